This is an optimization exercise on Yosys and OpenROAD, whose aim is small area, a short achievable clock period and few clock cycles per item, not a production implementation.
At most, simulation tests tie the RTL to the original design; equivalence was not proved.
The runs stand in the order in which they began. Some may have run side by side, so a run need not build on the results above it, and the first need not be the original design.
The series may have gaps, and a smaller design here may also do less where the tests do not look.
The RTL of runs 4 to 6 and 8 to 11 was laid out without a check of its function.
No activity file was given, so power comes from the tool's default toggle rates.

<file path="flow/config.mk">
export PLATFORM = sky130hd
export DESIGN_NAME = mano_engine
export DESIGN_NICKNAME = mano_engine
export VERILOG_FILES = /design/flow/design.v
export SDC_FILE = /design/flow/constraint.sdc
export NUM_CORES = 4
export LEC_CHECK = 0
export CAP_MARGIN = 20
export CORE_MARGIN = 2
export CORE_UTILIZATION = 40
export SLEW_MARGIN = 20
</file>
<file path="flow/constraint.sdc">
create_clock -name core_clock -period 7.0 [get_ports {clk}]
set_input_delay 1.4000 -clock core_clock [delete_from_list [all_inputs] [get_ports {clk}]]
set_output_delay 1.4000 -clock core_clock [all_outputs]
set_load 0.01 [all_outputs]
</file>
<file path="flow/design.v">
module mano_engine (
    input  wire        clk,
    input  wire        rst,
    input  wire        cmd_valid,
    output wire        cmd_ready,
    input  wire [1:0]  cmd_op,
    input  wire        cmd_fgi,
    input  wire        cmd_fgo,
    input  wire [7:0]  cmd_inpr,
    output wire        resp_valid,
    output reg         resp_error,
    output reg         resp_interrupt,
    output wire        mem_req,
    output wire        mem_we,
    output reg  [11:0] mem_addr,
    output reg  [15:0] mem_wdata,
    input  wire        mem_ack,
    input  wire [15:0] mem_rdata,
    output reg  [15:0] ir,
    output reg  [15:0] ac,
    output wire [15:0] dr,
    output reg  [11:0] pc,
    output reg  [11:0] ar,
    output reg  [15:0] mar,
    output wire [15:0] tr,
    output reg         flag_i,
    output reg         flag_e,
    output reg         flag_r,
    output reg         flag_ien,
    output reg         flag_fgi,
    output reg         flag_fgo,
    output reg  [7:0]  inpr,
    output reg  [7:0]  outr,
    output reg         halted
);
    localparam OP_LOAD = 2'd0;
    localparam OP_STEP = 2'd1;
    localparam OP_BACK = 2'd2;
    localparam OP_DUMP = 2'd3;
    localparam HIST_DEPTH = 16;
    localparam HP = 4;                    
    localparam SNAP_W  = 95;
    localparam FRAME_W = SNAP_W + 1 + 12 + 16;
    localparam S_IDLE    = 4'd0;
    localparam S_FETCH   = 4'd1;
    localparam S_DECODE  = 4'd2;
    localparam S_OPRD    = 4'd3;
    localparam S_INDIR   = 4'd4;
    localparam S_OPRD2   = 4'd5;
    localparam S_EXEC    = 4'd6;
    localparam S_MEMWR   = 4'd7;
    localparam S_FINISH  = 4'd8;
    localparam S_INT_RD  = 4'd9;
    localparam S_INT_WR  = 4'd10;
    localparam S_PUSH    = 4'd11;
    localparam S_BACK    = 4'd12;
    localparam S_BACK_WR = 4'd13;
    localparam S_DONE    = 4'd14;
    reg [3:0] state;
    reg       loaded;
    assign dr = 16'h0000;
    assign tr = 16'h0000;
    reg [11:0] pc_before;
    reg        h_before;
    reg        memw_valid;
    reg [11:0] memw_addr;
    reg [15:0] memw_data;
    reg [FRAME_W-1:0] hist [0:HIST_DEPTH-1];
    reg [HP-1:0]      htop;
    reg [HP:0]        hcount;
    wire [SNAP_W-1:0] snapshot = {ir, ac, pc, ar, mar, flag_i, flag_e, flag_r,
                                  flag_ien, flag_fgi, flag_fgo, inpr, outr, halted};
    wire [FRAME_W-1:0] top_frame  = hist[htop];
    wire [FRAME_W-1:0] prev_frame = hist[htop - 1'b1];
    wire [2:0]  opcode = ir[14:12];
    wire [15:0] mar_inc = mar + 16'd1;
    wire [11:0] ar_inc  = ar + 12'd1;
    wire [11:0] pc_inc  = pc + 12'd1;
    assign cmd_ready  = (state == S_IDLE);
    assign resp_valid = (state == S_DONE);
    assign mem_req = (state == S_FETCH) || (state == S_OPRD) || (state == S_OPRD2) ||
                     (state == S_MEMWR) || (state == S_INT_RD) || (state == S_INT_WR) ||
                     (state == S_BACK_WR);
    assign mem_we  = (state == S_MEMWR) || (state == S_INT_WR) || (state == S_BACK_WR);
    reg [11:0] wr_addr;
    reg [15:0] wr_data;
    always @(*) begin
        mem_addr  = 12'd0;
        mem_wdata = 16'd0;
        case (state)
            S_FETCH:   mem_addr = pc;
            S_OPRD:    mem_addr = ar;
            S_OPRD2:   mem_addr = ar;
            S_MEMWR:   begin mem_addr = wr_addr; mem_wdata = wr_data; end
            S_INT_RD:  mem_addr = 12'd0;
            S_INT_WR:  begin mem_addr = 12'd0; mem_wdata = {4'b0000, pc}; end
            S_BACK_WR: begin mem_addr = wr_addr; mem_wdata = wr_data; end
            default:   ;
        endcase
    end
    always @(posedge clk) begin
        if (rst) begin
            state          <= S_IDLE;
            loaded         <= 1'b0;
            resp_error     <= 1'b0;
            resp_interrupt <= 1'b0;
        end else begin
            case (state)
                S_IDLE: begin
                    if (cmd_valid) begin
                        resp_error     <= 1'b0;
                        resp_interrupt <= 1'b0;
                        case (cmd_op)
                            OP_LOAD: begin
                                ir       <= 16'd0;
                                ac       <= 16'd0;
                                pc       <= 12'd0;
                                ar       <= 12'd0;
                                mar      <= 16'd0;
                                flag_i   <= 1'b0;
                                flag_e   <= 1'b0;
                                flag_r   <= 1'b0;
                                flag_ien <= 1'b0;
                                flag_fgi <= 1'b0;
                                flag_fgo <= 1'b0;
                                inpr     <= 8'd0;
                                outr     <= 8'd0;
                                halted   <= 1'b0;
                                hist[0]  <= {FRAME_W{1'b0}};
                                htop     <= {HP{1'b0}};
                                hcount   <= 1;
                                loaded   <= 1'b1;
                                state    <= S_DONE;
                            end
                            OP_STEP: begin
                                if (!loaded) begin
                                    resp_error <= 1'b1;
                                    state      <= S_DONE;
                                end else begin
                                    flag_fgi   <= cmd_fgi;
                                    flag_fgo   <= cmd_fgo;
                                    inpr       <= cmd_inpr;
                                    pc_before  <= pc;
                                    h_before   <= halted;
                                    memw_valid <= 1'b0;
                                    memw_addr  <= 12'd0;
                                    memw_data  <= 16'd0;
                                    state      <= flag_r ? S_INT_RD : S_FETCH;
                                end
                            end
                            OP_BACK: begin
                                if (!loaded || hcount == 1) begin
                                    resp_error <= 1'b1;
                                    state      <= S_DONE;
                                end else begin
                                    state <= S_BACK;
                                end
                            end
                            default: state <= S_DONE;
                        endcase
                    end
                end
                S_FETCH: begin
                    if (mem_ack) begin
                        ar    <= pc;
                        mar   <= mem_rdata;
                        ir    <= mem_rdata;
                        pc    <= pc_inc;
                        state <= S_DECODE;
                    end
                end
                S_DECODE: begin
                    ar     <= ir[11:0];
                    flag_i <= ir[15];
                    state  <= (opcode != 3'd7) ? S_OPRD : S_EXEC;
                end
                S_OPRD: begin
                    if (mem_ack) begin
                        mar   <= mem_rdata;
                        state <= flag_i ? S_INDIR : S_EXEC;
                    end
                end
                S_INDIR: begin
                    ar    <= mar[11:0];
                    state <= S_OPRD2;
                end
                S_OPRD2: begin
                    if (mem_ack) begin
                        mar   <= mem_rdata;
                        state <= S_EXEC;
                    end
                end
                S_EXEC: begin
                    state <= S_FINISH;
                    case (opcode)
                        3'd0: ac <= ac & mar;                        
                        3'd1: begin                                  
                            ac     <= ac + mar;
                            flag_e <= ac[15] & mar[15];
                        end
                        3'd2: ac <= mar;                             
                        3'd3: begin                                  
                            wr_addr    <= ar;
                            wr_data    <= ac;
                            memw_valid <= 1'b1;
                            memw_addr  <= ar;
                            memw_data  <= mar;
                            state      <= S_MEMWR;
                        end
                        3'd4: pc <= ar;                              
                        3'd5: begin                                  
                            wr_addr    <= ar;
                            wr_data    <= {4'b0000, pc};
                            memw_valid <= 1'b1;
                            memw_addr  <= ar;
                            memw_data  <= mar;
                            ar         <= ar_inc;
                            pc         <= ar_inc;
                            state      <= S_MEMWR;
                        end
                        3'd6: begin                                  
                            mar        <= mar_inc;
                            wr_addr    <= ar;
                            wr_data    <= mar_inc;
                            memw_valid <= 1'b1;
                            memw_addr  <= ar;
                            memw_data  <= mar;
                            if (mar_inc == 16'd0)
                                pc <= pc_inc;
                            state      <= S_MEMWR;
                        end
                        default: begin                               
                            case (ir)
                                16'h7800: ac <= 16'd0;                               
                                16'h7400: flag_e <= 1'b0;                            
                                16'h7200: ac <= ~ac;                                 
                                16'h7100: flag_e <= ~flag_e;                         
                                16'h7080: begin                                      
                                    ac     <= {flag_e, ac[15:1]};
                                    flag_e <= ac[0];
                                end
                                16'h7040: begin                                      
                                    ac     <= {ac[14:0], flag_e};
                                    flag_e <= ac[15];
                                end
                                16'h7020: ac <= ac + 16'd1;                          
                                16'h7010: if (!ac[15]) pc <= pc_inc;                 
                                16'h7008: if (ac[15]) pc <= pc_inc;                  
                                16'h7004: if (ac == 16'd0) pc <= pc_inc;             
                                16'h7002: if (!flag_e) pc <= pc_inc;                 
                                16'h7001: halted <= 1'b1;                            
                                16'hF800: begin                                      
                                    ac[7:0]  <= inpr;
                                    flag_fgi <= 1'b0;
                                end
                                16'hF400: begin                                      
                                    outr     <= ac[7:0];
                                    flag_fgo <= 1'b0;
                                end
                                16'hF200: if (flag_fgi) pc <= pc_inc;                
                                16'hF100: if (flag_fgo) pc <= pc_inc;                
                                16'hF080: flag_ien <= 1'b1;                          
                                16'hF040: flag_ien <= 1'b0;                          
                                default: ;                                           
                            endcase
                        end
                    endcase
                end
                S_MEMWR: begin
                    if (mem_ack)
                        state <= S_FINISH;
                end
                S_FINISH: begin
                    flag_r <= flag_ien & (flag_fgi | flag_fgo);
                    if (ir == 16'h7001)
                        pc <= pc - 12'd1;
                    state <= S_PUSH;
                end
                S_INT_RD: begin
                    if (mem_ack) begin
                        memw_valid <= 1'b1;
                        memw_addr  <= 12'd0;
                        memw_data  <= mem_rdata;
                        state      <= S_INT_WR;
                    end
                end
                S_INT_WR: begin
                    if (mem_ack) begin
                        pc             <= 12'd1;
                        flag_ien       <= 1'b0;
                        flag_r         <= 1'b0;
                        halted         <= 1'b0;
                        resp_interrupt <= 1'b1;
                        state          <= S_PUSH;
                    end
                end
                S_PUSH: begin
                    if (pc != pc_before || !h_before) begin
                        hist[htop + 1'b1] <= {snapshot, memw_valid, memw_addr, memw_data};
                        htop              <= htop + 1'b1;
                        if (hcount != HIST_DEPTH)
                            hcount <= hcount + 1'b1;
                    end
                    state <= S_DONE;
                end
                S_BACK: begin
                    {ir, ac, pc, ar, mar, flag_i, flag_e, flag_r, flag_ien,
                     flag_fgi, flag_fgo, inpr, outr, halted} <= prev_frame[FRAME_W-1 -: SNAP_W];
                    htop   <= htop - 1'b1;
                    hcount <= hcount - 1'b1;
                    if (top_frame[28]) begin
                        wr_addr <= top_frame[27:16];
                        wr_data <= top_frame[15:0];
                        state   <= S_BACK_WR;
                    end else begin
                        state <= S_DONE;
                    end
                end
                S_BACK_WR: begin
                    if (mem_ack)
                        state <= S_DONE;
                end
                S_DONE: state <= S_IDLE;
                default: state <= S_IDLE;
            endcase
        end
    end
endmodule
</file>
<file path="flow/run.sh">
#!/bin/bash
# synth_recipe.tcl (not shown) runs the flow's synth.tcl, then flattens the netlist and writes it again
# the make line also repeats each setting of config.mk as NAME=value (left out here)
make -C /OpenROAD-flow-scripts/flow DESIGN_CONFIG=/design/flow/config.mk WORK_HOME=/design/flow/orfs CLKGATE_MAP_FILE= SYNTH_SCRIPT=/design/flow/synth_recipe.tcl finish
</file>
==> flow_metrics.env, run 1 <==
export IMPL_cts_root_buffer_cell="sky130_fd_sc_hd__clkbuf_16"
export IMPL_hold_buffers=0
export IMPL_drv_cap=0
export IMPL_cts_post_setup_buffers_inserted=0
export IMPL_min_delay_path_class="reg -> reg"
export IMPL_outcome="finished clean"
export IMPL_first_global_vias=46160
export IMPL_cts_resized_gates=0
export IMPL_min_period_ns=5.261
export IMPL_least_margin_pin_slew_ns=1.152
export IMPL_yosys_cell_count_top_type="sky130_fd_sc_hd__edfxtp_1"
export IMPL_gp_routability_congestion=0.8974
export IMPL_crit_path_max_fanout=24
export IMPL_leakagePower_uw=0.02805
export IMPL_clock_fmax_mhz=190.1
export IMPL_worst_ir_drop_vdd_uv=302.0
export IMPL_synth_ff_latch_count=2169
export IMPL_timing_critical_path_slowest_stage_cell="sky130_fd_sc_hd__dfxtp_1"
export IMPL_fin_worst_skew_ns=0.05291
export IMPL_drt_initial_drc_count=6372
export IMPL_synth_seq_area_share_pct=73.46
export IMPL_post_dp_cell_area_sq_um=94350
export IMPL_globalRoute_totalOverflow=0
export IMPL_worstSetupStartpointType="register"
export IMPL_die_height_um=474.4
export IMPL_portBuffers=160
export IMPL_register_area_sq_um=65030
export IMPL_drt_antenna_violating_nets=0
export IMPL_crit_path_cell_trace="nand2b_1 -> a21oi_1 -> buf_4 -> a222oi_1 -> inv_1 -> clkdlybuf4s50_1"
export IMPL_rows=172
export IMPL_slew_viol_final=0
export IMPL_clock_latency_ns=0.88
export IMPL_worst_path_buf_inv=3
export IMPL_cts_clk_slew_worst_paths_ns=0.06
export IMPL_initial_cell_density_of_the_core_pct=40.25
export IMPL_design_final_nets=4727
export IMPL_dr_pass1_iters=9
export IMPL_design_area_sq_um=101200
export IMPL_global_routing_met1_resource_utilization_pct=29.46
export IMPL_post_synth_top_area_fraction_pct=73.21
export IMPL_required_ns=5.60
export IMPL_routed_wirelength_mm=248.7
export IMPL_hold_viol=0
export IMPL_clock_sink_count=2169
export IMPL_setup_violations_final=0
export IMPL_multiInputGateArea_sq_um=22300
export IMPL_syn2layout_area_growth_pct=14.35
export IMPL_critical_path_max_stage_delay_ns=0.88
export IMPL_post_route_period_util_pct=75.16
export IMPL_yosysWarningCount=1
export IMPL_cts_bufs_inserted=209
export IMPL_cts_max_level=4
export IMPL_count_of_vias_placed_by_the_detailed_router=46300
export IMPL_worst_hold_slack_ns=0.5383
export IMPL_path_delay_family="compound AO/OA/AOI/OAI gates"
export IMPL_grtUsageMet2_pct=35.58
export IMPL_synthFlopType="sky130_fd_sc_hd__edfxtp_1"
export IMPL_synth_top_cells_by_count="sky130_fd_sc_hd__edfxtp_1 (2158), sky130_fd_sc_hd__mux4_2 (606), sky130_fd_sc_hd__nand2_1 (199), sky130_fd_sc_hd__clkbuf_1 (178), sky130_fd_sc_hd__and2_1 (127)"
export IMPL_dp_cells=7407
export IMPL_die_width_um=474.4
export IMPL_die_area_sq_um=225100
export IMPL_share_of_layout_cells_above_drive_strength_1_pct=22.82
export IMPL_grt_busiest_layer="met2"
export IMPL_avgViaCountPerCell=5.937
export IMPL_biggest_area_contributors_in_the_synthesized_netlist="sky130_fd_sc_hd__edfxtp_1 (73%), sky130_fd_sc_hd__mux4_2 (15%), sky130_fd_sc_hd__and2_1 (0.90%)"
export IMPL_placeableCoreArea_sq_um=219900
export IMPL_pin_count_of_the_biggest_net_entering_global_routing=128
export IMPL_power_per_cell_area_nw_per_um2=337.8
export IMPL_synth_largest_area_cell="sky130_fd_sc_hd__edfxtp_1"
export IMPL_cts_tree="built"
export IMPL_n_fill_cell=18440
export IMPL_rel_slew_slack_pct=22.98
export IMPL_synth_enable_flop_cells=2158
export IMPL_grt_first_pass_wirelength_mm=351.5
export IMPL_num_io_pins=193
export IMPL_layout_cells_non_filler=7799
export IMPL_synthesis_area_per_instance_sq_um=19.95
export IMPL_grt_use_met3_pct=4.256
export IMPL_syn_inst=4438
export IMPL_grt_setup_unrepaired="false"
export IMPL_post_drt_wl_per_cell_um=31.89
export IMPL_synth_async_reset_ratio_pct=0
export IMPL_post_route_setup_tns_ns=0
export IMPL_worst_ep_arrival_time_ns=3.86
export IMPL_groute_usage_overall_pct=22.05
export IMPL_dp_final_hpwl_mm=143.6
export IMPL_timing_critical_path_to_type="primary output"
export IMPL_antenna_found_initial=12
export IMPL_detail_route_drc_violations=0
export IMPL_path_class="reg -> out"
export IMPL_synth_cell_type_count=86
export IMPL_ctsLongestPathBuffers=3
export IMPL_mappedNetlistArea_sq_um=88520
==> final timing paths <==
path	startpoint	cells after the start	slack [ns]	endpoint
setup / recovery	state[3]	6	1.74	mem_addr[5]
hold / removal	loaded	2	0.54	loaded
setup reg to reg	state[0]	6	1.79	hist[14][63]
hold reg to reg	loaded	2	0.54	loaded
==> report_power, final <==
part / switching (uW) / internal [uW]
combinational: 4530 / 3040
sequential: 768 / 14600
clock: 4930 / 6290
total: 10200 / 24000
==> layer usage <==
metal,up-vias,routed length [um]
li1,18860,-
met1,24800,96540
met2,2206,121200
met3,430,20490
met4,6,10460
met5,-,52
==> sequential cells by signal, summed over array words and instances (netlist names), 4 cells and up, named ones only <==
register,flops
ac,16
ar,12
hcount,5
hist,1984
htop,4
inpr,8
ir,16
mar,16
memw_addr,12
memw_data,16
outr,8
pc,12
pc_before,12
state,4
wr_addr,12
wr_data,16
==> metrics by stage <==
step                total power [uW]  utilization (%)  worst slack [ns]
global placement               23160            42.88             1.382
CTS                            34330            45.99             1.631
finish                         34190            46.02             1.739
floorplan                      20000                -            -1.054
detailed placement             23180            42.90             1.297
global route                   35230            46.02             1.606
==> cell usage in the layout (no fill, tap or decap), types with 21 or more instances in the layout <==
cell	Yosys	layout
sky130_fd_sc_hd__a221oi_1	22	21
sky130_fd_sc_hd__nand2_1	199	198
sky130_fd_sc_hd__o21ai_0	79	79
sky130_fd_sc_hd__a222oi_1	23	23
sky130_fd_sc_hd__edfxtp_1	2158	2158
sky130_fd_sc_hd__o21ai_1	22	22
sky130_fd_sc_hd__a22oi_1	21	21
sky130_fd_sc_hd__clkbuf_16	0	211
sky130_fd_sc_hd__nor2_1	108	101
sky130_fd_sc_hd__mux2i_1	31	31
sky130_fd_sc_hd__xnor2_1	45	43
sky130_fd_sc_hd__clkinv_2	0	33
sky130_fd_sc_hd__ha_1	31	30
sky130_fd_sc_hd__a21oi_1	95	91
sky130_fd_sc_hd__nor3_1	37	24
sky130_fd_sc_hd__buf_12	0	37
sky130_fd_sc_hd__buf_4	39	105
sky130_fd_sc_hd__nand3_1	66	65
sky130_fd_sc_hd__mux4_2	606	606
sky130_fd_sc_hd__and2_1	127	127
sky130_fd_sc_hd__clkdlybuf4s50_1	0	160
sky130_fd_sc_hd__inv_1	41	41
sky130_fd_sc_hd__xor2_1	34	33
sky130_fd_sc_hd__a22o_1	58	58
sky130_fd_sc_hd__conb_1	1	32
sky130_fd_sc_hd__clkbuf_1	178	47
sky130_fd_sc_hd__clkinv_1	2	51
==> cell type report <==
| cell class | instances | area share [%] |
|---|---|---|
| antenna | 3 | 0.007417 |
| clock inverter | 126 | 1.304 |
| timing repair buffer | 306 | 3.166 |
| clock buffer | 260 | 5.418 |
| tap | 2958 | 3.656 |
| sequential | 2169 | 64.25 |
| inverter | 45 | 0.1669 |
| multi-input combinational | 1932 | 22.03 |
==> worst register-to-register path: cells and delay by family, from the launching register on <==
| family | cells | cell delay (ns) |
|---|---|---|
| buffers and inverters | 1 | 0.54 |
| AND/OR/NAND/NOR | 4 | 2.74 |
| AO/OA/AOI/OAI | 1 | 0.55 |
| flip-flops | 1 | 0.95 |
==> kinds of logic (layout without fill, tap and decap cells) <==
kind of cell | after synthesis | in the layout | share of synthesized area, %
buf+inv | 368 | 737 | 1.864
other cells | 1 | 35 | 0.004236
compound gates | 477 | 477 | 3.775
xor+xnor | 79 | 79 | 0.7817
fa+ha+maj | 32 | 32 | 0.4608
mux | 641 | 641 | 15.82
simple gates | 671 | 671 | 3.836
flops | 2169 | 2169 | 73.46
Testbench counts, summed over its fixed seeds: cycles 224,616, commands 32,000.
==> run 2, diff against run 1 <==
==> flow/design.v (replaced) <==
module mano_engine (
    input  wire        clk,
    input  wire        rst,
    input  wire        cmd_valid,
    output wire        cmd_ready,
    input  wire [1:0]  cmd_op,
    input  wire        cmd_fgi,
    input  wire        cmd_fgo,
    input  wire [7:0]  cmd_inpr,
    output wire        resp_valid,
    output reg         resp_error,
    output reg         resp_interrupt,
    output wire        mem_req,
    output wire        mem_we,
    output wire [11:0] mem_addr,
    output wire [15:0] mem_wdata,
    input  wire        mem_ack,
    input  wire [15:0] mem_rdata,
    output reg  [15:0] ir,
    output reg  [15:0] ac,
    output wire [15:0] dr,
    output reg  [11:0] pc,
    output reg  [11:0] ar,
    output reg  [15:0] mar,
    output wire [15:0] tr,
    output wire        flag_i,
    output reg         flag_e,
    output wire        flag_r,
    output reg         flag_ien,
    output reg         flag_fgi,
    output reg         flag_fgo,
    output reg  [7:0]  inpr,
    output reg  [7:0]  outr,
    output reg         halted
);
    localparam OP_LOAD = 2'd0;
    localparam OP_STEP = 2'd1;
    localparam OP_BACK = 2'd2;
    localparam OP_DUMP = 2'd3;
    localparam FW = 96;
    assign dr = 16'h0000;
    assign tr = 16'h0000;
    assign flag_i = ir[15];
    assign flag_r = flag_ien & (flag_fgi | flag_fgo);
    reg s_idle, s_f, s_op, s_op2, s_wr, s_resp;
    reg loaded;
    reg st_int;                  
    reg push;                    
    reg typ;                     
    reg [11:0] wr_addr;
    reg [15:0] wr_data;
    reg        sh_v;             
    reg [11:0] sh_a;
    reg [15:0] sh_d;
    reg [FW-1:0] hist [0:15];
    reg [3:0]    htop;
    reg [4:0]    hcount;
    wire acc    = s_idle & cmd_valid;
    wire c_step = cmd_op == OP_STEP;
    wire step0  = acc & c_step & loaded;
    assign cmd_ready  = s_idle;
    assign resp_valid = s_resp | (s_wr & mem_ack);
    assign mem_req    = (s_idle & cmd_valid & c_step & loaded) | s_f | s_op | s_op2 | s_wr;
    assign mem_we     = s_wr;
    wire int_n = s_idle ? flag_r : st_int;
    assign mem_addr  = s_wr ? wr_addr : (s_op | s_op2) ? ar : (int_n ? 12'd0 : pc);
    assign mem_wdata = wr_data;
    wire       fgi_n  = s_idle ? cmd_fgi  : flag_fgi;
    wire       fgo_n  = s_idle ? cmd_fgo  : flag_fgo;
    wire [7:0] inpr_n = s_idle ? cmd_inpr : inpr;
    wire fack = mem_ack & ((s_idle & cmd_valid & c_step & loaded) | s_f);
    wire oack = mem_ack & (s_op | s_op2);
    wire [15:0] rd = mem_rdata;
    wire [11:0] pc_inc = pc + 12'd1;
    wire [11:0] pc_inc2 = pc + 12'd2;
    wire [11:0] ar_inc = ar + 12'd1;
    wire [11:0] pc_dec = pc - 12'd1;
    wire is_hlt = rd == 16'h7001;
    wire skip7 = (rd == 16'h7010 & ~ac[15]) | (rd == 16'h7008 & ac[15]) |
                 (rd == 16'h7004 & ac == 16'd0) | (rd == 16'h7002 & ~flag_e) |
                 (rd == 16'hF200 & fgi_n) | (rd == 16'hF100 & fgo_n);
    wire [3:0]    ridx = htop - 4'd1;
    wire [FW-1:0] rf   = hist[ridx];
    wire        rf_typ  = rf[95];
    wire [15:0] rf_ir   = rf[94:79];
    wire [15:0] rf_ac   = rf[78:63];
    wire [11:0] rf_ar   = rf[62:51];
    wire [15:0] rf_mar  = rf[50:35];
    wire [15:0] rf_var  = rf[15:0];
    wire [2:0]  rf_op   = rf_ir[14:12];
    wire [FW-1:0] wf = {typ, ir, ac, ar, mar, flag_e, flag_fgi, flag_fgo, inpr, outr,
                        typ ? sh_d : {2'b00, pc, flag_ien, halted}};
    always @(posedge clk) begin
        if (push & (s_resp | s_wr))
            hist[htop + 4'd1] <= wf;
    end
    always @(posedge clk) begin
        if (rst) begin
            s_idle <= 1'b1;
            s_f    <= 1'b0;
            s_op   <= 1'b0;
            s_op2  <= 1'b0;
            s_wr   <= 1'b0;
            s_resp <= 1'b0;
            loaded <= 1'b0;
        end else begin
            if (s_idle) begin
                if (cmd_valid) begin
                    resp_error     <= 1'b0;
                    resp_interrupt <= 1'b0;
                    push           <= 1'b0;
                    case (cmd_op)
                        OP_LOAD: begin
                            ir       <= 16'd0;
                            ac       <= 16'd0;
                            pc       <= 12'd0;
                            ar       <= 12'd0;
                            mar      <= 16'd0;
                            flag_e   <= 1'b0;
                            flag_ien <= 1'b0;
                            flag_fgi <= 1'b0;
                            flag_fgo <= 1'b0;
                            inpr     <= 8'd0;
                            outr     <= 8'd0;
                            halted   <= 1'b0;
                            typ      <= 1'b0;
                            sh_v     <= 1'b0;
                            htop     <= 4'd15;
                            hcount   <= 5'd0;
                            push     <= 1'b1;
                            loaded   <= 1'b1;
                            s_idle   <= 1'b0;
                            s_resp   <= 1'b1;
                        end
                        OP_STEP: begin
                            s_idle <= 1'b0;
                            if (!loaded) begin
                                resp_error <= 1'b1;
                                s_resp     <= 1'b1;
                            end else begin
                                flag_fgi <= cmd_fgi;
                                flag_fgo <= cmd_fgo;
                                inpr     <= cmd_inpr;
                                st_int   <= flag_r;
                                if (!mem_ack)
                                    s_f <= 1'b1;
                            end
                        end
                        OP_BACK: begin
                            s_idle <= 1'b0;
                            if (!loaded || hcount == 5'd1) begin
                                resp_error <= 1'b1;
                                s_resp     <= 1'b1;
                            end else begin
                                ir       <= rf_ir;
                                ac       <= rf_ac;
                                ar       <= rf_ar;
                                mar      <= rf_mar;
                                flag_e   <= rf[34];
                                flag_fgi <= rf[33];
                                flag_fgo <= rf[32];
                                inpr     <= rf[31:24];
                                outr     <= rf[23:16];
                                pc       <= rf_typ ? 12'd1 : rf_var[13:2];
                                flag_ien <= ~rf_typ & rf_var[1];
                                halted   <= ~rf_typ & rf_var[0];
                                htop     <= htop - 4'd1;
                                hcount   <= hcount - 5'd1;
                                wr_addr  <= sh_a;
                                wr_data  <= sh_d;
                                sh_v     <= rf_typ | rf_op == 3'd3 | rf_op == 3'd5 | rf_op == 3'd6;
                                sh_a     <= rf_typ ? 12'd0 : (rf_op == 3'd5) ? rf_ar - 12'd1 : rf_ar;
                                sh_d     <= rf_typ ? rf_var : (rf_op == 3'd6) ? rf_mar - 16'd1 : rf_mar;
                                if (sh_v) s_wr   <= 1'b1;
                                else      s_resp <= 1'b1;
                            end
                        end
                        default: begin
                            s_idle <= 1'b0;
                            s_resp <= 1'b1;
                        end
                    endcase
                end
            end
            if (fack) begin
                s_f <= 1'b0;
                if (int_n) begin
                    pc             <= 12'd1;
                    flag_ien       <= 1'b0;
                    halted         <= 1'b0;
                    wr_addr        <= 12'd0;
                    wr_data        <= {4'b0000, pc};
                    typ            <= 1'b1;
                    resp_interrupt <= 1'b1;
                    push           <= (pc != 12'd1) | ~halted;
                    if ((pc != 12'd1) | ~halted) begin
                        sh_v <= 1'b1;
                        sh_a <= 12'd0;
                        sh_d <= rd;
                    end
                    s_wr <= 1'b1;
                end else begin
                    ir  <= rd;
                    ar  <= rd[11:0];
                    mar <= rd;
                    typ <= 1'b0;
                    if (rd[14:12] == 3'd7) begin
                        push <= ~is_hlt | ~halted;
                        if (~is_hlt | ~halted)
                            sh_v <= 1'b0;
                        pc <= is_hlt ? pc : skip7 ? pc_inc2 : pc_inc;
                        case (rd)
                            16'h7800: ac <= 16'd0;
                            16'h7400: flag_e <= 1'b0;
                            16'h7200: ac <= ~ac;
                            16'h7100: flag_e <= ~flag_e;
                            16'h7080: begin
                                ac     <= {flag_e, ac[15:1]};
                                flag_e <= ac[0];
                            end
                            16'h7040: begin
                                ac     <= {ac[14:0], flag_e};
                                flag_e <= ac[15];
                            end
                            16'h7020: ac <= ac + 16'd1;
                            16'h7001: halted <= 1'b1;
                            16'hF800: begin
                                ac[7:0]  <= inpr_n;
                                flag_fgi <= 1'b0;
                            end
                            16'hF400: begin
                                outr     <= ac[7:0];
                                flag_fgo <= 1'b0;
                            end
                            16'hF080: flag_ien <= 1'b1;
                            16'hF040: flag_ien <= 1'b0;
                            default: ;
                        endcase
                        s_resp <= 1'b1;
                    end else begin
                        pc   <= pc_inc;
                        s_op <= 1'b1;
                    end
                end
            end
            if (oack) begin
                s_op  <= 1'b0;
                s_op2 <= 1'b0;
                mar   <= rd;
                if (s_op & ir[15]) begin
                    ar    <= rd[11:0];
                    s_op2 <= 1'b1;
                end else begin
                    case (ir[14:12])
                        3'd0: begin
                            ac     <= ac & rd;
                            push   <= 1'b1;
                            sh_v   <= 1'b0;
                            s_resp <= 1'b1;
                        end
                        3'd1: begin
                            ac     <= ac + rd;
                            flag_e <= ac[15] & rd[15];
                            push   <= 1'b1;
                            sh_v   <= 1'b0;
                            s_resp <= 1'b1;
                        end
                        3'd2: begin
                            ac     <= rd;
                            push   <= 1'b1;
                            sh_v   <= 1'b0;
                            s_resp <= 1'b1;
                        end
                        3'd3: begin
                            wr_addr <= ar;
                            wr_data <= ac;
                            push    <= 1'b1;
                            sh_v    <= 1'b1;
                            sh_a    <= ar;
                            sh_d    <= rd;
                            s_wr    <= 1'b1;
                        end
                        3'd4: begin
                            pc     <= ar;
                            push   <= (ar != pc_dec) | ~halted;
                            if ((ar != pc_dec) | ~halted)
                                sh_v <= 1'b0;
                            s_resp <= 1'b1;
                        end
                        3'd5: begin
                            wr_addr <= ar;
                            wr_data <= {4'b0000, pc};
                            ar      <= ar_inc;
                            pc      <= ar_inc;
                            push    <= (ar_inc != pc_dec) | ~halted;
                            if ((ar_inc != pc_dec) | ~halted) begin
                                sh_v <= 1'b1;
                                sh_a <= ar;
                                sh_d <= rd;
                            end
                            s_wr    <= 1'b1;
                        end
                        default: begin   
                            mar     <= rd + 16'd1;
                            wr_addr <= ar;
                            wr_data <= rd + 16'd1;
                            if (rd == 16'hFFFF)
                                pc <= pc_inc;
                            push    <= 1'b1;
                            sh_v    <= 1'b1;
                            sh_a    <= ar;
                            sh_d    <= rd;
                            s_wr    <= 1'b1;
                        end
                    endcase
                end
            end
            if (s_resp | (s_wr & mem_ack)) begin
                s_resp <= 1'b0;
                s_wr   <= 1'b0;
                s_idle <= 1'b1;
                if (push) begin
                    htop <= htop + 4'd1;
                    if (hcount != 5'd16)
                        hcount <= hcount + 5'd1;
                end
            end
        end
    end
endmodule
==> flow_metrics.env, run 2 <==
export IMPL_outcome="finished clean"
export IMPL_register_area_sq_um=51190
export IMPL_die_height_um=434.7
export IMPL_power_per_cell_area_nw_per_um2=283.5
export IMPL_rows=158
export IMPL_synth_async_reset_ratio_pct=0
export IMPL_power_total_uw=23840
export IMPL_cts_bufs_inserted=172
export IMPL_synth_top_cells_by_count="sky130_fd_sc_hd__edfxtp_1 (1700), sky130_fd_sc_hd__mux4_2 (456), sky130_fd_sc_hd__nand2_1 (303), sky130_fd_sc_hd__clkbuf_1 (182), sky130_fd_sc_hd__nor2_1 (179)"
export IMPL_largest_register="hist"
export IMPL_path_class="in -> out"
export IMPL_drt_antenna_violating_nets=0
export IMPL_grt_setup_unrepaired="false"
export IMPL_count_of_vias_placed_by_the_detailed_router=42210
export IMPL_avgViaCountPerCell=5.976
export IMPL_drv_cap=0
export IMPL_cts_post_setup_buffers_inserted=0
export IMPL_antenna_found_initial=4
export IMPL_biggest_area_contributors_in_the_synthesized_netlist="sky130_fd_sc_hd__edfxtp_1 (69%), sky130_fd_sc_hd__mux4_2 (14%), sky130_fd_sc_hd__nand2_1 (1.5%)"
export IMPL_min_period_ns=5.329
export IMPL_post_drt_wl_per_cell_um=30.90
export IMPL_least_margin_pin_slew_ns=1.247
export IMPL_clock_fmax_mhz=187.6
export IMPL_hold_path_startpoint="s_op2"
export IMPL_cts_root_buffer_cell="sky130_fd_sc_hd__clkbuf_16"
export IMPL_clock_latency_ns=0.83
export IMPL_crit_path_max_fanout=14
export IMPL_clock_sink_count=1707
export IMPL_globalRoute_totalOverflow=0
export IMPL_post_synth_top_area_fraction_pct=68.81
export IMPL_synth_largest_area_cell="sky130_fd_sc_hd__edfxtp_1"
export IMPL_synth_enable_flop_cells=1700
export IMPL_pin_count_of_the_biggest_net_entering_global_routing=111
export IMPL_cts_clk_slew_worst_paths_ns=0.07
export IMPL_cts_tree="built"
export IMPL_largest_register_ffs=1536
export IMPL_syn_inst=4298
export IMPL_syn2layout_area_growth_pct=13.38
export IMPL_timing_critical_path_to_type="primary output"
export IMPL_yosysWarningCount=1
export IMPL_mappedNetlistArea_sq_um=74190
export IMPL_min_delay_path_class="reg -> reg"
export IMPL_share_of_layout_cells_above_drive_strength_1_pct=20.05
export IMPL_leakagePower_uw=0.02692
export IMPL_placeableCoreArea_sq_um=184800
export IMPL_layout_commonest_cell="sky130_fd_sc_hd__edfxtp_1"
export IMPL_detail_route_drc_violations=0
export IMPL_leading_cell_types_in_the_layout_fill_and_taps_excluded="sky130_fd_sc_hd__edfxtp_1 (1700), sky130_fd_sc_hd__mux4_2 (456), sky130_fd_sc_hd__nand2_1 (302)"
export IMPL_dp_final_hpwl_mm=129.6
export IMPL_dr_pass1_iters=6
export IMPL_holdPathStages=2
export IMPL_slew_viol_final=0
export IMPL_initial_cell_density_of_the_core_pct=40.14
export IMPL_routed_wirelength_mm=218.2
export IMPL_setup_violations_final=0
export IMPL_hold_viol=0
export IMPL_fin_worst_skew_ns=0.03675
export IMPL_die_width_um=434.7
export IMPL_design_final_nets=4520
export IMPL_hold_buffers=0
export IMPL_first_global_vias=41520
export IMPL_synth_seq_area_share_pct=69.00
export IMPL_post_route_period_util_pct=76.13
export IMPL_synth_cell_type_count=81
export IMPL_portBuffers=160
export IMPL_reg2reg_from="htop[1]"
export IMPL_worst_ep_arrival_time_ns=3.93
export IMPL_num_io_pins=193
export IMPL_utilization_after_layout_pct=45.50
export IMPL_synthesis_area_per_instance_sq_um=17.26
export IMPL_gp_routability_congestion=0.9839
export IMPL_multiInputGateArea_sq_um=21180
export IMPL_synthFlopType="sky130_fd_sc_hd__edfxtp_1"
export IMPL_die_area_sq_um=188900
export IMPL_worst_ir_drop_vdd_uv=225.1
export IMPL_r2r_slack_ns=1.82
export IMPL_worstSetupStartpointType="input port"
export IMPL_required_ns=5.60
export IMPL_hold_path_end="s_op2"
export IMPL_yosys_cell_count_top_type="sky130_fd_sc_hd__edfxtp_1"
export IMPL_groute_usage_overall_pct=22.99
export IMPL_n_fill_cell=15750
export IMPL_rel_slew_slack_pct=16.89
export IMPL_drt_initial_drc_count=5229
export IMPL_regToRegEndpoint="sh_d[10]"
export IMPL_cts_resized_gates=0
export IMPL_grt_first_pass_wirelength_mm=309.8
export IMPL_ctsLongestPathBuffers=3
export IMPL_synth_ff_latch_count=1707
export IMPL_cts_max_level=4
export IMPL_ff2ff_path_depth=13
## run 2: worst max path at each step
| stage | from | to | slack [ns] | depth (start not counted) |
|---|---|---|---|---|
| floorplan | htop[0] | hist[5][0] | -0.44 | 14 |
| global placement | mem_rdata[0] | ac[4] | 1.56 | 14 |
| detailed placement | mem_rdata[0] | ac[0] | 1.56 | 14 |
| CTS | cmd_op[1] | mem_req | 1.71 | 7 |
| global route | htop[0] | sh_d[10] | 1.56 | 10 |
| finish | cmd_op[1] | mem_req | 1.67 | 7 |
## run 2: cell type report
type	instances	share of cell area, %
diodes	3	0.008925
clock buffers	209	5.308
clock inverters	99	1.086
inverters	38	0.1755
multi-input cells	2194	25.18
flip-flops and latches	1707	60.86
well taps	2480	3.689
repair buffers	332	3.692
## run 2: kinds of logic (layout without fill, tap and decap cells)
kind of cell / Yosys count / in the layout / synth area share [%]
fa+ha+maj: 43 / 43 / 0.7353
compound gates: 614 / 614 / 5.343
buf+inv: 428 / 678 / 2.936
simple gates: 812 / 812 / 5.129
other cells: 1 / 35 / 0.005055
mux: 560 / 560 / 15.27
flops: 1707 / 1707 / 69.00
xor+xnor: 133 / 133 / 1.580
## run 2: stage by stage
step	setup TNS [ns]	hold WS [ns]	cells	setup slack (ns)	cell area, sq um
floorplan	-605.62	0.5149	4329	-0.4380	74310
global placement	0	0.5742	6750	1.559	78690
detailed placement	0	0.5713	6751	1.560	78710
CTS	0	0.5817	7059	1.708	84090
global route	0	0.6247	7061	1.556	84110
finish	0	0.5821	7062	1.671	84110
## run 2: power breakdown
group	switching (uW)	internal (uW)
Clock	3950	5030
Combinational	1900	1290
Sequential	200	11500
Total	6040	17800
## run 2: metal layers
layer	part of all wire [%]	vias up	track usage [%]	wire length, um
met5	0.0060	-	0	13
met4	5.1	2	10.96	11080
met3	7.2	450	3.632	15710
met2	48	1971	37.00	104700
met1	40	22230	30.67	86640
li1	-	17550	-	-
## run 2: critical path: stages
cell and delay [ns]:
sky130_fd_sc_hd__clkdlybuf4s50_1 0.50, sky130_fd_sc_hd__inv_1 0.09, sky130_fd_sc_hd__ha_1 0.18, sky130_fd_sc_hd__buf_4 0.20, sky130_fd_sc_hd__a41o_1 0.27, sky130_fd_sc_hd__or4_1 0.69
sky130_fd_sc_hd__clkdlybuf4s50_1 0.59
Testbench counts for the RTL of run 2, summed over its fixed seeds: cycles 82,208, commands 32,000.
==> run 3, diff against run 2 <==
--- a/flow/config.mk
+++ b/flow/config.mk
@@ -8,4 +8,5 @@
 export CAP_MARGIN = 20
 export CORE_MARGIN = 2
 export CORE_UTILIZATION = 40
+export SETUP_SLACK_MARGIN = 2.5
 export SLEW_MARGIN = 20
==> flow_metrics.env, run 3 <==
export IMPL_outcome="finished clean"
export IMPL_gp_routability_congestion=0.9729
export IMPL_grt_first_pass_wirelength_mm=315.6
export IMPL_setup_violations_final=0
export IMPL_path_class="reg -> reg"
export IMPL_cts_clk_slew_worst_paths_ns=0.06
export IMPL_synth_async_reset_ratio_pct=0
export IMPL_path_common_cell="sky130_fd_sc_hd__mux4_2"
export IMPL_syn_inst=4298
export IMPL_synth_top_cells_by_count="sky130_fd_sc_hd__edfxtp_1 (1700), sky130_fd_sc_hd__mux4_2 (456), sky130_fd_sc_hd__nand2_1 (303), sky130_fd_sc_hd__clkbuf_1 (182), sky130_fd_sc_hd__nor2_1 (179)"
export IMPL_synthesis_area_per_instance_sq_um=17.26
export IMPL_min_period_ns=4.463
export IMPL_globalRoute_totalOverflow=0
export IMPL_hold_buffers=0
export IMPL_worst_ep_arrival_time_ns=5.04
export IMPL_synthFlopType="sky130_fd_sc_hd__edfxtp_1"
export IMPL_post_synth_top_area_fraction_pct=68.81
export IMPL_drt_initial_drc_count=5012
export IMPL_antenna_found_initial=9
export IMPL_worst_ir_drop_vdd_uv=201.7
export IMPL_biggest_area_contributors_in_the_synthesized_netlist="sky130_fd_sc_hd__edfxtp_1 (69%), sky130_fd_sc_hd__mux4_2 (14%), sky130_fd_sc_hd__nand2_1 (1.5%)"
export IMPL_synth_cell_type_count=81
export IMPL_least_margin_pin_slew_ns=1.024
export IMPL_dp_final_hpwl_mm=130.9
export IMPL_cts_bufs_inserted=179
export IMPL_drt_antenna_violating_nets=0
export IMPL_clock_fmax_mhz=224.1
export IMPL_rows=158
export IMPL_synth_seq_area_share_pct=69.00
export IMPL_fin_worst_skew_ns=0.06338
export IMPL_die_height_um=434.7
export IMPL_placeableCoreArea_sq_um=184800
export IMPL_routed_wirelength_mm=223.6
export IMPL_yosysWarningCount=1
export IMPL_cell_depth_of_the_worst_setup_path=11
export IMPL_timing_critical_path_slowest_stage_cell="sky130_fd_sc_hd__mux4_2"
export IMPL_num_io_pins=193
export IMPL_holdPathStages=2
export IMPL_crit_path_cell_trace="inv_1 -> ha_4 -> buf_16 -> mux4_2 -> mux4_2 -> or3_1 -> or4_4 -> nor3b_2 -> xnor2_1 -> a22o_1 -> a22oi_2"
export IMPL_drv_cap=0
export IMPL_post_route_period_util_pct=63.76
export IMPL_synth_ff_latch_count=1707
export IMPL_cts_root_buffer_cell="sky130_fd_sc_hd__clkbuf_16"
export IMPL_path_delay_family="simple AND/OR/NAND/NOR gates"
export IMPL_dr_pass1_iters=6
export IMPL_post_drt_wl_per_cell_um=31.48
export IMPL_grt_setup_unrepaired="true"
export IMPL_cts_tree="built"
export IMPL_hold_viol=0
export IMPL_min_delay_path_class="reg -> reg"
export IMPL_rel_slew_slack_pct=31.74
export IMPL_worst_hold_slack_ns=0.5999
export IMPL_worst_path_buf_inv=2
export IMPL_layout_commonest_cell="sky130_fd_sc_hd__edfxtp_1"
export IMPL_synth_largest_area_cell="sky130_fd_sc_hd__edfxtp_1"
export IMPL_pin_count_of_the_biggest_net_entering_global_routing=103
export IMPL_first_global_vias=41950
export IMPL_worstSetupStartpointType="register"
export IMPL_post_route_setup_tns_ns=0
export IMPL_leakagePower_uw=0.02729
export IMPL_n_fill_cell=15710
export IMPL_power_per_cell_area_nw_per_um2=285.5
export IMPL_critical_path_max_stage_delay_ns=0.62
export IMPL_avgViaCountPerCell=5.991
export IMPL_slew_viol_final=0
export IMPL_synth_enable_flop_cells=1700
export IMPL_share_of_layout_cells_above_drive_strength_1_pct=21.13
export IMPL_largest_register_ffs=1536
export IMPL_ctsLongestPathBuffers=3
export IMPL_clock_sink_count=1707
export IMPL_design_final_nets=4553
export IMPL_timing_critical_path_to_type="register"
export IMPL_largest_register="hist"
export IMPL_clock_latency_ns=0.85
export IMPL_detail_route_drc_violations=0
export IMPL_initial_cell_density_of_the_core_pct=40.14
export IMPL_mappedNetlistArea_sq_um=74190
export IMPL_portBuffers=160
export IMPL_die_width_um=434.7
export IMPL_crit_path_max_fanout=30
export IMPL_leading_cell_types_in_the_layout_fill_and_taps_excluded="sky130_fd_sc_hd__edfxtp_1 (1700), sky130_fd_sc_hd__mux4_2 (456), sky130_fd_sc_hd__nand2_1 (302)"
export IMPL_ff2ff_path_depth=11
export IMPL_required_ns=7.58
export IMPL_syn2layout_area_growth_pct=14.50
export IMPL_die_area_sq_um=188900
export IMPL_yosys_cell_count_top_type="sky130_fd_sc_hd__edfxtp_1"
export IMPL_groute_usage_overall_pct=23.51
export IMPL_register_area_sq_um=51190
export IMPL_count_of_vias_placed_by_the_detailed_router=42560
export IMPL_multiInputGateArea_sq_um=21280
export IMPL_cts_max_level=4
==> run 3: cell counts after synthesis <==
No cell type changed its count.
==> run 3: per-layer routing <==
| metal | GRT usage, % | routed length [um] | vias up |
|---|---|---|---|
| met5 | 0 | 0 | - |
| met4 | 9.569 | 9615 | 0 |
| met3 | 3.982 | 16570 | 427 |
| met2 | 37.99 | 107400 | 2013 |
| met1 | 31.71 | 90040 | 22500 |
| li1 | - | - | 17620 |
==> run 3: worst reg2reg max path: cells and delay by family (launching register included) <==
kind / cells / cell delay [ns]
buffers and inverters: 2 / 0.40
XOR/XNOR: 1 / 0.26
AND/OR/NAND/NOR: 3 / 1.25
AO/OA/AOI/OAI: 2 / 0.37
multiplexers: 2 / 0.99
adder cells (fa/ha/maj): 1 / 0.47
flip-flops: 1 / 0.45
==> run 3: path summary, 6_finish.rpt <==
check	to	from	slack, ns
max	sh_d[13]	htop[1]	2.54
min	s_op2	s_op2	0.60
max reg2reg	sh_d[13]	htop[1]	2.54
min reg2reg	s_op2	s_op2	0.60
==> run 3: cell families (layout without fill, tap and decap cells) <==
kind of cell / after synthesis / in the layout / synth area share, %
buffers and inverters: 428 / 718 / 2.936
AO/OA/AOI/OAI: 614 / 614 / 5.343
multiplexers: 560 / 560 / 15.27
XOR/XNOR: 133 / 133 / 1.580
AND/OR/NAND/NOR: 812 / 812 / 5.129
other: 1 / 37 / 0.005055
adder cells (fa/ha/maj): 43 / 43 / 0.7353
flip-flops: 1707 / 1707 / 69.00
==> run 3: what timing repair did <==
item | in CTS | in global routing
setup buffers | 15 | 5
setup endpoints to repair | 56 | 30
resized for setup | 41 | 19
cloned | 3 | 2
pin swaps | 4 | 4
==> run 3: report_power, final <==
| part | switching (uW) | internal (uW) | leakage, uW |
|---|---|---|---|
| logic | 1920 | 1350 | 0.00904 |
| clock network | 4080 | 5240 | 0.00273 |
| registers | 185 | 11500 | 0.0155 |
==> run 3: metrics by stage <==
| stage | utilization, % | area [sq um] | total power, uW | instances | setup slack (ns) |
|---|---|---|---|---|---|
| 2_1_floorplan | - | 74610 | 13920 | 4329 | 1.962 |
| 3_3_place_gp | 42.57 | 78690 | 15040 | 6751 | 1.555 |
| 3_5_place_dp | 42.57 | 78690 | 15050 | 6751 | 1.473 |
| 4_1_cts | 45.84 | 84730 | 24370 | 7091 | 2.299 |
| 5_1_grt | 45.95 | 84930 | 24970 | 7100 | 2.475 |
| 6_report | 45.95 | 84940 | 24250 | 7104 | 2.537 |
==> run 3: final cells by class <==
class / instances / share of cell area [%]
diodes: 5 / 0.01473
multi-input cells: 2194 / 25.05
inverters: 38 / 0.1723
repair buffers: 358 / 4.130
flip-flops and latches: 1707 / 60.26
well taps: 2480 / 3.653
clock inverters: 92 / 1.220
clock buffers: 230 / 5.499
==> run 4, diff against run 3 <==
--- a/flow/design.v
+++ b/flow/design.v
@@ -50,8 +50,11 @@
     reg [11:0] wr_addr;
     reg [15:0] wr_data;
     reg        sh_v;             
-    reg [11:0] sh_a;
-    reg [15:0] sh_d;
+    reg [11:0] sh_a;             
+    reg [15:0] sh_d;             
+    reg        sh_da, sh_dd;
+    wire       req_busy = s_f | s_op | s_op2 | s_wr;
+    wire       idle_ld  = s_idle & loaded;
     reg [FW-1:0] hist [0:15];
     reg [3:0]    htop;
     reg [4:0]    hcount;
@@ -60,7 +63,7 @@
     wire step0  = acc & c_step & loaded;
     assign cmd_ready  = s_idle;
     assign resp_valid = s_resp | (s_wr & mem_ack);
-    assign mem_req    = (s_idle & cmd_valid & c_step & loaded) | s_f | s_op | s_op2 | s_wr;
+    assign mem_req    = (idle_ld & cmd_valid & ~cmd_op[1] & cmd_op[0]) | req_busy;
     assign mem_we     = s_wr;
     wire int_n = s_idle ? flag_r : st_int;
     assign mem_addr  = s_wr ? wr_addr : (s_op | s_op2) ? ar : (int_n ? 12'd0 : pc);
@@ -68,7 +71,7 @@
     wire       fgi_n  = s_idle ? cmd_fgi  : flag_fgi;
     wire       fgo_n  = s_idle ? cmd_fgo  : flag_fgo;
     wire [7:0] inpr_n = s_idle ? cmd_inpr : inpr;
-    wire fack = mem_ack & ((s_idle & cmd_valid & c_step & loaded) | s_f);
+    wire fack = mem_ack & ((idle_ld & cmd_valid & ~cmd_op[1] & cmd_op[0]) | s_f);
     wire oack = mem_ack & (s_op | s_op2);
     wire [15:0] rd = mem_rdata;
     wire [11:0] pc_inc = pc + 12'd1;
@@ -166,11 +169,13 @@
                                 halted   <= ~rf_typ & rf_var[0];
                                 htop     <= htop - 4'd1;
                                 hcount   <= hcount - 5'd1;
-                                wr_addr  <= sh_a;
-                                wr_data  <= sh_d;
+                                wr_addr  <= sh_da ? sh_a - 12'd1 : sh_a;
+                                wr_data  <= sh_dd ? sh_d - 16'd1 : sh_d;
                                 sh_v     <= rf_typ | rf_op == 3'd3 | rf_op == 3'd5 | rf_op == 3'd6;
-                                sh_a     <= rf_typ ? 12'd0 : (rf_op == 3'd5) ? rf_ar - 12'd1 : rf_ar;
-                                sh_d     <= rf_typ ? rf_var : (rf_op == 3'd6) ? rf_mar - 16'd1 : rf_mar;
+                                sh_a     <= rf_typ ? 12'd0 : rf_ar;
+                                sh_d     <= rf_typ ? rf_var : rf_mar;
+                                sh_da    <= ~rf_typ & rf_op == 3'd5;
+                                sh_dd    <= ~rf_typ & rf_op == 3'd6;
                                 if (sh_v) s_wr   <= 1'b1;
                                 else      s_resp <= 1'b1;
                             end
@@ -196,6 +201,8 @@
                     if ((pc != 12'd1) | ~halted) begin
                         sh_v <= 1'b1;
                         sh_a <= 12'd0;
+                        sh_da <= 1'b0;
+                        sh_dd <= 1'b0;
                         sh_d <= rd;
                     end
                     s_wr <= 1'b1;
@@ -277,6 +284,8 @@
                             push    <= 1'b1;
                             sh_v    <= 1'b1;
                             sh_a    <= ar;
+                            sh_da   <= 1'b0;
+                            sh_dd   <= 1'b0;
                             sh_d    <= rd;
                             s_wr    <= 1'b1;
                         end
@@ -296,6 +305,8 @@
                             if ((ar_inc != pc_dec) | ~halted) begin
                                 sh_v <= 1'b1;
                                 sh_a <= ar;
+                                sh_da <= 1'b0;
+                                sh_dd <= 1'b0;
                                 sh_d <= rd;
                             end
                             s_wr    <= 1'b1;
@@ -309,6 +320,8 @@
                             push    <= 1'b1;
                             sh_v    <= 1'b1;
                             sh_a    <= ar;
+                            sh_da   <= 1'b0;
+                            sh_dd   <= 1'b0;
                             sh_d    <= rd;
                             s_wr    <= 1'b1;
                         end
--- a/flow/config.mk
+++ b/flow/config.mk
@@ -8,5 +8,7 @@
 export CAP_MARGIN = 20
 export CORE_MARGIN = 2
 export CORE_UTILIZATION = 40
+export CTS_BUF_LIST = sky130_fd_sc_hd__clkbuf_4
+export CTS_CLUSTER_SIZE = 24
 export SETUP_SLACK_MARGIN = 2.5
 export SLEW_MARGIN = 20
==> flow_metrics.env, run 4 <==
export IMPL_path_delay_family="compound AO/OA/AOI/OAI gates"
export IMPL_grt_first_pass_wirelength_mm=318.7
export IMPL_first_global_vias=44670
export IMPL_yosys_cell_count_top_type="sky130_fd_sc_hd__edfxtp_1"
export IMPL_timing_critical_path_to_type="primary output"
export IMPL_path_class="reg -> out"
export IMPL_yosysWarningCount=1
export IMPL_rows=158
export IMPL_die_area_sq_um=190300
export IMPL_critical_path_max_stage_delay_ns=0.43
export IMPL_post_synth_top_area_fraction_pct=68.38
export IMPL_grt_setup_unrepaired="true"
export IMPL_synth_ff_latch_count=1709
export IMPL_avgViaCountPerCell=5.855
export IMPL_placeableCoreArea_sq_um=185600
export IMPL_detail_route_drc_violations=0
export IMPL_power_per_cell_area_nw_per_um2=271.5
export IMPL_timing_critical_path_slowest_stage_cell="sky130_fd_sc_hd__edfxtp_1"
export IMPL_dr_pass1_iters=8
export IMPL_crit_path_max_fanout=5
export IMPL_syn2layout_area_growth_pct=13.48
export IMPL_crit_path_cell_trace="o21a_1 -> mux2_4 -> buf_4 -> nor3_2 -> a21oi_1 -> o21ai_2 -> buf_2"
export IMPL_power_total_uw=23030
export IMPL_synth_async_reset_ratio_pct=0
export IMPL_clock_sink_count=1709
export IMPL_rel_slew_slack_pct=20.43
export IMPL_die_height_um=436.3
export IMPL_routed_wirelength_mm=220.3
export IMPL_slew_viol_final=0
export IMPL_gp_routability_congestion=0.9450
export IMPL_share_of_layout_cells_above_drive_strength_1_pct=28.34
export IMPL_drt_antenna_violating_nets=0
export IMPL_utilization_after_layout_pct=45.69
export IMPL_fin_worst_skew_ns=0.1244
export IMPL_clock_latency_ns=1.43
export IMPL_post_route_setup_tns_ns=0
export IMPL_leakagePower_uw=0.02777
export IMPL_drv_cap=0
export IMPL_synthFlopType="sky130_fd_sc_hd__edfxtp_1"
export IMPL_num_io_pins=193
export IMPL_pin_count_of_the_biggest_net_entering_global_routing=132
export IMPL_post_drt_wl_per_cell_um=29.16
export IMPL_required_ns=5.60
export IMPL_antenna_found_initial=12
export IMPL_ctsLongestPathBuffers=4
export IMPL_design_final_nets=4852
export IMPL_least_margin_pin_slew_ns=1.193
export IMPL_cts_max_level=5
export IMPL_worst_path_buf_inv=2
export IMPL_synth_seq_area_share_pct=68.57
export IMPL_dp_final_hpwl_mm=126.7
export IMPL_leading_cell_types_in_the_layout_fill_and_taps_excluded="sky130_fd_sc_hd__edfxtp_1 (1702), sky130_fd_sc_hd__clkbuf_4 (645), sky130_fd_sc_hd__mux4_2 (445)"
export IMPL_setup_violations_final=0
export IMPL_n_fill_cell=16110
export IMPL_globalRoute_totalOverflow=0
export IMPL_die_width_um=436.3
export IMPL_synth_cell_type_count=93
export IMPL_synth_enable_flop_cells=1702
export IMPL_cts_clk_slew_worst_paths_ns=0.06
export IMPL_biggest_area_contributors_in_the_synthesized_netlist="sky130_fd_sc_hd__edfxtp_1 (68%), sky130_fd_sc_hd__mux4_2 (13%), sky130_fd_sc_hd__nand2_1 (1.5%)"
export IMPL_portBuffers=160
export IMPL_count_of_vias_placed_by_the_detailed_router=44230
export IMPL_post_route_period_util_pct=64.92
export IMPL_cts_tree="built"
export IMPL_synth_largest_area_cell="sky130_fd_sc_hd__edfxtp_1"
export IMPL_layout_commonest_cell="sky130_fd_sc_hd__edfxtp_1"
export IMPL_cts_bufs_inserted=445
export IMPL_worst_ir_drop_vdd_uv=168.9
export IMPL_largest_register="hist"
export IMPL_synth_top_cells_by_count="sky130_fd_sc_hd__edfxtp_1 (1702), sky130_fd_sc_hd__mux4_2 (445), sky130_fd_sc_hd__nand2_1 (308), sky130_fd_sc_hd__a21oi_1 (178), sky130_fd_sc_hd__clkbuf_1 (177)"
export IMPL_worst_ep_arrival_time_ns=3.14
export IMPL_drt_initial_drc_count=4996
export IMPL_largest_register_ffs=1536
export IMPL_worstSetupStartpointType="register"
export IMPL_clock_fmax_mhz=220.1
export IMPL_groute_usage_overall_pct=23.00
export IMPL_initial_cell_density_of_the_core_pct=40.26
export IMPL_synthesis_area_per_instance_sq_um=17.13
export IMPL_mappedNetlistArea_sq_um=74740
export IMPL_outcome="finished clean"
export IMPL_min_delay_path_class="reg -> reg"
export IMPL_syn_inst=4364
export IMPL_min_period_ns=4.544
export IMPL_hold_viol=0
export IMPL_cts_root_buffer_cell="sky130_fd_sc_hd__clkbuf_4"
run 4: cell families (layout without fill, tap and decap cells):
kind of cell | count (synthesis) | count (layout) | share of synthesized area, %
xor+xnor | 131 | 131 | 1.621
fa+ha+maj | 43 | 43 | 0.7299
compound gates | 649 | 649 | 5.566
other cells | 1 | 43 | 0.005017
buf+inv | 457 | 1125 | 3.248
mux | 563 | 563 | 15.06
flops | 1709 | 1709 | 68.57
simple gates | 811 | 811 | 5.198
run 4: where the power goes:
group | internal (uW) | switching, uW | total [uW]
combinational | 1210 | 1780 | 2990
sequential | 11500 | 159 | 11600
clock | 4420 | 3980 | 8410
total | 17100 | 5920 | 23000
run 4: repair_timing:
| action | 4_1_cts | 5_1_grt |
|---|---|---|
| resized for setup | 99 | 12 |
| hold buffers | 0 | 0 |
| cloned | 0 | 0 |
| setup buffers | 31 | 9 |
| endpoints found under the setup margin | 90 | 78 |
| pin swaps | 15 | 15 |
run 4: stage by stage:
step           hold WS, ns  setup WS [ns]  instance area [sq um]  std cells
2_1_floorplan       0.4763          1.985                  74920       4395
3_3_place_gp        0.4928          1.181                  78900       6770
3_5_place_dp        0.5248          1.035                  78900       6770
4_1_cts             0.5220          2.216                  84670       7534
5_1_grt             0.5618          2.308                  84810       7549
6_report            0.5620          2.456                  84820       7554
run 4: tightest hold or removal path, stage by stage (launching register included):
cell	delay, ns
sky130_fd_sc_hd__dfxtp_1	0.35
sky130_fd_sc_hd__a21oi_1	0.08
sky130_fd_sc_hd__nor2_1	0.09
run 4: path summary, 6_finish.rpt:
check	start	end	slack, ns	cells past startpoint
worst max register to register	pc[1]	sh_d[2]	2.75	10
worst min register to register	s_op2	s_op2	0.56	2
worst max-delay path	flag_fgi	mem_addr[10]	2.46	7
worst min-delay path	s_op2	s_op2	0.56	2
run 4: metal layers:
layer  up-vias  track usage [%]  share of wire (%)
met1     22990            30.71                 40
li1      18540                -                  -
met2      2244            36.63                 48
met4         2            10.08                4.0
met5         -                0             0.0032
met3       450            4.579                7.8
run 4: cell type report:
type,instances,area (sq um),share of cell area [%]
clock inverters,88,541.8,0.6387
diodes,11,27.53,0.03245
flip-flops and latches,1709,51260,60.43
well taps,2480,3103,3.658
repair buffers,351,3298,3.889
multi-input cells,2229,21590,25.46
clock buffers,645,4842,5.709
inverters,41,157.7,0.1859
==> run 5, diff against run 4 <==
--- a/flow/design.v
+++ b/flow/design.v
@@ -47,7 +47,7 @@
     reg st_int;                  
     reg push;                    
     reg typ;                     
-    reg [11:0] wr_addr;
+    reg [11:0] maddr;            
     reg [15:0] wr_data;
     reg        sh_v;             
     reg [11:0] sh_a;             
@@ -57,6 +57,7 @@
     wire       idle_ld  = s_idle & loaded;
     reg [FW-1:0] hist [0:15];
     reg [3:0]    htop;
+    reg [3:0]    hm1, hp1;        
     reg [4:0]    hcount;
     wire acc    = s_idle & cmd_valid;
     wire c_step = cmd_op == OP_STEP;
@@ -66,7 +67,7 @@
     assign mem_req    = (idle_ld & cmd_valid & ~cmd_op[1] & cmd_op[0]) | req_busy;
     assign mem_we     = s_wr;
     wire int_n = s_idle ? flag_r : st_int;
-    assign mem_addr  = s_wr ? wr_addr : (s_op | s_op2) ? ar : (int_n ? 12'd0 : pc);
+    assign mem_addr  = maddr;
     assign mem_wdata = wr_data;
     wire       fgi_n  = s_idle ? cmd_fgi  : flag_fgi;
     wire       fgo_n  = s_idle ? cmd_fgo  : flag_fgo;
@@ -82,8 +83,7 @@
     wire skip7 = (rd == 16'h7010 & ~ac[15]) | (rd == 16'h7008 & ac[15]) |
                  (rd == 16'h7004 & ac == 16'd0) | (rd == 16'h7002 & ~flag_e) |
                  (rd == 16'hF200 & fgi_n) | (rd == 16'hF100 & fgo_n);
-    wire [3:0]    ridx = htop - 4'd1;
-    wire [FW-1:0] rf   = hist[ridx];
+    wire [FW-1:0] rf   = hist[hm1];
     wire        rf_typ  = rf[95];
     wire [15:0] rf_ir   = rf[94:79];
     wire [15:0] rf_ac   = rf[78:63];
@@ -95,7 +95,7 @@
                         typ ? sh_d : {2'b00, pc, flag_ien, halted}};
     always @(posedge clk) begin
         if (push & (s_resp | s_wr))
-            hist[htop + 4'd1] <= wf;
+            hist[hp1] <= wf;
     end
     always @(posedge clk) begin
         if (rst) begin
@@ -129,6 +129,8 @@
                             typ      <= 1'b0;
                             sh_v     <= 1'b0;
                             htop     <= 4'd15;
+                            hm1      <= 4'd14;
+                            hp1      <= 4'd0;
                             hcount   <= 5'd0;
                             push     <= 1'b1;
                             loaded   <= 1'b1;
@@ -168,8 +170,10 @@
                                 flag_ien <= ~rf_typ & rf_var[1];
                                 halted   <= ~rf_typ & rf_var[0];
                                 htop     <= htop - 4'd1;
+                                hm1      <= htop - 4'd2;
+                                hp1      <= htop;
                                 hcount   <= hcount - 5'd1;
-                                wr_addr  <= sh_da ? sh_a - 12'd1 : sh_a;
+                                maddr    <= sh_da ? sh_a - 12'd1 : sh_a;
                                 wr_data  <= sh_dd ? sh_d - 16'd1 : sh_d;
                                 sh_v     <= rf_typ | rf_op == 3'd3 | rf_op == 3'd5 | rf_op == 3'd6;
                                 sh_a     <= rf_typ ? 12'd0 : rf_ar;
@@ -193,7 +197,6 @@
                     pc             <= 12'd1;
                     flag_ien       <= 1'b0;
                     halted         <= 1'b0;
-                    wr_addr        <= 12'd0;
                     wr_data        <= {4'b0000, pc};
                     typ            <= 1'b1;
                     resp_interrupt <= 1'b1;
@@ -245,8 +248,9 @@
                         endcase
                         s_resp <= 1'b1;
                     end else begin
-                        pc   <= pc_inc;
-                        s_op <= 1'b1;
+                        pc    <= pc_inc;
+                        maddr <= rd[11:0];
+                        s_op  <= 1'b1;
                     end
                 end
             end
@@ -256,6 +260,7 @@
                 mar   <= rd;
                 if (s_op & ir[15]) begin
                     ar    <= rd[11:0];
+                    maddr <= rd[11:0];
                     s_op2 <= 1'b1;
                 end else begin
                     case (ir[14:12])
@@ -279,7 +284,6 @@
                             s_resp <= 1'b1;
                         end
                         3'd3: begin
-                            wr_addr <= ar;
                             wr_data <= ac;
                             push    <= 1'b1;
                             sh_v    <= 1'b1;
@@ -297,7 +301,6 @@
                             s_resp <= 1'b1;
                         end
                         3'd5: begin
-                            wr_addr <= ar;
                             wr_data <= {4'b0000, pc};
                             ar      <= ar_inc;
                             pc      <= ar_inc;
@@ -313,7 +316,6 @@
                         end
                         default: begin   
                             mar     <= rd + 16'd1;
-                            wr_addr <= ar;
                             wr_data <= rd + 16'd1;
                             if (rd == 16'hFFFF)
                                 pc <= pc_inc;
@@ -332,8 +334,11 @@
                 s_resp <= 1'b0;
                 s_wr   <= 1'b0;
                 s_idle <= 1'b1;
+                maddr  <= flag_r ? 12'd0 : pc;
                 if (push) begin
                     htop <= htop + 4'd1;
+                    hm1  <= htop;
+                    hp1  <= htop + 4'd2;
                     if (hcount != 5'd16)
                         hcount <= hcount + 5'd1;
                 end
==> flow/flow/run.sh (new file) <==
#!/bin/bash
# Standard layout, with port buffers of a faster cell than buffer_ports picks.
export BUFFER_PORTS_ARGS="-buffer_cell sky130_fd_sc_hd__buf_4"
bash standard.sh > standard.log 2>&1
==> flow/standard.sh (new file) <==
#!/bin/bash
# synth_recipe.tcl (not shown) runs the flow's synth.tcl, then flattens the netlist and writes it again
# the make line also repeats each setting of config.mk as NAME=value (left out here)
make -C /OpenROAD-flow-scripts/flow DESIGN_CONFIG=/design/flow/config.mk WORK_HOME=/design/flow/orfs CLKGATE_MAP_FILE= SYNTH_SCRIPT=/design/flow/synth_recipe.tcl "${@:-finish}"
--- a/flow/config.mk
+++ b/flow/config.mk
@@ -8,7 +8,5 @@
 export CAP_MARGIN = 20
 export CORE_MARGIN = 2
 export CORE_UTILIZATION = 40
-export CTS_BUF_LIST = sky130_fd_sc_hd__clkbuf_4
-export CTS_CLUSTER_SIZE = 24
-export SETUP_SLACK_MARGIN = 2.5
+export SETUP_SLACK_MARGIN = 3.5
 export SLEW_MARGIN = 20
removed: flow/run.sh
==> flow_metrics.env, run 5 <==
export IMPL_worst_ep_arrival_time_ns=2.56
export IMPL_required_ns=5.60
export IMPL_die_width_um=435.0
export IMPL_biggest_area_contributors_in_the_synthesized_netlist="sky130_fd_sc_hd__edfxtp_1 (69%), sky130_fd_sc_hd__mux4_2 (14%), sky130_fd_sc_hd__buf_4 (1.1%)"
export IMPL_cts_clk_slew_worst_paths_ns=0.06
export IMPL_synthSimpleGateAreaFrac_pct=4.249
export IMPL_min_period_ns=3.959
export IMPL_synth_largest_area_cell="sky130_fd_sc_hd__edfxtp_1"
export IMPL_groute_usage_overall_pct=22.80
export IMPL_pin_count_of_the_biggest_net_entering_global_routing=168
export IMPL_main_combinational_cell_family_by_area_after_synthesis="multiplexers"
export IMPL_syn_inst=4177
export IMPL_dr_pass1_iters=6
export IMPL_drt_antenna_violating_nets=0
export IMPL_cts_tree="built"
export IMPL_largest_register_ffs=1536
export IMPL_largest_register="hist"
export IMPL_cts_bufs_inserted=177
export IMPL_drv_cap=0
export IMPL_first_global_vias=41540
export IMPL_cts_root_buffer_cell="sky130_fd_sc_hd__clkbuf_16"
export IMPL_placeableCoreArea_sq_um=185000
export IMPL_mappedNetlistArea_sq_um=74290
export IMPL_synthesized_area_fraction_occupied_by_ao_oa_aoi_and_oai_cells_pct=5.751
export IMPL_rel_slew_slack_pct=15.98
export IMPL_layout_commonest_cell="sky130_fd_sc_hd__edfxtp_1"
export IMPL_post_route_period_util_pct=56.56
export IMPL_clock_fmax_mhz=252.6
export IMPL_slew_viol_final=0
export IMPL_routed_wirelength_mm=219.8
export IMPL_worst_ir_drop_vdd_uv=219.0
export IMPL_fin_worst_skew_ns=0.06605
export IMPL_post_synth_xor_area_fraction_pct=1.512
export IMPL_outcome="finished clean"
export IMPL_die_height_um=435.0
export IMPL_post_synth_top_area_fraction_pct=69.12
export IMPL_hold_viol=0
export IMPL_yosys_cell_count_top_type="sky130_fd_sc_hd__edfxtp_1"
export IMPL_dp_final_hpwl_mm=123.7
export IMPL_num_io_pins=193
export IMPL_worstSetupStartpointType="input port"
export IMPL_globalRoute_totalOverflow=0
export IMPL_synth_top_cells_by_count="sky130_fd_sc_hd__edfxtp_1 (1710), sky130_fd_sc_hd__mux4_2 (470), sky130_fd_sc_hd__nor2_1 (193), sky130_fd_sc_hd__nand2_1 (191), sky130_fd_sc_hd__clkbuf_1 (169)"
export IMPL_hold_buffers=0
export IMPL_cts_max_level=4
export IMPL_power_per_cell_area_nw_per_um2=285.4
export IMPL_synth_async_reset_ratio_pct=0
export IMPL_drt_initial_drc_count=5316
export IMPL_synth_seq_area_share_pct=69.41
export IMPL_grt_first_pass_wirelength_mm=311.5
export IMPL_synth_ff_latch_count=1721
export IMPL_share_of_layout_cells_above_drive_strength_1_pct=26.40
export IMPL_synthesis_area_per_instance_sq_um=17.79
export IMPL_worst_hold_slack_ns=0.5271
export IMPL_min_delay_path_class="reg -> reg"
export IMPL_setup_violations_final=0
export IMPL_grt_setup_unrepaired="true"
export IMPL_synth_enable_flop_cells=1710
export IMPL_design_final_nets=4424
export IMPL_syn2layout_area_growth_pct=14.22
export IMPL_crit_path_max_fanout=5
export IMPL_post_route_setup_tns_ns=0
export IMPL_synthFlopType="sky130_fd_sc_hd__edfxtp_1"
export IMPL_leading_cell_types_in_the_layout_fill_and_taps_excluded="sky130_fd_sc_hd__edfxtp_1 (1710), sky130_fd_sc_hd__mux4_2 (470), sky130_fd_sc_hd__buf_4 (292)"
export IMPL_utilization_after_layout_pct=45.86
export IMPL_fraction_of_the_mapped_netlist_area_in_adder_cells_pct=0.7343
export IMPL_portBuffers=160
export IMPL_count_of_vias_placed_by_the_detailed_router=42080
export IMPL_synth_cell_type_count=87
export IMPL_post_drt_wl_per_cell_um=31.50
export IMPL_initial_cell_density_of_the_core_pct=40.15
export IMPL_timing_critical_path_to_type="primary output"
export IMPL_path_class="in -> out"
export IMPL_rows=158
export IMPL_leakagePower_uw=0.02718
export IMPL_least_margin_pin_slew_ns=1.260
export IMPL_yosys_mux_area_fraction_pct=15.48
export IMPL_ctsLongestPathBuffers=3
export IMPL_detail_route_drc_violations=0
export IMPL_die_area_sq_um=189200
export IMPL_antenna_found_initial=13
export IMPL_gp_routability_congestion=0.9710
export IMPL_clock_latency_ns=0.85
export IMPL_yosysWarningCount=1
export IMPL_clock_sink_count=1721
export IMPL_avgViaCountPerCell=6.031
-- run 5: cell types whose count changed in the layout (fill, tap and decap cells not counted), moves of 34 or more --
cell and delta:
sky130_fd_sc_hd__clkbuf_4 -645, sky130_fd_sc_hd__nand2_1 -117, sky130_fd_sc_hd__buf_4 +131, sky130_fd_sc_hd__clkbuf_16 +183, sky130_fd_sc_hd__a221oi_1 +34, sky130_fd_sc_hd__and3_1 -43, sky130_fd_sc_hd__clkdlybuf4s50_1 -147
-- run 5: cell type report --
type	count	area [sq um]
antenna	8	20.02
clock buffer	215	4656
clock inverter	104	1124
fill	15810	100200
inverter	43	172.7
multi-input combinational	2065	21150
sequential	1721	51590
tap	2480	3103
timing repair buffer	341	3047
-- run 5: routing by layer --
layer | global-route usage (%) | wire, um
met1 | 31.02 | 89090
met2 | 35.71 | 103100
met3 | 4.284 | 17160
met4 | 10.43 | 10380
met5 | 0 | 0
-- run 5: worst max-delay path, cell delays in order --
cell and delay (ns):
sky130_fd_sc_hd__buf_8 0.10, sky130_fd_sc_hd__and2_4 0.14, sky130_fd_sc_hd__a41o_1 0.24, sky130_fd_sc_hd__or4_4 0.51, sky130_fd_sc_hd__buf_6 0.16
-- run 5: report_power, final --
part	internal, uW	switching, uW	leakage, uW
clock network	5300	4080	0.00280
logic	1340	1720	0.00873
registers	11500	225	0.0156
total	18200	6030	0.0272
-- run 5: stage by stage --
stage	setup slack, ns	total power, uW	cell area, sq um	instances
after detailed placement	2.056	14950	78150	6592
after CTS	2.933	24350	84390	6938
after global placement	2.101	14930	78070	6588
after global routing	3.022	24960	84860	6977
after floorplan	2.528	13920	74550	4208
final	3.041	24220	84860	6977
-- run 5: cells by family (layout without fill, tap and decap cells) --
group                      count (synthesis)  in the layout
and+or+nand+nor                          659            660
muxes                                    557            557
buffers and inverters                    425            703
adders and majority gates                 43             43
xor gates and xnor gates                 122            122
other                                      1             40
DFF                                     1721           1721
AOI/OAI and AO/OA                        649            651
-- run 5: path summary, 6_finish.rpt --
path              depth (start not counted)  startpoint       end  slack [ns]
setup / recovery                          5   cmd_valid   mem_req        3.04
hold / removal                            1      hm1[3]  register        0.53
setup reg to reg                         10    flag_fgi  maddr[4]        3.47
hold reg to reg                           1      hm1[3]  register        0.53
-- run 5: what timing repair did --
action / in CTS / in global routing
resized for setup: 54 / 33
endpoints found under the hold margin: 0 / 0
setup endpoints to repair: 132 / 83
gates cloned: 2 / 4
pin swaps: 6 / 8
setup buffers: 25 / 27
==> run 6, diff against run 5 <==
--- a/flow/config.mk
+++ b/flow/config.mk
@@ -8,5 +8,7 @@
 export CAP_MARGIN = 20
 export CORE_MARGIN = 2
 export CORE_UTILIZATION = 40
+export CTS_CLUSTER_DIAMETER = 100
+export CTS_CLUSTER_SIZE = 30
 export SETUP_SLACK_MARGIN = 3.5
 export SLEW_MARGIN = 20
==> flow_metrics.env, run 6 <==
export IMPL_outcome="finished clean"
export IMPL_switching_share_pct=25.49
export IMPL_synth_seq_area_share_pct=69.41
export IMPL_synth_cell_type_count=87
export IMPL_synthesis_area_per_instance_sq_um=17.79
export IMPL_post_drt_wl_per_cell_um=32.20
export IMPL_grt_first_pass_wirelength_mm=307.6
export IMPL_design_final_nets=4307
export IMPL_initial_cell_density_of_the_core_pct=40.15
export IMPL_drv_cap=0
export IMPL_die_width_um=435.0
export IMPL_drt_initial_drc_count=5185
export IMPL_cts_clk_slew_worst_paths_ns=0.11
export IMPL_worst_hold_slack_ns=0.5395
export IMPL_power_share_sequential_pct=58.8
export IMPL_syn_inst=4177
export IMPL_largest_register_ffs=1536
export IMPL_yosysWarningCount=1
export IMPL_synth_top_cells_by_count="sky130_fd_sc_hd__edfxtp_1 (1710), sky130_fd_sc_hd__mux4_2 (470), sky130_fd_sc_hd__nor2_1 (193), sky130_fd_sc_hd__nand2_1 (191), sky130_fd_sc_hd__clkbuf_1 (169)"
export IMPL_setup_violations_final=0
export IMPL_power_per_cell_area_nw_per_um2=246.5
export IMPL_ctsLongestPathBuffers=3
export IMPL_clock_latency_ns=0.75
export IMPL_min_period_ns=3.942
export IMPL_rel_slew_slack_pct=24.84
export IMPL_combPwrFrac_pct=15.3
export IMPL_dp_final_hpwl_mm=123.7
export IMPL_globalRoute_totalOverflow=0
export IMPL_layout_commonest_cell="sky130_fd_sc_hd__edfxtp_1"
export IMPL_leading_cell_types_in_the_layout_fill_and_taps_excluded="sky130_fd_sc_hd__edfxtp_1 (1710), sky130_fd_sc_hd__mux4_2 (470), sky130_fd_sc_hd__buf_4 (282)"
export IMPL_largest_register="hist"
export IMPL_grt_setup_unrepaired="true"
export IMPL_post_route_setup_tns_ns=0
export IMPL_mappedNetlistArea_sq_um=74290
export IMPL_syn2layout_area_growth_pct=9.217
export IMPL_switching_power_uw=5099
export IMPL_timing_critical_path_to_type="primary output"
export IMPL_required_ns=5.60
export IMPL_crit_path_max_fanout=4
export IMPL_avgViaCountPerCell=6.091
export IMPL_dr_pass1_iters=8
export IMPL_num_io_pins=193
export IMPL_design_area_sq_um=81140
export IMPL_portBuffers=160
export IMPL_detail_route_drc_violations=0
export IMPL_worst_ep_arrival_time_ns=2.54
export IMPL_count_of_vias_placed_by_the_detailed_router=41070
export IMPL_pin_count_of_the_biggest_net_entering_global_routing=168
export IMPL_leakagePower_uw=0.02534
export IMPL_synth_async_reset_ratio_pct=0
export IMPL_cts_tree="built"
export IMPL_fin_worst_skew_ns=0.04763
export IMPL_slew_viol_final=0
export IMPL_clock_fmax_mhz=253.7
export IMPL_worstSetupStartpointType="input port"
export IMPL_cts_root_buffer_cell="sky130_fd_sc_hd__clkbuf_16"
export IMPL_cts_bufs_inserted=70
export IMPL_biggest_area_contributors_in_the_synthesized_netlist="sky130_fd_sc_hd__edfxtp_1 (69%), sky130_fd_sc_hd__mux4_2 (14%), sky130_fd_sc_hd__buf_4 (1.1%)"
export IMPL_synth_enable_flop_cells=1710
export IMPL_die_height_um=435.0
export IMPL_share_of_layout_cells_above_drive_strength_1_pct=23.89
export IMPL_rows=158
export IMPL_antenna_found_initial=13
export IMPL_post_dp_cell_area_sq_um=78150
export IMPL_path_class="in -> out"
export IMPL_pwr_share_clk_pct=25.9
export IMPL_least_margin_pin_slew_ns=1.127
export IMPL_drt_antenna_violating_nets=0
export IMPL_yosys_cell_count_top_type="sky130_fd_sc_hd__edfxtp_1"
export IMPL_hold_viol=0
export IMPL_groute_usage_overall_pct=22.45
export IMPL_placeableCoreArea_sq_um=185000
export IMPL_synth_ff_latch_count=1721
export IMPL_gp_routability_congestion=0.9710
export IMPL_hold_buffers=0
export IMPL_post_synth_top_area_fraction_pct=69.12
export IMPL_clock_sink_count=1721
export IMPL_min_delay_path_class="reg -> reg"
export IMPL_p_int_uw=14900
export IMPL_synthFlopType="sky130_fd_sc_hd__edfxtp_1"
export IMPL_post_route_period_util_pct=56.31
export IMPL_worst_ir_drop_vdd_uv=156.6
export IMPL_cts_max_level=3
export IMPL_die_area_sq_um=189200
export IMPL_synth_largest_area_cell="sky130_fd_sc_hd__edfxtp_1"
export IMPL_first_global_vias=40320
export IMPL_routed_wirelength_mm=217.1
==> run 6: cell counts after synthesis <==
Identical to the previous run, type by type.
==> run 6: critical path: stages <==
cell and delay [ns]:
sky130_fd_sc_hd__buf_8 0.10, sky130_fd_sc_hd__and2_4 0.13, sky130_fd_sc_hd__a41o_1 0.25, sky130_fd_sc_hd__or4_4 0.49, sky130_fd_sc_hd__buf_6 0.16
==> run 6: timing repair <==
item	in CTS	in global routing
endpoints found under the setup margin	139	87
gates cloned	3	4
resized for setup	61	37
pin swaps	7	9
setup buffers	21	20
==> run 6: logic make-up after synthesis <==
kind of cell / Yosys count / synth area share, %
xor gates and xnor gates: 122 / 1.512
adders and majority gates: 43 / 0.7343
AOI/OAI and AO/OA: 649 / 5.751
muxes: 557 / 15.48
DFF: 1721 / 69.41
and+or+nand+nor: 659 / 4.249
other: 1 / 0.005048
buffers and inverters: 425 / 2.851
==> run 6: path summary, 6_finish.rpt <==
kind	startpoint	endpoint	slack, ns	cells past startpoint
setup / recovery	cmd_valid	mem_req	3.06	5
hold / removal	hm1[0]	register	0.54	1
setup reg to reg	flag_fgi	maddr[7]	3.42	10
hold reg to reg	hm1[0]	register	0.54	1
==> run 6: power by group through the flow <==
stage               combinational (uW)  clock, uW  sequential, uW
CTS                               3010       5300           11800
global placement                  2920          0           12000
floorplan                         2010          0           11900
detailed placement                2930          0           12000
finish                            3050       5190           11800
global route                      3230       5620           11800
==> run 6: per-layer routing <==
| layer | vias up | GRT usage (%) | part of all wire (%) |
|---|---|---|---|
| met5 | - | 0 | 0 |
| met4 | 0 | 9.319 | 4.2 |
| met3 | 327 | 3.277 | 7.3 |
| met2 | 1849 | 35.76 | 48 |
| met1 | 21970 | 31.06 | 41 |
| li1 | 16930 | - | - |
==> run 6: per-stage QoR <==
step	total power (uW)	cells	util, %	worst slack [ns]
after floorplan	13920	4208	-	2.528
after global placement	14930	6588	42.19	2.101
after detailed placement	14950	6592	42.24	2.056
after CTS	20080	6708	43.62	2.933
after global routing	20640	6740	43.85	3.049
final	20000	6742	43.85	3.058
==> run 6: cell type report <==
cell class              count  area (sq um)
repair buffers            331          2969
inverters                  43         172.7
flip-flops and latches   1721         51590
diodes                     10         25.02
fillers                 16120        103900
multi-input cells        2065         21210
clock buffers              79          1849
clock inverters            13         227.7
well taps                2480          3103
==> run 7, diff against run 6 <==
--- a/flow/design.v
+++ b/flow/design.v
@@ -53,7 +53,7 @@
     reg [11:0] sh_a;             
     reg [15:0] sh_d;             
     reg        sh_da, sh_dd;
-    wire       req_busy = s_f | s_op | s_op2 | s_wr;
+    reg        req_busy;         
     wire       idle_ld  = s_idle & loaded;
     reg [FW-1:0] hist [0:15];
     reg [3:0]    htop;
@@ -64,9 +64,9 @@
     wire step0  = acc & c_step & loaded;
     assign cmd_ready  = s_idle;
     assign resp_valid = s_resp | (s_wr & mem_ack);
-    assign mem_req    = (idle_ld & cmd_valid & ~cmd_op[1] & cmd_op[0]) | req_busy;
+    assign mem_req    = s_idle & cmd_valid | req_busy;
     assign mem_we     = s_wr;
-    wire int_n = s_idle ? flag_r : st_int;
+    wire int_n = st_int;
     assign mem_addr  = maddr;
     assign mem_wdata = wr_data;
     wire       fgi_n  = s_idle ? cmd_fgi  : flag_fgi;
@@ -74,6 +74,17 @@
     wire [7:0] inpr_n = s_idle ? cmd_inpr : inpr;
     wire fack = mem_ack & ((idle_ld & cmd_valid & ~cmd_op[1] & cmd_op[0]) | s_f);
     wire oack = mem_ack & (s_op | s_op2);
+    wire fphase  = (idle_ld & cmd_valid & ~cmd_op[1] & cmd_op[0]) | s_f;
+    wire back_go = idle_ld & cmd_valid & cmd_op == OP_BACK & hcount != 5'd1;
+    wire wr_op   = ir[14:12] == 3'd3 | ir[14:12] == 3'd5 | ir[14:12] == 3'd6;
+    wire req_busy_n =
+        (fphase & ~mem_ack) |
+        (fphase & mem_ack & (int_n | mem_rdata[14:12] != 3'd7)) |
+        ((s_op | s_op2) & ~mem_ack) |
+        (s_op & mem_ack & ir[15]) |
+        ((s_op & ~ir[15] | s_op2) & mem_ack & wr_op) |
+        (back_go & sh_v) |
+        (s_wr & ~mem_ack);
     wire [15:0] rd = mem_rdata;
     wire [11:0] pc_inc = pc + 12'd1;
     wire [11:0] pc_inc2 = pc + 12'd2;
@@ -106,7 +117,11 @@
             s_wr   <= 1'b0;
             s_resp <= 1'b0;
             loaded <= 1'b0;
+            req_busy <= 1'b0;
         end else begin
+            req_busy <= req_busy_n;
+            if (s_resp | s_wr | (s_idle & ~cmd_valid))
+                st_int <= flag_r;
             if (s_idle) begin
                 if (cmd_valid) begin
                     resp_error     <= 1'b0;
@@ -146,7 +161,6 @@
                                 flag_fgi <= cmd_fgi;
                                 flag_fgo <= cmd_fgo;
                                 inpr     <= cmd_inpr;
-                                st_int   <= flag_r;
                                 if (!mem_ack)
                                     s_f <= 1'b1;
                             end
--- a/flow/config.mk
+++ b/flow/config.mk
@@ -8,7 +8,5 @@
 export CAP_MARGIN = 20
 export CORE_MARGIN = 2
 export CORE_UTILIZATION = 40
-export CTS_CLUSTER_DIAMETER = 100
-export CTS_CLUSTER_SIZE = 30
 export SETUP_SLACK_MARGIN = 3.5
 export SLEW_MARGIN = 20
==> flow_metrics.env, run 7 <==
export IMPL_pin_count_of_the_biggest_net_entering_global_routing=100
export IMPL_detail_route_drc_violations=0
export IMPL_design_final_nets=4469
export IMPL_switching_share_pct=24.87
export IMPL_cts_tree="built"
export IMPL_power_per_cell_area_nw_per_um2=283.9
export IMPL_critical_path_max_stage_delay_ns=0.74
export IMPL_setup_violations_final=0
export IMPL_timing_critical_path_to_type="register"
export IMPL_layout_commonest_cell="sky130_fd_sc_hd__edfxtp_1"
export IMPL_grt_setup_unrepaired="true"
export IMPL_post_route_setup_tns_ns=0
export IMPL_path_common_cell="sky130_fd_sc_hd__mux4_2"
export IMPL_dr_pass1_iters=6
export IMPL_cts_root_buffer_cell="sky130_fd_sc_hd__clkbuf_16"
export IMPL_die_width_um=436.5
export IMPL_mappedNetlistArea_sq_um=74810
export IMPL_worst_hold_slack_ns=0.5010
export IMPL_required_ns=7.50
export IMPL_largest_register_ffs=1536
export IMPL_synthFlopType="sky130_fd_sc_hd__edfxtp_1"
export IMPL_cts_clk_slew_worst_paths_ns=0.06
export IMPL_num_io_pins=193
export IMPL_die_area_sq_um=190500
export IMPL_synth_enable_flop_cells=1710
export IMPL_n_fill_cell=15670
export IMPL_synth_cell_type_count=96
export IMPL_fin_worst_skew_ns=0.04760
export IMPL_register_area_sq_um=51610
export IMPL_antenna_found_initial=10
export IMPL_avgViaCountPerCell=6.109
export IMPL_portBuffers=160
export IMPL_worstSetupStartpointType="register"
export IMPL_min_delay_path_class="reg -> reg"
export IMPL_worst_ir_drop_vdd_uv=190.8
export IMPL_leading_cell_types_in_the_layout_fill_and_taps_excluded="sky130_fd_sc_hd__edfxtp_1 (1710), sky130_fd_sc_hd__mux4_2 (474), sky130_fd_sc_hd__buf_4 (319)"
export IMPL_ctsLongestPathBuffers=3
export IMPL_rows=158
export IMPL_largest_register="hist"
export IMPL_leakagePower_uw=0.02717
export IMPL_combPwrFrac_pct=12.6
export IMPL_syn_inst=4225
export IMPL_share_of_layout_cells_above_drive_strength_1_pct=26.89
export IMPL_synth_async_reset_ratio_pct=0
export IMPL_cts_max_level=4
export IMPL_hold_viol=0
export IMPL_post_dp_cell_area_sq_um=78740
export IMPL_synth_largest_area_cell="sky130_fd_sc_hd__edfxtp_1"
export IMPL_yosys_cell_count_top_type="sky130_fd_sc_hd__edfxtp_1"
export IMPL_first_global_vias=41930
export IMPL_cts_bufs_inserted=176
export IMPL_power_share_sequential_pct=48.8
export IMPL_dp_final_hpwl_mm=127.1
export IMPL_synth_top_cells_by_count="sky130_fd_sc_hd__edfxtp_1 (1710), sky130_fd_sc_hd__mux4_2 (474), sky130_fd_sc_hd__nand2_1 (184), sky130_fd_sc_hd__nor2_1 (180), sky130_fd_sc_hd__clkbuf_1 (175)"
export IMPL_post_route_period_util_pct=51.30
export IMPL_pwr_share_clk_pct=38.7
export IMPL_crit_path_max_fanout=90
export IMPL_yosysWarningCount=1
export IMPL_switching_power_uw=6018
export IMPL_rel_slew_slack_pct=18.81
export IMPL_globalRoute_totalOverflow=0
export IMPL_slew_viol_final=0
export IMPL_clock_sink_count=1722
export IMPL_hold_buffers=0
export IMPL_min_period_ns=3.591
export IMPL_count_of_vias_placed_by_the_detailed_router=42870
export IMPL_gp_routability_congestion=0.9270
export IMPL_grt_first_pass_wirelength_mm=314.6
export IMPL_drv_cap=0
export IMPL_synth_seq_area_share_pct=68.96
export IMPL_clock_latency_ns=0.85
export IMPL_die_height_um=436.5
export IMPL_synthesis_area_per_instance_sq_um=17.71
export IMPL_worst_ep_arrival_time_ns=4.09
export IMPL_outcome="finished clean"
export IMPL_synth_ff_latch_count=1722
export IMPL_least_margin_pin_slew_ns=1.213
export IMPL_initial_cell_density_of_the_core_pct=40.30
export IMPL_post_synth_top_area_fraction_pct=68.64
export IMPL_syn2layout_area_growth_pct=13.93
export IMPL_biggest_area_contributors_in_the_synthesized_netlist="sky130_fd_sc_hd__edfxtp_1 (69%), sky130_fd_sc_hd__mux4_2 (14%), sky130_fd_sc_hd__buf_4 (1.1%)"
export IMPL_placeableCoreArea_sq_um=185600
export IMPL_p_int_uw=18180
export IMPL_design_area_sq_um=85240
export IMPL_path_class="reg -> reg"
export IMPL_post_drt_wl_per_cell_um=31.74
export IMPL_groute_usage_overall_pct=22.93
export IMPL_clock_fmax_mhz=278.5
export IMPL_crit_path_cell_trace="buf_12 -> mux4_2 -> mux4_2 -> a221oi_1 -> a21oi_1"
export IMPL_timing_critical_path_slowest_stage_cell="sky130_fd_sc_hd__a221oi_1"
export IMPL_routed_wirelength_mm=222.7
export IMPL_drt_initial_drc_count=5454
export IMPL_drt_antenna_violating_nets=0
export IMPL_multiInputGateArea_sq_um=21590
## run 7: timing repair
item,CTS,global route
pin swaps,6,4
gates resized for setup,38,27
cloned,3,1
setup endpoints to repair,104,60
setup buffers,28,20
## run 7: power groups by stage
| stage | Sequential [uW] | Combinational [uW] | Clock (uW) |
|---|---|---|---|
| 2_1_floorplan | 11900 | 1990 | 0 |
| 3_3_place_gp | 12000 | 2890 | 0 |
| 3_5_place_dp | 12100 | 2900 | 0 |
| 4_1_cts | 11800 | 2990 | 9510 |
| 5_1_grt | 11800 | 3210 | 9890 |
| 6_report | 11800 | 3040 | 9360 |
## run 7: critical path, delay by kind of cell, from the launching register on
family | cells | cell delay [ns]
DFF | 1 | 0.71
buffers and inverters | 1 | 0.48
AOI/OAI and AO/OA | 2 | 1.02
muxes | 2 | 0.90
## run 7: kinds of logic after synthesis
logic type	count (synthesis)	share of synthesized area, %
AOI/OAI and AO/OA	669	6.012
other	1	0.005012
xor gates and xnor gates	121	1.427
muxes	560	15.54
buffers and inverters	439	2.890
adders and majority gates	43	0.7292
and+or+nand+nor	670	4.442
DFF	1722	68.96
## run 7: worst paths after layout
path | startpoint | depth (start not counted) | to | slack (ns)
setup / recovery | register | 5 | ir[0] | 3.41
hold / removal | hm1[0] | 1 | register | 0.50
setup reg to reg | register | 5 | ir[0] | 3.41
hold reg to reg | hm1[0] | 1 | register | 0.50
## run 7: layer usage
| layer | track usage, % | vias to the layer above | part of all wire, % |
|---|---|---|---|
| met1 | 30.42 | 22810 | 40 |
| met2 | 37.03 | 2026 | 48 |
| met3 | 3.839 | 466 | 7.1 |
| li1 | - | 17560 | - |
| met4 | 10.67 | 6 | 4.9 |
| met5 | 0 | - | 0.022 |
## run 7: cell type report
cell class	count	share of cell area, %
flip-flops and latches	1722	60.55
multi-input cells	2097	25.33
clock buffers	212	5.399
well taps	2480	3.640
repair buffers	352	3.532
clock inverters	106	1.308
inverters	45	0.2275
diodes	3	0.008807
## run 7: through the flow
stage | worst slack [ns] | total power (uW) | utilization (%) | cells
floorplan | 3.038 | 13920 | - | 4256
global route | 3.438 | 24920 | 45.92 | 7016
CTS | 3.462 | 24310 | 45.75 | 6992
detailed placement | 1.649 | 14950 | 42.42 | 6643
finish | 3.409 | 24200 | 45.92 | 7017
global placement | 1.850 | 14940 | 42.40 | 6642
Testbench counts for the RTL of run 7, summed over its fixed seeds: cycles 82,208, commands 32,000.
==> run 8, diff against run 7 <==
--- a/flow/design.v
+++ b/flow/design.v
@@ -47,6 +47,8 @@
     reg st_int;                  
     reg push;                    
     reg typ;                     
+    reg [2:0] opc;               
+    reg       ind;               
     reg [11:0] maddr;            
     reg [15:0] wr_data;
     reg        sh_v;             
@@ -76,13 +78,13 @@
     wire oack = mem_ack & (s_op | s_op2);
     wire fphase  = (idle_ld & cmd_valid & ~cmd_op[1] & cmd_op[0]) | s_f;
     wire back_go = idle_ld & cmd_valid & cmd_op == OP_BACK & hcount != 5'd1;
-    wire wr_op   = ir[14:12] == 3'd3 | ir[14:12] == 3'd5 | ir[14:12] == 3'd6;
+    wire wr_op   = opc == 3'd3 | opc == 3'd5 | opc == 3'd6;
     wire req_busy_n =
         (fphase & ~mem_ack) |
         (fphase & mem_ack & (int_n | mem_rdata[14:12] != 3'd7)) |
         ((s_op | s_op2) & ~mem_ack) |
-        (s_op & mem_ack & ir[15]) |
-        ((s_op & ~ir[15] | s_op2) & mem_ack & wr_op) |
+        (s_op & mem_ack & ind) |
+        ((s_op & ~ind | s_op2) & mem_ack & wr_op) |
         (back_go & sh_v) |
         (s_wr & ~mem_ack);
     wire [15:0] rd = mem_rdata;
@@ -264,6 +266,8 @@
                     end else begin
                         pc    <= pc_inc;
                         maddr <= rd[11:0];
+                        opc   <= rd[14:12];
+                        ind   <= rd[15];
                         s_op  <= 1'b1;
                     end
                 end
@@ -272,12 +276,12 @@
                 s_op  <= 1'b0;
                 s_op2 <= 1'b0;
                 mar   <= rd;
-                if (s_op & ir[15]) begin
+                if (s_op & ind) begin
                     ar    <= rd[11:0];
                     maddr <= rd[11:0];
                     s_op2 <= 1'b1;
                 end else begin
-                    case (ir[14:12])
+                    case (opc)
                         3'd0: begin
                             ac     <= ac & rd;
                             push   <= 1'b1;
--- a/flow/config.mk
+++ b/flow/config.mk
@@ -8,5 +8,7 @@
 export CAP_MARGIN = 20
 export CORE_MARGIN = 2
 export CORE_UTILIZATION = 40
-export SETUP_SLACK_MARGIN = 3.5
+export CTS_CLUSTER_DIAMETER = 70
+export CTS_CLUSTER_SIZE = 20
+export SETUP_SLACK_MARGIN = 4.0
 export SLEW_MARGIN = 20
==> flow_metrics.env, run 8 <==
export IMPL_post_synth_top_area_fraction_pct=69.13
export IMPL_globalRoute_totalOverflow=0
export IMPL_worst_ep_arrival_time_ns=3.87
export IMPL_antenna_found_initial=9
export IMPL_synth_enable_flop_cells=1714
export IMPL_dp_cells=6705
export IMPL_rel_slew_slack_pct=28.49
export IMPL_fin_worst_skew_ns=0.04654
export IMPL_path_class="reg -> reg"
export IMPL_ctsLongestPathBuffers=3
export IMPL_groute_usage_overall_pct=25.14
export IMPL_drt_antenna_violating_nets=0
export IMPL_yosysWarningCount=1
export IMPL_slew_viol_final=0
export IMPL_biggest_area_contributors_in_the_synthesized_netlist="sky130_fd_sc_hd__edfxtp_1 (69%), sky130_fd_sc_hd__mux4_2 (13%), sky130_fd_sc_hd__a22oi_1 (1.4%)"
export IMPL_pin_count_of_the_biggest_net_entering_global_routing=110
export IMPL_synth_cell_type_count=80
export IMPL_cts_clk_slew_worst_paths_ns=0.08
export IMPL_timing_critical_path_slowest_stage_cell="sky130_fd_sc_hd__or3b_4"
export IMPL_leakagePower_uw=0.02873
export IMPL_final_setup_worst_slack_ns=3.656
export IMPL_worst_ir_drop_vdd_uv=210.9
export IMPL_layout_cells_non_filler=7230
export IMPL_die_height_um=435.4
export IMPL_grt_setup_unrepaired="true"
export IMPL_detail_route_drc_violations=0
export IMPL_post_route_period_util_pct=47.77
export IMPL_hold_buffers=0
export IMPL_num_io_pins=193
export IMPL_cts_max_level=3
export IMPL_min_delay_path_class="reg -> reg"
export IMPL_routed_wirelength_mm=246.1
export IMPL_cts_root_buffer_cell="sky130_fd_sc_hd__clkbuf_16"
export IMPL_post_drt_wl_per_cell_um=34.04
export IMPL_dr_pass1_iters=7
export IMPL_r2r_slack_ns=3.66
export IMPL_cts_bufs_inserted=110
export IMPL_cts_tree="built"
export IMPL_critical_path_max_stage_delay_ns=0.42
export IMPL_drv_cap=0
export IMPL_min_period_ns=3.344
export IMPL_post_route_setup_tns_ns=0
export IMPL_synth_seq_area_share_pct=69.46
export IMPL_detailedPlace_worstSlack_ns=2.197
export IMPL_hold_viol=0
export IMPL_layout_commonest_cell="sky130_fd_sc_hd__edfxtp_1"
export IMPL_dp_final_hpwl_mm=134.0
export IMPL_synth_largest_area_cell="sky130_fd_sc_hd__edfxtp_1"
export IMPL_syn_inst=4272
export IMPL_drt_initial_drc_count=6089
export IMPL_portBuffers=160
export IMPL_mappedNetlistArea_sq_um=74450
export IMPL_clock_latency_ns=0.79
export IMPL_share_of_layout_cells_above_drive_strength_1_pct=31.78
export IMPL_design_final_nets=4765
export IMPL_gp_routability_congestion=0.9738
export IMPL_synthesis_area_per_instance_sq_um=17.43
export IMPL_grt_first_pass_wirelength_mm=339.8
export IMPL_first_global_vias=42970
export IMPL_synth_top_cells_by_count="sky130_fd_sc_hd__edfxtp_1 (1714), sky130_fd_sc_hd__mux4_2 (443), sky130_fd_sc_hd__nand2_1 (216), sky130_fd_sc_hd__nor2_1 (194), sky130_fd_sc_hd__clkbuf_1 (191)"
export IMPL_worst_hold_slack_ns=0.5292
export IMPL_outcome="finished clean"
export IMPL_synthFlopType="sky130_fd_sc_hd__edfxtp_1"
export IMPL_leading_cell_types_in_the_layout_fill_and_taps_excluded="sky130_fd_sc_hd__edfxtp_1 (1714), sky130_fd_sc_hd__buf_4 (459), sky130_fd_sc_hd__mux4_2 (443)"
export IMPL_worstSetupStartpointType="register"
export IMPL_initial_cell_density_of_the_core_pct=40.19
export IMPL_syn2layout_area_growth_pct=17.94
export IMPL_avgViaCountPerCell=6.246
export IMPL_timing_critical_path_to_type="register"
export IMPL_crit_path_max_fanout=7
export IMPL_clock_fmax_mhz=299.0
export IMPL_clock_sink_count=1726
export IMPL_yosys_cell_count_top_type="sky130_fd_sc_hd__edfxtp_1"
export IMPL_least_margin_pin_slew_ns=1.069
export IMPL_die_width_um=435.4
export IMPL_largest_register_ffs=1536
export IMPL_synth_ff_latch_count=1726
export IMPL_power_per_cell_area_nw_per_um2=251.5
export IMPL_utilization_after_layout_pct=47.40
export IMPL_setup_violations_final=0
export IMPL_placeableCoreArea_sq_um=185200
export IMPL_largest_register="hist"
export IMPL_die_area_sq_um=189600
export IMPL_synth_async_reset_ratio_pct=0
export IMPL_rows=158
export IMPL_required_ns=7.53
export IMPL_crit_path_cell_trace="buf_6 -> inv_8 -> ha_4 -> or3b_4 -> nor3_4 -> xnor3_1 -> nor4b_4 -> o2111ai_4 -> and2_4 -> nor2_8 -> buf_12 -> mux2_4"
export IMPL_count_of_vias_placed_by_the_detailed_router=45160
-- run 8: cell count changes after synthesis, sizes merged, moves of 8 or more --
cell,before,now
buf,219,199
a21oi,148,160
clkbuf,175,192
xor2,33,47
nor2,180,195
a22oi,74,137
a211oi,45,36
o31ai,11,24
nand2,184,216
or3,25,9
xnor2,88,68
mux2,44,36
mux4,474,443
-- run 8: worst paths after layout --
kind / startpoint / endpoint / cells after the start
worst max-delay path: pc[1] / sh_d[7] / 12
worst min register to register: hm1[0] / register / 1
worst max register to register: pc[1] / sh_d[7] / 12
worst min-delay path: hm1[0] / register / 1
-- run 8: metal layers --
| layer | vias to the layer above | wire length (um) | track usage, % |
|---|---|---|---|
| met5 | - | 33 | 0 |
| met4 | 4 | 14040 | 11.79 |
| met3 | 608 | 21920 | 4.253 |
| met2 | 2642 | 115000 | 39.58 |
| met1 | 23740 | 95090 | 34.21 |
| li1 | 18160 | - | - |
-- run 8: kinds of logic after synthesis --
family	synth area share, %
flops	69.46
other cells	0.005037
buf+inv	2.835
mux	14.50
xor+xnor	1.413
compound gates	6.585
simple gates	4.472
fa+ha+maj	0.7327
-- run 8: power by group --
part	internal [uW]	switching (uW)	leakage [uW]
sequential	11600	157	0.0157
clock	3090	3600	0.00164
combinational	1640	2050	0.0114
-- run 8: through the flow --
stage | power [uW] | cell area [sq um]
finish | 22090 | 87810
CTS | 21970 | 86180
detailed placement | 14920 | 78440
global placement | 14900 | 78430
global route | 22680 | 87800
floorplan | 13840 | 74720
-- run 8: final cells by class --
| cell class | count | area (sq um) |
|---|---|---|
| Sequential cell | 1726 | 51730 |
| Fill cell | 15640 | 97430 |
| Timing Repair Buffer | 662 | 7343 |
| Antenna cell | 5 | 12.51 |
| Inverter | 37 | 166.4 |
| Multi-Input combinational cell | 2153 | 22110 |
| Tap cell | 2480 | 3103 |
| Clock inverter | 50 | 561.8 |
| Clock buffer | 117 | 2779 |
-- run 8: worst max-delay path: cells and delay by family (launching register included) --
family          cells  cell delay [ns]
flops               1             0.38
xor+xnor            1             0.28
simple gates        5             1.41
mux                 1             0.30
buf+inv             3             0.38
fa+ha+maj           1             0.13
compound gates      1             0.19
-- run 8: timing repair --
| item | CTS | global route |
|---|---|---|
| setup buffers | 225 | 78 |
| resized for setup | 368 | 149 |
| pin swaps | 48 | 67 |
| endpoints found under the setup margin | 411 | 215 |
| gates cloned | 35 | 15 |
==> run 9, diff against run 8 <==
--- a/flow/config.mk
+++ b/flow/config.mk
@@ -7,7 +7,7 @@
 export LEC_CHECK = 0
 export CAP_MARGIN = 20
 export CORE_MARGIN = 2
-export CORE_UTILIZATION = 40
+export CORE_UTILIZATION = 55
 export CTS_CLUSTER_DIAMETER = 70
 export CTS_CLUSTER_SIZE = 20
 export SETUP_SLACK_MARGIN = 4.0
==> flow_metrics.env, run 9 <==
export IMPL_largest_register="hist"
export IMPL_clock_fmax_mhz=284.8
export IMPL_outcome="finished clean"
export IMPL_antenna_found_initial=8
export IMPL_synth_cell_type_count=80
export IMPL_drt_initial_drc_count=7017
export IMPL_worst_hold_slack_ns=0.5086
export IMPL_yosysWarningCount=1
export IMPL_rel_slew_slack_pct=21.21
export IMPL_dr_pass1_iters=9
export IMPL_grt_first_pass_wirelength_mm=329.4
export IMPL_biggest_area_contributors_in_the_synthesized_netlist="sky130_fd_sc_hd__edfxtp_1 (69%), sky130_fd_sc_hd__mux4_2 (13%), sky130_fd_sc_hd__a22oi_1 (1.4%)"
export IMPL_holdPathStages=1
export IMPL_required_ns=5.60
export IMPL_path_class="in -> out"
export IMPL_design_final_nets=4760
export IMPL_ff2ff_path_depth=14
export IMPL_initial_cell_density_of_the_core_pct=55.58
export IMPL_synth_async_reset_ratio_pct=0
export IMPL_power_per_cell_area_nw_per_um2=258.3
export IMPL_detail_route_drc_violations=0
export IMPL_synth_ff_latch_count=1726
export IMPL_utilization_after_layout_pct=64.97
export IMPL_grt_setup_unrepaired="true"
export IMPL_cts_tree="built"
export IMPL_mappedNetlistArea_sq_um=74450
export IMPL_least_margin_pin_slew_ns=1.182
export IMPL_synth_largest_area_cell="sky130_fd_sc_hd__edfxtp_1"
export IMPL_die_area_sq_um=138300
export IMPL_worst_ir_drop_vdd_uv=236.2
export IMPL_layout_commonest_cell="sky130_fd_sc_hd__edfxtp_1"
export IMPL_slew_viol_final=0
export IMPL_placeableCoreArea_sq_um=134000
export IMPL_portBuffers=160
export IMPL_routed_wirelength_mm=238.1
export IMPL_count_of_vias_placed_by_the_detailed_router=45320
export IMPL_rows=134
export IMPL_setup_violations_final=0
export IMPL_gp_routability_congestion=0.9834
export IMPL_drt_antenna_violating_nets=0
export IMPL_post_drt_wl_per_cell_um=36.49
export IMPL_syn_inst=4272
export IMPL_synth_top_cells_by_count="sky130_fd_sc_hd__edfxtp_1 (1714), sky130_fd_sc_hd__mux4_2 (443), sky130_fd_sc_hd__nand2_1 (216), sky130_fd_sc_hd__nor2_1 (194), sky130_fd_sc_hd__clkbuf_1 (191)"
export IMPL_share_of_layout_cells_above_drive_strength_1_pct=31.99
export IMPL_syn2layout_area_growth_pct=16.90
export IMPL_num_io_pins=193
export IMPL_clock_sink_count=1726
export IMPL_hold_buffers=0
export IMPL_largest_register_ffs=1536
export IMPL_reg2reg_from="pc[1]"
export IMPL_post_synth_top_area_fraction_pct=69.13
export IMPL_post_route_period_util_pct=50.15
export IMPL_regToRegEndpoint="sh_d[4]"
export IMPL_hold_path_startpoint="hm1[0]"
export IMPL_post_route_setup_tns_ns=0
export IMPL_cts_root_buffer_cell="sky130_fd_sc_hd__clkbuf_16"
export IMPL_dp_final_hpwl_mm=131.2
export IMPL_drv_cap=0
export IMPL_cts_clk_slew_worst_paths_ns=0.08
export IMPL_leading_cell_types_in_the_layout_fill_and_taps_excluded="sky130_fd_sc_hd__edfxtp_1 (1714), sky130_fd_sc_hd__buf_4 (454), sky130_fd_sc_hd__mux4_2 (443)"
export IMPL_timing_critical_path_to_type="primary output"
export IMPL_worstSetupStartpointType="input port"
export IMPL_crit_path_max_fanout=2
export IMPL_avgViaCountPerCell=6.945
export IMPL_leakagePower_uw=0.02868
export IMPL_yosys_cell_count_top_type="sky130_fd_sc_hd__edfxtp_1"
export IMPL_fin_worst_skew_ns=0.02033
export IMPL_synth_enable_flop_cells=1714
export IMPL_cts_bufs_inserted=117
export IMPL_hold_viol=0
export IMPL_die_height_um=371.9
export IMPL_r2r_slack_ns=3.65
export IMPL_ctsLongestPathBuffers=3
export IMPL_cts_max_level=3
export IMPL_synthesis_area_per_instance_sq_um=17.43
export IMPL_first_global_vias=42500
export IMPL_die_width_um=371.9
export IMPL_globalRoute_totalOverflow=0
export IMPL_min_period_ns=3.511
export IMPL_worst_ep_arrival_time_ns=2.11
export IMPL_min_delay_path_class="reg -> reg"
export IMPL_synth_seq_area_share_pct=69.46
export IMPL_pin_count_of_the_biggest_net_entering_global_routing=97
export IMPL_synthFlopType="sky130_fd_sc_hd__edfxtp_1"
export IMPL_groute_usage_overall_pct=34.13
export IMPL_clock_latency_ns=0.77
-- run 9: kinds of logic (layout without fill, tap and decap cells) --
| kind of cell | Yosys count | in the layout | share of synthesized area (%) |
|---|---|---|---|
| xor+xnor | 117 | 117 | 1.413 |
| flops | 1726 | 1726 | 69.46 |
| mux | 518 | 518 | 14.50 |
| simple gates | 697 | 702 | 4.472 |
| buf+inv | 428 | 875 | 2.835 |
| other cells | 1 | 34 | 0.005037 |
| fa+ha+maj | 43 | 43 | 0.7327 |
| compound gates | 742 | 742 | 6.585 |
-- run 9: cell type report --
cell class	count	area (sq um)
Fill cell	9276	46930
Tap cell	1768	2212
Clock buffer	129	3015
Sequential cell	1726	51730
Timing Repair Buffer	649	7034
Clock inverter	60	740.7
Multi-Input combinational cell	2154	22120
Antenna cell	2	5.005
Inverter	37	173.9
-- run 9: stage by stage --
step / area [sq um] / setup WS [ns] / total power, uW / std cells
after global placement: 77600 / 2.444 / 14920 / 5996
after CTS: 85200 / 3.506 / 22330 / 6423
after global routing: 87030 / 3.484 / 23080 / 6523
after detailed placement: 77640 / 2.382 / 14930 / 5999
final: 87030 / 3.489 / 22480 / 6525
after floorplan: 74720 / 2.701 / 13840 / 4303
-- run 9: layer usage --
metal  part of all wire [%]  global-route usage (%)  vias to the layer above  routed length [um]
met5                  0.023                       0                        -                  54
met4                    4.1                   10.92                       10                9852
met1                     39                   50.44                    23740               93930
met2                     45                   51.20                     2888              107700
met3                     11                   7.391                      507               26590
li1                       -                       -                    18170                   -
-- run 9: where the power goes --
part / internal (uW) / switching [uW] / leakage (uW) / total [uW]
Clock: 3470 / 3680 / 0.00183 / 7150
Combinational: 1590 / 2030 / 0.0112 / 3620
Sequential: 11600 / 150 / 0.0157 / 11700
-- run 9: worst max-delay path: stages --
cell and delay (ns):
sky130_fd_sc_hd__buf_12 0.11, sky130_fd_sc_hd__a21oi_4 0.16, sky130_fd_sc_hd__clkinvlp_4 0.24, sky130_fd_sc_hd__buf_6 0.20
-- run 9: what timing repair did --
action,in CTS,in global routing
gates resized for setup,321,187
endpoints found under the setup margin,611,215
setup buffers,208,88
pin swaps,63,62
cloned,27,12
-- run 9: worst max path at each step --
stage / end / slack [ns] / start / depth (start not counted)
after floorplan: register / 2.70 / rst / 2
after global placement: pc[8] / 2.44 / cmd_op[0] / 12
after detailed placement: pc[8] / 2.38 / cmd_op[0] / 12
after CTS: resp_valid / 3.51 / mem_ack / 4
after global routing: resp_valid / 3.48 / mem_ack / 4
final: resp_valid / 3.49 / mem_ack / 4
==> run 10, diff against run 9 <==
--- a/flow/design.v
+++ b/flow/design.v
@@ -49,6 +49,7 @@
     reg typ;                     
     reg [2:0] opc;               
     reg       ind;               
+    reg       eqb, eqs;          
     reg [11:0] maddr;            
     reg [15:0] wr_data;
     reg        sh_v;             
@@ -92,6 +93,7 @@
     wire [11:0] pc_inc2 = pc + 12'd2;
     wire [11:0] ar_inc = ar + 12'd1;
     wire [11:0] pc_dec = pc - 12'd1;
+    wire [11:0] pc_dec2 = pc - 12'd2;
     wire is_hlt = rd == 16'h7001;
     wire skip7 = (rd == 16'h7010 & ~ac[15]) | (rd == 16'h7008 & ac[15]) |
                  (rd == 16'h7004 & ac == 16'd0) | (rd == 16'h7002 & ~flag_e) |
@@ -104,6 +106,29 @@
     wire [15:0] rf_mar  = rf[50:35];
     wire [15:0] rf_var  = rf[15:0];
     wire [2:0]  rf_op   = rf_ir[14:12];
+    wire c_load = s_idle & cmd_valid & cmd_op == OP_LOAD;
+    wire f_op7  = fack & ~int_n & rd[14:12] == 3'd7;
+    wire o_ex   = oack & ~(s_op & ind);
+    wire [15:0] ac7 = rd[15] ? {ac[15:8], inpr_n} :
+                      rd[11] ? 16'd0 :
+                      rd[9]  ? ~ac :
+                      rd[7]  ? {flag_e, ac[15:1]} :
+                      rd[6]  ? {ac[14:0], flag_e} : ac + 16'd1;
+    wire ac7_we = rd == 16'h7800 | rd == 16'h7200 | rd == 16'h7080 | rd == 16'h7040 |
+                  rd == 16'h7020 | rd == 16'hF800;
+    wire [15:0] acm = opc == 3'd0 ? ac & rd : opc == 3'd1 ? ac + rd : rd;
+    wire [15:0] ac_d = (s_op | s_op2) ? acm :
+                       (s_idle & ~cmd_op[0]) ? (cmd_op[1] ? rf_ac : 16'd0) : ac7;
+    wire ac_we = c_load | back_go | (f_op7 & ac7_we) | (o_ex & (opc == 3'd0 | opc == 3'd1 | opc == 3'd2));
+    wire e7 = rd[10] ? 1'b0 : rd[8] ? ~flag_e : rd[7] ? ac[0] : ac[15];
+    wire e7_we = rd == 16'h7400 | rd == 16'h7100 | rd == 16'h7080 | rd == 16'h7040;
+    wire e_d = (s_op | s_op2) ? ac[15] & rd[15] :
+               (s_idle & ~cmd_op[0]) ? (cmd_op[1] & rf[34]) : e7;
+    wire e_we = c_load | back_go | (f_op7 & e7_we) | (o_ex & opc == 3'd1);
+    always @(posedge clk) begin
+        if (ac_we) ac <= ac_d;
+        if (e_we) flag_e <= e_d;
+    end
     wire [FW-1:0] wf = {typ, ir, ac, ar, mar, flag_e, flag_fgi, flag_fgo, inpr, outr,
                         typ ? sh_d : {2'b00, pc, flag_ien, halted}};
     always @(posedge clk) begin
@@ -132,11 +157,9 @@
                     case (cmd_op)
                         OP_LOAD: begin
                             ir       <= 16'd0;
-                            ac       <= 16'd0;
                             pc       <= 12'd0;
                             ar       <= 12'd0;
                             mar      <= 16'd0;
-                            flag_e   <= 1'b0;
                             flag_ien <= 1'b0;
                             flag_fgi <= 1'b0;
                             flag_fgo <= 1'b0;
@@ -174,10 +197,8 @@
                                 s_resp     <= 1'b1;
                             end else begin
                                 ir       <= rf_ir;
-                                ac       <= rf_ac;
                                 ar       <= rf_ar;
                                 mar      <= rf_mar;
-                                flag_e   <= rf[34];
                                 flag_fgi <= rf[33];
                                 flag_fgo <= rf[32];
                                 inpr     <= rf[31:24];
@@ -236,22 +257,8 @@
                             sh_v <= 1'b0;
                         pc <= is_hlt ? pc : skip7 ? pc_inc2 : pc_inc;
                         case (rd)
-                            16'h7800: ac <= 16'd0;
-                            16'h7400: flag_e <= 1'b0;
-                            16'h7200: ac <= ~ac;
-                            16'h7100: flag_e <= ~flag_e;
-                            16'h7080: begin
-                                ac     <= {flag_e, ac[15:1]};
-                                flag_e <= ac[0];
-                            end
-                            16'h7040: begin
-                                ac     <= {ac[14:0], flag_e};
-                                flag_e <= ac[15];
-                            end
-                            16'h7020: ac <= ac + 16'd1;
                             16'h7001: halted <= 1'b1;
                             16'hF800: begin
-                                ac[7:0]  <= inpr_n;
                                 flag_fgi <= 1'b0;
                             end
                             16'hF400: begin
@@ -268,6 +275,8 @@
                         maddr <= rd[11:0];
                         opc   <= rd[14:12];
                         ind   <= rd[15];
+                        eqb   <= rd[11:0] == pc;
+                        eqs   <= rd[11:0] == pc_dec;
                         s_op  <= 1'b1;
                     end
                 end
@@ -279,24 +288,22 @@
                 if (s_op & ind) begin
                     ar    <= rd[11:0];
                     maddr <= rd[11:0];
+                    eqb   <= rd[11:0] == pc_dec;
+                    eqs   <= rd[11:0] == pc_dec2;
                     s_op2 <= 1'b1;
                 end else begin
                     case (opc)
                         3'd0: begin
-                            ac     <= ac & rd;
                             push   <= 1'b1;
                             sh_v   <= 1'b0;
                             s_resp <= 1'b1;
                         end
                         3'd1: begin
-                            ac     <= ac + rd;
-                            flag_e <= ac[15] & rd[15];
                             push   <= 1'b1;
                             sh_v   <= 1'b0;
                             s_resp <= 1'b1;
                         end
                         3'd2: begin
-                            ac     <= rd;
                             push   <= 1'b1;
                             sh_v   <= 1'b0;
                             s_resp <= 1'b1;
@@ -313,8 +320,8 @@
                         end
                         3'd4: begin
                             pc     <= ar;
-                            push   <= (ar != pc_dec) | ~halted;
-                            if ((ar != pc_dec) | ~halted)
+                            push   <= ~eqb | ~halted;
+                            if (~eqb | ~halted)
                                 sh_v <= 1'b0;
                             s_resp <= 1'b1;
                         end
@@ -322,8 +329,8 @@
                             wr_data <= {4'b0000, pc};
                             ar      <= ar_inc;
                             pc      <= ar_inc;
-                            push    <= (ar_inc != pc_dec) | ~halted;
-                            if ((ar_inc != pc_dec) | ~halted) begin
+                            push    <= ~eqs | ~halted;
+                            if (~eqs | ~halted) begin
                                 sh_v <= 1'b1;
                                 sh_a <= ar;
                                 sh_da <= 1'b0;
--- a/flow/config.mk
+++ b/flow/config.mk
@@ -7,7 +7,7 @@
 export LEC_CHECK = 0
 export CAP_MARGIN = 20
 export CORE_MARGIN = 2
-export CORE_UTILIZATION = 55
+export CORE_UTILIZATION = 40
 export CTS_CLUSTER_DIAMETER = 70
 export CTS_CLUSTER_SIZE = 20
 export SETUP_SLACK_MARGIN = 4.0
==> flow_metrics.env, run 10 <==
export IMPL_outcome="finished clean"
export IMPL_synthFlopType="sky130_fd_sc_hd__edfxtp_1"
export IMPL_synth_ff_latch_count=1728
export IMPL_post_route_setup_tns_ns=0
export IMPL_hold_path_startpoint="hm1[1]"
export IMPL_synth_seq_area_share_pct=69.11
export IMPL_worstSetupStartpointType="input port"
export IMPL_cts_bufs_inserted=113
export IMPL_post_route_period_util_pct=48.74
export IMPL_clock_sink_count=1728
export IMPL_largest_register="hist"
export IMPL_drv_cap=0
export IMPL_least_margin_pin_slew_ns=1.035
export IMPL_slew_viol_final=0
export IMPL_grt_first_pass_wirelength_mm=326.9
export IMPL_detail_route_drc_violations=0
export IMPL_crit_path_cell_trace="buf_12 -> a21oi_4 -> clkinvlp_4 -> buf_6"
export IMPL_post_synth_top_area_fraction_pct=68.79
export IMPL_design_area_sq_um=87320
export IMPL_first_global_vias=42190
export IMPL_share_of_layout_cells_above_drive_strength_1_pct=30.84
export IMPL_ff2ff_path_depth=8
export IMPL_rows=158
export IMPL_fin_worst_skew_ns=0.03623
export IMPL_dr_pass1_iters=8
export IMPL_mappedNetlistArea_sq_um=74910
export IMPL_drt_antenna_violating_nets=0
export IMPL_synth_enable_flop_cells=1716
export IMPL_leakagePower_uw=0.02810
export IMPL_pin_count_of_the_biggest_net_entering_global_routing=101
export IMPL_timing_critical_path_to_type="primary output"
export IMPL_synthesis_area_per_instance_sq_um=17.63
export IMPL_num_io_pins=193
export IMPL_gp_routability_congestion=0.9671
export IMPL_yosys_cell_count_top_type="sky130_fd_sc_hd__edfxtp_1"
export IMPL_n_fill_cell=15660
export IMPL_rel_slew_slack_pct=30.98
export IMPL_layout_commonest_cell="sky130_fd_sc_hd__edfxtp_1"
export IMPL_biggest_area_contributors_in_the_synthesized_netlist="sky130_fd_sc_hd__edfxtp_1 (69%), sky130_fd_sc_hd__mux4_2 (14%), sky130_fd_sc_hd__buf_4 (1.3%)"
export IMPL_clock_fmax_mhz=293.1
export IMPL_required_ns=5.60
export IMPL_synth_async_reset_ratio_pct=0
export IMPL_initial_cell_density_of_the_core_pct=40.31
export IMPL_min_delay_path_class="reg -> reg"
export IMPL_drt_initial_drc_count=5662
export IMPL_die_height_um=436.7
export IMPL_crit_path_max_fanout=2
export IMPL_utilization_after_layout_pct=46.99
export IMPL_hold_viol=0
export IMPL_dp_final_hpwl_mm=131.3
export IMPL_cts_max_level=3
export IMPL_avgViaCountPerCell=6.156
export IMPL_antenna_found_initial=16
export IMPL_synth_largest_area_cell="sky130_fd_sc_hd__edfxtp_1"
export IMPL_globalRoute_totalOverflow=0
export IMPL_syn_inst=4248
export IMPL_die_width_um=436.7
export IMPL_post_drt_wl_per_cell_um=32.98
export IMPL_cts_root_buffer_cell="sky130_fd_sc_hd__clkbuf_16"
export IMPL_cts_tree="built"
export IMPL_power_per_cell_area_nw_per_um2=256.0
export IMPL_leading_cell_types_in_the_layout_fill_and_taps_excluded="sky130_fd_sc_hd__edfxtp_1 (1716), sky130_fd_sc_hd__mux4_2 (463), sky130_fd_sc_hd__buf_4 (397)"
export IMPL_worst_hold_slack_ns=0.5078
export IMPL_worst_ep_arrival_time_ns=2.01
export IMPL_post_dp_cell_area_sq_um=78610
export IMPL_critical_path_max_stage_delay_ns=0.18
export IMPL_placeableCoreArea_sq_um=185800
export IMPL_count_of_vias_placed_by_the_detailed_router=44090
export IMPL_grt_setup_unrepaired="true"
export IMPL_syn2layout_area_growth_pct=16.57
export IMPL_min_period_ns=3.412
export IMPL_worst_ir_drop_vdd_uv=211.7
export IMPL_regToRegEndpoint="sh_v"
export IMPL_clock_latency_ns=0.80
export IMPL_yosysWarningCount=1
export IMPL_groute_usage_overall_pct=24.00
export IMPL_synth_cell_type_count=96
export IMPL_routed_wirelength_mm=236.2
export IMPL_cts_clk_slew_worst_paths_ns=0.08
export IMPL_portBuffers=160
export IMPL_design_final_nets=4699
export IMPL_register_area_sq_um=51790
export IMPL_synth_top_cells_by_count="sky130_fd_sc_hd__edfxtp_1 (1716), sky130_fd_sc_hd__mux4_2 (462), sky130_fd_sc_hd__nor2_1 (235), sky130_fd_sc_hd__nand2_1 (201), sky130_fd_sc_hd__a21oi_1 (172)"
export IMPL_r2r_slack_ns=3.88
export IMPL_multiInputGateArea_sq_um=21850
export IMPL_holdPathStages=1
export IMPL_die_area_sq_um=190700
export IMPL_setup_violations_final=0
export IMPL_timing_critical_path_slowest_stage_cell="sky130_fd_sc_hd__clkinvlp_4"
export IMPL_path_class="in -> out"
export IMPL_ctsLongestPathBuffers=3
export IMPL_largest_register_ffs=1536
==> run 10: worst max-delay path by stage <==
stage | from | end | slack, ns | cells past startpoint
finish | mem_ack | resp_valid | 3.59 | 4
CTS | cmd_valid | mem_req | 3.51 | 4
detailed placement | cmd_op[0] | register | 2.09 | 12
global route | mem_ack | resp_valid | 3.58 | 4
global placement | cmd_op[0] | maddr[6] | 2.11 | 11
floorplan | hp1[0] | hist[12][0] | 3.14 | 2
==> run 10: report_power, final <==
group / internal (uW) / switching [uW]
clock network: 3220 / 3690
registers: 11600 / 168
logic: 1720 / 1980
==> run 10: final cells by class <==
| cell class | count | area share, % |
|---|---|---|
| flip-flops and latches | 1728 | 59.31 |
| clock inverters | 44 | 0.6906 |
| clock buffers | 121 | 3.321 |
| repair buffers | 609 | 7.821 |
| repair inverters | 1 | 0.008597 |
| well taps | 2480 | 3.554 |
| multi-input cells | 2121 | 25.02 |
| inverters | 49 | 0.2479 |
| diodes | 9 | 0.02579 |
==> run 10: kinds of logic (layout without fill, tap and decap cells) <==
| family | after synthesis | count (layout) | share of synthesized area, % |
|---|---|---|---|
| other | 1 | 41 | 0.005006 |
| and+or+nand+nor | 722 | 728 | 4.550 |
| buffers and inverters | 436 | 824 | 3.220 |
| AOI/OAI and AO/OA | 680 | 680 | 5.921 |
| xor gates and xnor gates | 109 | 109 | 1.274 |
| DFF | 1728 | 1728 | 69.11 |
| adders and majority gates | 44 | 44 | 0.7450 |
| muxes | 528 | 528 | 15.17 |
==> run 10: critical path: cells and delay by family <==
kind	cells	cell delay (ns)
compound gates	1	0.15
buf+inv	3	0.45
==> run 10: timing repair <==
item                       CTS  global route
setup endpoints to repair  821           194
hold buffers                 0             0
gates cloned                29            16
setup buffers              164            99
gates resized for setup    280           159
pin swaps                   18            44
==> run 10: stage by stage <==
step | power, uW | setup slack [ns] | instances
floorplan | 13990 | 3.136 | 4279
global placement | 15000 | 2.105 | 6680
detailed placement | 15010 | 2.093 | 6680
CTS | 22140 | 3.505 | 7038
global route | 22930 | 3.583 | 7159
finish | 22350 | 3.588 | 7162
==> run 10: per-layer routing <==
layer / up-vias / track usage [%] / part of all wire (%)
met5: - / 0 / 0.017
met4: 8 / 9.110 / 4.3
met3: 449 / 3.569 / 8.1
met2: 2320 / 39.68 / 49
met1: 23370 / 32.19 / 39
li1: 17940 / - / -
==> run 11, diff against run 10 <==
--- a/flow/config.mk
+++ b/flow/config.mk
@@ -10,5 +10,5 @@
 export CORE_UTILIZATION = 40
 export CTS_CLUSTER_DIAMETER = 70
 export CTS_CLUSTER_SIZE = 20
-export SETUP_SLACK_MARGIN = 4.0
+export SETUP_SLACK_MARGIN = 4.5
 export SLEW_MARGIN = 20
==> flow_metrics.env, run 11 <==
export IMPL_cts_root_buffer_cell="sky130_fd_sc_hd__clkbuf_16"
export IMPL_multiInputGateArea_sq_um=23030
export IMPL_required_ns=5.60
export IMPL_leading_cell_types_in_the_layout_fill_and_taps_excluded="sky130_fd_sc_hd__edfxtp_1 (1716), sky130_fd_sc_hd__mux4_2 (475), sky130_fd_sc_hd__buf_4 (390)"
export IMPL_largest_register_ffs=1536
export IMPL_pin_count_of_the_biggest_net_entering_global_routing=86
export IMPL_r2r_slack_ns=3.98
export IMPL_cts_clk_slew_worst_paths_ns=0.08
export IMPL_holdPathStages=2
export IMPL_synth_top_cells_by_count="sky130_fd_sc_hd__edfxtp_1 (1716), sky130_fd_sc_hd__mux4_2 (462), sky130_fd_sc_hd__nor2_1 (235), sky130_fd_sc_hd__nand2_1 (201), sky130_fd_sc_hd__a21oi_1 (172)"
export IMPL_rel_slew_slack_pct=27.18
export IMPL_first_global_vias=44510
export IMPL_cts_tree="built"
export IMPL_synth_enable_flop_cells=1716
export IMPL_clock_latency_ns=0.82
export IMPL_groute_usage_overall_pct=26.80
export IMPL_post_route_setup_tns_ns=0
export IMPL_slew_viol_final=0
export IMPL_dr_pass1_iters=9
export IMPL_hold_path_end="s_op2"
export IMPL_post_drt_wl_per_cell_um=35.19
export IMPL_die_height_um=436.7
export IMPL_antenna_found_initial=6
export IMPL_fin_worst_skew_ns=0.04326
export IMPL_count_of_vias_placed_by_the_detailed_router=46910
export IMPL_hold_viol=0
export IMPL_switching_share_pct=26.46
export IMPL_initial_cell_density_of_the_core_pct=40.31
export IMPL_dp_cells=6680
export IMPL_synth_async_reset_ratio_pct=0
export IMPL_mappedNetlistArea_sq_um=74910
export IMPL_cts_bufs_inserted=110
export IMPL_p_int_uw=16940
export IMPL_drt_initial_drc_count=7037
export IMPL_ff2ff_path_depth=11
export IMPL_least_margin_pin_slew_ns=1.090
export IMPL_largest_register="hist"
export IMPL_power_share_sequential_pct=50.9
export IMPL_syn_inst=4248
export IMPL_grt_first_pass_wirelength_mm=358.8
export IMPL_pwr_share_clk_pct=29.0
export IMPL_yosysWarningCount=1
export IMPL_grt_setup_unrepaired="true"
export IMPL_combPwrFrac_pct=20.1
export IMPL_regToRegEndpoint="pc[10]"
export IMPL_biggest_area_contributors_in_the_synthesized_netlist="sky130_fd_sc_hd__edfxtp_1 (69%), sky130_fd_sc_hd__mux4_2 (14%), sky130_fd_sc_hd__buf_4 (1.3%)"
export IMPL_crit_path_max_fanout=2
export IMPL_worst_ep_arrival_time_ns=1.97
export IMPL_timing_critical_path_to_type="primary output"
export IMPL_outcome="finished clean"
export IMPL_rows=158
export IMPL_min_period_ns=3.370
export IMPL_leakagePower_uw=0.03104
export IMPL_die_area_sq_um=190700
export IMPL_drv_cap=0
export IMPL_post_synth_top_area_fraction_pct=68.79
export IMPL_avgViaCountPerCell=6.269
export IMPL_die_width_um=436.7
export IMPL_worstSetupStartpointType="input port"
export IMPL_synth_largest_area_cell="sky130_fd_sc_hd__edfxtp_1"
export IMPL_n_fill_cell=14870
export IMPL_min_delay_path_class="reg -> reg"
export IMPL_num_io_pins=193
export IMPL_synth_seq_area_share_pct=69.11
export IMPL_power_per_cell_area_nw_per_um2=244.8
export IMPL_register_area_sq_um=51790
export IMPL_synthesis_area_per_instance_sq_um=17.63
export IMPL_setup_violations_final=0
export IMPL_design_final_nets=5017
export IMPL_globalRoute_totalOverflow=0
export IMPL_worst_ir_drop_vdd_uv=224.5
export IMPL_clock_fmax_mhz=296.7
export IMPL_hold_buffers=0
export IMPL_synthFlopType="sky130_fd_sc_hd__edfxtp_1"
export IMPL_ctsLongestPathBuffers=3
export IMPL_cts_max_level=3
export IMPL_synth_ff_latch_count=1728
export IMPL_layout_cells_non_filler=7482
export IMPL_placeableCoreArea_sq_um=185800
export IMPL_routed_wirelength_mm=263.3
export IMPL_detail_route_drc_violations=0
export IMPL_syn2layout_area_growth_pct=25.56
export IMPL_synth_cell_type_count=96
export IMPL_layout_commonest_cell="sky130_fd_sc_hd__edfxtp_1"
export IMPL_yosys_cell_count_top_type="sky130_fd_sc_hd__edfxtp_1"
export IMPL_dp_final_hpwl_mm=134.4
export IMPL_drt_antenna_violating_nets=0
export IMPL_clock_sink_count=1728
export IMPL_path_class="in -> out"
export IMPL_switching_power_uw=6092
export IMPL_post_route_period_util_pct=48.14
export IMPL_share_of_layout_cells_above_drive_strength_1_pct=39.11
export IMPL_portBuffers=160
export IMPL_gp_routability_congestion=0.9689
export IMPL_hold_path_startpoint="s_op2"
-- run 11: cell counts after synthesis --
No cell type changed its count.
-- run 11: area by class of cell --
class / count / share of cell area [%]
Clock inverter: 47 / 0.5494
Inverter: 49 / 0.2514
Tap cell: 2480 / 3.299
Sequential cell: 1728 / 55.07
Timing Repair inverter: 1 / 0.007982
Timing Repair Buffer: 922 / 13.30
Multi-Input combinational cell: 2129 / 24.49
Antenna cell: 6 / 0.01596
Clock buffer: 120 / 3.012
-- run 11: cell families (layout without fill, tap and decap cells) --
| logic type | after synthesis | count (layout) | share of synthesized area [%] |
|---|---|---|---|
| xor+xnor | 109 | 109 | 1.274 |
| fa+ha+maj | 44 | 44 | 0.7450 |
| compound gates | 680 | 680 | 5.921 |
| flops | 1728 | 1728 | 69.11 |
| buf+inv | 436 | 1139 | 3.220 |
| mux | 528 | 528 | 15.17 |
| simple gates | 722 | 736 | 4.550 |
| other cells | 1 | 38 | 0.005006 |
-- run 11: how the worst max path moves through the flow --
stage | from | to | slack [ns]
after floorplan | push | hist[1][0] | 3.32
after global placement | cmd_op[0] | wr_data[9] | 2.13
after detailed placement | cmd_op[0] | wr_data[6] | 2.07
after CTS | mem_ack | resp_valid | 3.61
after global routing | mem_ack | resp_valid | 3.63
final | mem_ack | resp_valid | 3.63
-- run 11: per-stage QoR --
step	util (%)	total power, uW	hold slack [ns]	worst slack [ns]	area, sq um
after floorplan	-	13990	0.4581	3.323	75180
after global placement	42.28	14960	0.4680	2.127	78570
after detailed placement	42.28	14970	0.4794	2.068	78570
after CTS	49.27	22850	0.4903	3.612	91560
after global routing	50.61	23590	0.5177	3.625	94050
final	50.61	23030	0.4993	3.630	94050
-- run 11: worst max-delay path: stages --
cell	delay, ns
sky130_fd_sc_hd__buf_12	0.11
sky130_fd_sc_hd__a21oi_4	0.12
sky130_fd_sc_hd__inv_2	0.07
sky130_fd_sc_hd__buf_12	0.14
sky130_fd_sc_hd__buf_8	0.12
-- run 11: power by group through the flow --
stage | clock network (uW) | registers, uW | logic, uW
floorplan | 0 | 12000 | 2030
global placement | 0 | 12100 | 2880
detailed placement | 0 | 12100 | 2890
CTS | 6770 | 11700 | 4350
global route | 7090 | 11700 | 4760
finish | 6670 | 11700 | 4620
-- run 11: per-layer routing --
| layer | up-vias | wire length (um) | GRT usage, % |
|---|---|---|---|
| li1 | 18610 | - | - |
| met1 | 24620 | 94000 | 33.86 |
| met2 | 2970 | 124800 | 43.20 |
| met3 | 708 | 24870 | 4.899 |
| met4 | 0 | 19650 | 16.11 |
| met5 | - | 0 | 0 |
-- run 11: what timing repair did --
item | in CTS | in global routing
setup endpoints to repair | 1385 | 601
gates cloned | 114 | 12
resized for setup | 852 | 311
hold endpoints to repair | 0 | 0
pin swaps | 107 | 149
setup buffers | 385 | 117
==> run 12, diff against run 11 <==
==> flow/design.v: back to that of run 7 <==
--- a/flow/config.mk
+++ b/flow/config.mk
@@ -10,5 +10,5 @@
 export CORE_UTILIZATION = 40
 export CTS_CLUSTER_DIAMETER = 70
 export CTS_CLUSTER_SIZE = 20
-export SETUP_SLACK_MARGIN = 4.5
+export SETUP_SLACK_MARGIN = 4.0
 export SLEW_MARGIN = 20
==> flow_metrics.env, run 12 <==
export IMPL_critical_path_max_stage_delay_ns=0.14
export IMPL_min_period_ns=3.380
export IMPL_routed_wirelength_mm=236.9
export IMPL_crit_path_max_fanout=4
export IMPL_synthesis_area_per_instance_sq_um=17.71
export IMPL_clock_latency_ns=0.77
export IMPL_dp_final_hpwl_mm=128.6
export IMPL_antenna_found_initial=11
export IMPL_syn_inst=4225
export IMPL_cts_bufs_inserted=109
export IMPL_clock_sink_count=1722
export IMPL_pwr_share_clk_pct=30.5
export IMPL_cts_tree="built"
export IMPL_post_synth_top_area_fraction_pct=68.64
export IMPL_worst_ep_arrival_time_ns=1.98
export IMPL_synth_largest_area_cell="sky130_fd_sc_hd__edfxtp_1"
export IMPL_crit_path_cell_trace="buf_12 -> a21oi_4 -> inv_2 -> buf_12 -> buf_6"
export IMPL_synth_async_reset_ratio_pct=0
export IMPL_p_int_uw=16270
export IMPL_path_class="in -> out"
export IMPL_rel_slew_slack_pct=26.16
export IMPL_cts_root_buffer_cell="sky130_fd_sc_hd__clkbuf_16"
export IMPL_die_height_um=436.5
export IMPL_cts_max_level=3
export IMPL_synth_enable_flop_cells=1710
export IMPL_switching_share_pct=25.74
export IMPL_biggest_area_contributors_in_the_synthesized_netlist="sky130_fd_sc_hd__edfxtp_1 (69%), sky130_fd_sc_hd__mux4_2 (14%), sky130_fd_sc_hd__buf_4 (1.1%)"
export IMPL_yosys_cell_count_top_type="sky130_fd_sc_hd__edfxtp_1"
export IMPL_initial_cell_density_of_the_core_pct=40.30
export IMPL_first_global_vias=43010
export IMPL_least_margin_pin_slew_ns=1.100
export IMPL_globalRoute_totalOverflow=0
export IMPL_share_of_layout_cells_above_drive_strength_1_pct=32.45
export IMPL_synth_seq_area_share_pct=68.96
export IMPL_portBuffers=160
export IMPL_post_route_setup_tns_ns=0
export IMPL_required_ns=5.60
export IMPL_mappedNetlistArea_sq_um=74810
export IMPL_dp_cells=6642
export IMPL_drt_antenna_violating_nets=0
export IMPL_hold_buffers=0
export IMPL_post_drt_wl_per_cell_um=33.17
export IMPL_leading_cell_types_in_the_layout_fill_and_taps_excluded="sky130_fd_sc_hd__edfxtp_1 (1710), sky130_fd_sc_hd__mux4_2 (474), sky130_fd_sc_hd__buf_4 (443)"
export IMPL_drt_initial_drc_count=5921
export IMPL_design_final_nets=4675
export IMPL_utilization_after_layout_pct=46.98
export IMPL_yosysWarningCount=1
export IMPL_num_io_pins=193
export IMPL_n_fill_cell=15540
export IMPL_synthFlopType="sky130_fd_sc_hd__edfxtp_1"
export IMPL_synth_top_cells_by_count="sky130_fd_sc_hd__edfxtp_1 (1710), sky130_fd_sc_hd__mux4_2 (474), sky130_fd_sc_hd__nand2_1 (184), sky130_fd_sc_hd__nor2_1 (180), sky130_fd_sc_hd__clkbuf_1 (175)"
export IMPL_worst_ir_drop_vdd_uv=218.2
export IMPL_worstSetupStartpointType="input port"
export IMPL_timing_critical_path_to_type="primary output"
export IMPL_gp_routability_congestion=0.9523
export IMPL_count_of_vias_placed_by_the_detailed_router=44260
export IMPL_pin_count_of_the_biggest_net_entering_global_routing=91
export IMPL_largest_register="hist"
export IMPL_holdPathStages=1
export IMPL_hold_path_startpoint="hm1[0]"
export IMPL_combPwrFrac_pct=16.1
export IMPL_drv_cap=0
export IMPL_cts_clk_slew_worst_paths_ns=0.08
export IMPL_placeableCoreArea_sq_um=185600
export IMPL_groute_usage_overall_pct=24.27
export IMPL_syn2layout_area_growth_pct=16.56
export IMPL_synth_ff_latch_count=1722
export IMPL_power_per_cell_area_nw_per_um2=251.2
export IMPL_synth_cell_type_count=96
export IMPL_leakagePower_uw=0.02815
export IMPL_avgViaCountPerCell=6.197
export IMPL_path_common_cell="sky130_fd_sc_hd__buf_12"
export IMPL_hold_viol=0
export IMPL_switching_power_uw=5638
export IMPL_setup_violations_final=0
export IMPL_fin_worst_skew_ns=0.03478
export IMPL_clock_fmax_mhz=295.9
export IMPL_grt_first_pass_wirelength_mm=331.2
export IMPL_die_area_sq_um=190500
export IMPL_r2r_slack_ns=3.81
export IMPL_ff2ff_path_depth=12
export IMPL_post_route_period_util_pct=48.28
export IMPL_layout_commonest_cell="sky130_fd_sc_hd__edfxtp_1"
export IMPL_reg2reg_from="pc[1]"
export IMPL_die_width_um=436.5
export IMPL_largest_register_ffs=1536
export IMPL_ctsLongestPathBuffers=3
export IMPL_min_delay_path_class="reg -> reg"
export IMPL_grt_setup_unrepaired="true"
export IMPL_outcome="finished clean"
export IMPL_power_share_sequential_pct=53.4
export IMPL_dr_pass1_iters=6
export IMPL_timing_critical_path_slowest_stage_cell="sky130_fd_sc_hd__buf_12"
export IMPL_detail_route_drc_violations=0
export IMPL_regToRegEndpoint="sh_d[14]"
export IMPL_layout_cells_non_filler=7141
export IMPL_slew_viol_final=0
export IMPL_rows=158
## run 12: power groups by stage
stage               Sequential, uW  Combinational [uW]  Clock (uW)
finish                       11700                3530        6680
global route                 11700                3700        7120
CTS                          11700                3430        6790
detailed placement           12100                2870           0
global placement             12100                2860           0
floorplan                    11900                1990           0
## run 12: kinds of logic after synthesis
group	synth area share [%]
AOI/OAI and AO/OA	6.012
xor gates and xnor gates	1.427
adders and majority gates	0.7292
buffers and inverters	2.890
DFF	68.96
muxes	15.54
other	0.005012
and+or+nand+nor	4.442
## run 12: critical path, delay by kind of cell
family,cells,cell delay [ns]
compound gates,1,0.13
buf+inv,4,0.44
## run 12: worst max path at each step
stage | startpoint | end | slack [ns] | depth (start not counted)
2_1_floorplan | mem_rdata[0] | ac[15] | 3.12 | 11
3_3_place_gp | mem_rdata[0] | ac[4] | 1.95 | 10
3_5_place_dp | mem_rdata[1] | ac[4] | 1.85 | 10
4_1_cts | mem_ack | resp_valid | 3.61 | 5
5_1_grt | mem_ack | resp_valid | 3.61 | 5
6_report | mem_ack | resp_valid | 3.62 | 5
## run 12: final cells by class
class | instances | area [sq um] | share of cell area [%]
Antenna cell | 5 | 12.51 | 0.01435
Clock buffer | 130 | 2892 | 3.316
Clock inverter | 37 | 455.4 | 0.5223
Inverter | 45 | 210.2 | 0.2411
Multi-Input combinational cell | 2105 | 22640 | 25.96
Sequential cell | 1722 | 51610 | 59.18
Tap cell | 2480 | 3103 | 3.558
Timing Repair Buffer | 617 | 6280 | 7.201
## run 12: what timing repair did
item                                    in CTS  in global routing
endpoints found under the setup margin     574                200
cloned                                      27                  5
setup buffers                              218                 77
resized for setup                          318                139
pin swaps                                   49                 74
## run 12: per-stage QoR
| step | instance area (sq um) | hold WS (ns) | total power, uW | setup slack, ns |
|---|---|---|---|---|
| 6_report | 87200 | 0.5126 | 21910 | 3.620 |
| 5_1_grt | 87200 | 0.5369 | 22530 | 3.615 |
| 4_1_cts | 85890 | 0.5201 | 21920 | 3.607 |
| 3_5_place_dp | 78710 | 0.4934 | 14950 | 1.851 |
| 3_3_place_gp | 78710 | 0.4903 | 14920 | 1.946 |
| 2_1_floorplan | 75050 | 0.4763 | 13930 | 3.116 |
## run 12: routing by layer
layer	part of all wire, %	global-route usage (%)	vias to the layer above
met5	0.014	0	-
met3	8.1	3.771	642
met1	39	32.38	23270
li1	-	-	17900
met2	47	38.69	2439
met4	6.4	12.38	6
Testbench counts for the RTL of run 12, summed over its fixed seeds: cycles 82,208, commands 32,000.
==> run 13, diff against run 12 <==
--- a/flow/config.mk
+++ b/flow/config.mk
@@ -8,7 +8,7 @@
 export CAP_MARGIN = 20
 export CORE_MARGIN = 2
 export CORE_UTILIZATION = 40
-export CTS_CLUSTER_DIAMETER = 70
-export CTS_CLUSTER_SIZE = 20
-export SETUP_SLACK_MARGIN = 4.0
+export CTS_CLUSTER_DIAMETER = 80
+export CTS_CLUSTER_SIZE = 24
+export SETUP_SLACK_MARGIN = 3.8
 export SLEW_MARGIN = 20
==> flow_metrics.env, run 13 <==
export IMPL_synth_enable_flop_cells=1710
export IMPL_die_area_sq_um=190500
export IMPL_first_global_vias=41850
export IMPL_least_margin_pin_slew_ns=1.087
export IMPL_crit_path_max_fanout=4
export IMPL_synth_top_cells_by_count="sky130_fd_sc_hd__edfxtp_1 (1710), sky130_fd_sc_hd__mux4_2 (474), sky130_fd_sc_hd__nand2_1 (184), sky130_fd_sc_hd__nor2_1 (180), sky130_fd_sc_hd__clkbuf_1 (175)"
export IMPL_worst_ep_arrival_time_ns=1.99
export IMPL_dp_final_hpwl_mm=128.6
export IMPL_clock_fmax_mhz=295.3
export IMPL_detailedPlace_worstSlack_ns=1.851
export IMPL_synth_ff_latch_count=1722
export IMPL_crit_path_cell_trace="buf_12 -> a21oi_4 -> inv_2 -> buf_12 -> buf_6"
export IMPL_grt_setup_unrepaired="true"
export IMPL_die_height_um=436.5
export IMPL_drv_cap=0
export IMPL_critical_path_max_stage_delay_ns=0.15
export IMPL_synthFlopType="sky130_fd_sc_hd__edfxtp_1"
export IMPL_post_synth_top_area_fraction_pct=68.64
export IMPL_largest_register="hist"
export IMPL_synth_largest_area_cell="sky130_fd_sc_hd__edfxtp_1"
export IMPL_cts_root_buffer_cell="sky130_fd_sc_hd__clkbuf_16"
export IMPL_utilization_after_layout_pct=45.16
export IMPL_largest_register_ffs=1536
export IMPL_biggest_area_contributors_in_the_synthesized_netlist="sky130_fd_sc_hd__edfxtp_1 (69%), sky130_fd_sc_hd__mux4_2 (14%), sky130_fd_sc_hd__buf_4 (1.1%)"
export IMPL_timing_critical_path_slowest_stage_cell="sky130_fd_sc_hd__buf_12"
export IMPL_rel_slew_slack_pct=27.56
export IMPL_path_common_cell="sky130_fd_sc_hd__buf_12"
export IMPL_power_per_cell_area_nw_per_um2=252.2
export IMPL_num_io_pins=193
export IMPL_count_of_vias_placed_by_the_detailed_router=42830
export IMPL_rows=158
export IMPL_synth_cell_type_count=96
export IMPL_slew_viol_final=0
export IMPL_grt_first_pass_wirelength_mm=316.9
export IMPL_synth_async_reset_ratio_pct=0
export IMPL_yosys_cell_count_top_type="sky130_fd_sc_hd__edfxtp_1"
export IMPL_mappedNetlistArea_sq_um=74810
export IMPL_antenna_found_initial=8
export IMPL_multiInputGateArea_sq_um=21990
export IMPL_syn2layout_area_growth_pct=12.05
export IMPL_synthesis_area_per_instance_sq_um=17.71
export IMPL_cts_clk_slew_worst_paths_ns=0.10
export IMPL_setup_violations_final=0
export IMPL_min_period_ns=3.386
export IMPL_pin_count_of_the_biggest_net_entering_global_routing=100
export IMPL_final_setup_worst_slack_ns=3.614
export IMPL_yosysWarningCount=1
export IMPL_dp_cells=6642
export IMPL_worstSetupStartpointType="input port"
export IMPL_post_drt_wl_per_cell_um=32.60
export IMPL_layout_cells_non_filler=6934
export IMPL_leakagePower_uw=0.02639
export IMPL_avgViaCountPerCell=6.177
export IMPL_synth_seq_area_share_pct=68.96
export IMPL_required_ns=5.60
export IMPL_clock_sink_count=1722
export IMPL_gp_routability_congestion=0.9523
export IMPL_hold_viol=0
export IMPL_routed_wirelength_mm=226.1
export IMPL_cts_bufs_inserted=93
export IMPL_drt_initial_drc_count=5251
export IMPL_initial_cell_density_of_the_core_pct=40.30
export IMPL_layout_commonest_cell="sky130_fd_sc_hd__edfxtp_1"
export IMPL_dr_pass1_iters=6
export IMPL_path_class="in -> out"
export IMPL_ctsLongestPathBuffers=3
export IMPL_timing_critical_path_to_type="primary output"
export IMPL_placeableCoreArea_sq_um=185600
export IMPL_outcome="finished clean"
export IMPL_leading_cell_types_in_the_layout_fill_and_taps_excluded="sky130_fd_sc_hd__edfxtp_1 (1710), sky130_fd_sc_hd__mux4_2 (474), sky130_fd_sc_hd__buf_4 (373)"
export IMPL_detail_route_drc_violations=0
export IMPL_design_final_nets=4481
export IMPL_groute_usage_overall_pct=23.10
export IMPL_die_width_um=436.5
export IMPL_syn_inst=4225
export IMPL_cts_tree="built"
export IMPL_clock_latency_ns=0.77
export IMPL_share_of_layout_cells_above_drive_strength_1_pct=27.83
export IMPL_post_route_period_util_pct=48.37
export IMPL_n_fill_cell=15860
export IMPL_min_delay_path_class="reg -> reg"
export IMPL_cts_max_level=3
export IMPL_globalRoute_totalOverflow=0
export IMPL_portBuffers=160
export IMPL_register_area_sq_um=51610
export IMPL_worst_ir_drop_vdd_uv=235.7
export IMPL_drt_antenna_violating_nets=0
export IMPL_fin_worst_skew_ns=0.03744
export IMPL_post_route_setup_tns_ns=0
[run 13: cell counts after synthesis]
Identical to the previous run, type by type.
[run 13: cell type report]
type / count / share of cell area, %
clock inverters: 28 / 0.5045
flip-flops and latches: 1722 / 61.56
clock buffers: 110 / 2.966
diodes: 5 / 0.01492
multi-input cells: 2102 / 26.23
well taps: 2480 / 3.701
repair buffers: 442 / 4.777
inverters: 45 / 0.2463
[run 13: critical path, delay by kind of cell]
kind                   cells  cell delay (ns)
buffers and inverters      4             0.45
AO/OA/AOI/OAI              1             0.13
[run 13: cells by family (layout without fill, tap and decap cells)]
family	after synthesis	after routing	synth area share (%)
flops	1722	1722	68.96
simple gates	670	675	4.442
compound gates	669	671	6.012
fa+ha+maj	43	43	0.7292
mux	560	560	15.54
other cells	1	37	0.005012
buf+inv	439	625	2.890
xor+xnor	121	121	1.427
[run 13: what timing repair did]
| action | 4_1_cts | 5_1_grt |
|---|---|---|
| cloned | 5 | 6 |
| setup buffers | 89 | 49 |
| endpoints found under the setup margin | 217 | 333 |
| hold buffers | 0 | 0 |
| pin swaps | 14 | 19 |
| gates resized for setup | 107 | 70 |
[run 13: where the power goes]
group / internal, uW / switching [uW]
Combinational: 1420 / 1820
Clock: 2730 / 3450
Sequential: 11500 / 176
Total: 15700 / 5450
[run 13: path summary, 6_finish.rpt]
path | endpoint | startpoint | cells after the start | slack (ns)
max | resp_valid | mem_ack | 5 | 3.61
min | register | hm1[0] | 1 | 0.52
max reg2reg | sh_d[7] | ir[12] | 9 | 3.81
min reg2reg | register | hm1[0] | 1 | 0.52
[run 13: through the flow]
| stage | cell area [sq um] | power, uW | hold slack [ns] |
|---|---|---|---|
| after detailed placement | 78710 | 14950 | 0.4934 |
| final | 83830 | 21140 | 0.5170 |
| after CTS | 82980 | 21180 | 0.5237 |
| after global routing | 83830 | 21790 | 0.5437 |
| after floorplan | 75050 | 13930 | 0.4763 |
| after global placement | 78710 | 14920 | 0.4903 |
[run 13: routing by layer]
metal  up-vias  part of all wire, %  track usage (%)
met1     22800                   39            30.88
met4         0                  5.3            10.65
li1      17480                    -                -
met3       465                  7.5            3.573
met5         -                    0                0
met2      2088                   48            37.30
==> run 14, diff against run 13 <==
--- a/flow/config.mk
+++ b/flow/config.mk
@@ -10,5 +10,5 @@
 export CORE_UTILIZATION = 40
 export CTS_CLUSTER_DIAMETER = 80
 export CTS_CLUSTER_SIZE = 24
-export SETUP_SLACK_MARGIN = 3.8
+export SETUP_SLACK_MARGIN = 3.6
 export SLEW_MARGIN = 20
==> flow_metrics.env, run 14 <==
export IMPL_die_height_um=436.5
export IMPL_syn2layout_area_growth_pct=10.33
export IMPL_syn_inst=4225
export IMPL_routed_wirelength_mm=220.3
export IMPL_globalRoute_totalOverflow=0
export IMPL_cell_depth_of_the_worst_setup_path=7
export IMPL_portBuffers=160
export IMPL_worst_ep_arrival_time_ns=4.07
export IMPL_crit_path_max_fanout=16
export IMPL_power_total_uw=21000
export IMPL_post_route_setup_tns_ns=0
export IMPL_switching_power_uw=5391
export IMPL_synth_largest_area_cell="sky130_fd_sc_hd__edfxtp_1"
export IMPL_crit_path_cell_trace="buf_4 -> and2_1 -> a21o_1 -> nand2_1 -> nand2_1 -> a221oi_1 -> a311oi_1"
export IMPL_least_margin_pin_slew_ns=1.081
export IMPL_outcome="finished clean"
export IMPL_path_common_cell="sky130_fd_sc_hd__nand2_1"
export IMPL_timing_critical_path_to_type="register"
export IMPL_pwr_share_clk_pct=29.5
export IMPL_drt_antenna_violating_nets=0
export IMPL_die_area_sq_um=190500
export IMPL_dp_final_hpwl_mm=128.6
export IMPL_r2r_slack_ns=3.54
export IMPL_die_width_um=436.5
export IMPL_timing_critical_path_slowest_stage_cell="sky130_fd_sc_hd__nand2_1"
export IMPL_power_per_cell_area_nw_per_um2=254.5
export IMPL_drv_cap=0
export IMPL_required_ns=7.46
export IMPL_clock_latency_ns=0.76
export IMPL_num_io_pins=193
export IMPL_leakagePower_uw=0.02581
export IMPL_synth_enable_flop_cells=1710
export IMPL_biggest_area_contributors_in_the_synthesized_netlist="sky130_fd_sc_hd__edfxtp_1 (69%), sky130_fd_sc_hd__mux4_2 (14%), sky130_fd_sc_hd__buf_4 (1.1%)"
export IMPL_cts_root_buffer_cell="sky130_fd_sc_hd__clkbuf_16"
export IMPL_yosys_cell_count_top_type="sky130_fd_sc_hd__edfxtp_1"
export IMPL_cts_tree="built"
export IMPL_min_delay_path_class="reg -> reg"
export IMPL_antenna_found_initial=9
export IMPL_synth_ff_latch_count=1722
export IMPL_avgViaCountPerCell=6.180
export IMPL_pin_count_of_the_biggest_net_entering_global_routing=100
export IMPL_p_int_uw=15610
export IMPL_yosysWarningCount=1
export IMPL_post_route_period_util_pct=51.56
export IMPL_leading_cell_types_in_the_layout_fill_and_taps_excluded="sky130_fd_sc_hd__edfxtp_1 (1710), sky130_fd_sc_hd__mux4_2 (474), sky130_fd_sc_hd__buf_4 (328)"
export IMPL_rel_slew_slack_pct=27.70
export IMPL_placeableCoreArea_sq_um=185600
export IMPL_path_class="in -> reg"
export IMPL_n_fill_cell=15940
export IMPL_grt_setup_unrepaired="true"
export IMPL_post_drt_wl_per_cell_um=32.19
export IMPL_path_delay_family="simple AND/OR/NAND/NOR gates"
export IMPL_gp_routability_congestion=0.9523
export IMPL_hold_buffers=0
export IMPL_multiInputGateArea_sq_um=21710
export IMPL_grt_first_pass_wirelength_mm=311.8
export IMPL_ff2ff_path_depth=7
export IMPL_cts_bufs_inserted=93
export IMPL_rows=158
export IMPL_clock_sink_count=1722
export IMPL_mappedNetlistArea_sq_um=74810
export IMPL_detail_route_drc_violations=0
export IMPL_holdPathStages=1
export IMPL_clock_fmax_mhz=277.1
export IMPL_min_period_ns=3.609
export IMPL_critical_path_max_stage_delay_ns=0.73
export IMPL_register_area_sq_um=51610
export IMPL_largest_register_ffs=1536
export IMPL_worst_path_buf_inv=1
export IMPL_largest_register="hist"
export IMPL_worstSetupStartpointType="input port"
export IMPL_ctsLongestPathBuffers=3
export IMPL_count_of_vias_placed_by_the_detailed_router=42300
export IMPL_dr_pass1_iters=6
export IMPL_combPwrFrac_pct=14.5
export IMPL_synth_cell_type_count=96
export IMPL_synth_top_cells_by_count="sky130_fd_sc_hd__edfxtp_1 (1710), sky130_fd_sc_hd__mux4_2 (474), sky130_fd_sc_hd__nand2_1 (184), sky130_fd_sc_hd__nor2_1 (180), sky130_fd_sc_hd__clkbuf_1 (175)"
export IMPL_synthesis_area_per_instance_sq_um=17.71
export IMPL_synthFlopType="sky130_fd_sc_hd__edfxtp_1"
export IMPL_hold_viol=0
export IMPL_post_synth_top_area_fraction_pct=68.64
export IMPL_share_of_layout_cells_above_drive_strength_1_pct=25.56
export IMPL_design_final_nets=4394
export IMPL_initial_cell_density_of_the_core_pct=40.30
export IMPL_worst_ir_drop_vdd_uv=233.5
export IMPL_drt_initial_drc_count=5211
export IMPL_first_global_vias=41270
export IMPL_slew_viol_final=0
export IMPL_switching_share_pct=25.67
export IMPL_cts_max_level=3
export IMPL_synth_seq_area_share_pct=68.96
export IMPL_setup_violations_final=0
export IMPL_synth_async_reset_ratio_pct=0
export IMPL_layout_commonest_cell="sky130_fd_sc_hd__edfxtp_1"
export IMPL_groute_usage_overall_pct=22.67
export IMPL_cts_clk_slew_worst_paths_ns=0.10
export IMPL_power_share_sequential_pct=56.1
export IMPL_fin_worst_skew_ns=0.03692
[run 14: cell counts after synthesis]
No cell type changed its count.
[run 14: routing by layer]
metal  track usage, %  vias to the layer above  wire length (um)
met4            9.711                        0             10800
li1                 -                    17310                 -
met2            36.82                     2058            105900
met1            30.50                    22500             87110
met3            3.377                      435             16480
met5                0                        -                 0
[run 14: power by group through the flow]
stage / logic (uW) / registers, uW / clock network (uW)
after floorplan: 1990 / 11900 / 0
after global placement: 2860 / 12100 / 0
after detailed placement: 2870 / 12100 / 0
after CTS: 3020 / 11800 / 6320
after global routing: 3210 / 11800 / 6650
final: 3040 / 11800 / 6190
[run 14: final timing paths]
| kind | startpoint | endpoint |
|---|---|---|
| max | cmd_valid | mar[3] |
| min | hm1[0] | register |
| max reg2reg | s_idle | mar[3] |
| min reg2reg | hm1[0] | register |
[run 14: cell families after synthesis]
family,synth area share [%]
compound gates,6.012
xor+xnor,1.427
fa+ha+maj,0.7292
buf+inv,2.890
flops,68.96
mux,15.54
other cells,0.005012
simple gates,4.442
[run 14: per-stage QoR]
stage                     utilization, %  hold slack, ns  instance area [sq um]  setup slack, ns  cells
after global placement             42.40          0.4903                  78710            1.946   6642
final                              44.47          0.5178                  82540            3.391   6844
after detailed placement           42.40          0.4934                  78710            1.851   6642
after CTS                          44.31          0.5237                  82250            3.543   6823
after floorplan                        -          0.4763                  75050            3.116   4256
after global routing               44.46          0.5437                  82540            3.457   6843
[run 14: final cells by class]
cell class,instances,share of cell area [%]
timing repair buffer,359,3.644
sequential,1722,62.52
tap,2480,3.759
antenna,2,0.006063
clock inverter,28,0.5123
inverter,45,0.2425
multi-input combinational,2098,26.30
clock buffer,110,3.012
[run 14: timing repair]
item,4_1_cts,5_1_grt
pin swaps,7,5
gates cloned,1,2
endpoints found under the setup margin,138,94
gates resized for setup,48,34
setup buffers,42,17
hold endpoints to repair,0,0
==> run 15, diff against run 14 <==
--- a/flow/config.mk
+++ b/flow/config.mk
@@ -10,5 +10,6 @@
 export CORE_UTILIZATION = 40
 export CTS_CLUSTER_DIAMETER = 80
 export CTS_CLUSTER_SIZE = 24
-export SETUP_SLACK_MARGIN = 3.6
+export SETUP_SLACK_MARGIN = 3.8
 export SLEW_MARGIN = 20
+export TNS_END_PERCENT = 5
==> flow_metrics.env, run 15 <==
export IMPL_outcome="finished clean"
export IMPL_drt_initial_drc_count=6087
export IMPL_min_period_ns=3.397
export IMPL_clock_sink_count=1722
export IMPL_worst_ep_arrival_time_ns=2.00
export IMPL_rel_slew_slack_pct=20.49
export IMPL_largest_register_ffs=1536
export IMPL_design_final_nets=4435
export IMPL_groute_usage_overall_pct=23.11
export IMPL_leading_cell_types_in_the_layout_fill_and_taps_excluded="sky130_fd_sc_hd__edfxtp_1 (1710), sky130_fd_sc_hd__mux4_2 (474), sky130_fd_sc_hd__buf_4 (337)"
export IMPL_yosysWarningCount=1
export IMPL_placeableCoreArea_sq_um=185600
export IMPL_timing_critical_path_to_type="primary output"
export IMPL_ff2ff_path_depth=8
export IMPL_routed_wirelength_mm=225.4
export IMPL_least_margin_pin_slew_ns=1.180
export IMPL_yosys_mux_area_fraction_pct=15.54
export IMPL_post_route_period_util_pct=48.53
export IMPL_globalRoute_totalOverflow=0
export IMPL_critical_path_max_stage_delay_ns=0.15
export IMPL_hold_viol=0
export IMPL_synth_largest_area_cell="sky130_fd_sc_hd__edfxtp_1"
export IMPL_cts_max_level=3
export IMPL_initial_cell_density_of_the_core_pct=40.30
export IMPL_synthFlopType="sky130_fd_sc_hd__edfxtp_1"
export IMPL_drv_cap=0
export IMPL_leakagePower_uw=0.02628
export IMPL_power_per_cell_area_nw_per_um2=256.7
export IMPL_crit_path_max_fanout=2
export IMPL_syn_inst=4225
export IMPL_hold_buffers=0
export IMPL_cts_clk_slew_worst_paths_ns=0.08
export IMPL_post_synth_top_area_fraction_pct=68.64
export IMPL_slew_viol_final=0
export IMPL_antenna_found_initial=8
export IMPL_share_of_layout_cells_above_drive_strength_1_pct=26.99
export IMPL_post_route_setup_tns_ns=0
export IMPL_holdPathStages=1
export IMPL_post_dp_cell_area_sq_um=78660
export IMPL_grt_setup_unrepaired="true"
export IMPL_clock_fmax_mhz=294.3
export IMPL_synth_seq_area_share_pct=68.96
export IMPL_main_combinational_cell_family_by_area_after_synthesis="multiplexers"
export IMPL_fin_worst_skew_ns=0.03138
export IMPL_layout_commonest_cell="sky130_fd_sc_hd__edfxtp_1"
export IMPL_n_fill_cell=15840
export IMPL_synth_top_cells_by_count="sky130_fd_sc_hd__edfxtp_1 (1710), sky130_fd_sc_hd__mux4_2 (474), sky130_fd_sc_hd__nand2_1 (184), sky130_fd_sc_hd__nor2_1 (180), sky130_fd_sc_hd__clkbuf_1 (175)"
export IMPL_worstSetupStartpointType="input port"
export IMPL_clock_latency_ns=0.76
export IMPL_die_width_um=436.5
export IMPL_pin_count_of_the_biggest_net_entering_global_routing=120
export IMPL_synth_cell_type_count=96
export IMPL_synthesis_area_per_instance_sq_um=17.71
export IMPL_dr_pass1_iters=8
export IMPL_mappedNetlistArea_sq_um=74810
export IMPL_required_ns=5.60
export IMPL_grt_first_pass_wirelength_mm=317.3
export IMPL_gp_routability_congestion=0.9271
export IMPL_crit_path_cell_trace="buf_12 -> a21oi_4 -> inv_2 -> buf_12 -> buf_6"
export IMPL_synth_async_reset_ratio_pct=0
export IMPL_worst_hold_slack_ns=0.5253
export IMPL_min_delay_path_class="reg -> reg"
export IMPL_synthSimpleGateAreaFrac_pct=4.442
export IMPL_die_height_um=436.5
export IMPL_first_global_vias=41500
export IMPL_die_area_sq_um=190500
export IMPL_syn2layout_area_growth_pct=11.65
export IMPL_synth_enable_flop_cells=1710
export IMPL_ctsLongestPathBuffers=3
export IMPL_worst_ir_drop_vdd_uv=202.7
export IMPL_synthesized_area_fraction_occupied_by_ao_oa_aoi_and_oai_cells_pct=6.012
export IMPL_num_io_pins=193
export IMPL_rows=158
export IMPL_dp_final_hpwl_mm=129.6
export IMPL_avgViaCountPerCell=6.172
export IMPL_synth_ff_latch_count=1722
export IMPL_path_class="in -> out"
export IMPL_design_area_sq_um=83530
export IMPL_setup_violations_final=0
export IMPL_count_of_vias_placed_by_the_detailed_router=42610
export IMPL_fraction_of_the_mapped_netlist_area_in_adder_cells_pct=0.7292
export IMPL_timing_critical_path_slowest_stage_cell="sky130_fd_sc_hd__a21oi_4"
export IMPL_cts_bufs_inserted=100
export IMPL_cts_tree="built"
export IMPL_detail_route_drc_violations=0
export IMPL_biggest_area_contributors_in_the_synthesized_netlist="sky130_fd_sc_hd__edfxtp_1 (69%), sky130_fd_sc_hd__mux4_2 (14%), sky130_fd_sc_hd__buf_4 (1.1%)"
export IMPL_largest_register="hist"
export IMPL_cts_root_buffer_cell="sky130_fd_sc_hd__clkbuf_16"
export IMPL_drt_antenna_violating_nets=0
export IMPL_path_common_cell="sky130_fd_sc_hd__buf_12"
export IMPL_yosys_cell_count_top_type="sky130_fd_sc_hd__edfxtp_1"
export IMPL_post_drt_wl_per_cell_um=32.65
export IMPL_portBuffers=160
export IMPL_post_synth_xor_area_fraction_pct=1.427
## run 15: cell counts after synthesis
No cell type changed its count.
## run 15: stage by stage
stage / util, % / instances / power [uW] / setup WS [ns]
3_5_place_dp: 42.37 / 6635 / 14950 / 1.653
2_1_floorplan: - / 4256 / 13930 / 3.038
4_1_cts: 44.61 / 6858 / 21500 / 3.614
3_3_place_gp: 42.37 / 6634 / 14930 / 1.766
5_1_grt: 45.00 / 6903 / 22080 / 3.586
6_report: 45.00 / 6903 / 21450 / 3.603
## run 15: worst paths after layout
| path | startpoint | slack [ns] | to |
|---|---|---|---|
| max | mem_ack | 3.60 | resp_valid |
| min | hm1[1] | 0.53 | register |
| max reg2reg | ir[12] | 3.65 | sh_a[3] |
| min reg2reg | hm1[1] | 0.53 | register |
## run 15: area by class of cell
type / count / area (sq um) / area share (%)
sequential: 1722 / 51610 / 61.78
multi-input combinational: 2102 / 21920 / 26.24
timing repair buffer: 389 / 3445 / 4.124
tap: 2480 / 3103 / 3.715
clock buffer: 106 / 2567 / 3.074
clock inverter: 56 / 684.4 / 0.8193
inverter: 45 / 193.9 / 0.2322
antenna: 3 / 7.507 / 0.008987
## run 15: worst max-delay path, delay by kind of cell
kind	cells	cell delay, ns
buffers and inverters	4	0.44
AO/OA/AOI/OAI	1	0.15
## run 15: logic make-up after synthesis
group / count (synthesis)
flip-flops: 1722
AND/OR/NAND/NOR: 670
AO/OA/AOI/OAI: 669
multiplexers: 560
buffers and inverters: 439
XOR/XNOR: 121
adder cells (fa/ha/maj): 43
other: 1
## run 15: power by group
part           internal [uW]  switching (uW)
clock                   2910            3640
sequential             11500             238
combinational           1370            1740
## run 15: timing repair
action,in CTS,in global routing
gates cloned,6,6
pin swaps,13,21
gates resized for setup,73,76
endpoints found under the setup margin,240,527
setup buffers,55,36
## run 15: layer usage
layer	global-route usage (%)	routed length [um]	share of wire (%)	up-vias
li1	-	-	-	17400
met1	31.45	89390	40	22650
met2	37.29	108200	48	2122
met3	2.997	16810	7.5	434
met4	10.31	10990	4.9	0
met5	0	0	0	-
==> run 16, diff against run 15 <==
--- a/flow/config.mk
+++ b/flow/config.mk
@@ -10,6 +10,6 @@
 export CORE_UTILIZATION = 40
 export CTS_CLUSTER_DIAMETER = 80
 export CTS_CLUSTER_SIZE = 24
-export SETUP_SLACK_MARGIN = 3.8
+export SETUP_SLACK_MARGIN = 4.0
 export SLEW_MARGIN = 20
 export TNS_END_PERCENT = 5
==> flow_metrics.env, run 16 <==
export IMPL_path_class="in -> out"
export IMPL_yosysWarningCount=1
export IMPL_design_area_sq_um=84900
export IMPL_drt_antenna_violating_nets=0
export IMPL_power_per_cell_area_nw_per_um2=254.4
export IMPL_worst_hold_slack_ns=0.5269
export IMPL_first_global_vias=42250
export IMPL_timing_critical_path_to_type="primary output"
export IMPL_grt_first_pass_wirelength_mm=324.1
export IMPL_layout_commonest_cell="sky130_fd_sc_hd__edfxtp_1"
export IMPL_leakagePower_uw=0.02700
export IMPL_synthesis_area_per_instance_sq_um=17.71
export IMPL_rel_slew_slack_pct=17.47
export IMPL_post_route_period_util_pct=48.14
export IMPL_worst_ir_drop_vdd_uv=202.7
export IMPL_routed_wirelength_mm=230.4
export IMPL_grt_setup_unrepaired="true"
export IMPL_portBuffers=160
export IMPL_drv_cap=0
export IMPL_design_final_nets=4512
export IMPL_hold_viol=0
export IMPL_synth_seq_area_share_pct=68.96
export IMPL_syn2layout_area_growth_pct=13.48
export IMPL_gp_routability_congestion=0.9271
export IMPL_groute_usage_overall_pct=23.67
export IMPL_synth_enable_flop_cells=1710
export IMPL_hold_path_startpoint="hm1[0]"
export IMPL_fin_worst_skew_ns=0.03472
export IMPL_required_ns=5.60
export IMPL_synth_largest_area_cell="sky130_fd_sc_hd__edfxtp_1"
export IMPL_count_of_vias_placed_by_the_detailed_router=43260
export IMPL_slew_viol_final=0
export IMPL_setup_violations_final=0
export IMPL_syn_inst=4225
export IMPL_layout_cells_non_filler=6981
export IMPL_die_height_um=436.5
export IMPL_met3RoutedLength_mm=18.12
export IMPL_die_width_um=436.5
export IMPL_largest_register_ffs=1536
export IMPL_post_drt_wl_per_cell_um=33.01
export IMPL_synth_cell_type_count=96
export IMPL_dr_pass1_iters=8
export IMPL_rows=158
export IMPL_cts_root_buffer_cell="sky130_fd_sc_hd__clkbuf_16"
export IMPL_largest_register="hist"
export IMPL_min_delay_path_class="reg -> reg"
export IMPL_synth_async_reset_ratio_pct=0
export IMPL_met2_length_mm=110.6
export IMPL_antenna_found_initial=8
export IMPL_clock_fmax_mhz=296.8
export IMPL_ctsLongestPathBuffers=3
export IMPL_share_of_layout_cells_above_drive_strength_1_pct=29.46
export IMPL_outcome="finished clean"
export IMPL_leading_cell_types_in_the_layout_fill_and_taps_excluded="sky130_fd_sc_hd__edfxtp_1 (1710), sky130_fd_sc_hd__mux4_2 (474), sky130_fd_sc_hd__buf_4 (380)"
export IMPL_synth_ff_latch_count=1722
export IMPL_top_sig_layer="met4"
export IMPL_post_route_setup_tns_ns=0
export IMPL_biggest_area_contributors_in_the_synthesized_netlist="sky130_fd_sc_hd__edfxtp_1 (69%), sky130_fd_sc_hd__mux4_2 (14%), sky130_fd_sc_hd__buf_4 (1.1%)"
export IMPL_clock_sink_count=1722
export IMPL_regToRegEndpoint="hist[14][47]"
export IMPL_clock_latency_ns=0.76
export IMPL_post_dp_cell_area_sq_um=78660
export IMPL_min_period_ns=3.370
export IMPL_yosys_cell_count_top_type="sky130_fd_sc_hd__edfxtp_1"
export IMPL_drt_initial_drc_count=6318
export IMPL_dp_cells=6635
export IMPL_met1Wirelength_mm=89.77
export IMPL_holdPathStages=1
export IMPL_r2r_slack_ns=3.78
export IMPL_ff2ff_path_depth=3
export IMPL_reg2reg_from="hp1[2]"
export IMPL_power_total_uw=21600
export IMPL_cts_max_level=3
export IMPL_die_area_sq_um=190500
export IMPL_synth_top_cells_by_count="sky130_fd_sc_hd__edfxtp_1 (1710), sky130_fd_sc_hd__mux4_2 (474), sky130_fd_sc_hd__nand2_1 (184), sky130_fd_sc_hd__nor2_1 (180), sky130_fd_sc_hd__clkbuf_1 (175)"
export IMPL_post_synth_top_area_fraction_pct=68.64
export IMPL_placeableCoreArea_sq_um=185600
export IMPL_least_margin_pin_slew_ns=1.225
export IMPL_dp_final_hpwl_mm=129.6
export IMPL_synthFlopType="sky130_fd_sc_hd__edfxtp_1"
export IMPL_cts_tree="built"
export IMPL_avgViaCountPerCell=6.197
export IMPL_worstSetupStartpointType="input port"
export IMPL_num_io_pins=193
export IMPL_mappedNetlistArea_sq_um=74810
export IMPL_detail_route_drc_violations=0
export IMPL_hold_buffers=0
export IMPL_initial_cell_density_of_the_core_pct=40.30
export IMPL_globalRoute_totalOverflow=0
export IMPL_cts_clk_slew_worst_paths_ns=0.09
export IMPL_pin_count_of_the_biggest_net_entering_global_routing=120
export IMPL_cts_bufs_inserted=100
export IMPL_worst_ep_arrival_time_ns=1.97
export IMPL_crit_path_max_fanout=2
## run 16: changes by cell type in the layout (fill, tap and decap cells not counted), sizes merged
cell	before	now
diode	3	4
buf	384	459
and3	28	29
bufbuf	1	4
clkbuf	110	108
## run 16: final cells by class
cell class | instances | area [sq um]
diodes | 4 | 10.01
clock buffers | 106 | 2567
clock inverters | 56 | 684.4
fillers | 15720 | 100700
inverters | 45 | 200.2
multi-input cells | 2103 | 22380
flip-flops and latches | 1722 | 51610
well taps | 2480 | 3103
repair buffers | 465 | 4348
## run 16: how the worst max path moves through the flow
stage,from,to,slack [ns],depth (start not counted)
floorplan,hp1[2],hist[13][0],3.04,3
global placement,mem_rdata[0],ac[4],1.77,10
detailed placement,mem_rdata[0],ac[4],1.65,10
CTS,mem_ack,resp_valid,3.61,5
global route,mem_ack,resp_valid,3.60,5
finish,mem_ack,resp_valid,3.63,5
## run 16: repair_timing
item	in CTS	in global routing
pin swaps	41	26
gates cloned	17	3
gates resized for setup	201	94
setup buffers	115	45
endpoints found under the setup margin	776	882
## run 16: where the power goes
| group | internal (uW) | leakage, uW | total, uW | switching [uW] |
|---|---|---|---|---|
| combinational | 1450 | 0.00976 | 3270 | 1820 |
| clock | 2910 | 0.00158 | 6560 | 3650 |
| sequential | 11500 | 0.0157 | 11800 | 227 |
## run 16: cell families (layout without fill, tap and decap cells)
| family | after synthesis | count (layout) | share of synthesized area [%] |
|---|---|---|---|
| compound gates | 669 | 670 | 6.012 |
| fa+ha+maj | 43 | 43 | 0.7292 |
| xor+xnor | 121 | 121 | 1.427 |
| buf+inv | 439 | 672 | 2.890 |
| simple gates | 670 | 677 | 4.442 |
| other cells | 1 | 36 | 0.005012 |
| flops | 1722 | 1722 | 68.96 |
| mux | 560 | 560 | 15.54 |
## run 16: worst max-delay path, stage by stage
cell	delay (ns)
sky130_fd_sc_hd__buf_12	0.11
sky130_fd_sc_hd__a21oi_4	0.12
sky130_fd_sc_hd__inv_2	0.07
sky130_fd_sc_hd__buf_12	0.15
sky130_fd_sc_hd__buf_6	0.12
## run 16: stage by stage
step	util [%]	worst slack, ns
2_1_floorplan	-	3.038
3_3_place_gp	42.37	1.766
3_5_place_dp	42.37	1.653
4_1_cts	45.30	3.614
5_1_grt	45.73	3.600
6_report	45.74	3.630
## run 16: metal layers
metal / global-route usage (%) / up-vias
met3: 3.505 / 500
li1: - / 17560
met5: 0 / -
met1: 31.61 / 22960
met4: 10.44 / 0
met2: 38.59 / 2240
==> run 17, diff against run 16 <==
--- a/flow/config.mk
+++ b/flow/config.mk
@@ -8,8 +8,8 @@
 export CAP_MARGIN = 20
 export CORE_MARGIN = 2
 export CORE_UTILIZATION = 40
-export CTS_CLUSTER_DIAMETER = 80
-export CTS_CLUSTER_SIZE = 24
-export SETUP_SLACK_MARGIN = 4.0
+export CTS_CLUSTER_DIAMETER = 90
+export CTS_CLUSTER_SIZE = 28
+export SETUP_SLACK_MARGIN = 3.8
 export SLEW_MARGIN = 20
 export TNS_END_PERCENT = 5
==> flow_metrics.env, run 17 <==
export IMPL_die_area_sq_um=190500
export IMPL_die_height_um=436.5
export IMPL_clock_sink_count=1722
export IMPL_timing_critical_path_slowest_stage_cell="sky130_fd_sc_hd__a21oi_4"
export IMPL_detail_route_drc_violations=0
export IMPL_slew_viol_final=0
export IMPL_post_route_period_util_pct=48.43
export IMPL_mappedNetlistArea_sq_um=74810
export IMPL_synth_enable_flop_cells=1710
export IMPL_count_of_vias_placed_by_the_detailed_router=42620
export IMPL_portBuffers=160
export IMPL_power_per_cell_area_nw_per_um2=246.6
export IMPL_hold_viol=0
export IMPL_dr_pass1_iters=9
export IMPL_synth_top_cells_by_count="sky130_fd_sc_hd__edfxtp_1 (1710), sky130_fd_sc_hd__mux4_2 (474), sky130_fd_sc_hd__nand2_1 (184), sky130_fd_sc_hd__nor2_1 (180), sky130_fd_sc_hd__clkbuf_1 (175)"
export IMPL_leakagePower_uw=0.02593
export IMPL_first_global_vias=41330
export IMPL_grt_first_pass_wirelength_mm=316.2
export IMPL_yosys_cell_count_top_type="sky130_fd_sc_hd__edfxtp_1"
export IMPL_leading_cell_types_in_the_layout_fill_and_taps_excluded="sky130_fd_sc_hd__edfxtp_1 (1710), sky130_fd_sc_hd__mux4_2 (474), sky130_fd_sc_hd__buf_4 (340)"
export IMPL_pin_count_of_the_biggest_net_entering_global_routing=120
export IMPL_reg2reg_from="ir[12]"
export IMPL_antenna_found_initial=6
export IMPL_drt_antenna_violating_nets=0
export IMPL_outcome="finished clean"
export IMPL_worst_ep_arrival_time_ns=1.99
export IMPL_post_drt_wl_per_cell_um=32.78
export IMPL_synth_async_reset_ratio_pct=0
export IMPL_crit_path_cell_trace="buf_12 -> a21oi_4 -> inv_2 -> buf_12 -> buf_6"
export IMPL_globalRoute_totalOverflow=0
export IMPL_ctsLongestPathBuffers=3
export IMPL_rows=158
export IMPL_switching_share_pct=25.75
export IMPL_synth_cell_type_count=96
export IMPL_timing_critical_path_to_type="primary output"
export IMPL_least_margin_pin_slew_ns=1.158
export IMPL_power_share_sequential_pct=57.7
export IMPL_n_fill_cell=15870
export IMPL_path_common_cell="sky130_fd_sc_hd__buf_12"
export IMPL_design_final_nets=4420
export IMPL_clock_latency_ns=0.74
export IMPL_drt_initial_drc_count=5858
export IMPL_layout_commonest_cell="sky130_fd_sc_hd__edfxtp_1"
export IMPL_synthFlopType="sky130_fd_sc_hd__edfxtp_1"
export IMPL_p_int_uw=15160
export IMPL_synthesis_area_per_instance_sq_um=17.71
export IMPL_share_of_layout_cells_above_drive_strength_1_pct=26.61
export IMPL_post_synth_top_area_fraction_pct=68.64
export IMPL_placeableCoreArea_sq_um=185600
export IMPL_path_class="in -> out"
export IMPL_grt_setup_unrepaired="true"
export IMPL_biggest_area_contributors_in_the_synthesized_netlist="sky130_fd_sc_hd__edfxtp_1 (69%), sky130_fd_sc_hd__mux4_2 (14%), sky130_fd_sc_hd__buf_4 (1.1%)"
export IMPL_avgViaCountPerCell=6.218
export IMPL_gp_routability_congestion=0.9271
export IMPL_die_width_um=436.5
export IMPL_min_period_ns=3.390
export IMPL_critical_path_max_stage_delay_ns=0.15
export IMPL_largest_register="hist"
export IMPL_synth_ff_latch_count=1722
export IMPL_dp_final_hpwl_mm=129.6
export IMPL_synth_largest_area_cell="sky130_fd_sc_hd__edfxtp_1"
export IMPL_min_delay_path_class="reg -> reg"
export IMPL_routed_wirelength_mm=224.7
export IMPL_combPwrFrac_pct=15.2
export IMPL_drv_cap=0
export IMPL_yosysWarningCount=1
export IMPL_hold_buffers=0
export IMPL_switching_power_uw=5256
export IMPL_cts_max_level=3
export IMPL_cts_tree="built"
export IMPL_setup_violations_final=0
export IMPL_hold_path_startpoint="hm1[2]"
export IMPL_num_io_pins=193
export IMPL_syn_inst=4225
export IMPL_path_delay_family="buffers and inverters"
export IMPL_syn2layout_area_growth_pct=10.65
export IMPL_cts_root_buffer_cell="sky130_fd_sc_hd__clkbuf_16"
export IMPL_initial_cell_density_of_the_core_pct=40.30
export IMPL_rel_slew_slack_pct=21.98
export IMPL_clock_fmax_mhz=295.0
export IMPL_groute_usage_overall_pct=23.02
export IMPL_cts_clk_slew_worst_paths_ns=0.11
export IMPL_fin_worst_skew_ns=0.04833
export IMPL_largest_register_ffs=1536
export IMPL_worstSetupStartpointType="input port"
export IMPL_worst_path_buf_inv=4
export IMPL_synth_seq_area_share_pct=68.96
export IMPL_pwr_share_clk_pct=27.0
export IMPL_crit_path_max_fanout=2
export IMPL_post_route_setup_tns_ns=0
export IMPL_cts_bufs_inserted=78
export IMPL_worst_ir_drop_vdd_uv=172.1
export IMPL_utilization_after_layout_pct=44.60
export IMPL_required_ns=5.60
export IMPL_critPathLaunch="mem_ack"
[run 17: changes by cell type in the layout (fill, tap and decap cells not counted), sizes merged]
cell / delta
buf: -70
bufinv: -1
inv: -10
clkbuf: -21
clkinv: -18
bufbuf: -3
clkinvlp: -3
[run 17: layer usage]
metal	up-vias	track usage (%)	wire length (um)
li1	17340	-	-
met1	22710	31.15	89590
met2	2126	37.50	108500
met3	447	3.145	16690
met4	2	9.694	9905
met5	-	0	10
[run 17: final timing paths]
path / slack, ns / end / cells past startpoint
setup reg to reg: 3.65 / sh_a[5] / 8
hold / removal: 0.52 / register / 1
setup / recovery: 3.61 / resp_valid / 5
hold reg to reg: 0.52 / register / 1
[run 17: logic make-up (layout without fill, tap and decap cells)]
kind of cell / count (synthesis) / in the layout / share of synthesized area (%)
flops: 1722 / 1722 / 68.96
simple gates: 670 / 677 / 4.442
compound gates: 669 / 670 / 6.012
mux: 560 / 560 / 15.54
buf+inv: 439 / 546 / 2.890
xor+xnor: 121 / 121 / 1.427
fa+ha+maj: 43 / 43 / 0.7292
other cells: 1 / 36 / 0.005012
[run 17: layout make-up]
cell class | instances | area, sq um | share of cell area [%]
flip-flops and latches | 1722 | 51610 | 62.34
multi-input cells | 2103 | 21950 | 26.51
repair buffers | 395 | 3552 | 4.291
well taps | 2480 | 3103 | 3.748
clock buffers | 82 | 2009 | 2.427
clock inverters | 24 | 351.6 | 0.4247
inverters | 45 | 197.7 | 0.2388
diodes | 4 | 10.01 | 0.01209
[run 17: power groups by stage]
| stage | Combinational [uW] | Sequential, uW | Clock (uW) |
|---|---|---|---|
| final | 3110 | 11800 | 5520 |
| after detailed placement | 2870 | 12100 | 0 |
| after global routing | 3280 | 11800 | 5940 |
| after floorplan | 1990 | 11900 | 0 |
| after global placement | 2860 | 12100 | 0 |
| after CTS | 3050 | 11800 | 5630 |
[run 17: metrics by stage]
step / cells / setup slack [ns] / total power, uW / instance area (sq um) / hold WS, ns
floorplan: 4256 / 3.038 / 13930 / 75020 / 0.4764
global placement: 6634 / 1.766 / 14930 / 78640 / 0.4850
detailed placement: 6635 / 1.653 / 14950 / 78660 / 0.5025
CTS: 6817 / 3.614 / 20460 / 82070 / 0.5158
global route: 6853 / 3.554 / 21030 / 82780 / 0.5375
finish: 6855 / 3.610 / 20420 / 82780 / 0.5235
[run 17: what timing repair did]
| item | CTS | global route |
|---|---|---|
| pin swaps | 15 | 18 |
| setup buffers | 66 | 29 |
| endpoints found under the setup margin | 272 | 518 |
| cloned | 10 | 5 |
| hold endpoints to repair | 0 | 0 |
| gates resized for setup | 82 | 84 |

[re-timing with driven ports]
The flow's constraints put no driver on any port. The routed layouts listed below were extracted and timed again, unchanged, in two steps.
Step 1, drivers: a clkbuf_16 drives clk and a buf_2 each remaining input, both assumed.
Step 2 times the ports against the registers' clock, not the clock port: input delays grow and output delays shrink by t, the midpoint of the rising clock arrivals with the driver on.
a / b / c = ideal / step 1 / step 2; a / b = the first two.
run	t, ns	setup slack, ns	hold slack, ns
run 1	0.957	1.739 / 1.639 / 1.193	0.538 / 0.538 / 0.538
run 2	0.895	1.671 / 1.647 / 1.400	0.582 / 0.582 / 0.582
run 3	0.907	2.537 / 2.457 / 1.757	0.600 / 0.600 / 0.600
run 4	1.428	2.456 / 2.384 / 1.163	0.562 / 0.562 / 0.562
run 5	0.909	3.041 / 2.903 / 2.590	0.527 / 0.527 / 0.527
run 6	0.812	3.058 / 2.917 / 2.600	0.540 / 0.540 / 0.540
run 7	0.913	3.409 / 3.409 / 2.553	0.501 / 0.501 / 0.501
run 8	0.848	3.656 / 3.593 / 2.911	0.529 / 0.529 / 0.529
run 9	0.845	3.489 / 3.380 / 2.845	0.509 / 0.509 / 0.509
run 10	0.859	3.588 / 3.491 / 2.890	0.508 / 0.508 / 0.508
run 11	0.891	3.630 / 3.563 / 2.975	0.499 / 0.499 / 0.499
run 12	0.827	3.620 / 3.481 / 2.790	0.513 / 0.513 / 0.513
run 13	0.828	3.614 / 3.496 / 2.829	0.517 / 0.517 / 0.517
run 14	0.819	3.391 / 3.366 / 2.547	0.518 / 0.518 / 0.518
run 15	0.828	3.603 / 3.474 / 2.742	0.525 / 0.525 / 0.525
run 16	0.830	3.630 / 3.509 / 2.829	0.527 / 0.527 / 0.527
run 17	0.800	3.610 / 3.498 / 2.811	0.523 / 0.523 / 0.523
After both steps every run listed still meets setup and hold. For run 4, which loses most, drivers alone change the setup slack by -0.072 ns; drivers and shift together by -1.293 ns.
